This design comes from an exercise in tuning for small area, a short achievable clock period and few clock cycles on the open sky130 flow, not from production work.
At most, simulation tests tie the RTL to the original design; equivalence was not proved.
Runs are listed by start time; runs that overlapped did not see each other's results, and the first one shown may already differ from the original design.
Not every run is shown, and edits may drop behaviour that the tests do not exercise.
For runs 1 to 10, 14, 16 and 17, only the layout was checked, not whether the RTL still works.

--- flow/run.sh ---
#!/bin/bash
# synth_recipe.tcl (not shown) runs the flow's synth.tcl, then flattens the netlist and writes it again
# the make line also repeats each setting of config.mk as NAME=value (left out here)
make -C /OpenROAD-flow-scripts/flow DESIGN_CONFIG=/design/flow/config.mk WORK_HOME=/design/flow/orfs CLKGATE_MAP_FILE= SYNTH_SCRIPT=/design/flow/synth_recipe.tcl finish
--- flow/config.mk ---
export PLATFORM = sky130hd
export DESIGN_NAME = psiframe
export DESIGN_NICKNAME = psiframe
export VERILOG_FILES = /design/flow/design.v
export SDC_FILE = /design/flow/constraint.sdc
export NUM_CORES = 4
export LEC_CHECK = 0
export CAP_MARGIN = 20
export CORE_MARGIN = 2
export CORE_UTILIZATION = 40
export SLEW_MARGIN = 20
--- flow/constraint.sdc ---
create_clock -name core_clock -period 10.0 [get_ports {clk}]
set_input_delay 2.0000 -clock core_clock [delete_from_list [all_inputs] [get_ports {clk}]]
set_output_delay 2.0000 -clock core_clock [all_outputs]
set_load 0.01 [all_outputs]
--- flow/design.v ---
module psiframe_crc8 (
  input  wire [31:0] crc_in,
  input  wire [7:0]  data,
  output reg  [31:0] crc_out
);
  integer i;
  reg fb;
  always @(*) begin
    crc_out = crc_in;
    for (i = 7; i >= 0; i = i - 1) begin
      fb      = crc_out[31] ^ data[i];
      crc_out = {crc_out[30:0], 1'b0};
      if (fb)
        crc_out = crc_out ^ 32'h04C11DB7;
    end
  end
endmodule
module psiframe (
  input  wire        clk,
  input  wire        rst,         
  input  wire        cmd_valid,
  input  wire [63:0] cmd,
  output wire        cmd_ready,
  output wire        ev_valid,
  output wire [9:0]  ev,
  input  wire        ev_ready,
  output wire        idle,
  output wire [63:0] st
);
  localparam [1:0] M_IDLE = 2'd0, M_SEC = 2'd1, M_FAULT = 2'd3;
  localparam [3:0] F_SIZE = 4'd1, F_FIELD = 4'd2, F_SEQ = 4'd3, F_OPCODE = 4'd6;
  localparam [7:0] OP_NOP = 8'h00, OP_ABORT = 8'h01, OP_CFG = 8'h02,
                   OP_SEC_BEGIN = 8'h10, OP_PUTB = 8'h11, OP_PUT1 = 8'h12,
                   OP_ALIGN = 8'h13, OP_END_CRC = 8'h14, OP_END_NOCRC = 8'h15;
  localparam [12:0] SECTION_LIMIT = 13'd1021;
  localparam [12:0] LEGACY_LIMIT  = 13'd183;
  localparam [63:0] ABORT_WORD    = 64'h0100000000000000;
  localparam [1:0] MK_SE = 2'd0, MK_AB = 2'd3;
  reg [1:0]  mode;
  reg [3:0]  fault;
  reg        legacy;
  reg [7:0]  acc;
  reg [2:0]  nbits;
  reg [31:0] crc;
  reg [11:0] seclen;
  localparam S_READY = 1'b0, S_EMIT = 1'b1;
  reg        state;
  reg [31:0] sh;         
  reg [2:0]  bcnt;       
  reg        absorb;     
  reg        mk_pend;    
  reg [1:0]  mk_code;
  wire [7:0]  op = cmd[63:56];
  wire [5:0]  n  = cmd[37:32];
  wire [31:0] v  = cmd[31:0];
  reg known, rsv;
  always @(*) begin
    known = 1'b1;
    rsv   = 1'b0;
    case (op)
      OP_NOP, OP_ABORT, OP_SEC_BEGIN, OP_ALIGN, OP_END_CRC, OP_END_NOCRC:
        rsv = |cmd[55:0];
      OP_CFG, OP_PUT1:
        rsv = |cmd[55:1];
      OP_PUTB:
        rsv = |cmd[55:38];
      default:
        known = 1'b0;
    endcase
  end
  wire is_nop     = op == OP_NOP;
  wire is_abort   = op == OP_ABORT;
  wire is_cfg     = op == OP_CFG;
  wire is_begin   = op == OP_SEC_BEGIN;
  wire is_putb    = op == OP_PUTB;
  wire is_put1    = op == OP_PUT1;
  wire is_align   = op == OP_ALIGN;
  wire is_endcrc  = op == OP_END_CRC;
  wire is_endno   = op == OP_END_NOCRC;
  wire is_sink    = is_putb | is_put1 | is_align;
  reg mode_ok;
  always @(*) begin
    if (is_nop)                        mode_ok = 1'b1;
    else if (is_abort)                 mode_ok = 1'b1;
    else if (is_cfg | is_begin)        mode_ok = mode == M_IDLE;
    else                               mode_ok = mode == M_SEC;
  end
  reg [5:0]  nb;
  reg [31:0] pv;
  always @(*) begin
    if (is_putb) begin
      nb = n;
      pv = v;
    end else if (is_put1) begin
      nb = 6'd1;
      pv = {31'd0, cmd[0]};
    end else begin                       
      nb = (nbits == 3'd0) ? 6'd0 : (6'd8 - {3'd0, nbits});
      pv = 32'd0;
    end
  end
  wire [12:0] limit   = legacy ? LEGACY_LIMIT : SECTION_LIMIT;
  wire [5:0]  tot     = {3'd0, nbits} + nb;              
  wire [2:0]  k       = tot[5:3];                        
  wire        size_ok = ({1'b0, seclen} + {10'd0, k}) <= limit;
  wire        crc_fit = ({1'b0, seclen} + 13'd4) <= limit;
  wire        n_ok    = (n != 6'd0) && (n <= 6'd32);
  wire        v_ok    = ({32'd0, v} >> n) == 64'd0;
  reg [3:0] fcode;
  always @(*) begin
    fcode = 4'd0;
    if (!known)                              fcode = F_OPCODE;
    else if (rsv)                            fcode = F_FIELD;
    else if (!mode_ok)                       fcode = F_SEQ;
    else if (is_putb && !(n_ok && v_ok))     fcode = F_FIELD;
    else if ((is_endcrc | is_endno) && nbits != 3'd0)
                                             fcode = F_SEQ;
    else if (is_sink && !size_ok)            fcode = F_SIZE;
    else if (is_endcrc && !crc_fit)          fcode = F_SIZE;
  end
  wire [39:0] w      = ({32'd0, acc} << nb) | {8'd0, pv};
  wire [39:0] w_left = w << (6'd40 - tot);               
  wire [7:0]  rmask  = (8'd1 << tot[2:0]) - 8'd1;
  wire [31:0] crc_next;
  psiframe_crc8 u_crc (.crc_in(crc), .data(sh[31:24]), .crc_out(crc_next));
  wire emitting = state == S_EMIT;
  wire last_beat = (bcnt == 3'd0) || (bcnt == 3'd1 && !mk_pend);
  assign cmd_ready = state == S_READY;
  assign idle      = state == S_READY;
  assign ev_valid  = emitting;
  assign ev        = !emitting        ? 10'd0 :
                     (bcnt != 3'd0)   ? {2'b00, sh[31:24]} :
                                        {2'b10, 6'd0, mk_code};
  assign st = {crc, 1'b0, 8'd0, seclen, nbits, 1'b0, legacy, fault, mode};
  wire accept = cmd_ready && cmd_valid;
  always @(posedge clk) begin
    if (rst) begin
      mode    <= M_IDLE;
      fault   <= 4'd0;
      legacy  <= 1'b0;
      acc     <= 8'd0;
      nbits   <= 3'd0;
      crc     <= 32'hFFFFFFFF;
      seclen  <= 12'd0;
      state   <= S_READY;
      sh      <= 32'd0;
      bcnt    <= 3'd0;
      absorb  <= 1'b0;
      mk_pend <= 1'b0;
      mk_code <= 2'd0;
    end else if (state == S_READY) begin
      if (accept) begin
        if (mode == M_FAULT) begin
          if (cmd == ABORT_WORD) begin
            mode   <= M_IDLE;
            fault  <= 4'd0;
            acc    <= 8'd0;
            nbits  <= 3'd0;
            crc    <= 32'hFFFFFFFF;
            seclen <= 12'd0;
            mk_pend <= 1'b1;
            mk_code <= MK_AB;
            bcnt    <= 3'd0;
            state   <= S_EMIT;
          end
        end else if (fcode != 4'd0) begin
          mode  <= M_FAULT;
          fault <= fcode;
        end else if (is_abort) begin
          if (mode != M_IDLE) begin
            mk_pend <= 1'b1;
            mk_code <= MK_AB;
            bcnt    <= 3'd0;
            state   <= S_EMIT;
          end
          mode   <= M_IDLE;
          acc    <= 8'd0;
          nbits  <= 3'd0;
          crc    <= 32'hFFFFFFFF;
          seclen <= 12'd0;
        end else if (is_cfg) begin
          legacy <= cmd[0];
        end else if (is_begin) begin
          mode   <= M_SEC;
          acc    <= 8'd0;
          nbits  <= 3'd0;
          crc    <= 32'hFFFFFFFF;
          seclen <= 12'd0;
        end else if (is_sink) begin
          acc   <= w[7:0] & rmask;
          nbits <= tot[2:0];
          if (k != 3'd0) begin
            sh      <= w_left[39:8];
            bcnt    <= k;
            absorb  <= 1'b1;
            mk_pend <= 1'b0;
            state   <= S_EMIT;
          end
        end else if (is_endcrc) begin
          mode    <= M_IDLE;
          sh      <= crc;
          bcnt    <= 3'd4;
          absorb  <= 1'b0;
          mk_pend <= 1'b1;
          mk_code <= MK_SE;
          state   <= S_EMIT;
        end else if (is_endno) begin
          mode    <= M_IDLE;
          bcnt    <= 3'd0;
          mk_pend <= 1'b1;
          mk_code <= MK_SE;
          state   <= S_EMIT;
        end
      end
    end else begin
      if (ev_ready) begin
        if (bcnt != 3'd0) begin
          if (absorb)
            crc <= crc_next;
          seclen <= seclen + 12'd1;
          sh     <= {sh[23:0], 8'd0};
          bcnt   <= bcnt - 3'd1;
        end else begin
          mk_pend <= 1'b0;
        end
        if (last_beat)
          state <= S_READY;
      end
    end
  end
endmodule
==> flow_summary.toml, run 1 <==
[run_status]
outcome = "complete, no violations"

[grt]
grt_overflow = 0
antenna_found_initial = 0
grt_pass1_wl_mm = 80.19
grt_pass1_vias = 13250
grt_max_degree = 63
grt_usage_pct = 30.98

[routing]
post_drt_wl_per_cell_um = 24.36
drt_first_pass_iters = 8
antenna_left = 0
drtIter0Drc = 2069
totalWireLength_mm = 51.62
drc = 0
via_per_inst = 6.707
vias = 14210

[floorplanning]
die_w_um = 179.7
die_h_um = 179.7
rows = 64
ioPinCount = 145
start_util_pct = 40.49
coreArea_um2 = 30510
design.die.area_um2 = 32300

[critical_path]
cp_slowest_stage_delay_ns = 0.65
worstPathArrival_ns = 9.63
r2r_cells = 32
crit_type = "in2reg"
r2r_start = "nbits[1]"
worst_setup_path_start_kind = "input pin"
crit_start = "cmd[63]"
crit_end = "crc[9]"
r2r-end = "crc[9]"
required_ns = 10.25
end_kind = "register"
cpMaxStageDelayCell = "or4_4"
r2r_setup_slack_ns = 2.04
worst-path-max-fanout = 46

[yosys]
synth-edff-count = 0
yosysMostFrequentCell = "nand2_1"
netlist.area_leader.share_pct = 16.21
yosysSeqAreaShare_pct = 16.21
synth_seq_cells = 100
synthArstFlopShare_pct = 0
synth_warnings = 2
synth_commonest_cells = "147 x nand2_1, 130 x nor2_1, 106 x a21oi_1, 100 x dfxtp_1, 92 x clkbuf_1"
syn-cell-area_um2 = 12350
yosysTopAreaCell = "dfxtp_1"
yosys_most_used_dff = "dfxtp_1"
syn_inst = 1650
ys_types = 110
yosys-top-cells-area = "dfxtp_1 16%, xnor2_1 4.8%, nand2_1 4.5%"
syn_avg_cell_area_um2 = 7.487

[cts]
clockBufferDepth = 2
cts_tree = "built"
cts_setup_buffers = 0
cts-resized-gates = 0
cts.clk_slew.worst_paths_ns = 0.08
cts.sinks = 100
cts_buffers = 9
cts_root_buf = "clkbuf_16"
htree_levels = 3
clock_latency_ns = 0.37
cts_hold_buf = 0

[finish]
n_antenna_cell = 0
syn2layout_area_growth_pct = 15.63
drive_gt1_share_pct = 10.27
nFillCells = 3060
nets = 1819

[place]
hpwlAfterDp_mm = 39.46
gp_congestion = 0.9954
port_buffers = 132

[sta]
worst_slew_pin_slew_ns = 1.029
setup_violations = 0
rsz0062_at_grt = "no"
tns_ns = 0
fin_crit_ns = 9.380
timing.final.crit_share_pct = 93.80
fin_worst_skew_ns = 0.01827
hold_viol_final = 0
max_freq_ghz = 0.1066
final_max_slew_viol_count = 0
relSlewSlack_pct = 30.69

[job]
maxCapViolCount = 0

[min_path]
hp-class = "reg2reg"
==> sequential cells by signal (all words and copies together), names as in the netlist, 2 cells and up <==
register / flops
fault: 3
mode: 2
seclen: 12
acc: 8
nbits: 3
sh: 32
bcnt: 3
crc: 32
==> cell families (layout without fill, tap and decap cells) <==
group,Yosys count,in the layout,share of synthesized area (%)
AO/OA/AOI/OAI,574,574,33.70
other,1,12,0.03036
adder cells (fa/ha/maj),33,33,3.464
AND/OR/NAND/NOR,555,555,22.72
flip-flops,100,100,16.21
multiplexers,92,92,9.673
XOR/XNOR,100,100,7.374
buffers and inverters,195,257,6.837
==> cells in the final DEF, fill, tap and decap left out, types with 47 or more instances in the layout <==
master,synthesis,routed
dfxtp_1,100,99
a21oi_1,106,106
xnor2_1,68,68
clkdlybuf4s50_1,0,131
nor2_1,130,129
inv_1,51,51
mux2i_1,47,47
nand2_1,147,147
nor3_1,50,49
buf_4,18,51
o21ai_0,82,82
==> through the flow <==
stage | cells | utilization, % | hold WS [ns] | area [um^2] | setup WS [ns]
2_1_floorplan | 1661 | - | 0.4197 | 12390 | 1.103
3_3_place_gp | 2103 | 45.87 | 0.4378 | 13990 | 0.4596
3_5_place_dp | 2103 | 45.87 | 0.4433 | 13990 | 0.2433
4_1_cts | 2119 | 46.82 | 0.4555 | 14280 | 0.5984
5_1_grt | 2119 | 46.82 | 0.4790 | 14280 | 0.02734
6_report | 2119 | 46.82 | 0.4561 | 14280 | 0.6198
==> worst min-delay path by stage <==
stage,startpoint,endpoint,depth (start not counted)
2_1_floorplan,sh[7],sh[7],2
3_3_place_gp,sh[11],sh[11],2
3_5_place_dp,sh[7],sh[7],2
4_1_cts,sh[11],sh[11],2
5_1_grt,sh[12],sh[12],2
6_report,sh[11],sh[11],2
==> critical path, delay by kind of cell <==
family                   cells  cell delay (ns)
adder cells (fa/ha/maj)      4             1.37
AND/OR/NAND/NOR              7             1.79
multiplexers                 1             0.25
XOR/XNOR                     2             0.23
buffers and inverters        6             1.32
AO/OA/AOI/OAI               11             2.64
==> cell type report <==
class                      count  area (um^2)  share of cell area (%)
multi-input combinational   1366         9578                   67.06
sequential                   100         2003                   14.02
timing repair buffer         183         1699                   11.90
tap                          396        495.5                   3.469
clock buffer                  10        229.0                   1.603
inverter                      58        217.7                   1.524
clock inverter                 6        61.31                  0.4292
==> metal layers <==
layer / global-route usage (%) / vias to the layer above / share of wire, %
li1: - / 6444 / -
met1: 42.10 / 6787 / 42
met2: 49.09 / 851 / 44
met3: 5.551 / 131 / 9.6
met4: 11.25 / 0 / 3.6
met5: 0 / - / 0
Power of run 1 is not shown: the default activity estimate is doubtful for this run.
==> run 2: changes to the inputs <==
==> flow/design.v (replaced) <==
module psiframe_crc8 (
  input  wire [31:0] crc_in,
  input  wire [7:0]  data,
  output reg  [31:0] crc_out
);
  integer i;
  reg fb;
  always @(*) begin
    crc_out = crc_in;
    for (i = 7; i >= 0; i = i - 1) begin
      fb      = crc_out[31] ^ data[i];
      crc_out = {crc_out[30:0], 1'b0};
      if (fb)
        crc_out = crc_out ^ 32'h04C11DB7;
    end
  end
endmodule
module psiframe (
  input  wire        clk,
  input  wire        rst,         
  input  wire        cmd_valid,
  input  wire [63:0] cmd,
  output wire        cmd_ready,
  output wire        ev_valid,
  output wire [9:0]  ev,
  input  wire        ev_ready,
  output wire        idle,
  output wire [63:0] st
);
  localparam [1:0] M_IDLE = 2'd0, M_SEC = 2'd1, M_FAULT = 2'd3;
  localparam [2:0] F_SIZE = 3'd1, F_FIELD = 3'd2, F_SEQ = 3'd3, F_OPCODE = 3'd6;
  localparam [3:0] C_NOP   = 4'd0,  C_ABORT = 4'd1,  C_CFG   = 4'd2,
                   C_BEGIN = 4'd3,  C_PUT   = 4'd4,  C_ALIGN = 4'd5,
                   C_ENDC  = 4'd6,  C_ENDN  = 4'd7,  C_BADOP = 4'd8,
                   C_RSV   = 4'd9,  C_PUTX  = 4'd10;
  localparam [9:0] SECTION_LIMIT = 10'd1021;
  localparam [9:0] LEGACY_LIMIT  = 10'd183;
  reg [1:0]  mode;
  reg [2:0]  fault;
  reg        legacy;
  reg [7:0]  accl;       
  reg [2:0]  nbits;
  reg [31:0] crc;
  reg [9:0]  seclen;
  reg        pc_v;
  reg [3:0]  pc_cls;
  reg [5:0]  pc_n;
  reg [31:0] pc_d;
  reg [31:0] ev_d;       
  reg [2:0]  ev_cnt;     
  reg        ev_crc;     
  reg        ev_mk;      
  reg        ev_ab;      
  wire [7:0] op = cmd[63:56];
  wire rs_hi  = |cmd[55:38];
  wire rs_mid = |cmd[37:1];
  wire rs_lo  = cmd[0];
  wire [5:0]  n = cmd[37:32];
  reg v_big;
  integer i;
  always @(*) begin
    v_big = 1'b0;
    for (i = 0; i < 32; i = i + 1)
      if (cmd[i] && n <= i) v_big = 1'b1;
  end
  wire putb_bad = (n == 6'd0) || (n > 6'd32) || v_big;
  reg [3:0] cls;
  always @(*) begin
    case (op)
      8'h00: cls = (rs_hi | rs_mid | rs_lo) ? C_RSV : C_NOP;
      8'h01: cls = (rs_hi | rs_mid | rs_lo) ? C_RSV : C_ABORT;
      8'h02: cls = (rs_hi | rs_mid)         ? C_RSV : C_CFG;
      8'h10: cls = (rs_hi | rs_mid | rs_lo) ? C_RSV : C_BEGIN;
      8'h11: cls = rs_hi ? C_RSV : (putb_bad ? C_PUTX : C_PUT);
      8'h12: cls = (rs_hi | rs_mid)         ? C_RSV : C_PUT;
      8'h13: cls = (rs_hi | rs_mid | rs_lo) ? C_RSV : C_ALIGN;
      8'h14: cls = (rs_hi | rs_mid | rs_lo) ? C_RSV : C_ENDC;
      8'h15: cls = (rs_hi | rs_mid | rs_lo) ? C_RSV : C_ENDN;
      default: cls = C_BADOP;
    endcase
  end
  wire [5:0] n_in = {n[5:1], n[0] | (op == 8'h12)};
  wire ev_bytes = ev_cnt != 3'd0;
  assign ev_valid = ev_bytes | ev_mk;
  wire [31:0] ev_src = ev_crc ? crc : ev_d;
  reg  [7:0] ev_byte;
  always @(*) begin
    case (ev_cnt[1:0])
      2'd1:    ev_byte = ev_src[7:0];
      2'd2:    ev_byte = ev_src[15:8];
      2'd3:    ev_byte = ev_src[23:16];
      default: ev_byte = ev_src[31:24];
    endcase
  end
  assign ev = ev_bytes ? {2'b00, ev_byte} : {2'b10, 6'd0, ev_ab, ev_ab};
  wire beat = ev_valid & ev_ready;
  wire last = ev_bytes ? (ev_cnt == 3'd1 && !ev_mk) : 1'b1;
  wire ev_free = !ev_valid | (beat & last);
  wire [31:0] crc_next;
  psiframe_crc8 u_crc (.crc_in(crc), .data(ev_byte), .crc_out(crc_next));
  wire in_idle  = mode == M_IDLE;
  wire in_sec   = mode == M_SEC;
  wire in_fault = mode == M_FAULT;
  wire is_abort = pc_cls == C_ABORT;
  wire is_cfg   = pc_cls == C_CFG;
  wire is_begin = pc_cls == C_BEGIN;
  wire is_put   = pc_cls == C_PUT;
  wire is_align = pc_cls == C_ALIGN;
  wire is_endc  = pc_cls == C_ENDC;
  wire is_endn  = pc_cls == C_ENDN;
  wire is_sink  = is_put | is_align;
  wire [5:0] tot   = is_align ? {2'b00, nbits != 3'd0, 3'b000} : {3'd0, nbits} + pc_n;
  wire [2:0] k     = tot[5:3];
  wire [2:0] r     = tot[2:0];
  wire [9:0] limit = legacy ? LEGACY_LIMIT : SECTION_LIMIT;
  wire [10:0] len_k = {1'b0, seclen} + {8'd0, k};
  wire [10:0] len_4 = {1'b0, seclen} + 11'd4;
  wire size_ok = len_k <= {1'b0, limit};
  wire crc_fit = len_4 <= {1'b0, limit};
  reg [2:0] fcode;
  always @(*) begin
    fcode = 3'd0;
    case (pc_cls)
      C_BADOP: fcode = F_OPCODE;
      C_RSV:   fcode = F_FIELD;
      C_CFG, C_BEGIN:
        if (!in_idle) fcode = F_SEQ;
      C_PUTX:
        fcode = in_sec ? F_FIELD : F_SEQ;
      C_PUT, C_ALIGN:
        if (!in_sec) fcode = F_SEQ;
        else if (!size_ok) fcode = F_SIZE;
      C_ENDC:
        if (!in_sec || nbits != 3'd0) fcode = F_SEQ;
        else if (!crc_fit) fcode = F_SIZE;
      C_ENDN:
        if (!in_sec || nbits != 3'd0) fcode = F_SEQ;
      default: ;
    endcase
  end
  wire may_emit = is_abort | is_begin | is_endc | is_endn |
                  (is_sink & (k != 3'd0));
  wire consume  = pc_v & (!may_emit | ev_free);
  assign cmd_ready = !pc_v | consume;
  wire run   = consume & !in_fault & (fcode == 3'd0);
  wire do_ab = consume & is_abort;           
  wire sink  = run & is_sink;
  wire emitb = sink & (k != 3'd0);
  wire [39:0] t = {pc_d, 8'd0} >> r;
  reg  [31:0] pk;
  always @(*) begin
    pk = t[39:8];
    case (k)
      3'd1: pk[7:0]   = pk[7:0]   | accl;
      3'd2: pk[15:8]  = pk[15:8]  | accl;
      3'd3: pk[23:16] = pk[23:16] | accl;
      3'd4: pk[31:24] = pk[31:24] | accl;
      default: ;
    endcase
  end
  always @(posedge clk) begin
    if (cmd_ready) begin
      pc_cls <= cls;
      pc_n   <= n_in;
      pc_d   <= cmd[31:0];
    end
    if (emitb)
      ev_d <= pk;
    if (rst) begin
      pc_v   <= 1'b0;
      mode   <= M_IDLE;
      fault  <= 3'd0;
      legacy <= 1'b0;
      accl   <= 8'd0;
      nbits  <= 3'd0;
      crc    <= 32'hFFFFFFFF;
      seclen <= 10'd0;
      ev_cnt <= 3'd0;
      ev_crc <= 1'b0;
      ev_mk  <= 1'b0;
      ev_ab  <= 1'b0;
    end else begin
      if (cmd_ready)
        pc_v <= cmd_valid;
      if (beat) begin
        if (ev_bytes) begin
          ev_cnt <= ev_cnt - 3'd1;
          if (!ev_crc)
            crc <= crc_next;
        end else
          ev_mk <= 1'b0;
      end
      if (consume) begin
        if (in_fault) begin
          if (is_abort) begin
            mode   <= M_IDLE;
            fault  <= 3'd0;
            accl   <= 8'd0;
            nbits  <= 3'd0;
            crc    <= 32'hFFFFFFFF;
            seclen <= 10'd0;
            ev_cnt <= 3'd0;
            ev_crc <= 1'b0;
            ev_mk  <= 1'b1;
            ev_ab  <= 1'b1;
          end
        end else if (fcode != 3'd0) begin
          mode  <= M_FAULT;
          fault <= fcode;
        end else begin
          case (pc_cls)
            C_ABORT: begin
              if (!in_idle) begin
                ev_cnt <= 3'd0;
                ev_crc <= 1'b0;
                ev_mk  <= 1'b1;
                ev_ab  <= 1'b1;
              end
              mode   <= M_IDLE;
              accl   <= 8'd0;
              nbits  <= 3'd0;
              crc    <= 32'hFFFFFFFF;
              seclen <= 10'd0;
            end
            C_CFG: legacy <= pc_d[0];
            C_BEGIN: begin
              mode   <= M_SEC;
              accl   <= 8'd0;
              nbits  <= 3'd0;
              crc    <= 32'hFFFFFFFF;
              seclen <= 10'd0;
            end
            C_PUT, C_ALIGN: begin
              accl   <= t[7:0] | ((k == 3'd0) ? accl : 8'd0);
              nbits  <= r;
              seclen <= len_k[9:0];
              if (k != 3'd0) begin
                ev_cnt <= k;
                ev_crc <= 1'b0;
                ev_mk  <= 1'b0;
              end
            end
            C_ENDC: begin
              mode   <= M_IDLE;
              seclen <= len_4[9:0];
              ev_cnt <= 3'd4;
              ev_crc <= 1'b1;
              ev_mk  <= 1'b1;
              ev_ab  <= 1'b0;
            end
            C_ENDN: begin
              mode   <= M_IDLE;
              ev_cnt <= 3'd0;
              ev_mk  <= 1'b1;
              ev_ab  <= 1'b0;
            end
            default: ;
          endcase
        end
      end
    end
  end
  assign idle = !pc_v & !ev_valid;
  assign st = {crc, 1'b0, 8'd0, 2'b00, seclen, nbits, 1'b0, legacy, 1'b0, fault, mode};
endmodule
==> run 2 against run 1 <==
Still clean on timing, DRC and antenna. First-iteration DRC count fell by 70%. Sequential share of layout area rose by 16 points. Wire length fell by 47%. Global-route usage fell by 9.7 points. Synthesized area fell by 20%. Synthesized cell count fell by 35%. Cell count fell by 29%. Critical path depth fell by 23. Worst hold slack improved by 0.021 ns. Die area fell by 20%. Worst setup slack improved by 3.2 ns. Clock skew fell by 0.0024 ns. Critical path type is now in2out. Largest cell class unchanged.
==> flow_summary.toml, run 2 <==
[run_status]
outcome = "complete, no violations"

[cts]
clock_latency_ns = 0.43
cts.sinks = 139
cts-resized-gates = 0
cts_setup_buffers = 0
htree_levels = 4
cts_tree = "built"
cts_root_buf = "clkbuf_16"
clockBufferDepth = 2
cts.clk_slew.worst_paths_ns = 0.06
cts_hold_buf = 0
cts_buffers = 17

[routing]
antenna_left = 0
drtIter0Drc = 612
via_per_inst = 5.616
vias = 8452
drc = 0
totalWireLength_mm = 27.44
drt_first_pass_iters = 6
post_drt_wl_per_cell_um = 18.23

[place]
preCtsSetupSlack_ns = 3.797
gp_congestion = 0.9131
hpwlAfterDp_mm = 20.60
port_buffers = 130

[min_path]
hp-class = "reg2reg"

[sta]
tns_ns = 0
max_freq_ghz = 0.1613
worst_slew_pin_slew_ns = 0.9822
fin_ws_ns = 3.799
final_max_slew_viol_count = 0
hold_ws_ns = 0.4768
setup_violations = 0
hold_viol_final = 0
timing.final.crit_share_pct = 62.01
fin_crit_ns = 6.201
fin_worst_skew_ns = 0.01591
relSlewSlack_pct = 34.02
rsz0062_at_grt = "no"

[floorplanning]
ioPinCount = 145
design.die.area_um2 = 25930
rows = 57
start_util_pct = 40.68
coreArea_um2 = 24250
die_w_um = 161.0
die_h_um = 161.0

[critical_path]
required_ns = 8.00
crit_type = "in2out"
end_kind = "output port"
worstPathArrival_ns = 4.20
worst_setup_path_start_kind = "input pin"
worst-path-max-fanout = 43

[yosys]
synth-edff-count = 74
synthArstFlopShare_pct = 0
syn_avg_cell_area_um2 = 9.134
syn-cell-area_um2 = 9864
synth_commonest_cells = "156 x nand2_1, 75 x nor2_1, 74 x edfxtp_1, 65 x dfxtp_1, 51 x mux2i_1"
yosysTopAreaCell = "edfxtp_1"
yosysMostFrequentCell = "nand2_1"
ys_types = 91
synth_warnings = 2
synth_seq_cells = 139
netlist.area_leader.share_pct = 22.53
yosysSeqAreaShare_pct = 35.72
syn_inst = 1080
yosys-top-cells-area = "edfxtp_1 23%, dfxtp_1 13%, nand2_1 5.9%"
yosys_most_used_dff = "edfxtp_1"

[grt]
antenna_found_initial = 0
grt_pass1_vias = 8041
grt_usage_pct = 21.26
grt_max_degree = 61
grt_overflow = 0
grt_pass1_wl_mm = 44.06

[job]
maxCapViolCount = 0

[finish]
final_cell_mix = "154 x nand2_1, 130 x clkdlybuf4s50_1, 75 x nor2_1, 74 x edfxtp_1, 65 x dfxtp_1"
nets = 1260
reg.largest.list = "crc: 32 flops, ev_d: 32 flops, pc_d: 32 flops"
syn2layout_area_growth_pct = 19.94
layout_commonest_cell = "nand2_1"
drive_gt1_share_pct = 9.060
fin_util_pct = 48.79
nFillCells = 2374
n_antenna_cell = 0
==> run 2: cell count changes in the layout (fill, tap and decap cells not counted), moves of 27 or more <==
cell	previous run	this run
edfxtp_1	0	74
a21oi_1	106	50
nor2_1	129	75
o21ai_0	82	31
buf_4	51	10
dfxtp_1	99	65
nor3_1	49	15
inv_1	51	20
o211ai_2	1	28
==> run 2: worst max-delay path, cell delays in order <==
cell             delay [ns]
clkdlybuf4s50_1        0.54
nand2_1                0.07
nor2_1                 0.11
a21oi_1                0.09
o32a_1                 0.22
nand2_2                0.07
buf_4                  0.44
clkdlybuf4s50_1        0.64
==> run 2: stage by stage <==
step,area [um^2],cells
2_1_floorplan,9913,1093
3_3_place_gp,11260,1473
3_5_place_dp,11260,1473
4_1_cts,11830,1505
5_1_grt,11830,1505
6_report,11830,1505
==> run 2: path summary, 6_finish.rpt <==
check / slack (ns) / from / endpoint / depth (start not counted)
worst min register to register: 0.48 / fault[0] / fault[0] / 2
worst max register to register: 4.01 / pc_cls[1] / nbits[0] / 17
worst min-delay path: 0.48 / fault[0] / fault[0] / 2
worst max-delay path: 3.80 / ev_ready / cmd_ready / 8
==> run 2: kinds of logic (layout without fill, tap and decap cells) <==
kind of cell,count (synthesis),in the layout,synth area share (%)
muxes,61,61,6.317
and+or+nand+nor,386,386,18.28
DFF,139,139,35.72
adders and majority gates,24,24,3.196
xor gates and xnor gates,86,86,8.980
AOI/OAI and AO/OA,278,278,22.20
buffers and inverters,105,193,5.276
other,1,14,0.03802
==> run 2: layout make-up <==
| type | instances | area, um^2 | share of cell area (%) |
|---|---|---|---|
| Clock buffer | 21 | 494.2 | 4.177 |
| Inverter | 21 | 78.83 | 0.6662 |
| Timing Repair Buffer | 140 | 1376 | 11.63 |
| Sequential cell | 139 | 3523 | 29.78 |
| Multi-Input combinational cell | 849 | 5876 | 49.66 |
| Clock inverter | 11 | 77.57 | 0.6557 |
| Tap cell | 324 | 405.4 | 3.426 |
==> run 2: per-layer routing <==
layer  vias up  share of wire [%]  track usage [%]
met5         -                  0                0
met4         0                1.4            5.357
met3        27                5.9            3.544
met2       303                 46            34.20
met1      3964                 47            29.87
li1       4158                  -                -
Power of run 2 is not shown: the default activity estimate is doubtful for this run.
==> run 3: changes to the inputs <==
--- a/flow/design.v
+++ b/flow/design.v
@@ -46,11 +46,11 @@
   reg [3:0]  pc_cls;
   reg [5:0]  pc_n;
   reg [31:0] pc_d;
-  reg [31:0] ev_d;       
-  reg [2:0]  ev_cnt;     
-  reg        ev_crc;     
-  reg        ev_mk;      
-  reg        ev_ab;      
+  reg [31:0] q_d;        
+  reg [2:0]  q_cnt;      
+  reg        q_crc;      
+  reg        q_mk;       
+  reg        q_ab;       
   wire [7:0] op = cmd[63:56];
   wire rs_hi  = |cmd[55:38];
   wire rs_mid = |cmd[37:1];
@@ -80,24 +80,29 @@
     endcase
   end
   wire [5:0] n_in = {n[5:1], n[0] | (op == 8'h12)};
-  wire ev_bytes = ev_cnt != 3'd0;
-  assign ev_valid = ev_bytes | ev_mk;
-  wire [31:0] ev_src = ev_crc ? crc : ev_d;
-  reg  [7:0] ev_byte;
-  always @(*) begin
-    case (ev_cnt[1:0])
-      2'd1:    ev_byte = ev_src[7:0];
-      2'd2:    ev_byte = ev_src[15:8];
-      2'd3:    ev_byte = ev_src[23:16];
-      default: ev_byte = ev_src[31:24];
-    endcase
-  end
-  assign ev = ev_bytes ? {2'b00, ev_byte} : {2'b10, 6'd0, ev_ab, ev_ab};
-  wire beat = ev_valid & ev_ready;
-  wire last = ev_bytes ? (ev_cnt == 3'd1 && !ev_mk) : 1'b1;
-  wire ev_free = !ev_valid | (beat & last);
+  reg        o_v;
+  reg  [7:0] o_d;
+  reg        o_m;        
+  reg        o_body;     
+  assign ev_valid = o_v;
+  assign ev       = {o_m, 1'b0, o_d};
+  wire beat    = o_v & ev_ready;
+  wire or_free = !o_v | ev_ready;
   wire [31:0] crc_next;
-  psiframe_crc8 u_crc (.crc_in(crc), .data(ev_byte), .crc_out(crc_next));
+  psiframe_crc8 u_crc (.crc_in(crc), .data(o_d), .crc_out(crc_next));
+  wire q_bytes = q_cnt != 3'd0;
+  wire q_empty = !q_bytes & !q_mk;
+  wire [31:0] q_src = q_crc ? crc : q_d;
+  reg  [7:0] q_byte;
+  always @(*) begin
+    case (q_cnt[1:0])
+      2'd1:    q_byte = q_src[7:0];
+      2'd2:    q_byte = q_src[15:8];
+      2'd3:    q_byte = q_src[23:16];
+      default: q_byte = q_src[31:24];
+    endcase
+  end
+  wire xfer = or_free & !q_empty & !(q_bytes & q_crc & o_v & o_body);
   wire in_idle  = mode == M_IDLE;
   wire in_sec   = mode == M_SEC;
   wire in_fault = mode == M_FAULT;
@@ -140,7 +145,7 @@
   end
   wire may_emit = is_abort | is_begin | is_endc | is_endn |
                   (is_sink & (k != 3'd0));
-  wire consume  = pc_v & (!may_emit | ev_free);
+  wire consume  = pc_v & (!may_emit | q_empty);
   assign cmd_ready = !pc_v | consume;
   wire run   = consume & !in_fault & (fcode == 3'd0);
   wire do_ab = consume & is_abort;           
@@ -158,14 +163,23 @@
       default: ;
     endcase
   end
+  reg [7:0] first;
+  always @(*) begin
+    case (k[1:0])
+      2'd1:    first = pk[7:0];
+      2'd2:    first = pk[15:8];
+      2'd3:    first = pk[23:16];
+      default: first = pk[31:24];
+    endcase
+  end
   always @(posedge clk) begin
     if (cmd_ready) begin
       pc_cls <= cls;
       pc_n   <= n_in;
       pc_d   <= cmd[31:0];
     end
-    if (emitb)
-      ev_d <= pk;
+    if (q_empty)
+      q_d <= pk;
     if (rst) begin
       pc_v   <= 1'b0;
       mode   <= M_IDLE;
@@ -175,20 +189,35 @@
       nbits  <= 3'd0;
       crc    <= 32'hFFFFFFFF;
       seclen <= 10'd0;
-      ev_cnt <= 3'd0;
-      ev_crc <= 1'b0;
-      ev_mk  <= 1'b0;
-      ev_ab  <= 1'b0;
+      q_cnt  <= 3'd0;
+      q_crc  <= 1'b0;
+      q_mk   <= 1'b0;
+      q_ab   <= 1'b0;
+      o_v    <= 1'b0;
+      o_d    <= 8'd0;
+      o_m    <= 1'b0;
+      o_body <= 1'b0;
     end else begin
       if (cmd_ready)
         pc_v <= cmd_valid;
       if (beat) begin
-        if (ev_bytes) begin
-          ev_cnt <= ev_cnt - 3'd1;
-          if (!ev_crc)
-            crc <= crc_next;
-        end else
-          ev_mk <= 1'b0;
+        o_v <= 1'b0;
+        if (o_body)
+          crc <= crc_next;
+      end
+      if (xfer) begin
+        o_v <= 1'b1;
+        if (q_bytes) begin
+          o_d    <= q_byte;
+          o_m    <= 1'b0;
+          o_body <= !q_crc;
+          q_cnt  <= q_cnt - 3'd1;
+        end else begin
+          o_d    <= {6'd0, q_ab, q_ab};
+          o_m    <= 1'b1;
+          o_body <= 1'b0;
+          q_mk   <= 1'b0;
+        end
       end
       if (consume) begin
         if (in_fault) begin
@@ -199,10 +228,10 @@
             nbits  <= 3'd0;
             crc    <= 32'hFFFFFFFF;
             seclen <= 10'd0;
-            ev_cnt <= 3'd0;
-            ev_crc <= 1'b0;
-            ev_mk  <= 1'b1;
-            ev_ab  <= 1'b1;
+            q_cnt  <= 3'd0;
+            q_mk   <= 1'b1;
+            q_ab   <= 1'b1;
+            o_body <= 1'b0;
           end
         end else if (fcode != 3'd0) begin
           mode  <= M_FAULT;
@@ -211,10 +240,10 @@
           case (pc_cls)
             C_ABORT: begin
               if (!in_idle) begin
-                ev_cnt <= 3'd0;
-                ev_crc <= 1'b0;
-                ev_mk  <= 1'b1;
-                ev_ab  <= 1'b1;
+                q_cnt  <= 3'd0;
+                q_mk   <= 1'b1;
+                q_ab   <= 1'b1;
+                o_body <= 1'b0;
               end
               mode   <= M_IDLE;
               accl   <= 8'd0;
@@ -235,24 +264,31 @@
               nbits  <= r;
               seclen <= len_k[9:0];
               if (k != 3'd0) begin
-                ev_cnt <= k;
-                ev_crc <= 1'b0;
-                ev_mk  <= 1'b0;
+                q_crc <= 1'b0;
+                q_mk  <= 1'b0;
+                if (or_free) begin
+                  o_v    <= 1'b1;
+                  o_d    <= first;
+                  o_m    <= 1'b0;
+                  o_body <= 1'b1;
+                  q_cnt  <= k - 3'd1;
+                end else
+                  q_cnt  <= k;
               end
             end
             C_ENDC: begin
               mode   <= M_IDLE;
               seclen <= len_4[9:0];
-              ev_cnt <= 3'd4;
-              ev_crc <= 1'b1;
-              ev_mk  <= 1'b1;
-              ev_ab  <= 1'b0;
+              q_cnt  <= 3'd4;
+              q_crc  <= 1'b1;
+              q_mk   <= 1'b1;
+              q_ab   <= 1'b0;
             end
             C_ENDN: begin
               mode   <= M_IDLE;
-              ev_cnt <= 3'd0;
-              ev_mk  <= 1'b1;
-              ev_ab  <= 1'b0;
+              q_cnt  <= 3'd0;
+              q_mk   <= 1'b1;
+              q_ab   <= 1'b0;
             end
             default: ;
           endcase
@@ -260,6 +296,6 @@
       end
     end
   end
-  assign idle = !pc_v & !ev_valid;
+  assign idle = !pc_v & q_empty & !o_v;
   assign st = {crc, 1'b0, 8'd0, 2'b00, seclen, nbits, 1'b0, legacy, 1'b0, fault, mode};
 endmodule
==> run 3 against run 2 <==
Still clean on timing, DRC and antenna. Register-to-register slack worse by 0.55 ns. Wire length is 13% higher. Non-clock buffer count is 4 higher. Synthesized cell count is 13% higher. Global-route usage is 0.61 points higher. Cell count is 9.0% higher. Worst hold slack better by 0.016 ns. Clock skew is 0.0012 ns higher. Sequential share of layout area is 0.43 points lower. Highest routed layer unchanged.
==> flow_summary.toml, run 3 <==
[floorplanning]
die_w_um = 167.4
start_util_pct = 40.87
design.die.area_um2 = 28030
coreArea_um2 = 26130
die_h_um = 167.4
rows = 59
ioPinCount = 145

[routing]
totalWireLength_mm = 31.01
via_per_inst = 5.936
post_drt_wl_per_cell_um = 18.91
antenna_left = 0
drtIter0Drc = 905
drc = 0
vias = 9735
drt_first_pass_iters = 26

[critical_path]
required_ns = 8.00
worst_setup_path_start_kind = "register"
worstPathArrival_ns = 4.84
critical_path_buf_inv_count = 4
cpMaxStageDelayCell = "nand4bb_1"
worst-path-max-fanout = 44
crit_top_cell = "inv_1"
cp_top_family = "buffers and inverters"
end_kind = "output port"
crit_type = "reg2out"
cp_slowest_stage_delay_ns = 0.98
crit_path_cell_trace = "nand4bb_1, a21oi_1, ha_1, inv_1, o31ai_1, a31o_2, inv_1, nand2_2, buf_4, clkdlybuf4s50_1"

[yosys]
ys_types = 82
yosysMostFrequentCell = "nand2_1"
yosys_most_used_dff = "dfxtp_1"
syn_inst = 1218
netlist.area_leader.share_pct = 20.80
synth-edff-count = 74
synthArstFlopShare_pct = 0
syn-cell-area_um2 = 10680
yosysSeqAreaShare_pct = 35.05
synth_warnings = 2
synth_commonest_cells = "125 x nand2_1, 83 x a21oi_1, 81 x nor2_1, 76 x dfxtp_1, 74 x edfxtp_1"
yosys-top-cells-area = "edfxtp_1 21%, dfxtp_1 14%, xnor2_1 5.3%"
syn_avg_cell_area_um2 = 8.770
yosysTopAreaCell = "edfxtp_1"
synth_seq_cells = 150

[grt]
grt_pass1_vias = 8844
grt_pass1_wl_mm = 49.35
grt_overflow = 0
grt_max_degree = 71
grt_usage_pct = 21.87
antenna_found_initial = 0

[finish]
final_cell_count_no_fill = 1640
final-seq-area_um2 = 3744
syn2layout_area_growth_pct = 19.41
layout_commonest_cell = "clkdlybuf4s50_1"
stdcell_area_um2 = 12750
nets = 1389
nFillCells = 2488
reg.largest.list = "crc: 32 flops, pc_d: 32 flops, q_d: 32 flops"
n_antenna_cell = 0
final_cell_mix = "130 x clkdlybuf4s50_1, 124 x nand2_1, 83 x a21oi_1, 80 x nor2_1, 76 x dfxtp_1"
drive_gt1_share_pct = 8.506
multi_input_area_um2 = 6439

[place]
port_buffers = 130
hpwlAfterDp_mm = 23.05
gp_congestion = 0.9187
preCtsSetupSlack_ns = 3.531
place_area_um2 = 12130
dp.cells = 1608

[cts]
cts_buffers = 17
cts-resized-gates = 0
cts_root_buf = "clkbuf_16"
clockBufferDepth = 2
cts_hold_buf = 0
htree_levels = 4
clock_latency_ns = 0.44
cts_setup_buffers = 0
cts_tree = "built"
cts.sinks = 150
cts.clk_slew.worst_paths_ns = 0.07

[sta]
setup_violations = 0
rsz0062_at_grt = "no"
max_freq_ghz = 0.1463
timing.final.crit_share_pct = 68.37
fin_worst_skew_ns = 0.01709
worst_slew_pin_slew_ns = 1.031
relSlewSlack_pct = 31.16
final_max_slew_viol_count = 0
fin_ws_ns = 3.163
hold_viol_final = 0
fin_crit_ns = 6.837
tns_ns = 0

[job]
maxCapViolCount = 0

[run_status]
outcome = "complete, no violations"

[min_path]
hp-class = "reg2reg"
-- run 3: cell count changes after synthesis, moves of 16 or more --
cell | before | now
o211ai_1 | 9 | 33
nand2_1 | 156 | 125
a21oi_1 | 50 | 83
a31o_2 | 2 | 21
o21ai_0 | 31 | 58
mux2i_1 | 51 | 32
inv_1 | 20 | 37
xnor2_1 | 49 | 65
o211ai_2 | 28 | 0
clkbuf_1 | 42 | 65
-- run 3: path summary, 6_finish.rpt --
kind	to	cells after the start	slack, ns	startpoint
min	fault[2]	2	0.49	fault[2]
max reg2reg	q_mk	17	3.46	pc_cls[3]
max	cmd_ready	10	3.16	pc_cls[3]
min reg2reg	fault[2]	2	0.49	fault[2]
-- run 3: logic make-up after synthesis --
| kind of cell | share of synthesized area, % |
|---|---|
| fa+ha+maj | 3.538 |
| compound gates | 24.83 |
| other cells | 0.03511 |
| flops | 35.05 |
| xor+xnor | 7.380 |
| mux | 6.689 |
| simple gates | 16.80 |
| buf+inv | 5.681 |
-- run 3: worst register-to-register path, delay by kind of cell, from the launching register on --
kind            cells  cell delay (ns)
flops               1             0.61
compound gates      7             2.29
buf+inv             1             0.19
fa+ha+maj           3             1.05
simple gates        5             2.12
xor+xnor            1             0.16
-- run 3: final cells by class --
class | count | share of cell area [%]
Clock buffer | 17 | 3.335
Clock inverter | 15 | 1.403
Inverter | 38 | 1.118
Multi-Input combinational cell | 941 | 50.48
Sequential cell | 150 | 29.35
Tap cell | 335 | 3.286
Timing Repair Buffer | 144 | 11.03
-- run 3: per-stage QoR --
stage | hold WS (ns) | util (%)
2_1_floorplan | 0.4937 | -
3_3_place_gp | 0.4888 | 46.43
3_5_place_dp | 0.4920 | 46.43
4_1_cts | 0.5036 | 48.75
5_1_grt | 0.5341 | 48.81
6_report | 0.4933 | 48.81
-- run 3: metal layers --
layer | global-route usage, % | vias to the layer above | wire length (um)
li1 | - | 4709 | -
met1 | 31.57 | 4557 | 14340
met5 | 0 | - | 0
met4 | 6.238 | 0 | 520
met3 | 3.262 | 36 | 2211
met2 | 34.06 | 433 | 13940
Power of run 3 is not shown: the default activity estimate is doubtful for this run.
==> run 4: changes to the inputs <==
--- a/flow/config.mk
+++ b/flow/config.mk
@@ -8,4 +8,5 @@
 export CAP_MARGIN = 20
 export CORE_MARGIN = 2
 export CORE_UTILIZATION = 40
+export SETUP_SLACK_MARGIN = 5
 export SLEW_MARGIN = 20
==> run 4 against run 3 <==
Still clean. First-iteration DRC count up 0.99%. Clock skew down 0.0053 ns. Clock-buffer cell count unchanged. Wire length up 4.9%. Fmax up 38%. Worst setup slack better by 1.9 ns. Flip-flop and latch count unchanged. Core utilization up 2.2 points. Worst hold slack better by 0.0032 ns. Register-to-register slack better by 1.6 ns. Die area unchanged.
==> flow_summary.toml, run 4 <==
[run_status]
outcome = "complete, no violations"

[finish]
drive_gt1_share_pct = 13.26
n_antenna_cell = 0
syn2layout_area_growth_pct = 24.76
final_cell_mix = "129 x clkdlybuf4s50_1, 124 x nand2_1, 79 x a21oi_1, 78 x nor2_1, 74 x edfxtp_1"
nets = 1426
stdcell_area_um2 = 13330
layout_commonest_cell = "clkdlybuf4s50_1"
reg.largest.list = "crc: 32 flops, pc_d: 32 flops, q_d: 32 flops"

[yosys]
syn_inst = 1218
yosysTopAreaCell = "edfxtp_1"
syn_avg_cell_area_um2 = 8.770
yosys.area_share.adder_pct = 3.538
synthMuxAreaShare_pct = 6.689
synth_commonest_cells = "125 x nand2_1, 83 x a21oi_1, 81 x nor2_1, 76 x dfxtp_1, 74 x edfxtp_1"
netlist.area_leader.share_pct = 20.80
yosys-top-cells-area = "edfxtp_1 21%, dfxtp_1 14%, xnor2_1 5.3%"
synth_warnings = 2
syn-cell-area_um2 = 10680
yosys_most_used_dff = "dfxtp_1"
synthArstFlopShare_pct = 0
synth-edff-count = 74
synth_seq_cells = 150
synth_compound_area_share_pct = 24.83
synth_xor_area_share_pct = 7.380
yosysMostFrequentCell = "nand2_1"
synth_comb_area_leader = "compound AO/OA/AOI/OAI gates"
yosysSeqAreaShare_pct = 35.05
ys_types = 82
synth-simple-area-share_pct = 16.80

[critical_path]
crit_type = "reg2out"
required_ns = 8.00
end_kind = "output port"
cp_slowest_stage_delay_ns = 0.42
crit_top_cell = "inv_2"
cpMaxStageDelayCell = "edfxtp_1"
crit_path_cell_trace = "ha_4, fa_2, a21oi_2, nor2b_1, xnor2_1, nor2_2, inv_2, ha_4, inv_2, o31ai_2, a31o_2, inv_2, nand2_4, buf_12, buf_2"
worstPathArrival_ns = 2.96
worst_setup_path_start_kind = "register"
worst-path-max-fanout = 4

[sta]
fin_worst_skew_ns = 0.01178
max_freq_ghz = 0.2016
rsz0062_at_grt = "yes"
relSlewSlack_pct = 34.79
worst_slew_pin_slew_ns = 0.9739
tns_ns = 0
fin_crit_ns = 4.961
hold_viol_final = 0
fin_ws_ns = 5.039
final_max_slew_viol_count = 0
timing.final.crit_share_pct = 49.61
setup_violations = 0

[grt]
grt_pass1_wl_mm = 51.78
grt_pass1_vias = 9296
grt_overflow = 0
grt_usage_pct = 22.80
grt_max_degree = 71
antenna_found_initial = 0

[place]
gp_congestion = 0.9298
port_buffers = 130
place_area_um2 = 12160
preCtsSetupSlack_ns = 3.575
hpwlAfterDp_mm = 23.09

[job]
maxCapViolCount = 0

[routing]
post_drt_wl_per_cell_um = 19.39
vias = 10040
via_per_inst = 5.988
drc = 0
drt_first_pass_iters = 16
totalWireLength_mm = 32.53
antenna_left = 0
drtIter0Drc = 914

[floorplanning]
coreArea_um2 = 26130
start_util_pct = 40.87
design.die.area_um2 = 28030
die_w_um = 167.4
ioPinCount = 145
rows = 59
die_h_um = 167.4

[cts]
cts.clk_slew.worst_paths_ns = 0.07
cts_buffers = 17
clock_latency_ns = 0.43
cts_tree = "built"
cts.sinks = 150
htree_levels = 4
cts_root_buf = "clkbuf_16"
clockBufferDepth = 2

[min_path]
hp-class = "reg2reg"
## run 4: changes by cell type in the layout (fill, tap and decap cells not counted), moves of 3 or more
cell	previous run	this run
ha_1	26	21
inv_1	37	33
buf_4	14	40
clkinv_8	5	1
inv_2	1	5
dfxtp_1	76	73
dfxtp_2	0	3
ha_4	0	4
a21oi_2	0	4
a21oi_1	83	79
buf_12	0	4
## run 4: timing repair
item                                    CTS  global route
hold endpoints to repair                  0             0
endpoints found under the setup margin   76            70
gates resized for setup                  23            25
hold buffers                              0             0
pin swaps                                 7            15
setup buffers                            18            15
gates cloned                              3             2
## run 4: critical path, delay by kind of cell, from the launching register on
family	cells	cell delay, ns
and+or+nand+nor	3	0.29
xor gates and xnor gates	1	0.15
buffers and inverters	5	0.50
DFF	1	0.42
AOI/OAI and AO/OA	3	0.43
adders and majority gates	3	0.75
## run 4: worst paths after layout
check / start / endpoint / slack, ns / cells past startpoint
worst max-delay path: pc_n[0] / cmd_ready / 5.04 / 15
worst min-delay path: fault[1] / fault[1] / 0.50 / 2
worst max register to register: pc_n[0] / o_d[0] / 5.08 / 19
worst min register to register: fault[1] / fault[1] / 0.50 / 2
## run 4: layout make-up
cell class / count / area [um^2]
multi-input cells: 942 / 6611
well taps: 335 / 419.2
clock inverters: 15 / 150.1
repair buffers: 180 / 1831
clock buffers: 17 / 425.4
flip-flops and latches: 150 / 3747
fillers: 2469 / 12810
inverters: 38 / 142.6
## run 4: routing by layer
metal	track usage, %	up-vias	wire length, um
met4	7.864	0	773
met5	0	-	0
met2	35.83	426	15000
met1	32.08	4775	14710
met3	3.427	57	2046
li1	-	4784	-
## run 4: through the flow
step | instances | hold slack (ns) | utilization, %
global route | 1677 | 0.5134 | 51.00
detailed placement | 1607 | 0.4875 | 46.52
finish | 1677 | 0.4965 | 51.00
floorplan | 1231 | 0.4937 | -
CTS | 1660 | 0.4988 | 49.96
global placement | 1606 | 0.4729 | 46.42
## run 4: cells by family (layout without fill, tap and decap cells)
logic type                 count (synthesis)  count (layout)
AOI/OAI and AO/OA                        382             382
xor gates and xnor gates                  90              90
adders and majority gates                 29              29
buffers and inverters                    140             250
DFF                                      150             150
muxes                                     59              59
other                                      1              14
and+or+nand+nor                          367             368
Power of run 4 is not shown: the default activity estimate is doubtful for this run.
==> run 5: changes to the inputs <==
==> flow/design.v (replaced) <==
module psiframe_crc8 (
  input  wire [31:0] crc_in,
  input  wire [7:0]  data,
  output reg  [31:0] crc_out
);
  integer i;
  reg fb;
  always @(*) begin
    crc_out = crc_in;
    for (i = 7; i >= 0; i = i - 1) begin
      fb      = crc_out[31] ^ data[i];
      crc_out = {crc_out[30:0], 1'b0};
      if (fb)
        crc_out = crc_out ^ 32'h04C11DB7;
    end
  end
endmodule
module psiframe (
  input  wire        clk,
  input  wire        rst,         
  input  wire        cmd_valid,
  input  wire [63:0] cmd,
  output wire        cmd_ready,
  output wire        ev_valid,
  output wire [9:0]  ev,
  input  wire        ev_ready,
  output wire        idle,
  output wire [63:0] st
);
  localparam [1:0] M_IDLE = 2'd0, M_SEC = 2'd1, M_FAULT = 2'd3;
  localparam [2:0] F_SIZE = 3'd1, F_FIELD = 3'd2, F_SEQ = 3'd3, F_OPCODE = 3'd6;
  reg [1:0]  mode;
  reg [2:0]  fault;
  reg        legacy;
  reg [7:0]  accl;       
  reg [2:0]  nbits;
  reg [31:0] crc;
  reg [9:0]  seclen;
  reg        pc_v;
  reg        pc_bad;     
  reg        pc_badop;   
  reg        pc_abort;
  reg        pc_cfg;
  reg        pc_begin;
  reg        pc_sink;    
  reg        pc_putx;    
  reg        pc_endc;
  reg        pc_endn;
  reg [5:0]  pc_n;       
  reg        pc_align;
  reg [31:0] pc_d;
  reg [31:0] q_d;        
  reg [2:0]  q_cnt;      
  reg        q_crc;      
  reg        q_mk;       
  reg        q_ab;       
  reg        o_v;
  reg  [7:0] o_d;
  reg        o_m;        
  reg        o_body;     
  wire [7:0] op = cmd[63:56];
  wire rs_hi  = |cmd[55:38];
  wire rs_mid = |cmd[37:1];
  wire rs_lo  = cmd[0];
  wire rs_all = rs_hi | rs_mid | rs_lo;
  wire [5:0] n = cmd[37:32];
  reg v_big;
  integer i;
  always @(*) begin
    v_big = 1'b0;
    for (i = 0; i < 32; i = i + 1)
      if (cmd[i] && n <= i) v_big = 1'b1;
  end
  wire putb_bad = (n == 6'd0) || (n > 6'd32) || v_big;
  wire op_nop   = op == 8'h00;
  wire op_abort = op == 8'h01;
  wire op_cfg   = op == 8'h02;
  wire op_begin = op == 8'h10;
  wire op_putb  = op == 8'h11;
  wire op_put1  = op == 8'h12;
  wire op_align = op == 8'h13;
  wire op_endc  = op == 8'h14;
  wire op_endn  = op == 8'h15;
  wire known = op_nop | op_abort | op_cfg | op_begin | op_putb | op_put1 |
               op_align | op_endc | op_endn;
  wire rsv   = (op_putb) ? rs_hi :
               (op_cfg | op_put1) ? (rs_hi | rs_mid) : rs_all;
  assign ev_valid = o_v;
  assign ev       = {o_m, 1'b0, o_d};
  wire beat    = o_v & ev_ready;
  wire or_free = !o_v | ev_ready;
  wire [31:0] crc_next;
  psiframe_crc8 u_crc (.crc_in(crc), .data(o_d), .crc_out(crc_next));
  wire q_bytes = q_cnt != 3'd0;
  wire q_empty = !q_bytes & !q_mk;
  wire [31:0] q_src = q_crc ? crc : q_d;
  reg  [7:0] q_byte;
  always @(*) begin
    case (q_cnt[1:0])
      2'd1:    q_byte = q_src[7:0];
      2'd2:    q_byte = q_src[15:8];
      2'd3:    q_byte = q_src[23:16];
      default: q_byte = q_src[31:24];
    endcase
  end
  wire guard = q_crc & o_v & o_body;
  wire xfer  = or_free & !q_empty & !(q_bytes & guard);
  wire in_idle  = mode == M_IDLE;
  wire in_sec   = mode == M_SEC;
  wire in_fault = mode == M_FAULT;
  wire nb0      = nbits == 3'd0;
  wire [3:0] lo  = {1'b0, nbits} + {1'b0, pc_n[2:0]};
  wire [2:0] k   = pc_n[5:3] + {2'b00, lo[3]};
  wire [2:0] r   = lo[2:0];
  wire       kz  = (pc_n[5:3] == 3'd0) & !lo[3];
  wire [3:0] fit;
  assign fit[0] = legacy ? (seclen <= 10'd182) : (seclen <= 10'd1020);
  assign fit[1] = legacy ? (seclen <= 10'd181) : (seclen <= 10'd1019);
  assign fit[2] = legacy ? (seclen <= 10'd180) : (seclen <= 10'd1018);
  assign fit[3] = legacy ? (seclen <= 10'd179) : (seclen <= 10'd1017);
  reg size_ok;
  always @(*) begin
    case (k)
      3'd0:    size_ok = 1'b1;
      3'd1:    size_ok = fit[0];
      3'd2:    size_ok = fit[1];
      3'd3:    size_ok = fit[2];
      default: size_ok = fit[3];
    endcase
  end
  wire pc_mx    = pc_abort | pc_begin | pc_endc | pc_endn;
  wire may_emit = pc_mx | (pc_sink & !kz);
  assign cmd_ready = !pc_v | q_empty | !may_emit;
  wire consume  = pc_v & (q_empty | !may_emit);
  wire ab_go    = pc_v & q_empty & pc_abort;             
  wire ab_emit  = ab_go & !in_idle;
  wire cfg_go   = pc_v & pc_cfg & in_idle;
  wire begin_go = pc_v & q_empty & pc_begin & in_idle;
  wire sink_go  = pc_v & pc_sink & in_sec & size_ok & (kz | q_empty);
  wire emit_go  = sink_go & !kz;
  wire endc_go  = pc_v & q_empty & pc_endc & in_sec & nb0 & fit[3];
  wire endn_go  = pc_v & q_empty & pc_endn & in_sec & nb0;
  wire need_idle = pc_cfg | pc_begin;
  wire need_sec  = pc_sink | pc_putx | pc_endc | pc_endn;
  wire seq_bad   = (need_idle & !in_idle) | (need_sec & !in_sec);
  wire end_bad   = (pc_endc | pc_endn) & !nb0;
  wire faulty    = pc_bad | seq_bad | pc_putx | end_bad |
                   (pc_sink & !size_ok) | (pc_endc & !fit[3]);
  wire fault_go  = consume & !in_fault & faulty;
  reg [2:0] fcode;
  always @(*) begin
    if (pc_bad)         fcode = pc_badop ? F_OPCODE : F_FIELD;
    else if (seq_bad)   fcode = F_SEQ;
    else if (pc_putx)   fcode = F_FIELD;
    else if (end_bad)   fcode = F_SEQ;
    else                fcode = F_SIZE;
  end
  wire [39:0] t = {pc_d, 8'd0} >> r;
  reg  [31:0] pk;
  always @(*) begin
    pk = t[39:8];
    case (k[1:0])
      2'd1:    pk[7:0]   = pk[7:0]   | accl;
      2'd2:    pk[15:8]  = pk[15:8]  | accl;
      2'd3:    pk[23:16] = pk[23:16] | accl;
      default: pk[31:24] = pk[31:24] | accl;
    endcase
  end
  reg [7:0] first;
  always @(*) begin
    case (k[1:0])
      2'd1:    first = pk[7:0];
      2'd2:    first = pk[15:8];
      2'd3:    first = pk[23:16];
      default: first = pk[31:24];
    endcase
  end
  wire clr = ab_go | begin_go;       
  always @(posedge clk) begin
    if (cmd_ready) begin
      pc_bad   <= !known | rsv;
      pc_badop <= !known;
      pc_abort <= op_abort & !rs_all;
      pc_cfg   <= op_cfg & !rsv;
      pc_begin <= op_begin & !rsv;
      pc_sink  <= ((op_putb & !putb_bad) | op_put1 | op_align) & !rsv;
      pc_putx  <= op_putb & putb_bad & !rsv;
      pc_endc  <= op_endc & !rsv;
      pc_endn  <= op_endn & !rsv;
      pc_align <= op_align;
      pc_n     <= op_align ? 6'd7 : {n[5:1], n[0] | op_put1};
      pc_d     <= cmd[31:0];
    end
    if (q_empty)
      q_d <= pk;
    if (or_free) begin
      o_d    <= q_empty ? first : (q_bytes ? q_byte : {6'd0, q_ab, q_ab});
      o_m    <= !q_empty & !q_bytes;
      o_body <= q_empty | (q_bytes & !q_crc);
    end else if (ab_go)
      o_body <= 1'b0;
    if (rst) begin
      pc_v   <= 1'b0;
      mode   <= M_IDLE;
      fault  <= 3'd0;
      legacy <= 1'b0;
      accl   <= 8'd0;
      nbits  <= 3'd0;
      crc    <= 32'hFFFFFFFF;
      seclen <= 10'd0;
      q_cnt  <= 3'd0;
      q_mk   <= 1'b0;
      o_v    <= 1'b0;
    end else begin
      if (cmd_ready)
        pc_v <= cmd_valid;
      if (or_free)
        o_v <= q_empty ? emit_go : !(q_bytes & guard);
      if (clr)
        crc <= 32'hFFFFFFFF;
      else if (beat & o_body)
        crc <= crc_next;
      if (ab_go | endc_go | endn_go | fault_go)
        mode <= ab_go ? M_IDLE : endc_go ? M_IDLE : endn_go ? M_IDLE : M_FAULT;
      else if (begin_go)
        mode <= M_SEC;
      if (ab_go)
        fault <= 3'd0;
      else if (fault_go)
        fault <= fcode;
      if (cfg_go)
        legacy <= pc_d[0];
      if (clr) begin
        accl   <= 8'd0;
        nbits  <= 3'd0;
        seclen <= 10'd0;
      end else if (sink_go) begin
        accl   <= t[7:0] | (kz ? accl : 8'd0);
        nbits  <= pc_align ? 3'd0 : r;
        seclen <= seclen + {7'd0, k};
      end else if (endc_go)
        seclen <= seclen + 10'd4;
      if (xfer) begin
        if (q_bytes)
          q_cnt <= q_cnt - 3'd1;
        else
          q_mk  <= 1'b0;
      end
      if (emit_go) begin
        q_cnt <= or_free ? k - 3'd1 : k;
        q_crc <= 1'b0;
        q_mk  <= 1'b0;
      end
      if (endc_go) begin
        q_cnt <= 3'd4;
        q_crc <= 1'b1;
        q_mk  <= 1'b1;
        q_ab  <= 1'b0;
      end
      if (endn_go) begin
        q_mk  <= 1'b1;
        q_ab  <= 1'b0;
      end
      if (ab_emit) begin
        q_cnt <= 3'd0;
        q_mk  <= 1'b1;
        q_ab  <= 1'b1;
      end
    end
  end
  assign idle = !pc_v & q_empty & !o_v;
  assign st = {crc, 1'b0, 8'd0, 2'b00, seclen, nbits, 1'b0, legacy, 1'b0, fault, mode};
endmodule
--- a/flow/config.mk
+++ b/flow/config.mk
@@ -8,5 +8,4 @@
 export CAP_MARGIN = 20
 export CORE_MARGIN = 2
 export CORE_UTILIZATION = 40
-export SETUP_SLACK_MARGIN = 5
 export SLEW_MARGIN = 20
==> run 5 against run 4 <==
Via count is 19% lower. Critical endpoint unchanged. Cell count is 13% lower. Core utilization down 1.8 points. Critical path type unchanged. Still clean. Register-to-register slack improved by 0.33 ns. Worst hold slack worse by 0.030 ns. Wire length decreased by 18%.
==> flow_summary.toml, run 5 <==
[yosys]
synth_xor_area_share_pct = 6.784
synthMuxAreaShare_pct = 10.12
synth_warnings = 2
yosysTopAreaCell = "edfxtp_1"
synthArstFlopShare_pct = 0
synth-simple-area-share_pct = 15.31
synth_seq_cells = 157
yosys.area_share.adder_pct = 3.298
synth_comb_area_leader = "compound AO/OA/AOI/OAI gates"
synth_commonest_cells = "116 x nand2_1, 92 x edfxtp_1, 65 x dfxtp_1, 57 x nor2_1"
synth_compound_area_share_pct = 18.21
yosysMostFrequentCell = "nand2_1"
netlist.area_leader.share_pct = 27.79
yosysSeqAreaShare_pct = 40.88
ys_types = 73
syn_avg_cell_area_um2 = 9.727
yosys-top-cells-area = "edfxtp_1 28%, dfxtp_1 13%, mux2i_1 5.1%"
yosys_most_used_dff = "edfxtp_1"
synth-edff-count = 92
syn_inst = 1022
syn-cell-area_um2 = 9941

[grt]
grt_pass1_vias = 7764
grt_usage_pct = 20.62
grt_overflow = 0
antenna_found_initial = 0
grt_max_degree = 51
grt_pass1_wl_mm = 42.46

[min_path]
hold_depth = 2
hp-class = "reg2reg"

[critical_path]
worst_setup_path_start_kind = "register"
end_kind = "output port"
required_ns = 8.00
cp_slowest_stage_delay_ns = 0.65
critical_path_buf_inv_count = 3
crit_top_cell = "buf_4"
worstPathArrival_ns = 3.17
crit_cells = 8
worst-path-max-fanout = 50
crit_path_cell_trace = "ha_1, a21o_1, a211oi_1, buf_4, o21ai_0, nand3_2, buf_4, clkdlybuf4s50_1"
cpMaxStageDelayCell = "clkdlybuf4s50_1"
crit_type = "reg2out"
r2r_cells = 13
cp_top_family = "buffers and inverters"

[sta]
tns_ns = 0
fin_ws_ns = 4.826
hold_viol_final = 0
timing.final.crit_share_pct = 51.74
relSlewSlack_pct = 32.45
fin_worst_skew_ns = 0.01161
fin_crit_ns = 5.174
setup_violations = 0
final_max_slew_viol_count = 0
max_freq_ghz = 0.1933
worst_slew_pin_slew_ns = 1.006
rsz0062_at_grt = "no"

[floorplanning]
start_util_pct = 40.76
die_w_um = 161.6
die_h_um = 161.6
rows = 57
design.die.area_um2 = 26130
ioPinCount = 145
coreArea_um2 = 24390

[cts]
cts.sinks = 157
cts_setup_buffers = 0
htree_levels = 4
cts_hold_buf = 0
cts-resized-gates = 0
cts_buffers = 17
cts_root_buf = "clkbuf_16"
cts.clk_slew.worst_paths_ns = 0.07
cts_tree = "built"
clock_latency_ns = 0.43
clockBufferDepth = 2

[finish]
final_cell_mix = "130 x clkdlybuf4s50_1, 116 x nand2_1, 92 x edfxtp_1, 65 x dfxtp_1, 56 x nor2_1"
syn2layout_area_growth_pct = 20.79
final-seq-area_um2 = 4064
multi_input_area_um2 = 5425
drive_gt1_share_pct = 8.503
stdcell_area_um2 = 12010
nets = 1209
nFillCells = 2301
reg.largest.list = "crc: 32 flops, pc_d: 32 flops, q_d: 32 flops"
layout_commonest_cell = "clkdlybuf4s50_1"
n_antenna_cell = 0

[place]
preCtsSetupSlack_ns = 5.258
gp_congestion = 0.9418
port_buffers = 130
hpwlAfterDp_mm = 20.03
place_area_um2 = 11460

[routing]
drc = 0
totalWireLength_mm = 26.53
vias = 8147
antenna_left = 0
drt_first_pass_iters = 8
post_drt_wl_per_cell_um = 18.26
drtIter0Drc = 832
via_per_inst = 5.607

[run_status]
outcome = "complete, no violations"

[job]
maxCapViolCount = 0
[run 5: cell count changes in the layout (fill, tap and decap cells not counted), sizes merged, moves of 12 or more]
| cell | before | now |
|---|---|---|
| o22ai | 20 | 1 |
| or2 | 3 | 16 |
| a21oi | 83 | 35 |
| a22oi | 16 | 1 |
| nor2 | 81 | 57 |
| edfxtp | 74 | 92 |
| buf | 47 | 9 |
| a31o | 21 | 1 |
| nand3 | 38 | 26 |
| o21ai | 59 | 45 |
| mux2i | 32 | 51 |
| xnor2 | 65 | 51 |
[run 5: cell type report]
| class | count | share of cell area [%] |
|---|---|---|
| clock buffer | 18 | 3.751 |
| clock inverter | 14 | 0.8440 |
| inverter | 46 | 1.438 |
| multi-input combinational | 755 | 45.18 |
| sequential | 157 | 33.84 |
| tap | 324 | 3.376 |
| timing repair buffer | 139 | 11.57 |
[run 5: path summary, 6_finish.rpt]
path / from / endpoint / slack, ns
min reg2reg: fault[2] / fault[2] / 0.47
min: fault[2] / fault[2] / 0.47
max reg2reg: pc_n[1] / q_crc / 5.41
max: pc_n[1] / cmd_ready / 4.83
[run 5: cells by family (layout without fill, tap and decap cells)]
kind of cell	Yosys count	count (layout)
adders and majority gates	25	25
buffers and inverters	123	217
xor gates and xnor gates	77	77
DFF	157	157
AOI/OAI and AO/OA	249	249
and+or+nand+nor	313	313
other	1	14
muxes	77	77
[run 5: stage by stage]
stage / util [%] / std cells / hold WS, ns
after global placement: 46.86 / 1420 / 0.4526
after detailed placement: 46.97 / 1421 / 0.4558
after CTS: 49.23 / 1453 / 0.4672
after global routing: 49.23 / 1453 / 0.4994
after floorplan: - / 1035 / 0.4823
final: 49.23 / 1453 / 0.4661
[run 5: tightest hold or removal path, stage by stage (launching register included)]
cell,delay [ns]
dfxtp_1,0.31
nand2_1,0.05
mux2i_1,0.06
[run 5: metal layers]
layer,track usage (%),vias to the layer above,routed length [um]
met5,0,-,0
met4,7.080,0,643
li1,-,3960,-
met3,3.621,52,1733
met2,33.12,318,12150
met1,28.19,3817,12000
Power of run 5 is not shown: the default activity estimate is doubtful for this run.
==> run 6: changes to the inputs <==
--- a/flow/config.mk
+++ b/flow/config.mk
@@ -8,4 +8,5 @@
 export CAP_MARGIN = 20
 export CORE_MARGIN = 2
 export CORE_UTILIZATION = 40
+export SETUP_SLACK_MARGIN = 5
 export SLEW_MARGIN = 20
==> run 6 against run 5 <==
Clock-buffer cell count unchanged. Still clean. Worst setup slack improved by 0.42 ns. Synthesized cell count unchanged. Fmax increased by 8.7%. Critical endpoint unchanged.
==> flow_summary.toml, run 6 <==
[place]
hpwlAfterDp_mm = 20.03
dp.cells = 1421
port_buffers = 130
gp_congestion = 0.9418

[cts]
cts_buffers = 17
htree_levels = 4
clock_latency_ns = 0.43
cts_tree = "built"
clockBufferDepth = 2
cts.sinks = 157
cts.clk_slew.worst_paths_ns = 0.07
cts_root_buf = "clkbuf_16"

[grt]
grt_overflow = 0
grt_pass1_vias = 7769
grt_pass1_wl_mm = 42.46
grt_max_degree = 51
antenna_found_initial = 0
grt_usage_pct = 20.62

[routing]
drc = 0
via_per_inst = 5.590
drtIter0Drc = 846
totalWireLength_mm = 26.77
drt_first_pass_iters = 6
vias = 8134
post_drt_wl_per_cell_um = 18.40
antenna_left = 0

[job]
maxCapViolCount = 0

[critical_path]
crit_start = "pc_n[1]"
r2r_setup_slack_ns = 5.43
crit_cells = 8
worstPathArrival_ns = 2.76
critical_path_buf_inv_count = 3
cp_top_family = "buffers and inverters"
cp_slowest_stage_delay_ns = 0.56
r2r_cells = 13
end_kind = "output port"
crit_type = "reg2out"
cpMaxStageDelayCell = "clkdlybuf4s50_1"
r2r-end = "q_crc"
worst-path-max-fanout = 25
crit_path_cell_trace = "ha_1, a21o_1, a211oi_1, buf_4, o21ai_0, nand3_2, buf_12, clkdlybuf4s50_1"
worst_setup_path_start_kind = "register"
required_ns = 8.00
crit_end = "cmd_ready"
r2r_start = "pc_n[1]"

[floorplanning]
design.die.area_um2 = 26130
coreArea_um2 = 24390
die_w_um = 161.6
ioPinCount = 145
rows = 57
start_util_pct = 40.76
die_h_um = 161.6

[sta]
timing.final.crit_share_pct = 47.59
hold_ws_ns = 0.4654
max_freq_ghz = 0.2101
final_max_slew_viol_count = 0
hold_viol_final = 0
worst_slew_pin_slew_ns = 1.007
relSlewSlack_pct = 32.35
fin_crit_ns = 4.759
rsz0062_at_grt = "no"
setup_violations = 0
tns_ns = 0
fin_worst_skew_ns = 0.01404

[finish]
layout_commonest_cell = "clkdlybuf4s50_1"
n_antenna_cell = 0
reg.largest.list = "crc: 32 flops, pc_d: 32 flops, q_d: 32 flops"
final_cell_mix = "130 x clkdlybuf4s50_1, 116 x nand2_1, 92 x edfxtp_1, 65 x dfxtp_1, 56 x nor2_1"
final_cell_count_no_fill = 1455
syn2layout_area_growth_pct = 21.27
drive_gt1_share_pct = 8.753
nets = 1211

[yosys]
ys_types = 73
synth_warnings = 2
synth_seq_cells = 157
syn_avg_cell_area_um2 = 9.727
synth_commonest_cells = "116 x nand2_1, 92 x edfxtp_1, 65 x dfxtp_1, 57 x nor2_1"
yosys-top-cells-area = "edfxtp_1 28%, dfxtp_1 13%, mux2i_1 5.1%"
syn_inst = 1022
yosysTopAreaCell = "edfxtp_1"
yosys_most_used_dff = "edfxtp_1"
yosysSeqAreaShare_pct = 40.88
synth-edff-count = 92
synthArstFlopShare_pct = 0
netlist.area_leader.share_pct = 27.79
yosysMostFrequentCell = "nand2_1"
syn-cell-area_um2 = 9941

[min_path]
hp-class = "reg2reg"
hold_depth = 2

[run_status]
outcome = "complete, no violations"
-- run 6: worst min-delay path by stage --
stage	startpoint	end
floorplan	fault[0]	fault[0]
global placement	fault[2]	fault[2]
detailed placement	fault[2]	fault[2]
CTS	fault[2]	fault[2]
global route	fault[2]	fault[2]
finish	fault[2]	fault[2]
-- run 6: tightest hold or removal path, cell delays in order, from the launching register on --
cell and delay (ns):
dfxtp_1 0.31, nand2_1 0.05, mux2i_1 0.06
-- run 6: cell families (layout without fill, tap and decap cells) --
group                    count (synthesis)  count (layout)  synth area share, %
AO/OA/AOI/OAI                          249             249                18.21
XOR/XNOR                                77              77                6.784
adder cells (fa/ha/maj)                 25              25                3.298
buffers and inverters                  123             219                5.362
flip-flops                             157             157                40.88
multiplexers                            77              77                10.12
other                                    1              14              0.03772
AND/OR/NAND/NOR                        313             313                15.31
-- run 6: layout make-up --
| cell class | instances | area, um^2 |
|---|---|---|
| multi-input combinational | 755 | 5428 |
| clock inverter | 14 | 101.3 |
| clock buffer | 18 | 450.4 |
| sequential | 157 | 4064 |
| inverter | 46 | 172.7 |
| timing repair buffer | 141 | 1434 |
| tap | 324 | 405.4 |
| fill | 2297 | 12340 |
-- run 6: timing repair --
action,CTS,global route
cloned,0,1
setup endpoints to repair,1,1
hold buffers,0,0
setup buffers,0,1
resized for setup,3,1
-- run 6: per-layer routing --
layer	wire [um]	global-route usage, %	part of all wire, %	up-vias
met4	584	7.080	2.2	0
met1	12340	28.21	46	3819
met5	0	0	0	-
met3	1470	3.621	5.5	48
li1	-	-	-	3962
met2	12370	33.10	46	305
-- run 6: stage by stage --
step                setup slack [ns]  util (%)  area (um^2)
global placement               5.279     46.86        11430
global route                   5.084     49.43        12060
floorplan                      5.444         -         9990
CTS                            5.061     49.28        12020
detailed placement             5.258     46.97        11460
finish                         5.241     49.43        12060
Power of run 6 is not shown: the default activity estimate is doubtful for this run.
==> run 7: changes to the inputs <==
--- a/flow/design.v
+++ b/flow/design.v
@@ -32,7 +32,7 @@
   reg [1:0]  mode;
   reg [2:0]  fault;
   reg        legacy;
-  reg [7:0]  accl;       
+  reg [7:1]  accl;       
   reg [2:0]  nbits;
   reg [31:0] crc;
   reg [9:0]  seclen;
@@ -46,7 +46,8 @@
   reg        pc_putx;    
   reg        pc_endc;
   reg        pc_endn;
-  reg [5:0]  pc_n;       
+  reg [4:0]  pc_nh;      
+  reg [2:0]  pc_nl;      
   reg        pc_align;
   reg [31:0] pc_d;
   reg [31:0] q_d;        
@@ -109,25 +110,19 @@
   wire in_sec   = mode == M_SEC;
   wire in_fault = mode == M_FAULT;
   wire nb0      = nbits == 3'd0;
-  wire [3:0] lo  = {1'b0, nbits} + {1'b0, pc_n[2:0]};
-  wire [2:0] k   = pc_n[5:3] + {2'b00, lo[3]};
+  wire [3:0] lo  = {1'b0, nbits} + {1'b0, pc_nl};
+  wire       c   = lo[3];
   wire [2:0] r   = lo[2:0];
-  wire       kz  = (pc_n[5:3] == 3'd0) & !lo[3];
+  wire [4:0] kh  = c ? {pc_nh[3:0], 1'b0} : pc_nh;
+  wire       kz  = kh[0];
+  wire [2:0] k   = {kh[4], kh[3] | kh[2], kh[3] | kh[1]};
   wire [3:0] fit;
   assign fit[0] = legacy ? (seclen <= 10'd182) : (seclen <= 10'd1020);
   assign fit[1] = legacy ? (seclen <= 10'd181) : (seclen <= 10'd1019);
   assign fit[2] = legacy ? (seclen <= 10'd180) : (seclen <= 10'd1018);
   assign fit[3] = legacy ? (seclen <= 10'd179) : (seclen <= 10'd1017);
-  reg size_ok;
-  always @(*) begin
-    case (k)
-      3'd0:    size_ok = 1'b1;
-      3'd1:    size_ok = fit[0];
-      3'd2:    size_ok = fit[1];
-      3'd3:    size_ok = fit[2];
-      default: size_ok = fit[3];
-    endcase
-  end
+  wire size_ok = kh[0] | (kh[1] & fit[0]) | (kh[2] & fit[1]) |
+                 (kh[3] & fit[2]) | (kh[4] & fit[3]);
   wire pc_mx    = pc_abort | pc_begin | pc_endc | pc_endn;
   wire may_emit = pc_mx | (pc_sink & !kz);
   assign cmd_ready = !pc_v | q_empty | !may_emit;
@@ -157,27 +152,22 @@
   end
   wire [39:0] t = {pc_d, 8'd0} >> r;
   reg  [31:0] pk;
+  wire [7:0] acc8 = {accl, 1'b0};
   always @(*) begin
     pk = t[39:8];
-    case (k[1:0])
-      2'd1:    pk[7:0]   = pk[7:0]   | accl;
-      2'd2:    pk[15:8]  = pk[15:8]  | accl;
-      2'd3:    pk[23:16] = pk[23:16] | accl;
-      default: pk[31:24] = pk[31:24] | accl;
-    endcase
-  end
-  reg [7:0] first;
-  always @(*) begin
-    case (k[1:0])
-      2'd1:    first = pk[7:0];
-      2'd2:    first = pk[15:8];
-      2'd3:    first = pk[23:16];
-      default: first = pk[31:24];
-    endcase
-  end
+    pk[7:0]   = pk[7:0]   | (kh[1] ? acc8 : 8'd0);
+    pk[15:8]  = pk[15:8]  | (kh[2] ? acc8 : 8'd0);
+    pk[23:16] = pk[23:16] | (kh[3] ? acc8 : 8'd0);
+    pk[31:24] = pk[31:24] | (kh[4] ? acc8 : 8'd0);
+  end
+  wire [7:0] first = ({8{kh[1]}} & pk[7:0])   | ({8{kh[2]}} & pk[15:8]) |
+                     ({8{kh[3]}} & pk[23:16]) | ({8{kh[4]}} & pk[31:24]);
+  wire [9:0] len0 = seclen + {7'd0, pc_nh[4], pc_nh[3] | pc_nh[2], pc_nh[3] | pc_nh[1]};
+  wire [9:0] len1 = len0 + 10'd1;
   wire clr = ab_go | begin_go;       
+  wire take = cmd_valid & cmd_ready;
   always @(posedge clk) begin
-    if (cmd_ready) begin
+    if (take) begin
       pc_bad   <= !known | rsv;
       pc_badop <= !known;
       pc_abort <= op_abort & !rs_all;
@@ -188,7 +178,10 @@
       pc_endc  <= op_endc & !rsv;
       pc_endn  <= op_endn & !rsv;
       pc_align <= op_align;
-      pc_n     <= op_align ? 6'd7 : {n[5:1], n[0] | op_put1};
+      pc_nh    <= op_align ? 5'b00001 :
+                  {n[5:3] == 3'd4, n[5:3] == 3'd3, n[5:3] == 3'd2,
+                   n[5:3] == 3'd1, n[5:3] == 3'd0};
+      pc_nl    <= op_align ? 3'd7 : {n[2:1], n[0] | op_put1};
       pc_d     <= cmd[31:0];
     end
     if (q_empty)
@@ -204,7 +197,7 @@
       mode   <= M_IDLE;
       fault  <= 3'd0;
       legacy <= 1'b0;
-      accl   <= 8'd0;
+      accl   <= 7'd0;
       nbits  <= 3'd0;
       crc    <= 32'hFFFFFFFF;
       seclen <= 10'd0;
@@ -231,13 +224,13 @@
       if (cfg_go)
         legacy <= pc_d[0];
       if (clr) begin
-        accl   <= 8'd0;
+        accl   <= 7'd0;
         nbits  <= 3'd0;
         seclen <= 10'd0;
       end else if (sink_go) begin
-        accl   <= t[7:0] | (kz ? accl : 8'd0);
+        accl   <= t[7:1] | (kz ? accl : 7'd0);
         nbits  <= pc_align ? 3'd0 : r;
-        seclen <= seclen + {7'd0, k};
+        seclen <= c ? len1 : len0;
       end else if (endc_go)
         seclen <= seclen + 10'd4;
       if (xfer) begin
==> run 7 against run 6 <==
Still clean on timing, DRC and antenna. Worst hold slack worse by 0.0061 ns. Non-clock buffer count is 1 lower. Clock skew is 0.0014 ns higher. Clock-buffer cell count is 1 lower. Cell area is 0.69% lower. Synthesized area is 1.5% lower. Highest routed layer unchanged.
==> flow_summary.toml, run 7 <==
[floorplanning]
die_w_um = 160.5
die_h_um = 160.5
coreArea_um2 = 24180
ioPinCount = 145
start_util_pct = 40.50
design.die.area_um2 = 25740
rows = 57

[sta]
tns_ns = 0
setup_violations = 0
fin_worst_skew_ns = 0.01546
hold_viol_final = 0
relSlewSlack_pct = 31.98
fin_crit_ns = 4.796
final_max_slew_viol_count = 0
max_freq_ghz = 0.2085
worst_slew_pin_slew_ns = 1.020
rsz0062_at_grt = "no"
timing.final.crit_share_pct = 47.96

[critical_path]
r2r_start = "nbits[0]"
crit_path_cell_trace = "inv_1, ha_1, nor2b_4, nand2_2, inv_2, clkbuf_8, nor2_1, nand2_1, clkdlybuf4s50_1"
worst-path-max-fanout = 41
worst_setup_path_start_kind = "register"
r2r_cells = 10
r2r_setup_slack_ns = 6.16
cpMaxStageDelayCell = "clkdlybuf4s50_1"
crit_type = "reg2out"
cp_slowest_stage_delay_ns = 0.55
worstPathArrival_ns = 2.80
end_kind = "output port"
r2r-end = "o_d[6]"
required_ns = 8.00

[routing]
via_per_inst = 5.563
post_drt_wl_per_cell_um = 18.01
vias = 8044
drtIter0Drc = 702
antenna_left = 0
drt_first_pass_iters = 5
totalWireLength_mm = 26.05
drc = 0

[place]
gp_congestion = 0.9078
port_buffers = 130
hpwlAfterDp_mm = 19.47

[finish]
final_cell_mix = "130 x clkdlybuf4s50_1, 127 x nand2_1, 94 x edfxtp_1, 70 x nor2_1, 64 x dfxtp_1"
fin_util_pct = 49.52
syn2layout_area_growth_pct = 22.29
reg.largest.list = "crc: 32 flops, pc_d: 32 flops, q_d: 32 flops"
n_antenna_cell = 0
drive_gt1_share_pct = 8.289
layout_commonest_cell = "clkdlybuf4s50_1"
nets = 1197

[grt]
grt_usage_pct = 20.33
grt_max_degree = 65
antenna_found_initial = 0
grt_pass1_wl_mm = 42.03
grt_pass1_vias = 7740
grt_overflow = 0

[yosys]
syn_avg_cell_area_um2 = 9.713
syn-cell-area_um2 = 9791
synth_commonest_cells = "128 x nand2_1, 94 x edfxtp_1, 71 x nor2_1, 64 x dfxtp_1, 62 x xnor2_1"
yosys_most_used_dff = "edfxtp_1"
ys_types = 75
synth_warnings = 2
synth_seq_cells = 158
synth-edff-count = 94
yosysTopAreaCell = "edfxtp_1"
yosys-top-cells-area = "edfxtp_1 29%, dfxtp_1 13%, xnor2_1 5.5%"
synthArstFlopShare_pct = 0
netlist.area_leader.share_pct = 28.83
syn_inst = 1008
yosysSeqAreaShare_pct = 41.92
yosysMostFrequentCell = "nand2_1"

[run_status]
outcome = "complete, no violations"

[cts]
cts.sinks = 158
cts_buffers = 17
clock_latency_ns = 0.44
cts_tree = "built"
cts_hold_buf = 0
cts_root_buf = "clkbuf_16"
cts.clk_slew.worst_paths_ns = 0.07
htree_levels = 4
clockBufferDepth = 2

[min_path]
hold_depth = 2
hp-start = "fault[0]"
hp-class = "reg2reg"
min_to = "fault[0]"

[job]
maxCapViolCount = 0
[run 7: changes by cell type after synthesis, sizes merged, moves of 10 or more]
| cell | delta |
|---|---|
| and2 | -15 |
| nand3 | +10 |
| nor2 | +14 |
| xnor2 | +11 |
| o21ai | -14 |
| o22ai | +11 |
| nand2 | +13 |
[run 7: worst max path at each step]
| stage | slack, ns | to | from |
|---|---|---|---|
| after global routing | 5.02 | cmd_ready | q_cnt[0] |
| after CTS | 5.01 | cmd_ready | pc_nl[2] |
| final | 5.20 | cmd_ready | q_cnt[0] |
| after floorplan | 5.05 | pc_abort | cmd_valid |
| after global placement | 5.02 | cmd_ready | pc_nl[2] |
| after detailed placement | 4.94 | cmd_ready | pc_nl[2] |
[run 7: kinds of logic (layout without fill, tap and decap cells)]
kind of cell | Yosys count | in the layout | synth area share, %
other | 1 | 14 | 0.03830
muxes | 68 | 68 | 8.639
DFF | 158 | 158 | 41.92
adders and majority gates | 22 | 22 | 2.914
xor gates and xnor gates | 86 | 86 | 7.693
buffers and inverters | 115 | 216 | 5.214
AOI/OAI and AO/OA | 231 | 231 | 17.73
and+or+nand+nor | 327 | 327 | 15.86
[run 7: worst max-delay path: cells and delay by family (launching register included)]
family	cells	cell delay, ns
buffers and inverters	4	1.10
and+or+nand+nor	4	0.74
DFF	1	0.33
adders and majority gates	1	0.19
[run 7: timing repair]
item                                    in CTS  in global routing
hold endpoints to repair                     0                  0
gates resized for setup                      5                  2
setup buffers                                0                  1
endpoints found under the setup margin       2                  1
pin swaps                                    0                  1
[run 7: layout make-up]
class | count | area [um^2]
fill | 2276 | 12200
clock inverter | 15 | 188.9
timing repair buffer | 140 | 1383
inverter | 44 | 165.2
tap | 324 | 405.4
clock buffer | 17 | 425.4
sequential | 158 | 4104
multi-input combinational | 748 | 5301
[run 7: routing by layer]
layer	part of all wire [%]	global-route usage, %
met5	0	0
met1	48	28.76
met2	46	32.76
met3	4.5	2.608
met4	1.5	5.938
[run 7: per-stage QoR]
stage / cells / setup WS [ns] / instance area, um^2 / hold slack [ns]
6_report: 1446 / 5.204 / 11970 / 0.4594
4_1_cts: 1445 / 5.011 / 11960 / 0.4653
3_3_place_gp: 1413 / 5.016 / 11330 / 0.4487
5_1_grt: 1446 / 5.021 / 11970 / 0.4872
2_1_floorplan: 1021 / 5.045 / 9839 / 0.4709
3_5_place_dp: 1413 / 4.936 / 11330 / 0.4552
Power of run 7 is not shown: the default activity estimate is doubtful for this run.
==> run 8: changes to the inputs <==
--- a/flow/config.mk
+++ b/flow/config.mk
@@ -7,6 +7,6 @@
 export LEC_CHECK = 0
 export CAP_MARGIN = 20
 export CORE_MARGIN = 2
-export CORE_UTILIZATION = 40
+export CORE_UTILIZATION = 60
 export SETUP_SLACK_MARGIN = 5
 export SLEW_MARGIN = 20
==> run 8 against run 7 <==
Still clean on timing, DRC and antenna. Global-route usage is 8.7 points higher. Clock skew fell by 0.0073 ns. Via count up 3.2%.
==> flow_summary.toml, run 8 <==
[run_status]
outcome = "complete, no violations"

[floorplanning]
rows = 46
start_util_pct = 61.41
die_h_um = 131.7
ioPinCount = 145
design.die.area_um2 = 17360
coreArea_um2 = 15940
die_w_um = 131.7

[grt]
grt_pass1_vias = 7549
antenna_found_initial = 0
grt_max_degree = 51
grt_usage_pct = 29.06
grt_overflow = 0
grt_pass1_wl_mm = 40.50

[cts]
cts.clk_slew.worst_paths_ns = 0.06
clockBufferDepth = 2
cts_tree = "built"
clock_latency_ns = 0.43
cts.sinks = 158
cts_root_buf = "clkbuf_16"
htree_levels = 4
cts_hold_buf = 0
cts_buffers = 17

[yosys]
yosys-top-cells-area = "edfxtp_1 29%, dfxtp_1 13%, xnor2_1 5.5%"
synth_seq_cells = 158
syn-cell-area_um2 = 9791
ys_types = 75
yosysSeqAreaShare_pct = 41.92
synth_warnings = 2
syn_avg_cell_area_um2 = 9.713
synthArstFlopShare_pct = 0
synth-edff-count = 94
yosysMostFrequentCell = "nand2_1"
synth_commonest_cells = "128 x nand2_1, 94 x edfxtp_1, 71 x nor2_1, 64 x dfxtp_1, 62 x xnor2_1"
yosys_most_used_dff = "edfxtp_1"
syn_inst = 1008
netlist.area_leader.share_pct = 28.83
yosysTopAreaCell = "edfxtp_1"

[critical_path]
cpMaxStageDelayCell = "clkdlybuf4s50_1"
worst_setup_path_start_kind = "register"
r2r_start = "nbits[0]"
crit_start = "q_cnt[0]"
cp_top_family = "buffers and inverters"
crit_cells = 8
required_ns = 8.00
crit_path_cell_trace = "inv_1, ha_1, nor2b_4, nand2_2, inv_8, nor2_1, nand2_1, clkdlybuf4s50_1"
worstPathArrival_ns = 2.70
crit_type = "reg2out"
end_kind = "output port"
r2r_setup_slack_ns = 6.12
r2r_cells = 10
worst-path-max-fanout = 41
r2r-end = "o_d[6]"
crit_end = "cmd_ready"
critical_path_buf_inv_count = 3
cp_slowest_stage_delay_ns = 0.54

[routing]
drt_first_pass_iters = 7
vias = 8300
totalWireLength_mm = 25.09
antenna_left = 0
drtIter0Drc = 857
post_drt_wl_per_cell_um = 18.76
drc = 0
via_per_inst = 6.208

[sta]
fin_worst_skew_ns = 0.008180
hold_ws_ns = 0.4530
max_freq_ghz = 0.2125
hold_viol_final = 0
tns_ns = 0
final_max_slew_viol_count = 0
rsz0062_at_grt = "no"
timing.final.crit_share_pct = 47.05
relSlewSlack_pct = 30.43
fin_ws_ns = 5.295
setup_violations = 0
fin_crit_ns = 4.705
worst_slew_pin_slew_ns = 1.044

[finish]
fin_util_pct = 73.85
layout_commonest_cell = "clkdlybuf4s50_1"
n_antenna_cell = 0
drive_gt1_share_pct = 8.207
final_cell_mix = "130 x clkdlybuf4s50_1, 127 x nand2_1, 94 x edfxtp_1, 70 x nor2_1, 64 x dfxtp_1"
nets = 1196
syn2layout_area_growth_pct = 20.26
reg.largest.list = "crc: 32 flops, pc_d: 32 flops, q_d: 32 flops"

[place]
port_buffers = 130
preCtsSetupSlack_ns = 4.811
hpwlAfterDp_mm = 18.59
gp_congestion = 0.9962

[min_path]
hp-class = "reg2reg"

[job]
maxCapViolCount = 0
run 8: stage by stage:
stage	instances	area (um^2)
final	1337	11770
after global routing	1337	11770
after CTS	1335	11750
after detailed placement	1303	11190
after global placement	1302	11170
after floorplan	1021	9839
run 8: worst min-delay path, cell delays in order (launching register included):
cell and delay, ns:
dfxtp_1 0.31, nand2_1 0.05, a21oi_1 0.05
run 8: layer usage:
| metal | global-route usage, % | up-vias | share of wire, % |
|---|---|---|---|
| met2 | 46.89 | 402 | 48 |
| met1 | 38.88 | 3897 | 42 |
| met4 | 12.20 | 0 | 3.8 |
| met3 | 5.267 | 84 | 6.8 |
| li1 | - | 3917 | - |
| met5 | 0 | - | 0 |
run 8: worst min path at each step:
stage | cells after the start | end | from | slack (ns)
floorplan | 2 | accl[7] | accl[7] | 0.47
global placement | 2 | fault[0] | fault[0] | 0.44
detailed placement | 2 | fault[2] | fault[2] | 0.45
CTS | 2 | fault[2] | fault[2] | 0.46
global route | 2 | fault[0] | fault[0] | 0.50
finish | 2 | fault[2] | fault[2] | 0.45
run 8: layout make-up:
class	instances	area [um^2]
fill	1205	4169
timing repair buffer	139	1381
inverter	44	172.7
tap	216	270.3
clock inverter	15	112.6
clock buffer	17	425.4
sequential	158	4104
multi-input combinational	748	5308
run 8: timing repair:
action / CTS / global route
setup endpoints to repair: 2 / 1
setup buffers: 0 / 2
pin swaps: 0 / 1
resized for setup: 8 / 1
hold endpoints to repair: 0 / 0
run 8: kinds of logic after synthesis:
family,count (synthesis),share of synthesized area (%)
AO/OA/AOI/OAI,231,17.73
XOR/XNOR,86,7.693
adder cells (fa/ha/maj),22,2.914
buffers and inverters,115,5.214
flip-flops,158,41.92
multiplexers,68,8.639
other,1,0.03830
AND/OR/NAND/NOR,327,15.86
Power of run 8 is not shown: the default activity estimate is doubtful for this run.
==> run 9: changes to the inputs <==
--- a/flow/design.v
+++ b/flow/design.v
@@ -36,20 +36,24 @@
   reg [2:0]  nbits;
   reg [31:0] crc;
   reg [9:0]  seclen;
+  reg        rdy;        
   reg        pc_v;
+  reg        pc_me;      
   reg        pc_bad;     
   reg        pc_badop;   
   reg        pc_abort;
   reg        pc_cfg;
   reg        pc_begin;
-  reg        pc_sink;    
-  reg        pc_putx;    
+  reg        pc_sinkr;   
+  reg        pc_putb;    
+  reg        pc_nbad;    
   reg        pc_endc;
   reg        pc_endn;
+  reg        pc_align;
   reg [4:0]  pc_nh;      
   reg [2:0]  pc_nl;      
-  reg        pc_align;
   reg [31:0] pc_d;
+  reg        q_e;        
   reg [31:0] q_d;        
   reg [2:0]  q_cnt;      
   reg        q_crc;      
@@ -65,14 +69,6 @@
   wire rs_lo  = cmd[0];
   wire rs_all = rs_hi | rs_mid | rs_lo;
   wire [5:0] n = cmd[37:32];
-  reg v_big;
-  integer i;
-  always @(*) begin
-    v_big = 1'b0;
-    for (i = 0; i < 32; i = i + 1)
-      if (cmd[i] && n <= i) v_big = 1'b1;
-  end
-  wire putb_bad = (n == 6'd0) || (n > 6'd32) || v_big;
   wire op_nop   = op == 8'h00;
   wire op_abort = op == 8'h01;
   wire op_cfg   = op == 8'h02;
@@ -86,6 +82,11 @@
                op_align | op_endc | op_endn;
   wire rsv   = (op_putb) ? rs_hi :
                (op_cfg | op_put1) ? (rs_hi | rs_mid) : rs_all;
+  wire op_sink = op_putb | op_put1 | op_align;
+  wire [4:0] nh_in = op_align ? 5'b00001 :
+                     {n[5:3] == 3'd4, n[5:3] == 3'd3, n[5:3] == 3'd2,
+                      n[5:3] == 3'd1, n[5:3] == 3'd0};
+  wire [2:0] nl_in = op_align ? 3'd7 : {n[2:1], n[0] | op_put1};
   assign ev_valid = o_v;
   assign ev       = {o_m, 1'b0, o_d};
   wire beat    = o_v & ev_ready;
@@ -93,7 +94,6 @@
   wire [31:0] crc_next;
   psiframe_crc8 u_crc (.crc_in(crc), .data(o_d), .crc_out(crc_next));
   wire q_bytes = q_cnt != 3'd0;
-  wire q_empty = !q_bytes & !q_mk;
   wire [31:0] q_src = q_crc ? crc : q_d;
   reg  [7:0] q_byte;
   always @(*) begin
@@ -104,8 +104,9 @@
       default: q_byte = q_src[31:24];
     endcase
   end
-  wire guard = q_crc & o_v & o_body;
-  wire xfer  = or_free & !q_empty & !(q_bytes & guard);
+  wire guard  = q_bytes & q_crc & o_v & o_body;
+  wire xfer   = or_free & !q_e & !guard;
+  wire q_last = q_bytes ? (q_cnt == 3'd1 && !q_mk) : 1'b1;
   wire in_idle  = mode == M_IDLE;
   wire in_sec   = mode == M_SEC;
   wire in_fault = mode == M_FAULT;
@@ -116,6 +117,16 @@
   wire [4:0] kh  = c ? {pc_nh[3:0], 1'b0} : pc_nh;
   wire       kz  = kh[0];
   wire [2:0] k   = {kh[4], kh[3] | kh[2], kh[3] | kh[1]};
+  reg v_big;
+  integer i;
+  always @(*) begin
+    v_big = 1'b0;
+    for (i = 0; i < 32; i = i + 1)
+      if (pc_d[i] && {pc_nh[4], pc_nh[3] | pc_nh[2], pc_nh[3] | pc_nh[1], pc_nl} <= i)
+        v_big = 1'b1;
+  end
+  wire putx = pc_putb & (pc_nbad | v_big);
+  wire sink = pc_sinkr & !putx;
   wire [3:0] fit;
   assign fit[0] = legacy ? (seclen <= 10'd182) : (seclen <= 10'd1020);
   assign fit[1] = legacy ? (seclen <= 10'd181) : (seclen <= 10'd1019);
@@ -123,36 +134,34 @@
   assign fit[3] = legacy ? (seclen <= 10'd179) : (seclen <= 10'd1017);
   wire size_ok = kh[0] | (kh[1] & fit[0]) | (kh[2] & fit[1]) |
                  (kh[3] & fit[2]) | (kh[4] & fit[3]);
-  wire pc_mx    = pc_abort | pc_begin | pc_endc | pc_endn;
-  wire may_emit = pc_mx | (pc_sink & !kz);
-  assign cmd_ready = !pc_v | q_empty | !may_emit;
-  wire consume  = pc_v & (q_empty | !may_emit);
-  wire ab_go    = pc_v & q_empty & pc_abort;             
+  assign cmd_ready = rdy;
+  wire consume  = pc_v & (q_e | !pc_me);
+  wire ab_go    = pc_v & q_e & pc_abort;                 
   wire ab_emit  = ab_go & !in_idle;
   wire cfg_go   = pc_v & pc_cfg & in_idle;
-  wire begin_go = pc_v & q_empty & pc_begin & in_idle;
-  wire sink_go  = pc_v & pc_sink & in_sec & size_ok & (kz | q_empty);
+  wire begin_go = pc_v & q_e & pc_begin & in_idle;
+  wire sink_go  = pc_v & sink & in_sec & size_ok & (kz | q_e);
   wire emit_go  = sink_go & !kz;
-  wire endc_go  = pc_v & q_empty & pc_endc & in_sec & nb0 & fit[3];
-  wire endn_go  = pc_v & q_empty & pc_endn & in_sec & nb0;
+  wire endc_go  = pc_v & q_e & pc_endc & in_sec & nb0 & fit[3];
+  wire endn_go  = pc_v & q_e & pc_endn & in_sec & nb0;
   wire need_idle = pc_cfg | pc_begin;
-  wire need_sec  = pc_sink | pc_putx | pc_endc | pc_endn;
+  wire need_sec  = pc_sinkr | pc_endc | pc_endn;
   wire seq_bad   = (need_idle & !in_idle) | (need_sec & !in_sec);
   wire end_bad   = (pc_endc | pc_endn) & !nb0;
-  wire faulty    = pc_bad | seq_bad | pc_putx | end_bad |
-                   (pc_sink & !size_ok) | (pc_endc & !fit[3]);
+  wire faulty    = pc_bad | seq_bad | putx | end_bad |
+                   (pc_sinkr & !size_ok) | (pc_endc & !fit[3]);
   wire fault_go  = consume & !in_fault & faulty;
   reg [2:0] fcode;
   always @(*) begin
     if (pc_bad)         fcode = pc_badop ? F_OPCODE : F_FIELD;
     else if (seq_bad)   fcode = F_SEQ;
-    else if (pc_putx)   fcode = F_FIELD;
+    else if (putx)      fcode = F_FIELD;
     else if (end_bad)   fcode = F_SEQ;
     else                fcode = F_SIZE;
   end
   wire [39:0] t = {pc_d, 8'd0} >> r;
+  wire [7:0] acc8 = {accl, 1'b0};
   reg  [31:0] pk;
-  wire [7:0] acc8 = {accl, 1'b0};
   always @(*) begin
     pk = t[39:8];
     pk[7:0]   = pk[7:0]   | (kh[1] ? acc8 : 8'd0);
@@ -165,7 +174,15 @@
   wire [9:0] len0 = seclen + {7'd0, pc_nh[4], pc_nh[3] | pc_nh[2], pc_nh[3] | pc_nh[1]};
   wire [9:0] len1 = len0 + 10'd1;
   wire clr = ab_go | begin_go;       
-  wire take = cmd_valid & cmd_ready;
+  wire push = (emit_go & !(or_free & kh[1])) | endc_go | endn_go | ab_emit;
+  wire q_e_next = q_e ? !push : (xfer & q_last);
+  wire [2:0] nbits_next = clr ? 3'd0 : sink_go ? (pc_align ? 3'd0 : r) : nbits;
+  wire [3:0] lo_in = {1'b0, nbits_next} + {1'b0, nl_in};
+  wire me_in = op_abort | op_begin | op_endc | op_endn |
+               (op_sink & !(nh_in[0] & !lo_in[3]));
+  wire take = cmd_valid & rdy;
+  wire pc_v_next  = rdy ? cmd_valid : pc_v;
+  wire pc_me_next = take ? me_in : pc_me;
   always @(posedge clk) begin
     if (take) begin
       pc_bad   <= !known | rsv;
@@ -173,27 +190,28 @@
       pc_abort <= op_abort & !rs_all;
       pc_cfg   <= op_cfg & !rsv;
       pc_begin <= op_begin & !rsv;
-      pc_sink  <= ((op_putb & !putb_bad) | op_put1 | op_align) & !rsv;
-      pc_putx  <= op_putb & putb_bad & !rsv;
+      pc_sinkr <= op_sink & !rsv;
+      pc_putb  <= op_putb;
+      pc_nbad  <= (n == 6'd0) || (n > 6'd32);
       pc_endc  <= op_endc & !rsv;
       pc_endn  <= op_endn & !rsv;
       pc_align <= op_align;
-      pc_nh    <= op_align ? 5'b00001 :
-                  {n[5:3] == 3'd4, n[5:3] == 3'd3, n[5:3] == 3'd2,
-                   n[5:3] == 3'd1, n[5:3] == 3'd0};
-      pc_nl    <= op_align ? 3'd7 : {n[2:1], n[0] | op_put1};
+      pc_nh    <= nh_in;
+      pc_nl    <= nl_in;
       pc_d     <= cmd[31:0];
     end
-    if (q_empty)
+    if (q_e)
       q_d <= pk;
     if (or_free) begin
-      o_d    <= q_empty ? first : (q_bytes ? q_byte : {6'd0, q_ab, q_ab});
-      o_m    <= !q_empty & !q_bytes;
-      o_body <= q_empty | (q_bytes & !q_crc);
+      o_d    <= q_e ? first : (q_bytes ? q_byte : {6'd0, q_ab, q_ab});
+      o_m    <= !q_e & !q_bytes;
+      o_body <= q_e | (q_bytes & !q_crc);
     end else if (ab_go)
       o_body <= 1'b0;
     if (rst) begin
+      rdy    <= 1'b1;
       pc_v   <= 1'b0;
+      pc_me  <= 1'b0;
       mode   <= M_IDLE;
       fault  <= 3'd0;
       legacy <= 1'b0;
@@ -201,14 +219,17 @@
       nbits  <= 3'd0;
       crc    <= 32'hFFFFFFFF;
       seclen <= 10'd0;
+      q_e    <= 1'b1;
       q_cnt  <= 3'd0;
       q_mk   <= 1'b0;
       o_v    <= 1'b0;
     end else begin
-      if (cmd_ready)
-        pc_v <= cmd_valid;
+      pc_v  <= pc_v_next;
+      pc_me <= pc_me_next;
+      rdy   <= !pc_v_next | q_e_next | !pc_me_next;
+      q_e   <= q_e_next;
       if (or_free)
-        o_v <= q_empty ? emit_go : !(q_bytes & guard);
+        o_v <= q_e ? emit_go : !guard;
       if (clr)
         crc <= 32'hFFFFFFFF;
       else if (beat & o_body)
@@ -223,13 +244,12 @@
         fault <= fcode;
       if (cfg_go)
         legacy <= pc_d[0];
+      nbits <= nbits_next;
       if (clr) begin
         accl   <= 7'd0;
-        nbits  <= 3'd0;
         seclen <= 10'd0;
       end else if (sink_go) begin
         accl   <= t[7:1] | (kz ? accl : 7'd0);
-        nbits  <= pc_align ? 3'd0 : r;
         seclen <= c ? len1 : len0;
       end else if (endc_go)
         seclen <= seclen + 10'd4;
@@ -261,6 +281,6 @@
       end
     end
   end
-  assign idle = !pc_v & q_empty & !o_v;
+  assign idle = !pc_v & q_e & !o_v;
   assign st = {crc, 1'b0, 8'd0, 2'b00, seclen, nbits, 1'b0, legacy, 1'b0, fault, mode};
 endmodule
--- a/flow/config.mk
+++ b/flow/config.mk
@@ -7,6 +7,6 @@
 export LEC_CHECK = 0
 export CAP_MARGIN = 20
 export CORE_MARGIN = 2
-export CORE_UTILIZATION = 60
+export CORE_UTILIZATION = 40
 export SETUP_SLACK_MARGIN = 5
 export SLEW_MARGIN = 20
==> run 9 against run 8 <==
Worst setup slack improved by 0.062 ns. Non-clock buffer count up 5. Highest routed layer unchanged. Register-to-register slack worse by 0.76 ns. First-iteration DRC count shrank 6.8%. Synthesized cell count up 7.3%. Flip-flop and latch count up 4.
==> flow_summary.toml, run 9 <==
[floorplanning]
coreArea_um2 = 25110
start_util_pct = 40.62
design.die.area_um2 = 26790
die_h_um = 163.7
rows = 58
ioPinCount = 145
die_w_um = 163.7

[yosys]
synth_commonest_cells = "131 x nand2_1, 95 x edfxtp_1, 89 x nor2_1, 67 x dfxtp_1, 59 x xnor2_1"
yosysMostFrequentCell = "nand2_1"
synthArstFlopShare_pct = 0
synth-edff-count = 95
yosys-top-cells-area = "edfxtp_1 28%, dfxtp_1 13%, xnor2_1 5.1%"
syn-cell-area_um2 = 10200
netlist.area_leader.share_pct = 27.97
synth_warnings = 2
yosys_most_used_dff = "edfxtp_1"
syn_avg_cell_area_um2 = 9.427
synth_seq_cells = 162
yosysSeqAreaShare_pct = 41.12
ys_types = 80
syn_inst = 1082
yosysTopAreaCell = "edfxtp_1"

[place]
gp_congestion = 0.9396
preCtsSetupSlack_ns = 5.028
place_area_um2 = 11730
hpwlAfterDp_mm = 21.42
port_buffers = 130
dp.cells = 1492

[sta]
hold_viol_final = 0
tns_ns = 0
fin_ws_ns = 5.357
max_freq_ghz = 0.2154
setup_violations = 0
rsz0062_at_grt = "no"
timing.final.crit_share_pct = 46.43
fin_worst_skew_ns = 0.01533
worst_slew_pin_slew_ns = 0.9822
fin_crit_ns = 4.643
relSlewSlack_pct = 34.52
final_max_slew_viol_count = 0

[grt]
grt_pass1_vias = 7822
grt_pass1_wl_mm = 43.68
grt_usage_pct = 20.99
grt_overflow = 0
antenna_found_initial = 0
grt_max_degree = 56

[routing]
drt_first_pass_iters = 7
totalWireLength_mm = 28.46
drc = 0
vias = 8667
antenna_left = 0
drtIter0Drc = 799
via_per_inst = 5.683
post_drt_wl_per_cell_um = 18.66

[critical_path]
required_ns = 10.30
crit_type = "reg2reg"
critical_path_buf_inv_count = 0
worst_setup_path_start_kind = "register"
end_kind = "register"
cpMaxStageDelayCell = "edfxtp_1"
worst-path-max-fanout = 19
cp_top_family = "simple AND/OR/NAND/NOR gates"
crit_path_cell_trace = "ha_1, and3_1, nor2_2, mux2_2, o2bb2ai_1, o41ai_2, nor2_1, mux2i_1, nor2_1, ha_1, o211ai_1, nor4_1, nand2_1, mux2i_1, o21ai_1"
cp_slowest_stage_delay_ns = 0.69
worstPathArrival_ns = 4.94

[cts]
clockBufferDepth = 2
cts_hold_buf = 0
htree_levels = 4
cts_tree = "built"
cts.clk_slew.worst_paths_ns = 0.07
cts_buffers = 17
clock_latency_ns = 0.43
cts.sinks = 162
cts_root_buf = "clkbuf_16"

[finish]
nets = 1271
n_antenna_cell = 0
reg.largest.list = "crc: 32 flops, pc_d: 32 flops, q_d: 32 flops"
layout_commonest_cell = "nand2_1"
drive_gt1_share_pct = 7.364
syn2layout_area_growth_pct = 20.94
final_cell_count_no_fill = 1525
nFillCells = 2422
final_cell_mix = "131 x nand2_1, 130 x clkdlybuf4s50_1, 95 x edfxtp_1, 89 x nor2_1, 66 x dfxtp_1"
stdcell_area_um2 = 12340

[min_path]
hp-class = "reg2reg"

[run_status]
outcome = "complete, no violations"

[job]
maxCapViolCount = 0
[run 9: changes by cell type in the layout (fill, tap and decap cells not counted), moves of 5 or more]
| cell | change |
|---|---|
| a21oi_1 | +9 |
| buf_4 | +5 |
| mux2i_1 | -8 |
| nand2b_1 | +6 |
| nor2_1 | +19 |
| nor2b_1 | +6 |
| nor4_1 | +9 |
| o211ai_1 | +5 |
| o21ai_0 | +5 |
| o21ai_1 | +5 |
| o22ai_1 | -9 |
| or2_2 | -5 |
[run 9: layer usage]
layer  part of all wire (%)  GRT usage [%]  vias up
met5                      0              0        -
met4                    1.5          5.941        0
met3                    5.1          3.428       32
met2                     47          34.24      276
met1                     46          28.80     4161
li1                       -              -     4198
[run 9: area by class of cell]
cell class	count	area, um^2	share of cell area, %
multi-input combinational	809	5540	44.91
timing repair buffer	144	1419	11.50
inverter	48	180.2	1.461
clock inverter	13	112.6	0.9129
sequential	162	4195	34.01
clock buffer	19	475.5	3.854
tap	330	412.9	3.347
[run 9: per-stage QoR]
step	hold slack (ns)	util [%]
floorplan	0.4483	-
global placement	0.4465	46.65
detailed placement	0.4476	46.73
CTS	0.4570	49.10
global route	0.4952	49.13
finish	0.4568	49.13
[run 9: cells by family (layout without fill, tap and decap cells)]
| family | Yosys count | count (layout) | synth area share, % |
|---|---|---|---|
| AOI/OAI and AO/OA | 262 | 262 | 18.74 |
| xor gates and xnor gates | 85 | 85 | 7.299 |
| adders and majority gates | 21 | 21 | 2.723 |
| buffers and inverters | 124 | 224 | 5.422 |
| DFF | 162 | 162 | 41.12 |
| muxes | 62 | 62 | 7.839 |
| other | 1 | 14 | 0.03677 |
| and+or+nand+nor | 365 | 365 | 16.82 |
[run 9: tightest hold or removal path: stages (launching register included)]
cell and delay [ns]:
dfxtp_1 0.31, nand2_1 0.05, a21oi_1 0.05
[run 9: final timing paths]
kind / start / cells past startpoint / slack (ns) / endpoint
setup / recovery: pc_nl[1] / 15 / 5.36 / rdy
hold / removal: fault[1] / 2 / 0.46 / fault[1]
setup reg to reg: pc_nl[1] / 15 / 5.36 / rdy
hold reg to reg: fault[1] / 2 / 0.46 / fault[1]
[run 9: what timing repair did]
| action | 4_1_cts | 5_1_grt |
|---|---|---|
| setup buffers | 0 | 1 |
| gates resized for setup | 1 | 0 |
| hold endpoints to repair | 0 | 0 |
| endpoints found under the setup margin | 2 | 2 |
| pin swaps | 0 | 0 |
Power of run 9 is not shown: the default activity estimate is doubtful for this run.
==> run 10: changes to the inputs <==
--- a/flow/config.mk
+++ b/flow/config.mk
@@ -7,6 +7,6 @@
 export LEC_CHECK = 0
 export CAP_MARGIN = 20
 export CORE_MARGIN = 2
-export CORE_UTILIZATION = 40
+export CORE_UTILIZATION = 70
 export SETUP_SLACK_MARGIN = 5
 export SLEW_MARGIN = 20
==> run 10 against run 9 <==
Global-route usage grew 17 points. Wire length grew 2.3%. Clock-buffer cell count grew 7. Cell count shrank 9.7%. Flip-flop and latch count is the same. Fmax shrank 2.1%. Non-clock buffer count shrank 2. Worst setup slack lost 0.099 ns. Sequential share of layout area grew 0.51 points.
==> flow_summary.toml, run 10 <==
[yosys]
synth_commonest_cells = "131 x nand2_1, 95 x edfxtp_1, 89 x nor2_1, 67 x dfxtp_1, 59 x xnor2_1"
yosysMostFrequentCell = "nand2_1"
yosysSeqAreaShare_pct = 41.12
synth_warnings = 2
yosysTopAreaCell = "edfxtp_1"
synth-edff-count = 95
synth_seq_cells = 162
netlist.area_leader.share_pct = 27.97
ys_types = 80
syn_inst = 1082
yosys-top-cells-area = "edfxtp_1 28%, dfxtp_1 13%, xnor2_1 5.1%"
syn-cell-area_um2 = 10200
syn_avg_cell_area_um2 = 9.427
yosys_most_used_dff = "edfxtp_1"
synthArstFlopShare_pct = 0

[place]
gp_congestion = 0.9720
port_buffers = 130
hpwlAfterDp_mm = 20.10
preCtsSetupSlack_ns = 4.912

[sta]
worst_slew_pin_slew_ns = 0.9623
fin_crit_ns = 4.742
rsz0062_at_grt = "no"
fin_ws_ns = 5.258
hold_viol_final = 0
max_freq_ghz = 0.2109
setup_violations = 0
final_max_slew_viol_count = 0
tns_ns = 0
timing.final.crit_share_pct = 47.42
relSlewSlack_pct = 35.85
fin_worst_skew_ns = 0.01215

[critical_path]
r2r_setup_slack_ns = 5.26
worstPathArrival_ns = 5.12
worst-path-max-fanout = 19
crit_type = "reg2reg"
required_ns = 10.38
worst_setup_path_start_kind = "register"
end_kind = "register"

[finish]
syn2layout_area_growth_pct = 19.15
drive_gt1_share_pct = 7.041
final_cell_mix = "131 x nand2_1, 130 x clkdlybuf4s50_1, 95 x edfxtp_1, 89 x nor2_1, 66 x dfxtp_1"
layout_commonest_cell = "nand2_1"
reg.largest.list = "crc: 32 flops, pc_d: 32 flops, q_d: 32 flops"
nFillCells = 817
n_antenna_cell = 0
nets = 1269

[routing]
drtIter0Drc = 1183
drt_first_pass_iters = 7
vias = 9315
post_drt_wl_per_cell_um = 21.14
totalWireLength_mm = 29.10
antenna_left = 0
drc = 0
via_per_inst = 6.765

[floorplanning]
start_util_pct = 70.99
die_h_um = 124.7
design.die.area_um2 = 15550
die_w_um = 124.7
ioPinCount = 145
rows = 44
coreArea_um2 = 14370

[grt]
grt_overflow = 0
grt_pass1_vias = 8802
grt_pass1_wl_mm = 46.74
grt_max_degree = 65
grt_usage_pct = 37.72
antenna_found_initial = 0

[cts]
clock_latency_ns = 0.44
cts.sinks = 162
cts.clk_slew.worst_paths_ns = 0.06
htree_levels = 4
clockBufferDepth = 2
cts_buffers = 17
cts_root_buf = "clkbuf_16"
cts_tree = "built"
cts_hold_buf = 0

[job]
maxCapViolCount = 0

[min_path]
hp-class = "reg2reg"

[run_status]
outcome = "complete, no violations"
run 10: changes by cell type in the layout (fill, tap and decap cells not counted), sizes merged:
cell,previous run,this run
buf,14,12
clkbuf,19,26
clkinv,8,6
clkinvlp,1,0
inv,52,48
run 10: what timing repair did:
item | in CTS | in global routing
resized for setup | 1 | 2
cloned | 0 | 0
endpoints found under the setup margin | 2 | 2
endpoints found under the hold margin | 0 | 0
setup buffers | 0 | 1
run 10: worst paths after layout:
check,from,end,cells past startpoint
max reg2reg,pc_nl[1],pc_me,15
min reg2reg,fault[1],fault[1],2
min,fault[1],fault[1],2
max,pc_nl[1],pc_me,15
run 10: worst max-delay path: stages (launching register included):
cell	delay, ns
edfxtp_1	0.66
ha_1	0.33
and3_1	0.24
nor2_4	0.30
mux2_2	0.54
o2bb2ai_1	0.28
o41ai_4	0.55
nor2_1	0.18
mux2i_1	0.25
nor2_1	0.09
ha_1	0.34
o211ai_1	0.11
nor4_1	0.29
nand2_1	0.13
mux2i_1	0.24
o21ba_2	0.16
run 10: logic make-up after synthesis:
group	after synthesis	synth area share [%]
AOI/OAI and AO/OA	262	18.74
xor gates and xnor gates	85	7.299
adders and majority gates	21	2.723
buffers and inverters	124	5.422
DFF	162	41.12
muxes	62	7.839
other	1	0.03677
and+or+nand+nor	365	16.82
run 10: routing by layer:
metal	up-vias	track usage (%)	part of all wire (%)
met4	0	17.98	4.1
met2	668	62.10	49
li1	4202	-	-
met5	-	0	0
met3	102	8.462	9.9
met1	4343	47.32	37
run 10: final cells by class:
cell class | instances | area (um^2) | share of cell area, %
clock buffers | 26 | 551.8 | 4.540
clock inverters | 6 | 40.04 | 0.3295
repair buffers | 142 | 1391 | 11.45
well taps | 184 | 230.2 | 1.894
inverters | 48 | 180.2 | 1.483
multi-input cells | 809 | 5564 | 45.78
flip-flops and latches | 162 | 4195 | 34.52
run 10: stage by stage:
step / util [%] / hold WS, ns / cells / instance area (um^2)
final: 84.58 / 0.4682 / 1377 / 12150
after global routing: 84.58 / 0.4985 / 1377 / 12150
after detailed placement: 80.19 / 0.4605 / 1344 / 11520
after CTS: 84.36 / 0.4691 / 1376 / 12120
after global placement: 80.19 / 0.4389 / 1344 / 11520
after floorplan: - / 0.4483 / 1095 / 10250
Power of run 10 is not shown: the default activity estimate is doubtful for this run.
==> run 11: changes to the inputs <==
--- a/flow/design.v
+++ b/flow/design.v
@@ -83,10 +83,10 @@
   wire rsv   = (op_putb) ? rs_hi :
                (op_cfg | op_put1) ? (rs_hi | rs_mid) : rs_all;
   wire op_sink = op_putb | op_put1 | op_align;
-  wire [4:0] nh_in = op_align ? 5'b00001 :
+  wire [4:0] nh_in = op_align ? 5'b00001 : op_endc ? 5'b10000 :
                      {n[5:3] == 3'd4, n[5:3] == 3'd3, n[5:3] == 3'd2,
                       n[5:3] == 3'd1, n[5:3] == 3'd0};
-  wire [2:0] nl_in = op_align ? 3'd7 : {n[2:1], n[0] | op_put1};
+  wire [2:0] nl_in = op_align ? 3'd7 : op_endc ? 3'd0 : {n[2:1], n[0] | op_put1};
   assign ev_valid = o_v;
   assign ev       = {o_m, 1'b0, o_d};
   wire beat    = o_v & ev_ready;
@@ -142,14 +142,14 @@
   wire begin_go = pc_v & q_e & pc_begin & in_idle;
   wire sink_go  = pc_v & sink & in_sec & size_ok & (kz | q_e);
   wire emit_go  = sink_go & !kz;
-  wire endc_go  = pc_v & q_e & pc_endc & in_sec & nb0 & fit[3];
+  wire endc_go  = pc_v & q_e & pc_endc & in_sec & nb0 & size_ok;
   wire endn_go  = pc_v & q_e & pc_endn & in_sec & nb0;
   wire need_idle = pc_cfg | pc_begin;
   wire need_sec  = pc_sinkr | pc_endc | pc_endn;
   wire seq_bad   = (need_idle & !in_idle) | (need_sec & !in_sec);
   wire end_bad   = (pc_endc | pc_endn) & !nb0;
   wire faulty    = pc_bad | seq_bad | putx | end_bad |
-                   (pc_sinkr & !size_ok) | (pc_endc & !fit[3]);
+                   ((pc_sinkr | pc_endc) & !size_ok);
   wire fault_go  = consume & !in_fault & faulty;
   reg [2:0] fcode;
   always @(*) begin
@@ -177,7 +177,10 @@
   wire push = (emit_go & !(or_free & kh[1])) | endc_go | endn_go | ab_emit;
   wire q_e_next = q_e ? !push : (xfer & q_last);
   wire [2:0] nbits_next = clr ? 3'd0 : sink_go ? (pc_align ? 3'd0 : r) : nbits;
-  wire [3:0] lo_in = {1'b0, nbits_next} + {1'b0, nl_in};
+  wire [2:0] nbits_pred = !pc_v ? nbits :
+                          pc_sinkr ? (pc_align ? 3'd0 : r) :
+                          (pc_begin | pc_abort) ? 3'd0 : nbits;
+  wire [3:0] lo_in = {1'b0, nbits_pred} + {1'b0, nl_in};
   wire me_in = op_abort | op_begin | op_endc | op_endn |
                (op_sink & !(nh_in[0] & !lo_in[3]));
   wire take = cmd_valid & rdy;
@@ -248,11 +251,12 @@
       if (clr) begin
         accl   <= 7'd0;
         seclen <= 10'd0;
-      end else if (sink_go) begin
-        accl   <= t[7:1] | (kz ? accl : 7'd0);
-        seclen <= c ? len1 : len0;
-      end else if (endc_go)
-        seclen <= seclen + 10'd4;
+      end else begin
+        if (sink_go)
+          accl   <= t[7:1] | (kz ? accl : 7'd0);
+        if (sink_go | endc_go)
+          seclen <= c ? len1 : len0;
+      end
       if (xfer) begin
         if (q_bytes)
           q_cnt <= q_cnt - 3'd1;
--- a/flow/config.mk
+++ b/flow/config.mk
@@ -7,6 +7,6 @@
 export LEC_CHECK = 0
 export CAP_MARGIN = 20
 export CORE_MARGIN = 2
-export CORE_UTILIZATION = 70
+export CORE_UTILIZATION = 60
 export SETUP_SLACK_MARGIN = 5
 export SLEW_MARGIN = 20
==> run 11 against run 10 <==
Cell count shrank 0.15%. Flip-flop and latch count did not move. Critical path type is now in2reg. Clock skew down 0.00069 ns. Largest cell class unchanged. Synthesized area decreased by 2.1%. Wire length decreased by 11%. Core utilization shrank 12 points.
==> flow_summary.toml, run 11 <==
[sta]
setup_violations = 0
final_max_slew_viol_count = 0
timing.final.crit_share_pct = 46.35
max_freq_ghz = 0.2157
rsz0062_at_grt = "no"
relSlewSlack_pct = 29.75
fin_worst_skew_ns = 0.01146
worst_slew_pin_slew_ns = 1.054
hold_viol_final = 0
fin_crit_ns = 4.635
hold_ws_ns = 0.4722
tns_ns = 0

[yosys]
synthArstFlopShare_pct = 0
synth-edff-count = 95
syn-cell-area_um2 = 9988
syn_avg_cell_area_um2 = 9.558
yosysMostFrequentCell = "nand2_1"
synth_warnings = 2
syn_inst = 1045
netlist.area_leader.share_pct = 28.56
synth_commonest_cells = "121 x nand2_1, 95 x edfxtp_1, 86 x nor2_1, 67 x dfxtp_1, 63 x xnor2_1"
yosys_most_used_dff = "edfxtp_1"
yosysTopAreaCell = "edfxtp_1"
yosysSeqAreaShare_pct = 41.99
yosys-top-cells-area = "edfxtp_1 29%, dfxtp_1 13%, xnor2_1 5.5%"
synth_seq_cells = 162
ys_types = 83

[floorplanning]
die_h_um = 133.0
die_w_um = 133.0
coreArea_um2 = 16410
ioPinCount = 145
design.die.area_um2 = 17700
start_util_pct = 60.88
rows = 47

[place]
place_area_um2 = 11360
port_buffers = 130
hpwlAfterDp_mm = 19.32
dp.cells = 1343
gp_congestion = 0.9516

[job]
maxCapViolCount = 0

[min_path]
hp-class = "reg2reg"
hold_depth = 2

[grt]
antenna_found_initial = 0
grt_pass1_wl_mm = 41.92
grt_max_degree = 56
grt_overflow = 0
grt_pass1_vias = 8007
grt_usage_pct = 29.82

[cts]
htree_levels = 4
cts_buffers = 17
cts.sinks = 162
clock_latency_ns = 0.44
cts_tree = "built"
cts-resized-gates = 0
cts_root_buf = "clkbuf_16"
cts_setup_buffers = 0
clockBufferDepth = 2
cts.clk_slew.worst_paths_ns = 0.06
cts_hold_buf = 0

[critical_path]
required_ns = 10.30
cp_top_family = "simple AND/OR/NAND/NOR gates"
crit_type = "in2reg"
cp_slowest_stage_delay_ns = 0.50
worstPathArrival_ns = 4.93
r2r_cells = 10
crit_cells = 10
worst_setup_path_start_kind = "input pin"
end_kind = "register"
crit_path_cell_trace = "clkdlybuf4s50_1, nor4_1, nand3_1, nor3_1, nor2_1, ha_1, a31o_2, a2111oi_0, o41ai_1, nor2b_1"
critical_path_buf_inv_count = 1
worst-path-max-fanout = 6
cpMaxStageDelayCell = "nor4_1"

[finish]
drive_gt1_share_pct = 7.879
reg.largest.list = "crc: 32 flops, pc_d: 32 flops, q_d: 32 flops"
nets = 1227
final_cell_count_no_fill = 1375
layout_commonest_cell = "clkdlybuf4s50_1"
final_cell_mix = "130 x clkdlybuf4s50_1, 121 x nand2_1, 95 x edfxtp_1, 85 x nor2_1, 66 x dfxtp_1"
syn2layout_area_growth_pct = 20.03
n_antenna_cell = 0
stdcell_area_um2 = 11990

[routing]
antenna_left = 0
via_per_inst = 6.261
totalWireLength_mm = 25.99
dr_wl_met3_mm = 1.731
m1WireLength_mm = 11.17
drt_first_pass_iters = 6
dr_wl_met2_mm = 12.51
highest_layer = "met4"
drc = 0
vias = 8609
drtIter0Drc = 902
post_drt_wl_per_cell_um = 18.90

[run_status]
outcome = "complete, no violations"
==> run 11: kinds of logic (layout without fill, tap and decap cells) <==
logic type                 count (synthesis)  in the layout  share of synthesized area, %
AOI/OAI and AO/OA                        252            252                         18.77
xor gates and xnor gates                  85             85                         7.453
adders and majority gates                 19             19                         2.493
buffers and inverters                    116            213                         5.386
DFF                                      162            162                         41.99
muxes                                     54             54                         6.702
other                                      1             14                       0.03754
and+or+nand+nor                          356            356                         17.17
==> run 11: layout make-up <==
| type | count | area (um^2) |
|---|---|---|
| Multi-Input combinational cell | 780 | 5330 |
| Fill cell | 1228 | 4418 |
| Sequential cell | 162 | 4195 |
| Timing Repair Buffer | 141 | 1404 |
| Clock buffer | 18 | 429.2 |
| Tap cell | 220 | 275.3 |
| Clock inverter | 14 | 200.2 |
| Inverter | 40 | 155.1 |
==> run 11: worst paths after layout <==
check        startpoint       end  slack [ns]
max             cmd[59]     pc_me        5.36
min            fault[0]  fault[0]        0.47
max reg2reg    pc_nl[0]    o_d[3]        5.73
min reg2reg    fault[0]  fault[0]        0.47
==> run 11: worst reg2reg max path: stages (launching register included) <==
cell	delay, ns
edfxtp_1	0.57
ha_1	0.27
inv_1	0.07
fa_2	1.23
mux2_2	0.44
o21ai_0	0.35
nor2_1	0.07
a221o_1	0.28
a22o_1	0.24
a221o_1	0.26
a22o_1	0.23
==> run 11: layer usage <==
metal	up-vias	global-route usage, %
met5	-	0
met4	0	9.080
met3	47	5.556
met2	384	48.73
met1	4111	40.55
li1	4067	-
==> run 11: metrics by stage <==
stage | utilization [%] | worst slack [ns]
after detailed placement | 69.24 | 4.944
final | 73.07 | 5.365
after floorplan | - | 5.596
after global placement | 69.07 | 4.996
after CTS | 73.07 | 5.372
after global routing | 73.07 | 5.075
Testbench counts for the RTL of run 11, summed over its fixed seeds: cycles 110,582.
Power of run 11 is not shown: the default activity estimate is doubtful for this run.
==> run 12: changes to the inputs <==
==> flow/flow/run.sh (new file) <==
#!/bin/bash
set -euo pipefail
bash standard.sh SETUP_SLACK_MARGIN=6.6 finish > flow_make.log 2>&1
==> flow/standard.sh (new file) <==
#!/bin/bash
# synth_recipe.tcl (not shown) runs the flow's synth.tcl, then flattens the netlist and writes it again
# the make line also repeats each setting of config.mk as NAME=value (left out here)
make -C /OpenROAD-flow-scripts/flow DESIGN_CONFIG=/design/flow/config.mk WORK_HOME=/design/flow/orfs CLKGATE_MAP_FILE= SYNTH_SCRIPT=/design/flow/synth_recipe.tcl "${@:-finish}"
removed: flow/run.sh
==> run 12 against run 11 <==
Cell count is 2.7% higher. Core utilization up 5.5 points. Non-clock buffer count up 37. Worst setup slack gained 0.66 ns. First-iteration DRC count rose by 15%. Sequential share of layout area down 1.9 points. Fmax up 17%. Synthesized area did not move. Clock skew grew 0.0012 ns. Register-to-register slack improved by 0.62 ns.
==> flow_summary.toml, run 12 <==
[sta]
tns_ns = 0
relSlewSlack_pct = 31.85
fin_worst_skew_ns = 0.01269
fin_crit_ns = 3.973
timing.final.crit_share_pct = 39.73
setup_violations = 0
rsz0062_at_grt = "yes"
worst_slew_pin_slew_ns = 1.015
final_max_slew_viol_count = 0
max_freq_ghz = 0.2517
hold_viol_final = 0

[cts]
cts_tree = "built"
clock_latency_ns = 0.43
cts_hold_buf = 0
cts.sinks = 162
cts.clk_slew.worst_paths_ns = 0.07
clockBufferDepth = 2
htree_levels = 4
cts_buffers = 17
cts_root_buf = "clkbuf_16"

[critical_path]
worst_setup_path_start_kind = "input pin"
cp_top_family = "simple AND/OR/NAND/NOR gates"
cpMaxStageDelayCell = "or4_4"
crit_type = "in2reg"
critical_path_buf_inv_count = 1
worst-path-max-fanout = 2
cp_slowest_stage_delay_ns = 0.53
worstPathArrival_ns = 4.27
crit_top_cell = "nor2_4"
crit_cells = 11
crit_path_cell_trace = "buf_2, or4_4, nor3_4, and3_4, nor2_4, nor2_4, ha_4, a31o_4, a2111oi_4, o41ai_2, nor2b_1"
required_ns = 10.30
end_kind = "register"
r2r_cells = 11

[routing]
drt_first_pass_iters = 6
vias = 9025
via_per_inst = 6.392
drc = 0
drtIter0Drc = 1036
totalWireLength_mm = 28.86
post_drt_wl_per_cell_um = 20.44
antenna_left = 0

[yosys]
synthMuxAreaShare_pct = 6.702
syn_avg_cell_area_um2 = 9.558
synth_warnings = 2
yosys-top-cells-area = "edfxtp_1 29%, dfxtp_1 13%, xnor2_1 5.5%"
synth_seq_cells = 162
syn_inst = 1045
ys_types = 83
synth_comb_area_leader = "compound AO/OA/AOI/OAI gates"
synth_compound_area_share_pct = 18.76
synth-simple-area-share_pct = 17.17
yosys.area_share.adder_pct = 2.493
synth-edff-count = 95
yosysMostFrequentCell = "nand2_1"
yosys_most_used_dff = "edfxtp_1"
synth_commonest_cells = "121 x nand2_1, 95 x edfxtp_1, 86 x nor2_1, 67 x dfxtp_1, 63 x xnor2_1"
netlist.area_leader.share_pct = 28.56
synthArstFlopShare_pct = 0
yosysSeqAreaShare_pct = 41.99
synth_xor_area_share_pct = 7.453
yosysTopAreaCell = "edfxtp_1"
syn-cell-area_um2 = 9988

[finish]
nets = 1264
final_cell_count_no_fill = 1412
final_cell_mix = "118 x nand2_1, 95 x edfxtp_1, 90 x clkdlybuf4s50_1, 77 x nor2_1, 62 x xnor2_1"
stdcell_area_um2 = 12900
layout_commonest_cell = "nand2_1"
n_antenna_cell = 0
syn2layout_area_growth_pct = 29.14
drive_gt1_share_pct = 19.04
reg.largest.list = "crc: 32 flops, pc_d: 32 flops, q_d: 32 flops"

[place]
dp.cells = 1340
port_buffers = 130
place_area_um2 = 11360
gp_congestion = 0.9962
hpwlAfterDp_mm = 19.25

[grt]
grt_use_met2_pct = 51.64
grt_max_degree = 52
met1_usage_pct = 42.31
grt_util_met3_pct = 4.406
antenna_found_initial = 0
grt_usage_pct = 31.14
grt_overflow = 0
busiest_layer = "met2"
grt_pass1_wl_mm = 43.72
grt_pass1_vias = 8236

[min_path]
hold_depth = 2
hp-class = "reg2reg"

[floorplanning]
design.die.area_um2 = 17700
start_util_pct = 60.88
die_h_um = 133.0
die_w_um = 133.0
ioPinCount = 145
coreArea_um2 = 16410
rows = 47

[run_status]
outcome = "complete, no violations"

[job]
maxCapViolCount = 0
-- run 12: cell types whose count changed in the layout (fill, tap and decap cells not counted), moves of 11 or more --
| cell | change |
|---|---|
| clkdlybuf4s50_1 | -40 |
| dfxtp_1 | -37 |
| dfxtp_2 | +26 |
| dlymetal6s2s_1 | +26 |
| buf_4 | +23 |
| mux2i_1 | -12 |
| dfxtp_4 | +11 |
-- run 12: metrics by stage --
step / utilization [%] / setup slack, ns / hold slack, ns
floorplan: - / 5.769 / 0.4708
global placement: 69.11 / 5.197 / 0.4562
detailed placement: 69.23 / 5.112 / 0.4628
CTS: 75.80 / 5.984 / 0.4719
global route: 78.62 / 5.931 / 0.4914
finish: 78.62 / 6.027 / 0.4685
-- run 12: area by class of cell --
class,count,area (um^2)
inverter,40,160.2
tap,220,275.3
clock buffer,19,432.9
clock inverter,13,137.6
multi-input combinational,780,5782
fill,1084,3508
sequential,162,4269
timing repair buffer,178,1842
-- run 12: worst paths after layout --
kind                            startpoint  slack [ns]        to
worst max register to register    pc_nl[0]        6.35    o_d[5]
worst max-delay path               cmd[61]        6.03     pc_me
worst min-delay path              fault[0]        0.47  fault[0]
worst min register to register    fault[0]        0.47  fault[0]
-- run 12: routing by layer --
metal	vias to the layer above	wire length, um	share of wire [%]
li1	4130	-	-
met1	4286	11700	41
met2	521	13760	48
met3	88	2296	8.0
met4	0	1095	3.8
met5	-	0	0
-- run 12: logic make-up after synthesis --
kind of cell / Yosys count
and+or+nand+nor: 356
AOI/OAI and AO/OA: 252
DFF: 162
buffers and inverters: 116
xor gates and xnor gates: 85
muxes: 54
adders and majority gates: 19
other: 1
-- run 12: worst register-to-register path: stages (launching register included) --
cell and delay (ns):
edfxtp_1 0.43, ha_2 0.22, inv_2 0.04, fa_4 0.87
buf_6 0.15, buf_6 0.12, mux2i_1 0.29, a21oi_1 0.15
a221o_1 0.38, a22o_1 0.24, a221o_1 0.29, a22o_1 0.22
-- run 12: timing repair --
| action | 4_1_cts | 5_1_grt |
|---|---|---|
| resized for setup | 117 | 91 |
| pin swaps | 18 | 25 |
| setup buffers | 29 | 9 |
| setup endpoints to repair | 81 | 58 |
| gates cloned | 0 | 2 |
Power of run 12 is not shown: the default activity estimate is doubtful for this run.
==> run 13: changes to the inputs <==
==> flow/flow/run.sh (replaced) <==
#!/bin/bash
set -euo pipefail
bash standard.sh SETUP_SLACK_MARGIN=7.0 finish > flow_make.log 2>&1
==> run 13 against run 12 <==
Sequential share of layout area down 2.6 points. Worst hold slack better by 0.025 ns. Clock skew rose by 0.0092 ns. Clock-buffer cell count grew 3. Synthesized area is the same. Non-clock buffer count rose by 104. Die area is the same. Global-route usage increased by 4.4 points. Worst setup slack worse by 0.070 ns. Still clean. Via count increased by 13%. Cell count increased by 7.6%. Cell area is 10% higher.
==> flow_summary.toml, run 13 <==
[sta]
hold_viol_final = 0
fin_worst_skew_ns = 0.02191
rsz0062_at_grt = "yes"
max_freq_ghz = 0.2473
relSlewSlack_pct = 37.81
fin_ws_ns = 5.956
fin_crit_ns = 4.044
hold_ws_ns = 0.4932
worst_slew_pin_slew_ns = 0.9262
timing.final.crit_share_pct = 40.44
tns_ns = 0
final_max_slew_viol_count = 0
setup_violations = 0

[finish]
final_cell_mix = "115 x buf_4, 113 x nand2_1, 95 x edfxtp_1, 71 x nor2_1, 61 x xnor2_1"
reg.largest.list = "crc: 32 flops, pc_d: 32 flops, q_d: 32 flops"
nFillCells = 816
drive_gt1_share_pct = 37.15
nets = 1372
fin_util_pct = 86.78
n_antenna_cell = 0
syn2layout_area_growth_pct = 42.55
layout_commonest_cell = "buf_4"

[cts]
clock_latency_ns = 0.44
cts.clk_slew.worst_paths_ns = 0.06
cts_tree = "built"
cts.sinks = 162
cts_hold_buf = 0
cts_buffers = 17
cts_root_buf = "clkbuf_16"
clockBufferDepth = 2
htree_levels = 4

[critical_path]
required_ns = 10.31
critical_path_buf_inv_count = 1
crit_path_cell_trace = "buf_6, or4_4, nor3_4, and3_4, nor2_2, nor2_4, ha_4, a31o_4, a2111oi_4, o41ai_2, nor2b_2"
end_kind = "register"
cpMaxStageDelayCell = "or4_4"
cp_top_family = "simple AND/OR/NAND/NOR gates"
worstPathArrival_ns = 4.35
worst-path-max-fanout = 2
cp_slowest_stage_delay_ns = 0.55
crit_type = "in2reg"
worst_setup_path_start_kind = "input pin"

[routing]
totalWireLength_mm = 36.38
drc = 0
post_drt_wl_per_cell_um = 23.93
via_per_inst = 6.695
vias = 10180
drt_first_pass_iters = 8
drtIter0Drc = 1236
antenna_left = 0

[place]
gp_congestion = 0.9785
hpwlAfterDp_mm = 19.20
port_buffers = 130
preCtsSetupSlack_ns = 5.178

[yosys]
syn_avg_cell_area_um2 = 9.558
synth-edff-count = 95
synth_warnings = 2
yosys-top-cells-area = "edfxtp_1 29%, dfxtp_1 13%, xnor2_1 5.5%"
synth_commonest_cells = "121 x nand2_1, 95 x edfxtp_1, 86 x nor2_1, 67 x dfxtp_1, 63 x xnor2_1"
synth_seq_cells = 162
ys_types = 83
yosys_most_used_dff = "edfxtp_1"
netlist.area_leader.share_pct = 28.56
synthArstFlopShare_pct = 0
yosysMostFrequentCell = "nand2_1"
syn-cell-area_um2 = 9988
yosysSeqAreaShare_pct = 41.99
yosysTopAreaCell = "edfxtp_1"
syn_inst = 1045

[grt]
grt_max_degree = 38
grt_pass1_vias = 9316
antenna_found_initial = 0
grt_overflow = 0
grt_usage_pct = 35.59
grt_pass1_wl_mm = 49.56

[floorplanning]
die_w_um = 133.0
coreArea_um2 = 16410
start_util_pct = 60.88
design.die.area_um2 = 17700
die_h_um = 133.0
rows = 47
ioPinCount = 145

[run_status]
outcome = "complete, no violations"

[min_path]
hp-class = "reg2reg"

[job]
maxCapViolCount = 0
-- run 13: logic make-up after synthesis --
group | count (synthesis) | share of synthesized area, %
AOI/OAI and AO/OA | 252 | 18.77
xor gates and xnor gates | 85 | 7.453
adders and majority gates | 19 | 2.493
buffers and inverters | 116 | 5.386
DFF | 162 | 41.99
muxes | 54 | 6.702
other | 1 | 0.03754
and+or+nand+nor | 356 | 17.17
-- run 13: path summary, 6_finish.rpt --
kind / from / to / slack (ns) / depth (start not counted)
min: fault[1] / fault[1] / 0.49 / 2
max: cmd[61] / pc_me / 5.96 / 11
min reg2reg: fault[1] / fault[1] / 0.49 / 2
max reg2reg: pc_nl[0] / o_d[7] / 6.28 / 13
-- run 13: per-stage QoR --
step / instances / cell area, um^2
2_1_floorplan: 1058 / 10220
3_3_place_gp: 1337 / 11400
3_5_place_dp: 1338 / 11430
4_1_cts: 1481 / 13400
5_1_grt: 1520 / 14240
6_report: 1520 / 14240
-- run 13: repair_timing --
item / in CTS / in global routing
hold endpoints to repair: 0 / 0
pin swaps: 47 / 57
cloned: 6 / 0
gates resized for setup: 428 / 165
setup buffers: 105 / 39
endpoints found under the setup margin: 234 / 96
-- run 13: area by class of cell --
cell class	count	area (um^2)	area share (%)
clock buffer	22	454.2	3.190
clock inverter	10	135.1	0.9490
inverter	40	166.4	1.169
multi-input combinational	781	6289	44.17
sequential	162	4339	30.47
tap	220	275.3	1.933
timing repair buffer	282	2557	17.96
timing repair inverter	3	22.52	0.1582
-- run 13: routing by layer --
metal | wire (um) | vias up | global-route usage (%)
li1 | - | 4358 | -
met1 | 12810 | 4777 | 44.04
met2 | 17370 | 801 | 58.81
met3 | 3571 | 240 | 7.126
met4 | 2622 | 0 | 19.24
met5 | 0 | - | 0
-- run 13: tightest hold or removal path, delay by kind of cell (launching register included) --
family,cells,cell delay [ns]
DFF,1,0.31
AOI/OAI and AO/OA,2,0.14
Power of run 13 is not shown: the default activity estimate is doubtful for this run.
==> run 14: changes to the inputs <==
--- a/flow/design.v
+++ b/flow/design.v
@@ -39,8 +39,8 @@
   reg        rdy;        
   reg        pc_v;
   reg        pc_me;      
-  reg        pc_bad;     
   reg        pc_badop;   
+  reg        pc_rsv;     
   reg        pc_abort;
   reg        pc_cfg;
   reg        pc_begin;
@@ -94,16 +94,16 @@
   wire [31:0] crc_next;
   psiframe_crc8 u_crc (.crc_in(crc), .data(o_d), .crc_out(crc_next));
   wire q_bytes = q_cnt != 3'd0;
-  wire [31:0] q_src = q_crc ? crc : q_d;
-  reg  [7:0] q_byte;
+  reg  [7:0] q_dbyte, q_cbyte;
   always @(*) begin
     case (q_cnt[1:0])
-      2'd1:    q_byte = q_src[7:0];
-      2'd2:    q_byte = q_src[15:8];
-      2'd3:    q_byte = q_src[23:16];
-      default: q_byte = q_src[31:24];
+      2'd1:    begin q_dbyte = q_d[7:0];   q_cbyte = crc[7:0];   end
+      2'd2:    begin q_dbyte = q_d[15:8];  q_cbyte = crc[15:8];  end
+      2'd3:    begin q_dbyte = q_d[23:16]; q_cbyte = crc[23:16]; end
+      default: begin q_dbyte = q_d[31:24]; q_cbyte = crc[31:24]; end
     endcase
   end
+  wire [7:0] q_byte = q_crc ? q_cbyte : q_dbyte;
   wire guard  = q_bytes & q_crc & o_v & o_body;
   wire xfer   = or_free & !q_e & !guard;
   wire q_last = q_bytes ? (q_cnt == 3'd1 && !q_mk) : 1'b1;
@@ -111,6 +111,7 @@
   wire in_sec   = mode == M_SEC;
   wire in_fault = mode == M_FAULT;
   wire nb0      = nbits == 3'd0;
+  wire pc_bad   = pc_badop | pc_rsv;
   wire [3:0] lo  = {1'b0, nbits} + {1'b0, pc_nl};
   wire       c   = lo[3];
   wire [2:0] r   = lo[2:0];
@@ -180,16 +181,18 @@
   wire [2:0] nbits_pred = !pc_v ? nbits :
                           pc_sinkr ? (pc_align ? 3'd0 : r) :
                           (pc_begin | pc_abort) ? 3'd0 : nbits;
-  wire [3:0] lo_in = {1'b0, nbits_pred} + {1'b0, nl_in};
+  wire [3:0] lo_in = {1'b0, nbits_pred} + {1'b0, n[2:0]};
   wire me_in = op_abort | op_begin | op_endc | op_endn |
-               (op_sink & !(nh_in[0] & !lo_in[3]));
+               (op_putb & ((n[5:3] != 3'd0) | lo_in[3])) |
+               (op_put1 & (nbits_pred == 3'd7)) |
+               (op_align & (nbits_pred != 3'd0));
   wire take = cmd_valid & rdy;
   wire pc_v_next  = rdy ? cmd_valid : pc_v;
   wire pc_me_next = take ? me_in : pc_me;
   always @(posedge clk) begin
     if (take) begin
-      pc_bad   <= !known | rsv;
       pc_badop <= !known;
+      pc_rsv   <= known & rsv;
       pc_abort <= op_abort & !rs_all;
       pc_cfg   <= op_cfg & !rsv;
       pc_begin <= op_begin & !rsv;
==> flow/flow/run.sh (replaced) <==
#!/bin/bash
set -euo pipefail
bash standard.sh SETUP_SLACK_MARGIN=6.3 finish > flow_make.log 2>&1
==> run 14 against run 13 <==
Critical endpoint is now rdy. Highest routed layer unchanged. Clock-buffer cell count shrank 2. Critical path type unchanged. Synthesized area is essentially flat. First-iteration DRC count shrank 45%. Clock skew shrank 0.010 ns. Largest cell class unchanged. Global-route usage shrank 5.4 points. Critical path depth shrank 4.
==> flow_summary.toml, run 14 <==
[grt]
grt_usage_pct = 30.15
grt_overflow = 0
grt_max_degree = 65
antenna_found_initial = 0
grt_pass1_vias = 7941
grt_pass1_wl_mm = 42.26

[cts]
clockBufferDepth = 2
cts_buffers = 17
cts_root_buf = "clkbuf_16"
cts.clk_slew.worst_paths_ns = 0.06
clock_latency_ns = 0.43
htree_levels = 4
cts_tree = "built"
cts.sinks = 162

[sta]
worst_slew_pin_slew_ns = 0.9157
relSlewSlack_pct = 38.51
hold_ws_ns = 0.4625
max_freq_ghz = 0.2695
final_max_slew_viol_count = 0
hold_viol_final = 0
tns_ns = 0
fin_crit_ns = 3.710
fin_worst_skew_ns = 0.01165
rsz0062_at_grt = "yes"
timing.final.crit_share_pct = 37.10
setup_violations = 0

[yosys]
synthArstFlopShare_pct = 0
synth-simple-area-share_pct = 16.02
synth-edff-count = 95
synth_commonest_cells = "126 x nand2_1, 95 x edfxtp_1, 74 x nor2_1, 67 x dfxtp_1, 58 x xnor2_1"
synth_warnings = 2
synth_seq_cells = 162
netlist.area_leader.share_pct = 28.58
yosysSeqAreaShare_pct = 42.01
yosys_most_used_dff = "edfxtp_1"
syn_inst = 1028
syn_avg_cell_area_um2 = 9.711
ys_types = 80
synthMuxAreaShare_pct = 8.109
synth_comb_area_leader = "compound AO/OA/AOI/OAI gates"
yosys.area_share.adder_pct = 2.381
yosys-top-cells-area = "edfxtp_1 29%, dfxtp_1 13%, xnor2_1 5.1%"
yosysMostFrequentCell = "nand2_1"
synth_xor_area_share_pct = 7.194
synth_compound_area_share_pct = 19.15
yosysTopAreaCell = "edfxtp_1"
syn-cell-area_um2 = 9983

[finish]
layout_commonest_cell = "nand2_1"
fin_util_pct = 74.34
reg.largest.list = "crc: 32 flops, pc_d: 32 flops, q_d: 32 flops"
syn2layout_area_growth_pct = 22.17
nets = 1226
final_cell_mix = "126 x nand2_1, 121 x clkdlybuf4s50_1, 95 x edfxtp_1, 72 x nor2_1, 65 x dfxtp_1"
n_antenna_cell = 0
drive_gt1_share_pct = 11.18
nFillCells = 1232
multi_input_area_um2 = 5458
final-seq-area_um2 = 4199

[place]
gp_congestion = 0.9043
hpwlAfterDp_mm = 18.60
port_buffers = 130

[floorplanning]
ioPinCount = 145
rows = 47
design.die.area_um2 = 17690
start_util_pct = 60.85
die_w_um = 133.0
die_h_um = 133.0
coreArea_um2 = 16410

[critical_path]
required_ns = 10.31
cp_slowest_stage_delay_ns = 0.59
end_kind = "register"
crit_type = "in2reg"
worst-path-max-fanout = 5
crit_path_cell_trace = "dlygate4sd2_1, or4_4, or3_1, nor2_2, a221o_1, o211ai_1, a311o_1"
worstPathArrival_ns = 4.02
cpMaxStageDelayCell = "or4_4"
worst_setup_path_start_kind = "input pin"

[routing]
via_per_inst = 6.248
drc = 0
drtIter0Drc = 676
totalWireLength_mm = 26.04
drt_first_pass_iters = 6
vias = 8585
antenna_left = 0
post_drt_wl_per_cell_um = 18.95

[run_status]
outcome = "complete, no violations"

[min_path]
hp-class = "reg2reg"

[job]
maxCapViolCount = 0
-- run 14: cell families (layout without fill, tap and decap cells) --
| group | after synthesis | count (layout) |
|---|---|---|
| AOI/OAI and AO/OA | 255 | 255 |
| buffers and inverters | 118 | 231 |
| and+or+nand+nor | 334 | 334 |
| adders and majority gates | 18 | 18 |
| other | 1 | 14 |
| DFF | 162 | 162 |
| muxes | 58 | 58 |
| xor gates and xnor gates | 82 | 82 |
-- run 14: through the flow --
step / instances / area (um^2) / setup slack [ns]
after floorplan: 1041 / 10050 / 6.193
after global placement: 1324 / 11380 / 5.632
after detailed placement: 1324 / 11380 / 5.560
after CTS: 1371 / 12130 / 6.295
after global routing: 1374 / 12200 / 6.248
final: 1374 / 12200 / 6.290
-- run 14: worst max-delay path, delay by kind of cell --
kind            cells  cell delay [ns]
compound gates      3             0.65
simple gates        3             1.14
buf+inv             1             0.24
-- run 14: per-layer routing --
layer | part of all wire [%] | global-route usage (%) | vias up
li1 | - | - | 4059
met1 | 42 | 39.97 | 4086
met2 | 49 | 49.42 | 382
met3 | 6.5 | 5.019 | 58
met4 | 2.9 | 12.37 | 0
met5 | 0 | 0 | -
-- run 14: layout make-up --
class	count	area share (%)
clock buffers	20	3.867
clock inverters	12	0.6463
inverters	40	1.282
multi-input cells	761	44.75
flip-flops and latches	162	34.43
well taps	220	2.257
repair buffers	159	12.77
-- run 14: path summary, 6_finish.rpt --
path,from,endpoint,slack (ns),cells past startpoint
max reg2reg,pc_nl[0],rdy,6.41,11
min reg2reg,fault[0],fault[0],0.46,2
min,fault[0],fault[0],0.46,2
max,cmd[59],rdy,6.29,7
-- run 14: timing repair --
item | 4_1_cts | 5_1_grt
setup buffers | 15 | 3
setup endpoints to repair | 63 | 21
pin swaps | 8 | 4
resized for setup | 23 | 12
hold buffers | 0 | 0
Power of run 14 is not shown: the default activity estimate is doubtful for this run.
==> run 15: changes to the inputs <==
--- a/flow/design.v
+++ b/flow/design.v
@@ -39,8 +39,8 @@
   reg        rdy;        
   reg        pc_v;
   reg        pc_me;      
+  reg        pc_bad;     
   reg        pc_badop;   
-  reg        pc_rsv;     
   reg        pc_abort;
   reg        pc_cfg;
   reg        pc_begin;
@@ -94,16 +94,16 @@
   wire [31:0] crc_next;
   psiframe_crc8 u_crc (.crc_in(crc), .data(o_d), .crc_out(crc_next));
   wire q_bytes = q_cnt != 3'd0;
-  reg  [7:0] q_dbyte, q_cbyte;
+  wire [31:0] q_src = q_crc ? crc : q_d;
+  reg  [7:0] q_byte;
   always @(*) begin
     case (q_cnt[1:0])
-      2'd1:    begin q_dbyte = q_d[7:0];   q_cbyte = crc[7:0];   end
-      2'd2:    begin q_dbyte = q_d[15:8];  q_cbyte = crc[15:8];  end
-      2'd3:    begin q_dbyte = q_d[23:16]; q_cbyte = crc[23:16]; end
-      default: begin q_dbyte = q_d[31:24]; q_cbyte = crc[31:24]; end
+      2'd1:    q_byte = q_src[7:0];
+      2'd2:    q_byte = q_src[15:8];
+      2'd3:    q_byte = q_src[23:16];
+      default: q_byte = q_src[31:24];
     endcase
   end
-  wire [7:0] q_byte = q_crc ? q_cbyte : q_dbyte;
   wire guard  = q_bytes & q_crc & o_v & o_body;
   wire xfer   = or_free & !q_e & !guard;
   wire q_last = q_bytes ? (q_cnt == 3'd1 && !q_mk) : 1'b1;
@@ -111,7 +111,6 @@
   wire in_sec   = mode == M_SEC;
   wire in_fault = mode == M_FAULT;
   wire nb0      = nbits == 3'd0;
-  wire pc_bad   = pc_badop | pc_rsv;
   wire [3:0] lo  = {1'b0, nbits} + {1'b0, pc_nl};
   wire       c   = lo[3];
   wire [2:0] r   = lo[2:0];
@@ -181,18 +180,16 @@
   wire [2:0] nbits_pred = !pc_v ? nbits :
                           pc_sinkr ? (pc_align ? 3'd0 : r) :
                           (pc_begin | pc_abort) ? 3'd0 : nbits;
-  wire [3:0] lo_in = {1'b0, nbits_pred} + {1'b0, n[2:0]};
+  wire [3:0] lo_in = {1'b0, nbits_pred} + {1'b0, nl_in};
   wire me_in = op_abort | op_begin | op_endc | op_endn |
-               (op_putb & ((n[5:3] != 3'd0) | lo_in[3])) |
-               (op_put1 & (nbits_pred == 3'd7)) |
-               (op_align & (nbits_pred != 3'd0));
+               (op_sink & !(nh_in[0] & !lo_in[3]));
   wire take = cmd_valid & rdy;
   wire pc_v_next  = rdy ? cmd_valid : pc_v;
   wire pc_me_next = take ? me_in : pc_me;
   always @(posedge clk) begin
     if (take) begin
+      pc_bad   <= !known | rsv;
       pc_badop <= !known;
-      pc_rsv   <= known & rsv;
       pc_abort <= op_abort & !rs_all;
       pc_cfg   <= op_cfg & !rsv;
       pc_begin <= op_begin & !rsv;
==> run 15 against run 14 <==
Still clean. Wire length rose by 3.5%. Non-clock buffer count up 3. Fmax is 5.4% lower. Largest cell class unchanged. Highest routed layer unchanged.
==> flow_summary.toml, run 15 <==
[floorplanning]
ioPinCount = 145
start_util_pct = 60.88
design.die.area_um2 = 17700
die_w_um = 133.0
coreArea_um2 = 16410
rows = 47
die_h_um = 133.0

[yosys]
synth_commonest_cells = "121 x nand2_1, 95 x edfxtp_1, 86 x nor2_1, 67 x dfxtp_1, 63 x xnor2_1"
syn_avg_cell_area_um2 = 9.558
synth_seq_cells = 162
synthArstFlopShare_pct = 0
yosys-top-cells-area = "edfxtp_1 29%, dfxtp_1 13%, xnor2_1 5.5%"
synth-edff-count = 95
synth_warnings = 2
yosysMostFrequentCell = "nand2_1"
syn_inst = 1045
yosys_most_used_dff = "edfxtp_1"
yosysTopAreaCell = "edfxtp_1"
syn-cell-area_um2 = 9988
ys_types = 83
yosysSeqAreaShare_pct = 41.99
netlist.area_leader.share_pct = 28.56

[finish]
final-seq-area_um2 = 4197
nets = 1248
final_cell_mix = "124 x clkdlybuf4s50_1, 121 x nand2_1, 95 x edfxtp_1, 83 x nor2_1, 65 x dfxtp_1"
layout_commonest_cell = "clkdlybuf4s50_1"
multi_input_area_um2 = 5475
reg.largest.list = "crc: 32 flops, pc_d: 32 flops, q_d: 32 flops"
drive_gt1_share_pct = 11.65
nFillCells = 1190
n_antenna_cell = 0
syn2layout_area_growth_pct = 22.66

[sta]
worst_slew_pin_slew_ns = 0.9389
setup_violations = 0
timing.final.crit_share_pct = 39.20
final_max_slew_viol_count = 0
fin_worst_skew_ns = 0.01301
relSlewSlack_pct = 36.95
rsz0062_at_grt = "yes"
tns_ns = 0
fin_crit_ns = 3.920
max_freq_ghz = 0.2551
hold_viol_final = 0

[min_path]
hp-class = "reg2reg"

[cts]
cts_root_buf = "clkbuf_16"
clockBufferDepth = 2
cts.clk_slew.worst_paths_ns = 0.06
clock_latency_ns = 0.43
cts_tree = "built"
cts.sinks = 162
cts_hold_buf = 0
cts_buffers = 17
htree_levels = 4

[job]
maxCapViolCount = 0

[critical_path]
crit_type = "in2reg"
r2r_setup_slack_ns = 6.31
required_ns = 10.30
worst_setup_path_start_kind = "input pin"
worst-path-max-fanout = 2
r2r_start = "nbits[1]"
r2r_cells = 12
end_kind = "register"
crit_end = "pc_me"
r2r-end = "o_d[5]"
worstPathArrival_ns = 4.22
crit_start = "cmd[62]"

[grt]
grt_pass1_wl_mm = 43.15
antenna_found_initial = 0
grt_usage_pct = 30.57
grt_overflow = 0
grt_pass1_vias = 8159
grt_max_degree = 56

[run_status]
outcome = "complete, no violations"

[routing]
antenna_left = 0
via_per_inst = 6.307
drtIter0Drc = 810
drc = 0
post_drt_wl_per_cell_um = 19.32
drt_first_pass_iters = 6
vias = 8804
totalWireLength_mm = 26.97

[place]
port_buffers = 130
hpwlAfterDp_mm = 19.34
gp_congestion = 0.9708
==> run 15: cell count changes after synthesis, sizes merged, moves of 6 or more <==
cell,change
nor2,+13
clkbuf,-11
nand2b,+10
buf,+9
mux4,-8
mux2i,+7
a21oi,+6
nand4b,-6
==> run 15: worst min path at each step <==
stage / startpoint / endpoint / slack [ns] / cells after the start
global placement: fault[0] / fault[0] / 0.45 / 2
CTS: fault[0] / fault[0] / 0.46 / 2
floorplan: accl[7] / accl[7] / 0.47 / 2
global route: fault[1] / fault[1] / 0.51 / 2
finish: fault[0] / fault[0] / 0.46 / 2
detailed placement: fault[0] / fault[0] / 0.46 / 2
==> run 15: per-stage QoR <==
stage               cell area, um^2  util, %  setup slack [ns]  hold slack [ns]  instances
detailed placement            11360    69.27             5.090           0.4568       1342
global route                  12250    74.67             6.008           0.5055       1396
floorplan                     10060        -             5.769           0.4708       1058
CTS                           12090    73.70             5.937           0.4648       1384
global placement              11340    69.15             5.192           0.4546       1341
finish                        12250    74.67             6.080           0.4577       1396
==> run 15: cell type report <==
class                   instances  share of cell area [%]
clock buffers                  21                   3.676
clock inverters                11                   1.042
inverters                      40                   1.287
multi-input cells             780                   44.69
flip-flops and latches        162                   34.25
well taps                     220                   2.247
repair buffers                162                   12.81
==> run 15: per-layer routing <==
layer / up-vias / part of all wire [%] / track usage (%)
li1: 4102 / - / -
met1: 4172 / 43 / 42.19
met2: 465 / 47 / 50.20
met3: 65 / 7.1 / 4.138
met4: 0 / 3.0 / 9.737
met5: - / 0 / 0
==> run 15: worst max-delay path: stages <==
cell	delay, ns
buf_6	0.09
or4_4	0.55
nor3_4	0.15
and3_4	0.23
nor2_4	0.04
nor2_4	0.11
ha_4	0.22
a31o_4	0.22
a2111oi_4	0.35
o41ai_2	0.11
nor2b_1	0.15
==> run 15: timing repair <==
item / in CTS / in global routing
pin swaps: 10 / 9
hold endpoints to repair: 0 / 0
resized for setup: 31 / 24
setup buffers: 10 / 12
endpoints found under the setup margin: 13 / 15
==> run 15: cell families (layout without fill, tap and decap cells) <==
logic type                 after synthesis  in the layout  synth area share (%)
AOI/OAI and AO/OA                      252            252                 18.77
and+or+nand+nor                        356            356                 17.17
buffers and inverters                  116            234                 5.386
other                                    1             14               0.03754
DFF                                    162            162                 41.99
muxes                                   54             54                 6.702
adders and majority gates               19             19                 2.493
xor gates and xnor gates                85             85                 7.453
Testbench counts for the RTL of run 15, summed over its fixed seeds: cycles 110,582.
Power of run 15 is not shown: the default activity estimate is doubtful for this run.
==> run 16: changes to the inputs <==
--- a/flow/design.v
+++ b/flow/design.v
@@ -39,8 +39,8 @@
   reg        rdy;        
   reg        pc_v;
   reg        pc_me;      
-  reg        pc_bad;     
   reg        pc_badop;   
+  reg        pc_rsv;     
   reg        pc_abort;
   reg        pc_cfg;
   reg        pc_begin;
@@ -52,6 +52,7 @@
   reg        pc_align;
   reg [4:0]  pc_nh;      
   reg [2:0]  pc_nl;      
+  reg [3:0]  pc_lo;      
   reg [31:0] pc_d;
   reg        q_e;        
   reg [31:0] q_d;        
@@ -94,16 +95,16 @@
   wire [31:0] crc_next;
   psiframe_crc8 u_crc (.crc_in(crc), .data(o_d), .crc_out(crc_next));
   wire q_bytes = q_cnt != 3'd0;
-  wire [31:0] q_src = q_crc ? crc : q_d;
-  reg  [7:0] q_byte;
+  reg  [7:0] q_dbyte, q_cbyte;
   always @(*) begin
     case (q_cnt[1:0])
-      2'd1:    q_byte = q_src[7:0];
-      2'd2:    q_byte = q_src[15:8];
-      2'd3:    q_byte = q_src[23:16];
-      default: q_byte = q_src[31:24];
+      2'd1:    begin q_dbyte = q_d[7:0];   q_cbyte = crc[7:0];   end
+      2'd2:    begin q_dbyte = q_d[15:8];  q_cbyte = crc[15:8];  end
+      2'd3:    begin q_dbyte = q_d[23:16]; q_cbyte = crc[23:16]; end
+      default: begin q_dbyte = q_d[31:24]; q_cbyte = crc[31:24]; end
     endcase
   end
+  wire [7:0] q_byte = q_crc ? q_cbyte : q_dbyte;
   wire guard  = q_bytes & q_crc & o_v & o_body;
   wire xfer   = or_free & !q_e & !guard;
   wire q_last = q_bytes ? (q_cnt == 3'd1 && !q_mk) : 1'b1;
@@ -111,9 +112,9 @@
   wire in_sec   = mode == M_SEC;
   wire in_fault = mode == M_FAULT;
   wire nb0      = nbits == 3'd0;
-  wire [3:0] lo  = {1'b0, nbits} + {1'b0, pc_nl};
-  wire       c   = lo[3];
-  wire [2:0] r   = lo[2:0];
+  wire pc_bad   = pc_badop | pc_rsv;
+  wire       c   = pc_lo[3];
+  wire [2:0] r   = pc_lo[2:0];
   wire [4:0] kh  = c ? {pc_nh[3:0], 1'b0} : pc_nh;
   wire       kz  = kh[0];
   wire [2:0] k   = {kh[4], kh[3] | kh[2], kh[3] | kh[1]};
@@ -171,8 +172,7 @@
   end
   wire [7:0] first = ({8{kh[1]}} & pk[7:0])   | ({8{kh[2]}} & pk[15:8]) |
                      ({8{kh[3]}} & pk[23:16]) | ({8{kh[4]}} & pk[31:24]);
-  wire [9:0] len0 = seclen + {7'd0, pc_nh[4], pc_nh[3] | pc_nh[2], pc_nh[3] | pc_nh[1]};
-  wire [9:0] len1 = len0 + 10'd1;
+  wire [9:0] len = seclen + {7'd0, k};
   wire clr = ab_go | begin_go;       
   wire push = (emit_go & !(or_free & kh[1])) | endc_go | endn_go | ab_emit;
   wire q_e_next = q_e ? !push : (xfer & q_last);
@@ -181,15 +181,18 @@
                           pc_sinkr ? (pc_align ? 3'd0 : r) :
                           (pc_begin | pc_abort) ? 3'd0 : nbits;
   wire [3:0] lo_in = {1'b0, nbits_pred} + {1'b0, nl_in};
+  wire [3:0] lo_b  = {1'b0, nbits_pred} + {1'b0, n[2:0]};
   wire me_in = op_abort | op_begin | op_endc | op_endn |
-               (op_sink & !(nh_in[0] & !lo_in[3]));
+               (op_putb & ((n[5:3] != 3'd0) | lo_b[3])) |
+               (op_put1 & (nbits_pred == 3'd7)) |
+               (op_align & (nbits_pred != 3'd0));
   wire take = cmd_valid & rdy;
   wire pc_v_next  = rdy ? cmd_valid : pc_v;
   wire pc_me_next = take ? me_in : pc_me;
   always @(posedge clk) begin
     if (take) begin
-      pc_bad   <= !known | rsv;
       pc_badop <= !known;
+      pc_rsv   <= known & rsv;
       pc_abort <= op_abort & !rs_all;
       pc_cfg   <= op_cfg & !rsv;
       pc_begin <= op_begin & !rsv;
@@ -201,6 +204,7 @@
       pc_align <= op_align;
       pc_nh    <= nh_in;
       pc_nl    <= nl_in;
+      pc_lo    <= lo_in;
       pc_d     <= cmd[31:0];
     end
     if (q_e)
@@ -255,7 +259,7 @@
         if (sink_go)
           accl   <= t[7:1] | (kz ? accl : 7'd0);
         if (sink_go | endc_go)
-          seclen <= c ? len1 : len0;
+          seclen <= len;
       end
       if (xfer) begin
         if (q_bytes)
==> flow/flow/run.sh (replaced) <==
#!/bin/bash
set -euo pipefail
bash standard.sh SETUP_SLACK_MARGIN=6.5 finish > flow_make.log 2>&1
==> run 16 against run 15 <==
Clock-buffer cell count decreased by 4. Sequential share of layout area increased by 1.0 points. Flip-flop and latch count increased by 4. Critical path type unchanged. Still clean on timing, DRC and antenna. Critical endpoint is now pc_lo[1]. Worst hold slack improved by 0.0043 ns. Fmax increased by 11%. Highest routed layer unchanged.
==> flow_summary.toml, run 16 <==
[critical_path]
end_kind = "register"
required_ns = 10.17
crit_type = "in2reg"
worst_setup_path_start_kind = "input pin"
crit_path_cell_trace = "buf_6, nor4_4, nor2b_4, buf_4, nand3_1, a21oi_2, ha_2, fa_2"
worstPathArrival_ns = 3.70
cp_slowest_stage_delay_ns = 0.43
cpMaxStageDelayCell = "fa_2"
worst-path-max-fanout = 4
critical_path_buf_inv_count = 2
cp_top_family = "simple AND/OR/NAND/NOR gates"
r2r_setup_slack_ns = 6.60

[sta]
max_freq_ghz = 0.2827
tns_ns = 0
fin_ws_ns = 6.463
relSlewSlack_pct = 35.46
hold_viol_final = 0
timing.final.crit_share_pct = 35.37
fin_worst_skew_ns = 0.01258
fin_crit_ns = 3.537
worst_slew_pin_slew_ns = 0.9611
rsz0062_at_grt = "yes"
final_max_slew_viol_count = 0
setup_violations = 0

[grt]
grt_pass1_wl_mm = 43.52
grt_max_degree = 59
grt_pass1_vias = 8234
antenna_found_initial = 0
grt_usage_pct = 31.25
grt_overflow = 0

[finish]
final_cell_mix = "117 x nand2_1, 99 x edfxtp_1, 95 x nor2_1, 95 x clkdlybuf4s50_1, 65 x xnor2_1"
syn2layout_area_growth_pct = 24.74
layout_commonest_cell = "nand2_1"
final_cell_count_no_fill = 1388
fin_util_pct = 77.04
n_antenna_cell = 0
nets = 1243
reg.largest.list = "crc: 32 flops, pc_d: 32 flops, q_d: 32 flops"
drive_gt1_share_pct = 13.65
nFillCells = 1127

[min_path]
hp-class = "reg2reg"

[routing]
drt_first_pass_iters = 6
post_drt_wl_per_cell_um = 20.02
via_per_inst = 6.339
vias = 8798
antenna_left = 0
totalWireLength_mm = 27.79
drc = 0
drtIter0Drc = 1020

[yosys]
yosysMostFrequentCell = "nand2_1"
synth_warnings = 2
synthArstFlopShare_pct = 0
yosysSeqAreaShare_pct = 43.82
syn_avg_cell_area_um2 = 9.476
syn_inst = 1039
synth-edff-count = 99
yosysTopAreaCell = "edfxtp_1"
ys_types = 81
syn-cell-area_um2 = 9846
netlist.area_leader.share_pct = 30.19
synth_seq_cells = 166
yosys_most_used_dff = "edfxtp_1"
synth_commonest_cells = "117 x nand2_1, 102 x nor2_1, 99 x edfxtp_1, 67 x dfxtp_1, 65 x xnor2_1"
yosys-top-cells-area = "edfxtp_1 30%, dfxtp_1 14%, xnor2_1 5.8%"

[floorplanning]
start_util_pct = 61.76
die_h_um = 132.1
rows = 46
die_w_um = 132.1
design.die.area_um2 = 17450
ioPinCount = 145
coreArea_um2 = 15940

[place]
preCtsSetupSlack_ns = 5.461
hpwlAfterDp_mm = 19.63
gp_congestion = 0.9667
port_buffers = 130
dp.cells = 1333

[cts]
cts.sinks = 166
cts.clk_slew.worst_paths_ns = 0.06
cts_hold_buf = 0
cts_root_buf = "clkbuf_16"
cts_buffers = 17
htree_levels = 4
cts_tree = "built"
clock_latency_ns = 0.43
clockBufferDepth = 2

[job]
maxCapViolCount = 0

[run_status]
outcome = "complete, no violations"
-- run 16: cell types whose count changed in the layout (fill, tap and decap cells not counted), sizes merged, moves of 10 or more --
cell and change:
a22o -12, nor3 +11, o211ai +13, dlymetal6s2s +11, clkdlybuf4s50 -29, nand3 -10
dlygate4sd2 +15, nor2 +15
-- run 16: what timing repair did --
item	4_1_cts	5_1_grt
pin swaps	19	21
endpoints found under the setup margin	45	26
setup buffers	16	7
gates resized for setup	59	51
-- run 16: through the flow --
step,hold slack [ns],cell area [um^2]
after global placement,0.4509,11260
final,0.4620,12280
after global routing,0.4831,12280
after CTS,0.4624,12110
after floorplan,0.4708,9960
after detailed placement,0.4531,11290
-- run 16: worst register-to-register path, cell delays in order, from the launching register on --
cell	delay, ns
edfxtp_1	0.44
buf_4	0.20
or3_1	0.39
a2111oi_2	0.34
nor3_1	0.10
nor3_2	0.26
a31oi_2	0.24
or3_4	0.51
o211a_1	0.27
or4b_1	0.53
-- run 16: logic make-up after synthesis --
group / after synthesis / share of synthesized area, %
xor gates and xnor gates: 85 / 7.561
other: 1 / 0.03809
DFF: 166 / 43.82
AOI/OAI and AO/OA: 262 / 19.27
and+or+nand+nor: 357 / 17.21
muxes: 46 / 5.147
buffers and inverters: 106 / 4.778
adders and majority gates: 16 / 2.186
-- run 16: final cells by class --
class | count | area (um^2) | share of cell area [%]
multi-input cells | 780 | 5338 | 43.46
inverters | 30 | 118.9 | 0.9678
repair buffers | 164 | 1622 | 13.20
flip-flops and latches | 166 | 4332 | 35.27
clock inverters | 15 | 176.4 | 1.436
well taps | 216 | 270.3 | 2.200
clock buffers | 17 | 425.4 | 3.464
-- run 16: per-layer routing --
| layer | GRT usage [%] | wire length [um] | part of all wire [%] | up-vias |
|---|---|---|---|---|
| met5 | 0 | 0 | 0 | - |
| met4 | 11.41 | 825 | 3.0 | 0 |
| met3 | 5.306 | 2142 | 7.7 | 61 |
| met2 | 51.79 | 13660 | 49 | 505 |
| met1 | 41.42 | 11170 | 40 | 4151 |
| li1 | - | - | - | 4081 |
-- run 16: final timing paths --
| check | end | start | depth (start not counted) |
|---|---|---|---|
| worst max-delay path | pc_lo[1] | cmd[59] | 8 |
| worst min-delay path | fault[1] | fault[1] | 2 |
| worst max register to register | rdy | pc_nh[1] | 9 |
| worst min register to register | fault[1] | fault[1] | 2 |
Power of run 16 is not shown: the default activity estimate is doubtful for this run.
==> run 17: changes to the inputs <==
==> flow/flow/run.sh (replaced) <==
#!/bin/bash
set -euo pipefail
bash standard.sh SETUP_SLACK_MARGIN=6.3 finish > flow_make.log 2>&1
==> run 17 against run 16 <==
Global-route usage is 0.29 points lower. Die area unchanged. Clock skew is 0.0038 ns lower. Still clean on timing, DRC and antenna. Wire length shrank 2.3%. Highest routed layer unchanged. Register-to-register slack better by 0.03 ns.
==> flow_summary.toml, run 17 <==
[critical_path]
worst-path-max-fanout = 3
end_kind = "register"
worst_setup_path_start_kind = "input pin"
worstPathArrival_ns = 3.85
required_ns = 10.19
crit_type = "in2reg"

[sta]
fin_worst_skew_ns = 0.008753
worst_slew_pin_slew_ns = 0.9107
max_freq_ghz = 0.2729
hold_viol_final = 0
relSlewSlack_pct = 39.22
timing.final.crit_share_pct = 36.64
setup_violations = 0
final_max_slew_viol_count = 0
fin_crit_ns = 3.664
rsz0062_at_grt = "no"
tns_ns = 0

[cts]
cts_root_buf = "clkbuf_16"
clockBufferDepth = 2
cts.clk_slew.worst_paths_ns = 0.06
clock_latency_ns = 0.44
htree_levels = 4
cts_tree = "built"
cts_hold_buf = 0
cts_buffers = 17
cts.sinks = 166

[grt]
grt_pass1_vias = 7981
grt_pass1_wl_mm = 42.78
grt_max_degree = 59
antenna_found_initial = 0
grt_overflow = 0
grt_usage_pct = 30.96

[place]
port_buffers = 130
gp_congestion = 0.9947
hpwlAfterDp_mm = 19.65

[finish]
multi_input_area_um2 = 5240
nFillCells = 1150
syn2layout_area_growth_pct = 22.91
drive_gt1_share_pct = 10.40
n_antenna_cell = 0
final_cell_mix = "118 x clkdlybuf4s50_1, 117 x nand2_1, 99 x nor2_1, 99 x edfxtp_1, 66 x dfxtp_1"
layout_commonest_cell = "clkdlybuf4s50_1"
nets = 1235
reg.largest.list = "crc: 32 flops, pc_d: 32 flops, q_d: 32 flops"
final-seq-area_um2 = 4315

[yosys]
yosys-top-cells-area = "edfxtp_1 30%, dfxtp_1 14%, xnor2_1 5.8%"
synthArstFlopShare_pct = 0
syn-cell-area_um2 = 9846
yosys_most_used_dff = "edfxtp_1"
yosysTopAreaCell = "edfxtp_1"
netlist.area_leader.share_pct = 30.19
synth_commonest_cells = "117 x nand2_1, 102 x nor2_1, 99 x edfxtp_1, 67 x dfxtp_1, 65 x xnor2_1"
yosysMostFrequentCell = "nand2_1"
synth_seq_cells = 166
yosysSeqAreaShare_pct = 43.82
ys_types = 81
syn_avg_cell_area_um2 = 9.476
syn_inst = 1039
synth-edff-count = 99
synth_warnings = 2

[floorplanning]
rows = 46
die_h_um = 132.1
coreArea_um2 = 15940
start_util_pct = 61.76
design.die.area_um2 = 17450
die_w_um = 132.1
ioPinCount = 145

[routing]
totalWireLength_mm = 27.14
post_drt_wl_per_cell_um = 19.67
vias = 8738
drt_first_pass_iters = 8
drc = 0
drtIter0Drc = 872
antenna_left = 0
via_per_inst = 6.332

[min_path]
hp-class = "reg2reg"

[run_status]
outcome = "complete, no violations"

[job]
maxCapViolCount = 0
==> run 17: cell counts after synthesis <==
Identical to the previous run, type by type.
==> run 17: per-stage QoR <==
stage                     instances  instance area (um^2)  util (%)  hold WS [ns]  worst slack, ns
after CTS                      1373                 11980     75.16        0.4569            6.249
after global placement         1333                 11250     70.55        0.4466            5.563
after global routing           1380                 12100     75.91        0.4991            6.253
after detailed placement       1334                 11270     70.68        0.4458            5.495
after floorplan                1052                  9945         -        0.4708            6.186
final                          1380                 12100     75.91        0.4578            6.336
==> run 17: routing by layer <==
| metal | global-route usage [%] | up-vias | wire, um |
|---|---|---|---|
| met5 | 0 | - | 0 |
| met4 | 10.69 | 0 | 740 |
| met3 | 5.729 | 53 | 2049 |
| met2 | 50.84 | 451 | 13120 |
| met1 | 41.36 | 4172 | 11230 |
| li1 | - | 4062 | - |
==> run 17: timing repair <==
item	CTS	global route
pin swaps	6	8
gates resized for setup	16	21
setup endpoints to repair	12	9
gates cloned	0	0
setup buffers	7	7
==> run 17: layout make-up <==
class | instances | area share [%]
repair buffers | 156 | 12.63
flip-flops and latches | 166 | 35.66
clock inverters | 14 | 1.665
clock buffers | 18 | 3.546
inverters | 30 | 0.9615
multi-input cells | 780 | 43.30
well taps | 216 | 2.233
==> run 17: kinds of logic (layout without fill, tap and decap cells) <==
logic type      after synthesis  after routing  share of synthesized area [%]
flops                       166            166                          43.82
fa+ha+maj                    16             16                          2.186
mux                          46             46                          5.147
xor+xnor                     85             85                          7.561
compound gates              262            262                          19.27
other cells                   1             14                        0.03809
buf+inv                     106            218                          4.778
simple gates                357            357                          17.21
==> run 17: final timing paths <==
check        startpoint        to  slack [ns]  cells after the start
max             cmd[63]  pc_lo[2]        6.34                      8
min            fault[1]  fault[1]        0.46                      2
min reg2reg    fault[1]  fault[1]        0.46                      2
max reg2reg    pc_nh[1]       rdy        6.63                      9
==> run 17: worst max-delay path, stage by stage <==
cell and delay (ns):
dlygate4sd2_1 0.26, nor4_4 0.29, nand3_2 0.18, nor3_4 0.25, a21oi_2 0.07, ha_2 0.21, fa_1 0.43, xor2_1 0.17
Power of run 17 is not shown: the default activity estimate is doubtful for this run.
==> run 18: changes to the inputs <==
--- a/flow/design.v
+++ b/flow/design.v
@@ -36,7 +36,6 @@
   reg [2:0]  nbits;
   reg [31:0] crc;
   reg [9:0]  seclen;
-  reg        rdy;        
   reg        pc_v;
   reg        pc_me;      
   reg        pc_badop;   
@@ -135,7 +134,7 @@
   assign fit[3] = legacy ? (seclen <= 10'd179) : (seclen <= 10'd1017);
   wire size_ok = kh[0] | (kh[1] & fit[0]) | (kh[2] & fit[1]) |
                  (kh[3] & fit[2]) | (kh[4] & fit[3]);
-  assign cmd_ready = rdy;
+  assign cmd_ready = !pc_v | q_e | !pc_me;
   wire consume  = pc_v & (q_e | !pc_me);
   wire ab_go    = pc_v & q_e & pc_abort;                 
   wire ab_emit  = ab_go & !in_idle;
@@ -182,12 +181,11 @@
                           (pc_begin | pc_abort) ? 3'd0 : nbits;
   wire [3:0] lo_in = {1'b0, nbits_pred} + {1'b0, nl_in};
   wire [3:0] lo_b  = {1'b0, nbits_pred} + {1'b0, n[2:0]};
-  wire me_in = op_abort | op_begin | op_endc | op_endn |
-               (op_putb & ((n[5:3] != 3'd0) | lo_b[3])) |
-               (op_put1 & (nbits_pred == 3'd7)) |
-               (op_align & (nbits_pred != 3'd0));
-  wire take = cmd_valid & rdy;
-  wire pc_v_next  = rdy ? cmd_valid : pc_v;
+  wire me_in = !((op_putb & (n[5:3] == 3'd0) & !lo_b[3]) |
+                 (op_put1 & (nbits_pred != 3'd7)) |
+                 (op_align & (nbits_pred == 3'd0)));
+  wire take = cmd_valid & cmd_ready;
+  wire pc_v_next  = cmd_ready ? cmd_valid : pc_v;
   wire pc_me_next = take ? me_in : pc_me;
   always @(posedge clk) begin
     if (take) begin
@@ -216,7 +214,6 @@
     end else if (ab_go)
       o_body <= 1'b0;
     if (rst) begin
-      rdy    <= 1'b1;
       pc_v   <= 1'b0;
       pc_me  <= 1'b0;
       mode   <= M_IDLE;
@@ -233,7 +230,6 @@
     end else begin
       pc_v  <= pc_v_next;
       pc_me <= pc_me_next;
-      rdy   <= !pc_v_next | q_e_next | !pc_me_next;
       q_e   <= q_e_next;
       if (or_free)
         o_v <= q_e ? emit_go : !guard;
==> run 18 against run 17 <==
Worst setup slack lost 0.0072 ns. Critical path type unchanged. Fmax down 0.20%. Still clean. Worst hold slack gained 0.030 ns. Largest cell class unchanged. Cell area down 0.82%. Flip-flop and latch count down 1. Wire length increased by 0.94%. Clock skew grew 0.0023 ns. Cell count decreased by 0.87%. Sequential share of layout area is 0.16 points higher. Non-clock buffer count fell by 1.
==> flow_summary.toml, run 18 <==
[yosys]
yosysTopAreaCell = "edfxtp_1"
synth_seq_cells = 165
syn_avg_cell_area_um2 = 9.509
synth-edff-count = 99
yosys-top-cells-area = "edfxtp_1 30%, dfxtp_1 13%, nand2_1 4.3%"
netlist.area_leader.share_pct = 30.35
syn_inst = 1030
yosysMostFrequentCell = "nand2_1"
ys_types = 70
yosys_most_used_dff = "edfxtp_1"
syn-cell-area_um2 = 9794
synth_warnings = 2
yosysSeqAreaShare_pct = 43.84
synth_commonest_cells = "113 x nand2_1, 99 x edfxtp_1, 91 x nor2_1, 67 x a21oi_1, 66 x dfxtp_1"
synthArstFlopShare_pct = 0

[finish]
final_cell_mix = "120 x clkdlybuf4s50_1, 113 x nand2_1, 99 x edfxtp_1, 88 x nor2_1, 67 x a21oi_1"
final-seq-area_um2 = 4299
reg.largest.list = "crc: 32 flops, pc_d: 32 flops, q_d: 32 flops"
syn2layout_area_growth_pct = 22.55
nFillCells = 1184
nets = 1223
layout_commonest_cell = "clkdlybuf4s50_1"
drive_gt1_share_pct = 10.07
stdcell_area_um2 = 12000
multi_input_area_um2 = 5209
fin_util_pct = 75.29
n_antenna_cell = 0

[grt]
met1_usage_pct = 42.90
grt_use_met2_pct = 50.81
grt_util_met3_pct = 4.998
grt_usage_pct = 31.29
grt_pass1_vias = 8161
grt_overflow = 0
grt_max_degree = 58
antenna_found_initial = 0
busiest_layer = "met2"
grt_pass1_wl_mm = 43.62

[routing]
vias = 8831
drt_first_pass_iters = 6
drtIter0Drc = 971
drc = 0
post_drt_wl_per_cell_um = 20.03
via_per_inst = 6.455
antenna_left = 0
totalWireLength_mm = 27.40

[floorplanning]
rows = 46
die_h_um = 131.8
die_w_um = 131.8
coreArea_um2 = 15940
design.die.area_um2 = 17360
ioPinCount = 145
start_util_pct = 61.43

[sta]
final_max_slew_viol_count = 0
setup_violations = 0
relSlewSlack_pct = 26.83
max_freq_ghz = 0.2724
tns_ns = 0
rsz0062_at_grt = "yes"
hold_viol_final = 0
fin_worst_skew_ns = 0.01104
fin_crit_ns = 3.671
timing.final.crit_share_pct = 36.71
worst_slew_pin_slew_ns = 1.098

[job]
maxCapViolCount = 0

[cts]
clock_latency_ns = 0.44
clockBufferDepth = 2
cts_root_buf = "clkbuf_16"
cts.clk_slew.worst_paths_ns = 0.06
cts_buffers = 17
htree_levels = 4
cts_tree = "built"
cts.sinks = 165

[critical_path]
crit_path_cell_trace = "clkdlybuf4s50_1, nor2b_4, and3_4, and2_4, a21o_1, buf_4, fa_2, xor2_1"
cp_top_family = "buffers and inverters"
worstPathArrival_ns = 3.86
critical_path_buf_inv_count = 2
cp_slowest_stage_delay_ns = 0.61
required_ns = 10.18
worst_setup_path_start_kind = "input pin"
worst-path-max-fanout = 6
end_kind = "register"
crit_type = "in2reg"
cpMaxStageDelayCell = "clkdlybuf4s50_1"

[place]
place_area_um2 = 11150
hpwlAfterDp_mm = 19.27
port_buffers = 130
gp_congestion = 0.9229

[min_path]
hp-class = "reg2reg"

[run_status]
outcome = "complete, no violations"
==> run 18: worst register-to-register path, delay by kind of cell (launching register included) <==
family,cells,cell delay [ns]
flops,1,0.77
compound gates,5,1.36
buf+inv,2,0.36
simple gates,3,0.69
==> run 18: logic make-up after synthesis <==
group | count (synthesis) | share of synthesized area [%]
AOI/OAI and AO/OA | 274 | 19.72
xor gates and xnor gates | 74 | 6.834
adders and majority gates | 16 | 2.197
buffers and inverters | 102 | 4.791
DFF | 165 | 43.84
muxes | 47 | 5.646
other | 1 | 0.03829
and+or+nand+nor | 351 | 16.93
==> run 18: final cells by class <==
| class | instances | area share (%) |
|---|---|---|
| inverter | 24 | 0.7818 |
| sequential | 165 | 35.82 |
| clock buffer | 24 | 4.399 |
| tap | 216 | 2.252 |
| timing repair buffer | 155 | 12.87 |
| multi-input combinational | 776 | 43.40 |
| clock inverter | 8 | 0.4795 |
==> run 18: stage by stage <==
step	hold slack (ns)	worst slack, ns	cells
2_1_floorplan	0.4693	6.147	1043
3_3_place_gp	0.4732	5.572	1317
3_5_place_dp	0.4798	5.502	1318
4_1_cts	0.4922	6.265	1362
5_1_grt	0.5262	6.263	1368
6_report	0.4878	6.329	1368
==> run 18: layer usage <==
metal / part of all wire [%] / vias up
met2: 47 / 518
met5: 0 / -
li1: - / 4065
met3: 8.4 / 68
met4: 2.6 / 0
met1: 41 / 4180
==> run 18: path summary, 6_finish.rpt <==
| check | cells after the start | slack [ns] | endpoint | from |
|---|---|---|---|---|
| setup / recovery | 8 | 6.33 | pc_lo[2] | cmd[58] |
| hold / removal | 2 | 0.49 | fault[0] | fault[0] |
| setup reg to reg | 10 | 6.51 | q_crc | pc_nl[2] |
| hold reg to reg | 2 | 0.49 | fault[0] | fault[0] |
==> run 18: what timing repair did <==
action,in CTS,in global routing
endpoints found under the setup margin,26,18
endpoints found under the hold margin,0,0
gates resized for setup,18,21
setup buffers,12,6
pin swaps,5,7
hold buffers,0,0
Testbench counts for the RTL of run 18, summed over its fixed seeds: cycles 110,582.
Power of run 18 is not shown: the default activity estimate is doubtful for this run.
==> run 19: changes to the inputs <==
==> flow/flow/run.sh (replaced) <==
#!/bin/bash
set -euo pipefail
bash standard.sh SETUP_SLACK_MARGIN=6.8 finish > flow_make.log 2>&1
==> run 19 against run 18 <==
Clock skew about the same. Fmax up 4.3%. Die area unchanged. Critical endpoint is now pc_lo[3]. Largest cell class unchanged. Highest routed layer unchanged.
==> flow_summary.toml, run 19 <==
[floorplanning]
ioPinCount = 145
die_w_um = 131.8
rows = 46
die_h_um = 131.8
start_util_pct = 61.43
coreArea_um2 = 15940
design.die.area_um2 = 17360

[routing]
via_per_inst = 6.508
antenna_left = 0
totalWireLength_mm = 29.69
drt_first_pass_iters = 12
drc = 0
vias = 9222
post_drt_wl_per_cell_um = 20.96
drtIter0Drc = 1070

[cts]
htree_levels = 4
cts_buffers = 17
cts_hold_buf = 0
cts_root_buf = "clkbuf_16"
clockBufferDepth = 2
cts.clk_slew.worst_paths_ns = 0.07
cts_tree = "built"
clock_latency_ns = 0.43
cts.sinks = 165

[critical_path]
crit_path_cell_trace = "buf_6, nor4_4, nor2b_4, and3_4, and2_4, a21o_1, ha_1, a21o_1, a21o_1"
cpMaxStageDelayCell = "nor4_4"
crit_type = "in2reg"
cp_slowest_stage_delay_ns = 0.31
end_kind = "register"
worst-path-max-fanout = 3
crit_top_cell = "a21o_1"
worstPathArrival_ns = 3.71
worst_setup_path_start_kind = "input pin"
r2r_cells = 11
required_ns = 10.19

[place]
preCtsSetupSlack_ns = 5.543
hpwlAfterDp_mm = 18.90
gp_congestion = 0.9009
port_buffers = 130

[yosys]
ys_types = 70
syn-cell-area_um2 = 9794
yosysTopAreaCell = "edfxtp_1"
syn_inst = 1030
synth_warnings = 2
yosys-top-cells-area = "edfxtp_1 30%, dfxtp_1 13%, nand2_1 4.3%"
synth_commonest_cells = "113 x nand2_1, 99 x edfxtp_1, 91 x nor2_1, 67 x a21oi_1, 66 x dfxtp_1"
synth_seq_cells = 165
synthArstFlopShare_pct = 0
yosysSeqAreaShare_pct = 43.84
netlist.area_leader.share_pct = 30.35
yosysMostFrequentCell = "nand2_1"
synth-edff-count = 99
syn_avg_cell_area_um2 = 9.509
yosys_most_used_dff = "edfxtp_1"

[job]
maxCapViolCount = 0

[sta]
fin_ws_ns = 6.481
setup_violations = 0
hold_viol_final = 0
fin_worst_skew_ns = 0.01096
worst_slew_pin_slew_ns = 1.037
fin_crit_ns = 3.519
final_max_slew_viol_count = 0
timing.final.crit_share_pct = 35.19
rsz0062_at_grt = "yes"
relSlewSlack_pct = 30.88
max_freq_ghz = 0.2842
hold_ws_ns = 0.5007
tns_ns = 0

[finish]
final_cell_mix = "113 x nand2_1, 99 x edfxtp_1, 86 x nor2_1, 84 x dlygate4sd2_1, 66 x a21oi_1"
layout_commonest_cell = "nand2_1"
drive_gt1_share_pct = 21.48
syn2layout_area_growth_pct = 27.64
nets = 1272
fin_util_pct = 78.42
nFillCells = 1120
reg.largest.list = "crc: 32 flops, pc_d: 32 flops, q_d: 32 flops"
n_antenna_cell = 0

[min_path]
hp-class = "reg2reg"
hold_depth = 2

[grt]
antenna_found_initial = 0
grt_pass1_wl_mm = 45.48
grt_overflow = 0
grt_pass1_vias = 8659
grt_usage_pct = 32.70
grt_max_degree = 65

[run_status]
outcome = "complete, no violations"
-- run 19: cell counts after synthesis --
No cell type changed its count.
-- run 19: kinds of logic (layout without fill, tap and decap cells) --
kind of cell	Yosys count	count (layout)	share of synthesized area, %
other	1	14	0.03829
AND/OR/NAND/NOR	351	351	16.93
AO/OA/AOI/OAI	274	275	19.72
XOR/XNOR	74	74	6.834
multiplexers	47	47	5.646
flip-flops	165	165	43.84
adder cells (fa/ha/maj)	16	16	2.197
buffers and inverters	102	259	4.791
-- run 19: final timing paths --
| path | from | end | slack (ns) |
|---|---|---|---|
| setup / recovery | cmd[61] | pc_lo[3] | 6.48 |
| hold / removal | q_mk | q_mk | 0.50 |
| setup reg to reg | pc_nl[2] | q_crc | 6.84 |
| hold reg to reg | q_mk | q_mk | 0.50 |
-- run 19: area by class of cell --
type                    count  area, um^2  share of cell area (%)
multi-input cells         777        5451                   43.60
flip-flops and latches    165        4348                   34.78
repair buffers            203        1700                   13.60
clock buffers              18       429.2                   3.433
well taps                 216       270.3                   2.162
clock inverters            14       190.2                   1.521
inverters                  24       112.6                  0.9007
-- run 19: critical path: cells and delay by family --
kind,cells,cell delay [ns]
AO/OA/AOI/OAI,3,0.50
buffers and inverters,1,0.09
adder cells (fa/ha/maj),1,0.25
AND/OR/NAND/NOR,4,0.87
-- run 19: layer usage --
metal  vias to the layer above  global-route usage [%]  wire length [um]
met5                         -                       0                 0
met4                         0                   12.80              1059
met3                        99                   6.075              2426
met2                       591                   54.62             14540
met1                      4362                   42.44             11670
li1                       4170                       -                 -
-- run 19: repair_timing --
action	4_1_cts	5_1_grt
gates cloned	0	1
setup endpoints to repair	202	47
pin swaps	32	12
setup buffers	55	13
resized for setup	290	55
-- run 19: through the flow --
stage	std cells	area (um^2)
floorplan	1043	9918
global placement	1316	11150
detailed placement	1316	11150
CTS	1403	12270
global route	1417	12500
finish	1417	12500
Power of run 19 is not shown: the default activity estimate is doubtful for this run.
==> run 20: changes to the inputs <==
==> flow/flow/run.sh (replaced) <==
#!/bin/bash
set -euo pipefail
bash standard.sh SETUP_SLACK_MARGIN=6.6 finish > flow_make.log 2>&1
==> run 20 against run 19 <==
Still clean. Clock-buffer cell count shrank 1. Die area is the same. Non-clock buffer count shrank 28. Via count is 4.5% lower. Sequential share of layout area is 0.49 points higher. Flip-flop and latch count did not move. Global-route usage is 1.5 points lower. Clock skew is 0.0013 ns lower. Synthesized area unchanged. Register-to-register slack worse by 0.13 ns. Fmax grew 0.43%. Critical path type unchanged. Highest routed layer unchanged.
==> flow_summary.toml, run 20 <==
[run_status]
outcome = "complete, no violations"

[routing]
via_per_inst = 6.341
drc = 0
drt_first_pass_iters = 7
post_drt_wl_per_cell_um = 20.22
drtIter0Drc = 942
totalWireLength_mm = 28.08
vias = 8808
antenna_left = 0

[sta]
max_freq_ghz = 0.2854
rsz0062_at_grt = "yes"
hold_viol_final = 0
setup_violations = 0
final_max_slew_viol_count = 0
timing.final.crit_share_pct = 35.04
fin_ws_ns = 6.496
fin_worst_skew_ns = 0.009656
relSlewSlack_pct = 32.61
fin_crit_ns = 3.504
worst_slew_pin_slew_ns = 1.011
tns_ns = 0

[critical_path]
end_kind = "register"
worst_setup_path_start_kind = "input pin"
required_ns = 10.17
worst-path-max-fanout = 3
r2r-end = "seclen[8]"
crit_end = "pc_lo[2]"
crit_path_cell_trace = "buf_6, nor4_4, buf_4, nand4_1, buf_4, a21o_1, buf_6, fa_2, xor2_1"
r2r_cells = 11
cp_slowest_stage_delay_ns = 0.37
critical_path_buf_inv_count = 4
crit_type = "in2reg"
crit_start = "cmd[61]"
crit_cells = 9
cp_top_family = "buffers and inverters"
cpMaxStageDelayCell = "fa_2"
r2r_setup_slack_ns = 6.71
worstPathArrival_ns = 3.68
r2r_start = "pc_nh[3]"

[yosys]
synthArstFlopShare_pct = 0
synth_seq_cells = 165
synth_warnings = 2
syn_inst = 1030
yosysTopAreaCell = "edfxtp_1"
netlist.area_leader.share_pct = 30.35
yosys_most_used_dff = "edfxtp_1"
ys_types = 70
synth_commonest_cells = "113 x nand2_1, 99 x edfxtp_1, 91 x nor2_1, 67 x a21oi_1, 66 x dfxtp_1"
yosysSeqAreaShare_pct = 43.84
syn-cell-area_um2 = 9794
yosys-top-cells-area = "edfxtp_1 30%, dfxtp_1 13%, nand2_1 4.3%"
yosysMostFrequentCell = "nand2_1"
synth-edff-count = 99
syn_avg_cell_area_um2 = 9.509

[cts]
cts_hold_buf = 0
cts.clk_slew.worst_paths_ns = 0.07
cts.sinks = 165
clock_latency_ns = 0.43
clockBufferDepth = 2
cts_root_buf = "clkbuf_16"
cts_buffers = 17
cts_tree = "built"
htree_levels = 4

[finish]
reg.largest.list = "crc: 32 flops, pc_d: 32 flops, q_d: 32 flops"
final_cell_mix = "113 x nand2_1, 99 x edfxtp_1, 89 x nor2_1, 67 x a21oi_1, 48 x xnor2_1"
n_antenna_cell = 0
stdcell_area_um2 = 12330
drive_gt1_share_pct = 16.54
layout_commonest_cell = "nand2_1"
nets = 1244
syn2layout_area_growth_pct = 25.89

[place]
port_buffers = 130
preCtsSetupSlack_ns = 5.537
place_area_um2 = 11160
hpwlAfterDp_mm = 18.99
gp_congestion = 0.9040

[grt]
grt_overflow = 0
grt_pass1_vias = 8226
antenna_found_initial = 0
grt_usage_pct = 31.16
grt_max_degree = 58
grt_pass1_wl_mm = 43.46

[floorplanning]
ioPinCount = 145
start_util_pct = 61.43
die_h_um = 131.8
coreArea_um2 = 15940
die_w_um = 131.8
design.die.area_um2 = 17360
rows = 46

[job]
maxCapViolCount = 0

[min_path]
hp-class = "reg2reg"
[run 20: cell counts after synthesis]
No cell type changed its count.
[run 20: worst register-to-register path: stages (launching register included)]
cell and delay (ns):
edfxtp_1 0.53, clkbuf_2 0.22, o211ai_1 0.19, a2111oi_0 0.12
a211o_1 0.26, nor4_2 0.26, o2111ai_1 0.24, o41ai_4 0.37
buf_4 0.21, a21oi_2 0.15, or4_1 0.51, a21oi_1 0.15
[run 20: kinds of logic (layout without fill, tap and decap cells)]
kind of cell,count (synthesis),after routing,synth area share [%]
flops,165,165,43.84
compound gates,274,275,19.72
xor+xnor,74,74,6.834
other cells,1,14,0.03829
fa+ha+maj,16,16,2.197
simple gates,351,351,16.93
buf+inv,102,231,4.791
mux,47,47,5.646
[run 20: per-stage QoR]
step | utilization (%) | hold WS (ns) | std cells
6_report | 77.34 | 0.5002 | 1389
5_1_grt | 77.34 | 0.5357 | 1389
4_1_cts | 75.26 | 0.4726 | 1371
3_5_place_dp | 70.03 | 0.4642 | 1317
3_3_place_gp | 69.86 | 0.4635 | 1316
2_1_floorplan | - | 0.4693 | 1043
[run 20: how the worst min path moves through the flow]
stage	slack, ns	cells after the start	end	start
2_1_floorplan	0.47	2	q_mk	q_mk
3_3_place_gp	0.46	2	fault[0]	fault[0]
3_5_place_dp	0.46	2	fault[0]	fault[0]
4_1_cts	0.47	2	fault[0]	fault[0]
5_1_grt	0.54	2	fault[2]	fault[2]
6_report	0.50	2	seclen[5]	seclen[5]
[run 20: layer usage]
| metal | wire (um) | vias up | global-route usage [%] |
|---|---|---|---|
| li1 | - | 4116 | - |
| met1 | 11520 | 4174 | 41.47 |
| met2 | 13900 | 466 | 52.09 |
| met4 | 556 | 0 | 9.843 |
| met3 | 2104 | 52 | 5.613 |
| met5 | 0 | - | 0 |
[run 20: layout make-up]
type / count / area [um^2]
flip-flops and latches: 165 / 4349
well taps: 216 / 270.3
inverters: 24 / 111.4
repair buffers: 175 / 1690
clock inverters: 15 / 131.4
clock buffers: 17 / 425.4
multi-input cells: 777 / 5353
fillers: 1156 / 3612
[run 20: what timing repair did]
| item | CTS | global route |
|---|---|---|
| gates cloned | 0 | 1 |
| gates resized for setup | 130 | 67 |
| endpoints found under the setup margin | 87 | 110 |
| pin swaps | 28 | 24 |
| setup buffers | 22 | 17 |
Power of run 20 is not shown: the default activity estimate is doubtful for this run.
==> run 21: changes to the inputs <==
--- a/flow/design.v
+++ b/flow/design.v
@@ -179,8 +179,10 @@
   wire [2:0] nbits_pred = !pc_v ? nbits :
                           pc_sinkr ? (pc_align ? 3'd0 : r) :
                           (pc_begin | pc_abort) ? 3'd0 : nbits;
-  wire [3:0] lo_in = {1'b0, nbits_pred} + {1'b0, nl_in};
   wire [3:0] lo_b  = {1'b0, nbits_pred} + {1'b0, n[2:0]};
+  wire [3:0] lo_1  = {1'b0, nbits_pred} + 4'd1;
+  wire [3:0] lo_7  = {1'b0, nbits_pred} + 4'd7;
+  wire [3:0] lo_in = op_put1 ? lo_1 : op_align ? lo_7 : op_endc ? {1'b0, nbits_pred} : lo_b;
   wire me_in = !((op_putb & (n[5:3] == 3'd0) & !lo_b[3]) |
                  (op_put1 & (nbits_pred != 3'd7)) |
                  (op_align & (nbits_pred == 3'd0)));
==> run 21 against run 20 <==
Still clean. Cell count increased by 3.5%. First-iteration DRC count increased by 4.1%. Wire length increased by 2.3%. Worst hold slack got worse by 0.038 ns. Sequential share of layout area decreased by 0.53 points. Synthesized cell count increased by 5.0%. Critical path type is now reg2out. Largest cell class unchanged.
==> flow_summary.toml, run 21 <==
[run_status]
outcome = "complete, no violations"

[floorplanning]
die_h_um = 132.9
die_w_um = 132.9
rows = 47
design.die.area_um2 = 17670
start_util_pct = 60.79
ioPinCount = 145
coreArea_um2 = 16410

[sta]
relSlewSlack_pct = 30.17
setup_violations = 0
tns_ns = 0
fin_ws_ns = 6.627
hold_ws_ns = 0.4617
worst_slew_pin_slew_ns = 1.047
final_max_slew_viol_count = 0
rsz0062_at_grt = "yes"
max_freq_ghz = 0.2965
hold_viol_final = 0
fin_worst_skew_ns = 0.01684
timing.final.crit_share_pct = 33.73
fin_crit_ns = 3.373

[yosys]
yosysSeqAreaShare_pct = 43.06
syn_avg_cell_area_um2 = 9.217
synth_warnings = 2
syn_inst = 1082
synth_commonest_cells = "128 x nand2_1, 99 x edfxtp_1, 95 x nor2_1, 69 x a21oi_1, 66 x dfxtp_1"
synth_seq_cells = 165
yosys-top-cells-area = "edfxtp_1 30%, dfxtp_1 13%, xnor2_1 5.3%"
yosys_most_used_dff = "edfxtp_1"
synthArstFlopShare_pct = 0
netlist.area_leader.share_pct = 29.81
yosysTopAreaCell = "edfxtp_1"
ys_types = 69
synth-edff-count = 99
yosysMostFrequentCell = "nand2_1"
syn-cell-area_um2 = 9973

[routing]
vias = 9120
totalWireLength_mm = 28.73
via_per_inst = 6.342
drtIter0Drc = 981
post_drt_wl_per_cell_um = 19.98
drt_first_pass_iters = 8
antenna_left = 0
drc = 0

[finish]
nets = 1291
syn2layout_area_growth_pct = 25.76
n_antenna_cell = 0
nFillCells = 1183
final_cell_mix = "128 x nand2_1, 99 x edfxtp_1, 94 x nor2_1, 69 x a21oi_1, 60 x xnor2_1"
layout_commonest_cell = "nand2_1"
drive_gt1_share_pct = 14.53
reg.largest.list = "crc: 32 flops, pc_d: 32 flops, q_d: 32 flops"
final-seq-area_um2 = 4357
multi_input_area_um2 = 5524

[critical_path]
worst-path-max-fanout = 5
worstPathArrival_ns = 1.37
end_kind = "output port"
cp_slowest_stage_delay_ns = 0.54
r2r_cells = 10
cpMaxStageDelayCell = "clkdlybuf4s50_1"
crit_cells = 1
critical_path_buf_inv_count = 1
crit_type = "reg2out"
cp_top_family = "buffers and inverters"
required_ns = 8.00
worst_setup_path_start_kind = "register"
crit_path_cell_trace = "clkdlybuf4s50_1"

[job]
maxCapViolCount = 0

[grt]
grt_pass1_vias = 8210
grt_usage_pct = 31.75
antenna_found_initial = 0
grt_pass1_wl_mm = 44.37
grt_overflow = 0
grt_max_degree = 57

[cts]
htree_levels = 4
cts.clk_slew.worst_paths_ns = 0.06
cts_hold_buf = 0
cts_tree = "built"
clockBufferDepth = 2
clock_latency_ns = 0.44
cts.sinks = 165
cts_root_buf = "clkbuf_16"
cts_buffers = 17

[place]
port_buffers = 130
hpwlAfterDp_mm = 19.76
preCtsSetupSlack_ns = 5.526
gp_congestion = 0.9130

[min_path]
hold_depth = 2
hp-class = "reg2reg"
-- run 21: changes by cell type after synthesis, sizes merged, moves of 7 or more --
cell	before	now
inv	22	31
xnor2	49	60
a221o	18	8
mux2i	26	33
o21ai	35	49
nand2	114	128
-- run 21: per-stage QoR --
stage               std cells  utilization [%]  area (um^2)
floorplan                1095                -        10130
global placement         1371            69.30        11370
detailed placement       1372            69.47        11400
CTS                      1423            74.62        12240
global route             1438            76.44        12540
finish                   1438            76.44        12540
-- run 21: worst paths after layout --
kind / start / end / slack [ns]
worst max-delay path: o_v / ev_valid / 6.63
worst min-delay path: fault[0] / fault[0] / 0.46
worst max register to register: pc_nl[0] / q_e / 6.64
worst min register to register: fault[0] / fault[0] / 0.46
-- run 21: layout make-up --
cell class	instances	share of cell area, %
Inverter	31	1.077
Clock buffer	20	3.482
Multi-Input combinational cell	817	44.04
Clock inverter	12	0.8480
Sequential cell	165	34.74
Tap cell	220	2.195
Timing Repair Buffer	173	13.62
-- run 21: logic make-up after synthesis --
group | share of synthesized area, %
compound gates | 19.17
xor+xnor | 7.113
fa+ha+maj | 2.409
buf+inv | 5.056
flops | 43.06
mux | 5.909
other cells | 0.03760
simple gates | 17.25
-- run 21: repair_timing --
item                       CTS  global route
gates resized for setup    117            68
pin swaps                   23            19
setup endpoints to repair  111           125
setup buffers               19            15
hold endpoints to repair     0             0
-- run 21: worst min-delay path, cell delays in order (launching register included) --
cell and delay (ns):
dfxtp_1 0.31, nand2_1 0.05, a21oi_1 0.06
-- run 21: metal layers --
metal | wire length (um) | GRT usage (%)
met5 | 0 | 0
met4 | 932 | 12.49
met3 | 2448 | 5.402
met2 | 13750 | 51.93
met1 | 11600 | 42.29
Testbench counts for the RTL of run 21, summed over its fixed seeds: cycles 110,582.
Power of run 21 is not shown: the default activity estimate is doubtful for this run.
==> run 22: changes to the inputs <==
--- a/flow/design.v
+++ b/flow/design.v
@@ -179,10 +179,8 @@
   wire [2:0] nbits_pred = !pc_v ? nbits :
                           pc_sinkr ? (pc_align ? 3'd0 : r) :
                           (pc_begin | pc_abort) ? 3'd0 : nbits;
+  wire [3:0] lo_in = {1'b0, nbits_pred} + {1'b0, nl_in};
   wire [3:0] lo_b  = {1'b0, nbits_pred} + {1'b0, n[2:0]};
-  wire [3:0] lo_1  = {1'b0, nbits_pred} + 4'd1;
-  wire [3:0] lo_7  = {1'b0, nbits_pred} + 4'd7;
-  wire [3:0] lo_in = op_put1 ? lo_1 : op_align ? lo_7 : op_endc ? {1'b0, nbits_pred} : lo_b;
   wire me_in = !((op_putb & (n[5:3] == 3'd0) & !lo_b[3]) |
                  (op_put1 & (nbits_pred != 3'd7)) |
                  (op_align & (nbits_pred == 3'd0)));
==> flow/flow/run.sh (replaced) <==
#!/bin/bash
set -euo pipefail
bash standard.sh SETUP_SLACK_MARGIN=6.6 "BUFFER_PORTS_ARGS=-buffer_cell sky130_fd_sc_hd__buf_1" finish > flow_make.log 2>&1
==> run 22 against run 21 <==
Synthesized cell count down 4.8%. Cell area shrank 9.9%. Register-to-register slack better by 0.11 ns. First-iteration DRC count shrank 22%. Critical endpoint is now pc_lo[3]. Core utilization shrank 5.6 points. Largest cell class unchanged. Still clean. Flip-flop and latch count unchanged. Die area shrank 1.7%. Clock-buffer cell count is 2 higher.
==> flow_summary.toml, run 22 <==
[run_status]
outcome = "complete, no violations"

[cts]
cts_hold_buf = 0
cts.sinks = 165
cts_buffers = 17
cts.clk_slew.worst_paths_ns = 0.07
clockBufferDepth = 2
cts_root_buf = "clkbuf_16"
htree_levels = 4
cts_tree = "built"
clock_latency_ns = 0.44

[finish]
final_cell_mix = "129 x buf_1, 113 x nand2_1, 99 x edfxtp_1, 89 x nor2_1, 66 x a21oi_1"
layout_commonest_cell = "buf_1"
multi_input_area_um2 = 5211
drive_gt1_share_pct = 10.61
syn2layout_area_growth_pct = 15.34
nFillCells = 1272
n_antenna_cell = 0
nets = 1230
reg.largest.list = "crc: 32 flops, pc_d: 32 flops, q_d: 32 flops"
final-seq-area_um2 = 4299

[floorplanning]
ioPinCount = 145
coreArea_um2 = 15940
design.die.area_um2 = 17360
die_w_um = 131.8
die_h_um = 131.8
rows = 46
start_util_pct = 61.43

[critical_path]
worst-path-max-fanout = 3
crit_end = "pc_lo[3]"
crit_start = "cmd[62]"
r2r-end = "q_cnt[2]"
crit_type = "in2reg"
end_kind = "register"
worst_setup_path_start_kind = "input pin"
cp_slowest_stage_delay_ns = 0.32
crit_top_cell = "a21o_1"
required_ns = 10.19
r2r_start = "pc_nh[1]"
r2r_cells = 12
cp_top_family = "simple AND/OR/NAND/NOR gates"
worstPathArrival_ns = 3.65
r2r_setup_slack_ns = 6.75
crit_path_cell_trace = "buf_6, nor4_4, nor2b_4, and3_4, and2_4, a21o_1, ha_1, a21o_1, a21o_1"
critical_path_buf_inv_count = 1
cpMaxStageDelayCell = "nor4_4"
crit_cells = 9

[yosys]
yosysTopAreaCell = "edfxtp_1"
yosys_most_used_dff = "edfxtp_1"
yosys-top-cells-area = "edfxtp_1 30%, dfxtp_1 13%, nand2_1 4.3%"
yosysSeqAreaShare_pct = 43.84
synthArstFlopShare_pct = 0
synth_commonest_cells = "113 x nand2_1, 99 x edfxtp_1, 91 x nor2_1, 67 x a21oi_1, 66 x dfxtp_1"
syn_inst = 1030
syn_avg_cell_area_um2 = 9.509
netlist.area_leader.share_pct = 30.35
ys_types = 70
syn-cell-area_um2 = 9794
yosysMostFrequentCell = "nand2_1"
synth_warnings = 2
synth-edff-count = 99
synth_seq_cells = 165

[sta]
fin_crit_ns = 3.460
hold_viol_final = 0
relSlewSlack_pct = 28.28
final_max_slew_viol_count = 0
timing.final.crit_share_pct = 34.60
rsz0062_at_grt = "yes"
max_freq_ghz = 0.2890
worst_slew_pin_slew_ns = 1.076
setup_violations = 0
tns_ns = 0
fin_worst_skew_ns = 0.01124

[grt]
antenna_found_initial = 0
grt_overflow = 0
grt_pass1_vias = 7831
grt_max_degree = 58
grt_pass1_wl_mm = 41.64
grt_usage_pct = 29.94

[job]
maxCapViolCount = 0

[routing]
dr_wl_met2_mm = 12.70
via_per_inst = 6.271
antenna_left = 0
totalWireLength_mm = 26.49
vias = 8623
post_drt_wl_per_cell_um = 19.27
drc = 0
drt_first_pass_iters = 5
drtIter0Drc = 761
highest_layer = "met4"
m1WireLength_mm = 11.39
dr_wl_met3_mm = 1.978

[min_path]
hp-class = "reg2reg"
hp-start = "fault[0]"

[place]
hpwlAfterDp_mm = 18.35
port_buffers = 130
gp_congestion = 0.9178
[run 22: changes by cell type after synthesis, moves of 5 or more]
cell,before,now
a221o_1,8,18
a31oi_1,6,12
inv_1,31,21
mux2i_1,33,26
nand2_1,128,113
nand3_1,41,36
o211ai_1,47,42
o21ai_0,45,35
or2_2,2,7
or3_1,1,6
xnor2_1,60,48
[run 22: final cells by class]
type / instances / share of cell area [%]
clock buffer: 22 / 4.773
tap: 216 / 2.392
clock inverter: 10 / 0.7642
sequential: 165 / 38.06
multi-input combinational: 777 / 46.13
inverter: 24 / 0.9414
timing repair buffer: 161 / 6.944
[run 22: cell families (layout without fill, tap and decap cells)]
logic type      after synthesis  after routing  synth area share, %
fa+ha+maj                    16             16                2.197
other cells                   1             14              0.03829
flops                       165            165                43.84
compound gates              274            275                19.72
xor+xnor                     74             74                6.834
buf+inv                     102            217                4.791
mux                          47             47                5.646
simple gates                351            351                16.93
[run 22: routing by layer]
metal / vias to the layer above / track usage, %
met5: - / 0
met4: 0 / 8.937
met3: 38 / 4.960
met2: 443 / 48.95
met1: 4063 / 41.31
li1: 4079 / -
[run 22: worst min-delay path by stage]
stage	end	slack (ns)	cells after the start
global route	fault[0]	0.51	2
floorplan	q_mk	0.47	2
finish	fault[0]	0.47	2
CTS	fault[0]	0.47	2
detailed placement	fault[0]	0.46	2
global placement	fault[0]	0.45	2
[run 22: metrics by stage]
step | worst slack (ns) | utilization, % | hold WS [ns] | instances | cell area (um^2)
finish | 6.540 | 70.86 | 0.4726 | 1375 | 11300
CTS | 6.544 | 69.90 | 0.4733 | 1364 | 11140
global placement | 5.973 | 64.75 | 0.4549 | 1316 | 10320
floorplan | 6.176 | - | 0.4693 | 1043 | 9901
global route | 6.471 | 70.86 | 0.5066 | 1375 | 11300
detailed placement | 5.889 | 64.93 | 0.4633 | 1317 | 10350
[run 22: repair_timing]
item	CTS	global route
setup buffers	15	10
cloned	0	1
endpoints found under the setup margin	31	34
resized for setup	8	13
pin swaps	4	5
[run 22: worst reg2reg max path, delay by kind of cell (launching register included)]
kind,cells,cell delay (ns)
AND/OR/NAND/NOR,4,1.06
AO/OA/AOI/OAI,5,1.16
flip-flops,1,0.42
buffers and inverters,3,0.50
Testbench counts for the RTL of run 22, summed over its fixed seeds: cycles 110,582.
Power of run 22 is not shown: the default activity estimate is doubtful for this run.
==> run 23: changes to the inputs <==
==> flow/flow/run.sh (replaced) <==
#!/bin/bash
set -euo pipefail
bash standard.sh SETUP_SLACK_MARGIN=6.6 "BUFFER_PORTS_ARGS=-buffer_cell sky130_fd_sc_hd__buf_2" finish > flow_make.log 2>&1
==> run 23 against run 22 <==
Cell count is 0.95% higher. Cell area is 2.4% higher. Highest routed layer unchanged. Clock skew is 0.0019 ns higher. Largest cell class unchanged. Still clean on timing, DRC and antenna. Critical endpoint unchanged. First-iteration DRC count is 20% higher. Worst setup slack worse by 0.0032 ns.
==> flow_summary.toml, run 23 <==
[run_status]
outcome = "complete, no violations"

[critical_path]
end_kind = "register"
worst_setup_path_start_kind = "input pin"
crit_type = "in2reg"
crit_path_cell_trace = "buf_6, nor4_4, buf_4, nand4_1, buf_4, a21o_4, ha_4, a21o_1, a21o_1"
cp_top_family = "compound AO/OA/AOI/OAI gates"
cpMaxStageDelayCell = "nor4_4"
cp_slowest_stage_delay_ns = 0.29
required_ns = 10.19
worst-path-max-fanout = 3
critical_path_buf_inv_count = 3
worstPathArrival_ns = 3.65

[yosys]
yosys_most_used_dff = "edfxtp_1"
syn_inst = 1030
yosysMostFrequentCell = "nand2_1"
yosysSeqAreaShare_pct = 43.84
synthArstFlopShare_pct = 0
synth_seq_cells = 165
yosysTopAreaCell = "edfxtp_1"
yosys-top-cells-area = "edfxtp_1 30%, dfxtp_1 13%, nand2_1 4.3%"
syn-cell-area_um2 = 9794
synth-edff-count = 99
syn_avg_cell_area_um2 = 9.509
netlist.area_leader.share_pct = 30.35
synth_warnings = 2
ys_types = 70
synth_commonest_cells = "113 x nand2_1, 99 x edfxtp_1, 91 x nor2_1, 67 x a21oi_1, 66 x dfxtp_1"

[sta]
relSlewSlack_pct = 29.97
final_max_slew_viol_count = 0
fin_worst_skew_ns = 0.01315
hold_viol_final = 0
worst_slew_pin_slew_ns = 1.050
tns_ns = 0
max_freq_ghz = 0.2887
timing.final.crit_share_pct = 34.63
fin_crit_ns = 3.463
setup_violations = 0
rsz0062_at_grt = "yes"

[finish]
layout_commonest_cell = "buf_2"
final_cell_mix = "128 x buf_2, 113 x nand2_1, 99 x edfxtp_1, 88 x nor2_1, 67 x a21oi_1"
final-seq-area_um2 = 4298
multi_input_area_um2 = 5260
reg.largest.list = "crc: 32 flops, pc_d: 32 flops, q_d: 32 flops"
nets = 1243
syn2layout_area_growth_pct = 18.10
drive_gt1_share_pct = 22.87
n_antenna_cell = 0
nFillCells = 1222

[floorplanning]
start_util_pct = 61.43
die_w_um = 131.8
rows = 46
coreArea_um2 = 15940
die_h_um = 131.8
ioPinCount = 145
design.die.area_um2 = 17360

[place]
port_buffers = 130
gp_congestion = 0.9226
hpwlAfterDp_mm = 18.66

[grt]
grt_max_degree = 58
grt_pass1_vias = 7914
grt_pass1_wl_mm = 42.20
grt_overflow = 0
antenna_found_initial = 0
grt_usage_pct = 30.20

[cts]
cts_buffers = 17
cts.sinks = 165
clock_latency_ns = 0.43
cts_tree = "built"
cts_root_buf = "clkbuf_16"
htree_levels = 4
cts.clk_slew.worst_paths_ns = 0.06
clockBufferDepth = 2

[routing]
totalWireLength_mm = 27.04
drtIter0Drc = 917
drt_first_pass_iters = 7
via_per_inst = 6.370
post_drt_wl_per_cell_um = 19.48
drc = 0
antenna_left = 0
vias = 8841

[min_path]
hp-class = "reg2reg"

[job]
maxCapViolCount = 0
==> run 23: cell counts after synthesis <==
No cell type changed its count.
==> run 23: layout make-up <==
class / instances / area share (%)
clock buffer: 25 / 4.500
tap: 216 / 2.336
timing repair buffer: 175 / 9.259
clock inverter: 7 / 0.3570
sequential: 165 / 37.16
inverter: 24 / 0.9194
multi-input combinational: 776 / 45.47
==> run 23: final timing paths <==
check        cells after the start  endpoint  slack [ns]  startpoint
max                              9  pc_lo[3]        6.54     cmd[61]
min                              2  fault[0]        0.46    fault[0]
max reg2reg                     13  fault[2]        6.64    pc_nh[1]
min reg2reg                      2  fault[0]        0.46    fault[0]
==> run 23: repair_timing <==
action | CTS | global route
endpoints found under the setup margin | 30 | 33
resized for setup | 11 | 26
gates cloned | 0 | 0
pin swaps | 6 | 5
setup buffers | 24 | 16
hold buffers | 0 | 0
==> run 23: worst reg2reg max path, cell delays in order, from the launching register on <==
cell,delay [ns]
edfxtp_1,0.43
buf_4,0.20
or4b_2,0.68
a2111oi_1,0.43
a211o_1,0.18
nor4_2,0.05
o2111ai_1,0.15
o41ai_4,0.11
buf_4,0.17
buf_4,0.15
buf_4,0.15
a31oi_2,0.24
mux2i_1,0.23
nor2_1,0.06
==> run 23: per-layer routing <==
metal / part of all wire [%] / vias up / GRT usage [%]
met2: 47 / 468 / 47.82
met5: 0 / - / 0
met4: 2.6 / 0 / 10.51
met3: 7.5 / 64 / 5.575
li1: - / 4098 / -
met1: 43 / 4211 / 41.95
==> run 23: kinds of logic after synthesis <==
logic type      count (synthesis)  synth area share (%)
flops                         165                 43.84
buf+inv                       102                 4.791
other cells                     1               0.03829
xor+xnor                       74                 6.834
fa+ha+maj                      16                 2.197
compound gates                274                 19.72
simple gates                  351                 16.93
mux                            47                 5.646
==> run 23: stage by stage <==
step | cells | utilization (%) | hold slack, ns | instance area, um^2 | worst slack, ns
final | 1388 | 72.56 | 0.4559 | 11570 | 6.537
after global routing | 1388 | 72.56 | 0.4857 | 11570 | 6.472
after CTS | 1372 | 71.03 | 0.4615 | 11320 | 6.503
after detailed placement | 1316 | 65.93 | 0.4527 | 10510 | 5.903
after global placement | 1315 | 65.76 | 0.4495 | 10480 | 5.964
after floorplan | 1043 | - | 0.4693 | 9901 | 6.176
Power of run 23 is not shown: the default activity estimate is doubtful for this run.
==> run 24: changes to the inputs <==
--- a/flow/design.v
+++ b/flow/design.v
@@ -179,8 +179,10 @@
   wire [2:0] nbits_pred = !pc_v ? nbits :
                           pc_sinkr ? (pc_align ? 3'd0 : r) :
                           (pc_begin | pc_abort) ? 3'd0 : nbits;
-  wire [3:0] lo_in = {1'b0, nbits_pred} + {1'b0, nl_in};
   wire [3:0] lo_b  = {1'b0, nbits_pred} + {1'b0, n[2:0]};
+  wire [3:0] lo_1  = {1'b0, nbits_pred} + 4'd1;
+  wire [3:0] lo_7  = {1'b0, nbits_pred} + 4'd7;
+  wire [3:0] lo_in = op_put1 ? lo_1 : op_align ? lo_7 : op_endc ? {1'b0, nbits_pred} : lo_b;
   wire me_in = !((op_putb & (n[5:3] == 3'd0) & !lo_b[3]) |
                  (op_put1 & (nbits_pred != 3'd7)) |
                  (op_align & (nbits_pred == 3'd0)));
==> flow/flow/run.sh (replaced) <==
#!/bin/bash
set -euo pipefail
bash standard.sh SETUP_SLACK_MARGIN=7.0 "BUFFER_PORTS_ARGS=-buffer_cell sky130_fd_sc_hd__buf_1" finish > flow_make.log 2>&1
==> run 24 against run 23 <==
Clock skew is 0.0043 ns lower. Non-clock buffer count is 24 higher. Synthesized cell count is 5.0% higher. Wire length is 8.4% higher. Global-route usage is 1.7 points higher. Worst hold slack better by 0.0083 ns. Cell area is 6.2% higher. Core utilization is 2.3 points higher. Worst setup slack better by 0.24 ns. Cell count is 5.5% higher. Critical path type is now reg2out. Largest cell class unchanged. Highest routed layer unchanged.
==> flow_summary.toml, run 24 <==
[cts]
cts.clk_slew.worst_paths_ns = 0.06
cts.sinks = 165
cts_buffers = 17
clock_latency_ns = 0.43
htree_levels = 4
clockBufferDepth = 2
cts_root_buf = "clkbuf_16"
cts_tree = "built"

[yosys]
synth_comb_area_leader = "compound AO/OA/AOI/OAI gates"
synth_warnings = 2
synth_xor_area_share_pct = 7.113
yosysSeqAreaShare_pct = 43.06
yosys_most_used_dff = "edfxtp_1"
synthArstFlopShare_pct = 0
syn-cell-area_um2 = 9973
syn_avg_cell_area_um2 = 9.217
yosys-top-cells-area = "edfxtp_1 30%, dfxtp_1 13%, xnor2_1 5.3%"
synth_commonest_cells = "128 x nand2_1, 99 x edfxtp_1, 95 x nor2_1, 69 x a21oi_1, 66 x dfxtp_1"
synth-edff-count = 99
yosysMostFrequentCell = "nand2_1"
synth_compound_area_share_pct = 19.17
synth_seq_cells = 165
ys_types = 69
yosys.area_share.adder_pct = 2.409
synthMuxAreaShare_pct = 5.909
synth-simple-area-share_pct = 17.25
yosysTopAreaCell = "edfxtp_1"
netlist.area_leader.share_pct = 29.81
syn_inst = 1082

[routing]
m1WireLength_mm = 12.05
drt_first_pass_iters = 8
highest_layer = "met4"
via_per_inst = 6.322
drtIter0Drc = 963
antenna_left = 0
vias = 9255
dr_wl_met2_mm = 14.07
post_drt_wl_per_cell_um = 20.02
totalWireLength_mm = 29.31
drc = 0
dr_wl_met3_mm = 2.143

[finish]
multi_input_area_um2 = 5673
n_antenna_cell = 0
nFillCells = 1195
final_cell_mix = "125 x nand2_1, 99 x edfxtp_1, 88 x nor2_1, 85 x buf_1, 69 x a21oi_1"
syn2layout_area_growth_pct = 23.13
layout_commonest_cell = "nand2_1"
nets = 1317
final-seq-area_um2 = 4380
drive_gt1_share_pct = 22.43
reg.largest.list = "crc: 32 flops, pc_d: 32 flops, q_d: 32 flops"

[place]
hpwlAfterDp_mm = 19.64
port_buffers = 130
gp_congestion = 0.9258

[critical_path]
worstPathArrival_ns = 1.22
worst-path-max-fanout = 4
crit_type = "reg2out"
r2r_start = "pc_nl[0]"
end_kind = "output port"
crit_start = "q_e"
required_ns = 8.00
worst_setup_path_start_kind = "register"

[sta]
hold_viol_final = 0
worst_slew_pin_slew_ns = 1.050
fin_worst_skew_ns = 0.008833
tns_ns = 0
fin_crit_ns = 3.223
relSlewSlack_pct = 30.03
setup_violations = 0
timing.final.crit_share_pct = 32.24
final_max_slew_viol_count = 0
max_freq_ghz = 0.3102
rsz0062_at_grt = "yes"

[grt]
antenna_found_initial = 0
grt_usage_pct = 31.88
grt_pass1_vias = 8313
grt_max_degree = 57
grt_pass1_wl_mm = 44.46
grt_overflow = 0

[min_path]
hp-class = "reg2reg"
hp-start = "fault[0]"

[floorplanning]
ioPinCount = 145
coreArea_um2 = 16410
start_util_pct = 60.79
design.die.area_um2 = 17670
die_h_um = 132.9
die_w_um = 132.9
rows = 47

[job]
maxCapViolCount = 0

[run_status]
outcome = "complete, no violations"
==> run 24: changes by cell type after synthesis, sizes merged, moves of 5 or more <==
cell    delta
nand2     +14
o21ai     +14
a221o     -10
inv        +9
xnor2     +11
o211ai     +5
a31oi      -6
or2        -5
nand3      +5
or3        -5
mux2i      +7
==> run 24: path summary, 6_finish.rpt <==
path | depth (start not counted) | slack (ns) | endpoint
max | 3 | 6.78 | idle
min | 2 | 0.46 | fault[0]
max reg2reg | 9 | 6.97 | q_e
min reg2reg | 2 | 0.46 | fault[0]
==> run 24: cell type report <==
type                       instances  share of cell area [%]
multi-input combinational        817                   46.19
sequential                       165                   35.67
timing repair buffer             199                   9.862
clock buffer                      24                   3.678
tap                              220                   2.241
clock inverter                     8                   1.233
inverter                          31                   1.121
==> run 24: metrics by stage <==
step | utilization, % | cell area, um^2 | setup WS (ns) | instances | hold WS [ns]
2_1_floorplan | - | 10250 | 6.325 | 1095 | 0.4645
3_3_place_gp | 64.65 | 10610 | 5.902 | 1372 | 0.4486
3_5_place_dp | 64.82 | 10640 | 5.890 | 1373 | 0.4587
4_1_cts | 72.06 | 11820 | 6.787 | 1443 | 0.4679
5_1_grt | 74.85 | 12280 | 6.703 | 1464 | 0.4978
6_report | 74.85 | 12280 | 6.777 | 1464 | 0.4642
==> run 24: kinds of logic (layout without fill, tap and decap cells) <==
family / count (synthesis) / after routing
AO/OA/AOI/OAI: 280 / 280
XOR/XNOR: 81 / 81
adder cells (fa/ha/maj): 18 / 18
buffers and inverters: 113 / 262
flip-flops: 165 / 165
multiplexers: 52 / 52
other: 1 / 14
AND/OR/NAND/NOR: 372 / 372
==> run 24: repair_timing <==
item	4_1_cts	5_1_grt
setup buffers	38	21
gates resized for setup	103	101
endpoints found under the setup margin	146	97
hold buffers	0	0
pin swaps	20	31
endpoints found under the hold margin	0	0
gates cloned	0	0
==> run 24: metal layers <==
| layer | vias up | track usage [%] |
|---|---|---|
| met5 | - | 0 |
| met4 | 0 | 12.90 |
| met3 | 85 | 5.057 |
| met2 | 486 | 52.25 |
| met1 | 4403 | 42.45 |
| li1 | 4281 | - |
==> run 24: worst max-delay path: stages (launching register included) <==
cell and delay, ns:
dfxtp_4 0.37, clkinvlp_4 0.15, nor3_4 0.14, buf_2 0.15
Testbench counts for the RTL of run 24, summed over its fixed seeds: cycles 110,582.
Power of run 24 is not shown: the default activity estimate is doubtful for this run.
==> run 25: changes to the inputs <==
==> flow/flow/run.sh (replaced) <==
#!/bin/bash
set -euo pipefail
bash standard.sh SETUP_SLACK_MARGIN=6.8 "BUFFER_PORTS_ARGS=-buffer_cell sky130_fd_sc_hd__buf_1" finish > flow_make.log 2>&1
==> run 25 against run 24 <==
Sequential share of layout area is 1.2 points higher. Still clean. Wire length shrank 4.5%. Highest routed layer unchanged. Synthesized cell count did not move. Largest cell class unchanged. Global-route usage is 0.50 points lower. Critical endpoint unchanged. Die area stayed put.
==> flow_summary.toml, run 25 <==
[yosys]
syn-cell-area_um2 = 9973
synth_warnings = 2
yosys-top-cells-area = "edfxtp_1 30%, dfxtp_1 13%, xnor2_1 5.3%"
yosysMostFrequentCell = "nand2_1"
synth_seq_cells = 165
synth-edff-count = 99
yosysTopAreaCell = "edfxtp_1"
yosys_most_used_dff = "edfxtp_1"
synthArstFlopShare_pct = 0
syn_inst = 1082
ys_types = 69
syn_avg_cell_area_um2 = 9.217
yosysSeqAreaShare_pct = 43.06
netlist.area_leader.share_pct = 29.81
synth_commonest_cells = "128 x nand2_1, 99 x edfxtp_1, 95 x nor2_1, 69 x a21oi_1, 66 x dfxtp_1"

[place]
gp_congestion = 0.9303
port_buffers = 130
hpwlAfterDp_mm = 19.52

[grt]
grt_overflow = 0
grt_usage_pct = 31.38
grt_pass1_wl_mm = 43.79
grt_max_degree = 57
antenna_found_initial = 0
grt_pass1_vias = 8204

[floorplanning]
design.die.area_um2 = 17670
ioPinCount = 145
rows = 47
die_w_um = 132.9
coreArea_um2 = 16410
die_h_um = 132.9
start_util_pct = 60.79

[critical_path]
worst_setup_path_start_kind = "register"
worstPathArrival_ns = 1.24
required_ns = 8.00
crit_type = "reg2out"
end_kind = "output port"
worst-path-max-fanout = 4

[cts]
cts_tree = "built"
cts.clk_slew.worst_paths_ns = 0.06
clock_latency_ns = 0.42
cts_hold_buf = 0
cts_root_buf = "clkbuf_16"
cts.sinks = 165
htree_levels = 4
clockBufferDepth = 2
cts_buffers = 17

[routing]
antenna_left = 0
drt_first_pass_iters = 9
vias = 8860
post_drt_wl_per_cell_um = 19.53
via_per_inst = 6.179
drc = 0
totalWireLength_mm = 28.00
drtIter0Drc = 830

[finish]
syn2layout_area_growth_pct = 17.19
n_antenna_cell = 0
layout_commonest_cell = "nand2_1"
nets = 1287
drive_gt1_share_pct = 11.78
final_cell_mix = "127 x nand2_1, 123 x buf_1, 99 x edfxtp_1, 93 x nor2_1, 69 x a21oi_1"
reg.largest.list = "crc: 32 flops, pc_d: 32 flops, q_d: 32 flops"

[sta]
max_freq_ghz = 0.3086
timing.final.crit_share_pct = 32.40
fin_worst_skew_ns = 0.01007
rsz0062_at_grt = "yes"
relSlewSlack_pct = 31.81
final_max_slew_viol_count = 0
tns_ns = 0
worst_slew_pin_slew_ns = 1.022
fin_crit_ns = 3.240
hold_viol_final = 0
setup_violations = 0

[run_status]
outcome = "complete, no violations"

[job]
maxCapViolCount = 0

[min_path]
hp-class = "reg2reg"
## run 25: path summary, 6_finish.rpt
path              slack [ns]  cells past startpoint        to     start
setup reg to reg        6.88                      9       q_e  pc_nh[2]
hold reg to reg         0.46                      2  fault[0]  fault[0]
setup / recovery        6.76                      4      idle       q_e
hold / removal          0.46                      2  fault[0]  fault[0]
## run 25: logic make-up after synthesis
group / synth area share (%)
flip-flops: 43.06
adder cells (fa/ha/maj): 2.409
AND/OR/NAND/NOR: 17.25
buffers and inverters: 5.056
other: 0.03760
XOR/XNOR: 7.113
multiplexers: 5.909
AO/OA/AOI/OAI: 19.17
## run 25: worst max-delay path, cell delays in order (launching register included)
cell        delay [ns]
dfxtp_4           0.36
clkinvlp_4        0.08
buf_6             0.14
nor3_4            0.09
buf_2             0.15
## run 25: repair_timing
item / CTS / global route
pin swaps: 11 / 13
setup endpoints to repair: 38 / 27
resized for setup: 32 / 29
setup buffers: 19 / 10
## run 25: final cells by class
type,instances,area (um^2)
multi-input combinational,817,5497
fill,1290,4720
sequential,165,4304
timing repair buffer,169,887.1
clock buffer,24,535.5
tap,220,275.3
inverter,31,132.6
clock inverter,8,56.30
## run 25: metrics by stage
step | util (%) | instance area (um^2) | hold WS [ns] | cells | setup slack [ns]
6_report | 71.23 | 11690 | 0.4573 | 1434 | 6.760
5_1_grt | 71.23 | 11690 | 0.4906 | 1434 | 6.690
4_1_cts | 70.14 | 11510 | 0.4583 | 1424 | 6.665
3_5_place_dp | 64.65 | 10610 | 0.4491 | 1373 | 5.879
3_3_place_gp | 64.49 | 10580 | 0.4448 | 1372 | 5.902
2_1_floorplan | - | 10180 | 0.4693 | 1095 | 6.325
## run 25: routing by layer
| metal | track usage [%] | vias up | wire (um) |
|---|---|---|---|
| met3 | 4.904 | 44 | 1802 |
| li1 | - | 4223 | - |
| met5 | 0 | - | 0 |
| met4 | 9.438 | 0 | 518 |
| met1 | 42.38 | 4211 | 12020 |
| met2 | 52.39 | 382 | 13660 |
Power of run 25 is not shown: the default activity estimate is doubtful for this run.
==> run 26: changes to the inputs <==
--- a/flow/config.mk
+++ b/flow/config.mk
@@ -8,5 +8,6 @@
 export CAP_MARGIN = 20
 export CORE_MARGIN = 2
 export CORE_UTILIZATION = 60
+export CTS_BUF_LIST = sky130_fd_sc_hd__clkbuf_4 sky130_fd_sc_hd__clkbuf_8
 export SETUP_SLACK_MARGIN = 5
 export SLEW_MARGIN = 20
==> run 26 against run 25 <==
Critical endpoint unchanged. Largest cell class unchanged. Highest routed layer unchanged. Core utilization down 0.72 points. Worst setup slack worse by 0.063 ns. Non-clock buffer count grew 4. Global-route usage shrank 0.33 points. Flip-flop and latch count did not move. Die area unchanged. Still clean on timing, DRC and antenna.
==> flow_summary.toml, run 26 <==
[critical_path]
crit_path_cell_trace = "clkinvlp_4, buf_6, nor3_4, buf_2"
crit_type = "reg2out"
cp_top_family = "flip-flops"
worstPathArrival_ns = 1.30
cpMaxStageDelayCell = "dfxtp_4"
worst_setup_path_start_kind = "register"
end_kind = "output port"
worst-path-max-fanout = 3
cp_slowest_stage_delay_ns = 0.37
critical_path_buf_inv_count = 3
required_ns = 8.00

[run_status]
outcome = "complete, no violations"

[routing]
drt_first_pass_iters = 5
antenna_left = 0
via_per_inst = 6.184
vias = 8893
drc = 0
post_drt_wl_per_cell_um = 19.27
drtIter0Drc = 842
totalWireLength_mm = 27.72

[yosys]
yosys_most_used_dff = "edfxtp_1"
yosysSeqAreaShare_pct = 43.06
netlist.area_leader.share_pct = 29.81
synth-edff-count = 99
yosys.area_share.adder_pct = 2.409
yosysTopAreaCell = "edfxtp_1"
synth_seq_cells = 165
synth_warnings = 2
synth-simple-area-share_pct = 17.25
syn_inst = 1082
ys_types = 69
yosysMostFrequentCell = "nand2_1"
syn-cell-area_um2 = 9973
synth_comb_area_leader = "compound AO/OA/AOI/OAI gates"
synth_commonest_cells = "128 x nand2_1, 99 x edfxtp_1, 95 x nor2_1, 69 x a21oi_1, 66 x dfxtp_1"
synthArstFlopShare_pct = 0
yosys-top-cells-area = "edfxtp_1 30%, dfxtp_1 13%, xnor2_1 5.3%"
synth_xor_area_share_pct = 7.113
synthMuxAreaShare_pct = 5.909
synth_compound_area_share_pct = 19.17
syn_avg_cell_area_um2 = 9.217

[cts]
htree_levels = 4
cts.sinks = 165
clock_latency_ns = 0.48
clockBufferDepth = 2
cts_buffers = 17
cts.clk_slew.worst_paths_ns = 0.09
cts_root_buf = "clkbuf_8"
cts_tree = "built"

[sta]
fin_crit_ns = 3.303
hold_viol_final = 0
rsz0062_at_grt = "yes"
tns_ns = 0
max_freq_ghz = 0.3028
final_max_slew_viol_count = 0
setup_violations = 0
fin_worst_skew_ns = 0.01425
relSlewSlack_pct = 31.29
worst_slew_pin_slew_ns = 1.030
timing.final.crit_share_pct = 33.03

[floorplanning]
die_h_um = 132.9
ioPinCount = 145
die_w_um = 132.9
rows = 47
design.die.area_um2 = 17670
coreArea_um2 = 16410
start_util_pct = 60.79

[finish]
syn2layout_area_growth_pct = 16.00
layout_commonest_cell = "nand2_1"
drive_gt1_share_pct = 12.40
fin_util_pct = 70.51
n_antenna_cell = 0
reg.largest.list = "crc: 32 flops, pc_d: 32 flops, q_d: 32 flops"
nets = 1291
final_cell_mix = "127 x nand2_1, 123 x buf_1, 99 x edfxtp_1, 93 x nor2_1, 68 x a21oi_1"

[place]
gp_congestion = 0.9303
hpwlAfterDp_mm = 19.52
port_buffers = 130

[grt]
grt_pass1_wl_mm = 43.39
grt_usage_pct = 31.05
grt_max_degree = 57
antenna_found_initial = 0
grt_pass1_vias = 8167
grt_overflow = 0

[min_path]
hp-class = "reg2reg"

[job]
maxCapViolCount = 0
==> run 26: cell counts after synthesis <==
Identical to the previous run, type by type.
==> run 26: timing repair <==
item	CTS	global route
hold endpoints to repair	0	0
setup buffers	20	13
resized for setup	29	34
pin swaps	9	13
setup endpoints to repair	37	30
hold buffers	0	0
==> run 26: worst paths after layout <==
check,startpoint,endpoint,slack (ns),depth (start not counted)
setup / recovery,q_e,idle,6.70,4
setup reg to reg,pc_nl[0],q_e,6.83,9
hold / removal,fault[0],fault[0],0.46,2
hold reg to reg,fault[0],fault[0],0.46,2
==> run 26: per-stage QoR <==
step                      cells  cell area (um^2)  hold slack [ns]  setup WS (ns)
after floorplan            1095             10180           0.4693          6.325
after global placement     1372             10580           0.4448          5.902
after detailed placement   1373             10610           0.4491          5.879
after CTS                  1425             11320           0.4617          6.655
after global routing       1438             11570           0.4949          6.661
final                      1438             11570           0.4604          6.697
==> run 26: final cells by class <==
type / instances / area (um^2)
fill: 1314 / 4838
inverter: 31 / 132.6
clock inverter: 11 / 146.4
clock buffer: 21 / 276.5
timing repair buffer: 173 / 933.4
tap: 220 / 275.3
multi-input combinational: 817 / 5499
sequential: 165 / 4305
==> run 26: layer usage <==
layer / part of all wire [%] / global-route usage (%)
met1: 42 / 42.33
met2: 48 / 51.41
met3: 7.2 / 4.521
met4: 2.2 / 9.797
met5: 0 / 0
==> run 26: logic make-up after synthesis <==
family | after synthesis
simple gates | 372
compound gates | 280
flops | 165
buf+inv | 113
xor+xnor | 81
mux | 52
fa+ha+maj | 18
other cells | 1
==> run 26: worst register-to-register path, cell delays in order (launching register included) <==
cell and delay, ns:
edfxtp_1 0.53, and2_2 0.25, nand3_1 0.08, a221oi_1 0.28
a21oi_1 0.13, o41ai_2 0.49, nand4_1 0.25, or3b_4 0.53
a21o_1 0.18, a311o_1 0.34
Power of run 26 is not shown: the default activity estimate is doubtful for this run.
==> run 27: changes to the inputs <==
--- a/flow/design.v
+++ b/flow/design.v
@@ -179,10 +179,8 @@
   wire [2:0] nbits_pred = !pc_v ? nbits :
                           pc_sinkr ? (pc_align ? 3'd0 : r) :
                           (pc_begin | pc_abort) ? 3'd0 : nbits;
+  wire [3:0] lo_in = {1'b0, nbits_pred} + {1'b0, nl_in};
   wire [3:0] lo_b  = {1'b0, nbits_pred} + {1'b0, n[2:0]};
-  wire [3:0] lo_1  = {1'b0, nbits_pred} + 4'd1;
-  wire [3:0] lo_7  = {1'b0, nbits_pred} + 4'd7;
-  wire [3:0] lo_in = op_put1 ? lo_1 : op_align ? lo_7 : op_endc ? {1'b0, nbits_pred} : lo_b;
   wire me_in = !((op_putb & (n[5:3] == 3'd0) & !lo_b[3]) |
                  (op_put1 & (nbits_pred != 3'd7)) |
                  (op_align & (nbits_pred == 3'd0)));
==> run 27 against run 26 <==
Non-clock buffer count rose by 4. Global-route usage shrank 1.3 points. Cell count is 3.3% lower. Synthesized cell count down 4.8%. Register-to-register slack improved by 0.08 ns. Worst hold slack better by 0.0082 ns. Critical path type is now in2reg. Critical endpoint is now pc_lo[3].
==> flow_summary.toml, run 27 <==
[critical_path]
crit_top_cell = "a21o_1"
crit_path_cell_trace = "buf_6, nor4_4, buf_4, nand4_1, buf_4, a21o_1, ha_1, a21o_1, a21o_1"
cp_slowest_stage_delay_ns = 0.30
cp_top_family = "compound AO/OA/AOI/OAI gates"
crit_type = "in2reg"
end_kind = "register"
cpMaxStageDelayCell = "ha_1"
worst-path-max-fanout = 3
critical_path_buf_inv_count = 3
worst_setup_path_start_kind = "input pin"
required_ns = 10.22
worstPathArrival_ns = 3.70

[yosys]
ys_types = 70
yosys_most_used_dff = "edfxtp_1"
yosysSeqAreaShare_pct = 43.84
syn_inst = 1030
synth_commonest_cells = "113 x nand2_1, 99 x edfxtp_1, 91 x nor2_1, 67 x a21oi_1, 66 x dfxtp_1"
synthArstFlopShare_pct = 0
synth_xor_area_share_pct = 6.834
synth_comb_area_leader = "compound AO/OA/AOI/OAI gates"
netlist.area_leader.share_pct = 30.35
yosysTopAreaCell = "edfxtp_1"
yosys-top-cells-area = "edfxtp_1 30%, dfxtp_1 13%, nand2_1 4.3%"
yosys.area_share.adder_pct = 2.197
yosysMostFrequentCell = "nand2_1"
synthMuxAreaShare_pct = 5.646
synth_warnings = 2
synth_seq_cells = 165
syn-cell-area_um2 = 9794
synth-edff-count = 99
syn_avg_cell_area_um2 = 9.509
synth_compound_area_share_pct = 19.72
synth-simple-area-share_pct = 16.93

[place]
dp.cells = 1318
hpwlAfterDp_mm = 18.45
gp_congestion = 0.9125
port_buffers = 130
place_area_um2 = 10380
preCtsSetupSlack_ns = 5.939

[run_status]
outcome = "complete, no violations"

[cts]
htree_levels = 4
cts.clk_slew.worst_paths_ns = 0.09
cts_root_buf = "clkbuf_8"
cts_buffers = 17
cts.sinks = 165
cts_tree = "built"
clockBufferDepth = 2
clock_latency_ns = 0.47

[routing]
drc = 0
via_per_inst = 6.198
drtIter0Drc = 807
totalWireLength_mm = 26.60
vias = 8621
post_drt_wl_per_cell_um = 19.12
drt_first_pass_iters = 8
antenna_left = 0

[finish]
final_cell_mix = "127 x buf_1, 113 x nand2_1, 99 x edfxtp_1, 89 x nor2_1, 66 x a21oi_1"
multi_input_area_um2 = 5303
syn2layout_area_growth_pct = 15.37
drive_gt1_share_pct = 13.28
final-seq-area_um2 = 4307
final_cell_count_no_fill = 1391
layout_commonest_cell = "buf_1"
nFillCells = 1275
n_antenna_cell = 0
reg.largest.list = "crc: 32 flops, pc_d: 32 flops, q_d: 32 flops"
stdcell_area_um2 = 11300
nets = 1246

[sta]
hold_viol_final = 0
final_max_slew_viol_count = 0
fin_ws_ns = 6.524
relSlewSlack_pct = 29.03
worst_slew_pin_slew_ns = 1.065
tns_ns = 0
fin_crit_ns = 3.476
fin_worst_skew_ns = 0.01263
rsz0062_at_grt = "yes"
max_freq_ghz = 0.2876
timing.final.crit_share_pct = 34.76
setup_violations = 0

[grt]
grt_max_degree = 58
grt_pass1_vias = 7856
antenna_found_initial = 0
grt_overflow = 0
grt_pass1_wl_mm = 41.46
grt_usage_pct = 29.73

[floorplanning]
die_h_um = 131.8
design.die.area_um2 = 17360
ioPinCount = 145
coreArea_um2 = 15940
rows = 46
die_w_um = 131.8
start_util_pct = 61.43

[job]
maxCapViolCount = 0

[min_path]
hp-class = "reg2reg"
==> run 27: area by class of cell <==
class                      count  area share (%)
multi-input combinational    777           46.93
sequential                   165           38.11
timing repair buffer         177           8.039
clock buffer                  21           2.502
tap                          216           2.392
clock inverter                11           1.052
inverter                      24          0.9744
==> run 27: metrics by stage <==
step / util, % / hold WS (ns)
6_report: 70.88 / 0.4686
5_1_grt: 70.88 / 0.5235
4_1_cts: 69.60 / 0.4720
3_5_place_dp: 65.12 / 0.4596
3_3_place_gp: 64.85 / 0.4552
2_1_floorplan: - / 0.4693
==> run 27: logic make-up (layout without fill, tap and decap cells) <==
kind of cell             after synthesis  after routing
flip-flops                           165            165
other                                  1             14
buffers and inverters                102            233
AND/OR/NAND/NOR                      351            351
multiplexers                          47             47
XOR/XNOR                              74             74
AO/OA/AOI/OAI                        274            275
adder cells (fa/ha/maj)               16             16
==> run 27: worst paths after layout <==
kind	startpoint	endpoint	slack [ns]	cells after the start
min	fault[0]	fault[0]	0.47	2
max	cmd[59]	pc_lo[3]	6.52	9
max reg2reg	seclen[3]	seclen[8]	6.91	10
min reg2reg	fault[0]	fault[0]	0.47	2
==> run 27: tightest hold or removal path: cells and delay by family, from the launching register on <==
kind	cells	cell delay [ns]
DFF	1	0.32
AOI/OAI and AO/OA	1	0.06
and+or+nand+nor	1	0.05
==> run 27: what timing repair did <==
| action | in CTS | in global routing |
|---|---|---|
| endpoints found under the setup margin | 41 | 42 |
| pin swaps | 5 | 10 |
| hold buffers | 0 | 0 |
| cloned | 0 | 1 |
| setup buffers | 29 | 11 |
| resized for setup | 19 | 29 |
==> run 27: per-layer routing <==
layer  wire (um)  vias up  share of wire (%)  GRT usage (%)
li1            -     4103                  -              -
met1       11800     4104                 44          41.98
met2       12720      368                 48          48.40
met3        1666       46                6.3          3.652
met4         417        0                1.6          8.998
met5           0        -                  0              0
Testbench counts for the RTL of run 27, summed over its fixed seeds: cycles 110,582.
Power of run 27 is not shown: the default activity estimate is doubtful for this run.
==> run 28: changes to the inputs <==
--- a/flow/design.v
+++ b/flow/design.v
@@ -179,8 +179,10 @@
   wire [2:0] nbits_pred = !pc_v ? nbits :
                           pc_sinkr ? (pc_align ? 3'd0 : r) :
                           (pc_begin | pc_abort) ? 3'd0 : nbits;
-  wire [3:0] lo_in = {1'b0, nbits_pred} + {1'b0, nl_in};
   wire [3:0] lo_b  = {1'b0, nbits_pred} + {1'b0, n[2:0]};
+  wire [3:0] lo_1  = {1'b0, nbits_pred} + 4'd1;
+  wire [3:0] lo_7  = {1'b0, nbits_pred} + 4'd7;
+  wire [3:0] lo_in = op_put1 ? lo_1 : op_align ? lo_7 : op_endc ? {1'b0, nbits_pred} : lo_b;
   wire me_in = !((op_putb & (n[5:3] == 3'd0) & !lo_b[3]) |
                  (op_put1 & (nbits_pred != 3'd7)) |
                  (op_align & (nbits_pred == 3'd0)));
--- a/flow/config.mk
+++ b/flow/config.mk
@@ -7,7 +7,7 @@
 export LEC_CHECK = 0
 export CAP_MARGIN = 20
 export CORE_MARGIN = 2
-export CORE_UTILIZATION = 60
+export CORE_UTILIZATION = 65
 export CTS_BUF_LIST = sky130_fd_sc_hd__clkbuf_4 sky130_fd_sc_hd__clkbuf_8
 export SETUP_SLACK_MARGIN = 5
 export SLEW_MARGIN = 20
==> run 28 against run 27 <==
Cell area rose by 1.2%. Flip-flop and latch count did not move. Cell count rose by 0.50%. Still clean on timing, DRC and antenna. Clock-buffer cell count rose by 2. Synthesized area rose by 1.8%. Sequential share of layout area fell by 0.44 points. Die area fell by 5.8%. Global-route usage rose by 2.9 points. Critical path depth fell by 1.
==> flow_summary.toml, run 28 <==
[critical_path]
crit_path_cell_trace = "clkbuf_2, nor4_2, nand4_1, nor3_4, and2_4, o21ai_4, or2_4, nor3_2"
r2r-end = "q_e"
worstPathArrival_ns = 3.67
end_kind = "register"
worst_setup_path_start_kind = "input pin"
critical_path_buf_inv_count = 1
cp_top_family = "simple AND/OR/NAND/NOR gates"
cpMaxStageDelayCell = "nor4_2"
crit_type = "in2reg"
required_ns = 10.31
r2r_setup_slack_ns = 6.96
cp_slowest_stage_delay_ns = 0.38
r2r_cells = 9
worst-path-max-fanout = 3
r2r_start = "pc_nh[2]"

[yosys]
syn_inst = 1082
syn_avg_cell_area_um2 = 9.217
synth_commonest_cells = "128 x nand2_1, 99 x edfxtp_1, 95 x nor2_1, 69 x a21oi_1, 66 x dfxtp_1"
syn-cell-area_um2 = 9973
yosysMostFrequentCell = "nand2_1"
synth_warnings = 2
synthArstFlopShare_pct = 0
yosys-top-cells-area = "edfxtp_1 30%, dfxtp_1 13%, xnor2_1 5.3%"
netlist.area_leader.share_pct = 29.81
synth_seq_cells = 165
yosys_most_used_dff = "edfxtp_1"
yosysTopAreaCell = "edfxtp_1"
synth-edff-count = 99
ys_types = 69
yosysSeqAreaShare_pct = 43.06

[sta]
timing.final.crit_share_pct = 33.55
rsz0062_at_grt = "yes"
fin_worst_skew_ns = 0.01708
tns_ns = 0
final_max_slew_viol_count = 0
setup_violations = 0
max_freq_ghz = 0.2980
relSlewSlack_pct = 29.99
hold_viol_final = 0
worst_slew_pin_slew_ns = 1.050
fin_crit_ns = 3.355

[floorplanning]
design.die.area_um2 = 16350
die_h_um = 127.9
die_w_um = 127.9
start_util_pct = 66.09
coreArea_um2 = 15090
rows = 45
ioPinCount = 145

[cts]
cts_hold_buf = 0
htree_levels = 4
cts_tree = "built"
cts_root_buf = "clkbuf_8"
cts.clk_slew.worst_paths_ns = 0.08
clockBufferDepth = 2
cts.sinks = 165
clock_latency_ns = 0.46
cts_buffers = 17

[grt]
grt_usage_pct = 32.63
grt_overflow = 0
antenna_found_initial = 0
grt_max_degree = 57
grt_pass1_wl_mm = 41.92
grt_pass1_vias = 8068

[place]
port_buffers = 130
hpwlAfterDp_mm = 19.15
place_area_um2 = 10570
gp_congestion = 0.9348

[routing]
drt_first_pass_iters = 6
totalWireLength_mm = 27.43
drtIter0Drc = 875
post_drt_wl_per_cell_um = 19.62
via_per_inst = 6.461
antenna_left = 0
vias = 9033
drc = 0

[finish]
reg.largest.list = "crc: 32 flops, pc_d: 32 flops, q_d: 32 flops"
layout_commonest_cell = "nand2_1"
n_antenna_cell = 0
stdcell_area_um2 = 11430
nets = 1283
drive_gt1_share_pct = 12.31
fin_util_pct = 75.76
syn2layout_area_growth_pct = 14.63
final_cell_mix = "128 x nand2_1, 119 x buf_1, 99 x edfxtp_1, 94 x nor2_1, 69 x a21oi_1"

[min_path]
hp-start = "fault[0]"
min_to = "fault[0]"
hp-class = "reg2reg"
hold_depth = 2

[run_status]
outcome = "complete, no violations"

[job]
maxCapViolCount = 0
==> run 28: layout make-up <==
type | instances | area [um^2]
Inverter | 31 | 132.6
Clock inverter | 9 | 103.9
Tap cell | 188 | 235.2
Timing Repair Buffer | 165 | 855.8
Fill cell | 1091 | 3657
Sequential cell | 165 | 4307
Clock buffer | 23 | 291.5
Multi-Input combinational cell | 817 | 5507
==> run 28: worst max path at each step <==
stage	startpoint	endpoint	depth (start not counted)	slack, ns
after floorplan	cmd[59]	pc_lo[3]	9	6.32
after global placement	cmd[35]	pc_begin	8	5.99
after detailed placement	cmd[35]	pc_begin	8	5.97
after CTS	q_e	cmd_ready	3	6.73
after global routing	cmd[28]	pc_begin	8	6.64
final	cmd[28]	pc_begin	8	6.64
==> run 28: kinds of logic after synthesis <==
kind of cell | count (synthesis) | synth area share (%)
XOR/XNOR | 81 | 7.113
AND/OR/NAND/NOR | 372 | 17.25
other | 1 | 0.03760
buffers and inverters | 113 | 5.056
flip-flops | 165 | 43.06
AO/OA/AOI/OAI | 280 | 19.17
adder cells (fa/ha/maj) | 18 | 2.409
multiplexers | 52 | 5.909
==> run 28: stage by stage <==
step / worst slack (ns) / hold WS (ns) / cells
2_1_floorplan: 6.325 / 0.4693 / 1095
3_3_place_gp: 5.994 / 0.4438 / 1341
3_5_place_dp: 5.972 / 0.4505 / 1342
4_1_cts: 6.727 / 0.4626 / 1389
5_1_grt: 6.638 / 0.4902 / 1398
6_report: 6.645 / 0.4609 / 1398
==> run 28: repair_timing <==
item,CTS,global route
gates resized for setup,16,54
setup endpoints to repair,36,25
pin swaps,5,16
setup buffers,15,9
==> run 28: metal layers <==
metal  GRT usage [%]  part of all wire (%)
met4           13.12                   3.3
met1           43.79                    40
met5               0                     0
met2           52.78                    48
met3           5.968                   8.3
==> run 28: worst register-to-register path, stage by stage (launching register included) <==
cell and delay, ns:
edfxtp_1 0.68, mux2i_1 0.35, o21a_1 0.25, o21ai_0 0.14, o211ai_1 0.14, a31oi_1 0.18, nand4_1 0.17, or3b_4 0.52
a21o_1 0.19, a311o_1 0.33
Testbench counts for the RTL of run 28, summed over its fixed seeds: cycles 110,582.
Power of run 28 is not shown: the default activity estimate is doubtful for this run.
==> run 29: changes to the inputs <==
==> flow/flow/run.sh (replaced) <==
#!/bin/bash
set -euo pipefail
bash standard.sh SETUP_SLACK_MARGIN=6.9 "BUFFER_PORTS_ARGS=-buffer_cell sky130_fd_sc_hd__buf_1" finish > flow_make.log 2>&1
--- a/flow/config.mk
+++ b/flow/config.mk
@@ -7,7 +7,7 @@
 export LEC_CHECK = 0
 export CAP_MARGIN = 20
 export CORE_MARGIN = 2
-export CORE_UTILIZATION = 65
+export CORE_UTILIZATION = 60
 export CTS_BUF_LIST = sky130_fd_sc_hd__clkbuf_4 sky130_fd_sc_hd__clkbuf_8
 export SETUP_SLACK_MARGIN = 5
 export SLEW_MARGIN = 20
==> run 29 against run 28 <==
Highest routed layer unchanged. Global-route usage down 0.81 points. Die area increased by 8.1%. Critical path type unchanged. Register-to-register slack lost 0.03 ns. Non-clock buffer count grew 9. Cell area up 2.1%. Worst hold slack better by 0.0039 ns. Worst setup slack improved by 0.0020 ns.
==> flow_summary.toml, run 29 <==
[yosys]
yosysMostFrequentCell = "nand2_1"
syn-cell-area_um2 = 9973
synth-edff-count = 99
synth_warnings = 2
synth_commonest_cells = "128 x nand2_1, 99 x edfxtp_1, 95 x nor2_1, 69 x a21oi_1, 66 x dfxtp_1"
syn_inst = 1082
yosys-top-cells-area = "edfxtp_1 30%, dfxtp_1 13%, xnor2_1 5.3%"
yosys_most_used_dff = "edfxtp_1"
synth_seq_cells = 165
yosysSeqAreaShare_pct = 43.06
ys_types = 69
yosysTopAreaCell = "edfxtp_1"
syn_avg_cell_area_um2 = 9.217
synthArstFlopShare_pct = 0
netlist.area_leader.share_pct = 29.81

[routing]
antenna_left = 0
post_drt_wl_per_cell_um = 19.77
via_per_inst = 6.301
vias = 9067
drc = 0
totalWireLength_mm = 28.45
drtIter0Drc = 880
drt_first_pass_iters = 9

[sta]
final_max_slew_viol_count = 0
tns_ns = 0
timing.final.crit_share_pct = 33.53
relSlewSlack_pct = 29.03
fin_worst_skew_ns = 0.01539
max_freq_ghz = 0.2982
setup_violations = 0
rsz0062_at_grt = "yes"
hold_viol_final = 0
fin_crit_ns = 3.353
worst_slew_pin_slew_ns = 1.065

[cts]
clockBufferDepth = 2
htree_levels = 4
cts_root_buf = "clkbuf_8"
cts_tree = "built"
cts_hold_buf = 0
cts.clk_slew.worst_paths_ns = 0.09
cts.sinks = 165
clock_latency_ns = 0.46
cts_buffers = 17

[critical_path]
worst_setup_path_start_kind = "input pin"
worst-path-max-fanout = 5
worstPathArrival_ns = 3.54
required_ns = 10.18
end_kind = "register"
crit_type = "in2reg"

[finish]
multi_input_area_um2 = 5583
nets = 1292
drive_gt1_share_pct = 15.18
reg.largest.list = "crc: 32 flops, pc_d: 32 flops, q_d: 32 flops"
final-seq-area_um2 = 4330
nFillCells = 1314
layout_commonest_cell = "nand2_1"
final_cell_mix = "126 x nand2_1, 114 x buf_1, 99 x edfxtp_1, 93 x nor2_1, 67 x a21oi_1"
n_antenna_cell = 0
final_cell_count_no_fill = 1439
syn2layout_area_growth_pct = 17.04

[grt]
grt_overflow = 0
grt_usage_pct = 31.81
grt_pass1_vias = 8253
grt_max_degree = 57
antenna_found_initial = 0
grt_pass1_wl_mm = 44.53

[floorplanning]
ioPinCount = 145
die_w_um = 132.9
die_h_um = 132.9
coreArea_um2 = 16410
start_util_pct = 60.79
design.die.area_um2 = 17670
rows = 47

[run_status]
outcome = "complete, no violations"

[place]
gp_congestion = 0.9438
hpwlAfterDp_mm = 19.74
dp.cells = 1373
port_buffers = 130

[min_path]
hp-class = "reg2reg"

[job]
maxCapViolCount = 0
-- run 29: cell type report --
cell class | instances | share of cell area [%]
Clock buffer | 23 | 2.498
Tap cell | 220 | 2.358
Clock inverter | 9 | 0.8790
Timing Repair Buffer | 174 | 8.179
Multi-Input combinational cell | 817 | 47.83
Sequential cell | 165 | 37.10
Inverter | 31 | 1.158
-- run 29: final timing paths --
check             depth (start not counted)  slack (ns)  startpoint  endpoint
setup reg to reg                          9        6.93    pc_nl[2]       q_e
hold reg to reg                           2        0.46    fault[0]  fault[0]
hold / removal                            2        0.46    fault[0]  fault[0]
setup / recovery                          9        6.65     cmd[62]  pc_lo[0]
-- run 29: kinds of logic after synthesis --
family / Yosys count / synth area share, %
XOR/XNOR: 81 / 7.113
other: 1 / 0.03760
buffers and inverters: 113 / 5.056
multiplexers: 52 / 5.909
adder cells (fa/ha/maj): 18 / 2.409
AO/OA/AOI/OAI: 280 / 19.17
flip-flops: 165 / 43.06
AND/OR/NAND/NOR: 372 / 17.25
-- run 29: what timing repair did --
action                                  in CTS  in global routing
endpoints found under the setup margin      52                 49
pin swaps                                   13                 18
gates resized for setup                     48                 62
setup buffers                               23                 11
gates cloned                                 0                  0
-- run 29: stage by stage --
stage               cell area (um^2)  hold slack, ns  setup WS [ns]  util (%)
floorplan                      10220          0.4681          6.325         -
global placement               10590          0.4448          5.887     64.56
detailed placement             10620          0.4511          5.842     64.73
CTS                            11370          0.4647          6.737     69.28
global route                   11670          0.4695          6.617     71.14
finish                         11670          0.4648          6.647     71.14
-- run 29: per-layer routing --
metal	GRT usage, %	vias to the layer above	part of all wire, %
li1	-	4234	-
met5	0	-	0
met3	4.291	65	7.3
met2	52.01	444	48
met1	43.67	4324	42
met4	11.23	0	2.6
-- run 29: worst max-delay path, stage by stage --
cell,delay [ns]
buf_6,0.10
nor4_4,0.32
buf_4,0.18
nand3_4,0.08
nor3_4,0.30
buf_6,0.17
nand2_2,0.05
o211ai_1,0.17
o21ai_1,0.15
Power of run 29 is not shown: the default activity estimate is doubtful for this run.

[re-timing with driven ports]
The results above use ideal ports. As a check the final layouts listed here were re-extracted and re-timed, cells and wires unchanged.
Step 1 assumes that a clkbuf_16 drives the clock port and a buf_2 every other input.
Step 2 moves the port delays by t, midway between the first and last clock arrival at a register: inputs arrive t later, outputs are due t later. That takes back most of the time a late clock gives input paths.
Slacks: no drivers / after step 1 / after step 2; pairs: no drivers / after step 1.
run | t (ns) | setup slack, ns | clock arrival spread, ns | worst register clock-pin slew, ns | pins driven straight from the clock port
run 1 | 0.408 | 0.620 / 0.640 / 0.231 | 0.019 / 0.019 | 0.09 / 0.09 | 1
run 2 | 0.470 | 3.799 / 3.740 / 3.740 | 0.016 / 0.016 | 0.07 / 0.07 | 1
run 3 | 0.481 | 3.163 / 3.117 / 3.461 | 0.017 / 0.017 | 0.08 / 0.08 | 1
run 4 | 0.471 | 5.039 / 4.997 / 5.027 | 0.013 / 0.013 | 0.07 / 0.07 | 1
run 5 | 0.470 | 4.826 / 4.776 / 5.246 | 0.012 / 0.011 | 0.07 / 0.07 | 1
run 6 | 0.472 | 5.241 / 5.192 / 5.335 | 0.014 / 0.014 | 0.07 / 0.07 | 1
run 7 | 0.476 | 5.204 / 5.157 / 5.292 | 0.019 / 0.018 | 0.08 / 0.08 | 1
run 8 | 0.474 | 5.295 / 5.249 / 5.286 | 0.008 / 0.009 | 0.07 / 0.07 | 1
run 9 | 0.474 | 5.357 / 5.357 / 5.339 | 0.017 / 0.017 | 0.08 / 0.08 | 1
run 10 | 0.478 | 5.258 / 5.258 / 5.258 | 0.013 / 0.012 | 0.07 / 0.07 | 1
run 11 | 0.468 | 5.365 / 5.377 / 4.909 | 0.013 / 0.013 | 0.07 / 0.07 | 1
run 12 | 0.465 | 6.027 / 6.034 / 5.569 | 0.013 / 0.014 | 0.07 / 0.07 | 1
run 13 | 0.469 | 5.956 / 5.965 / 5.496 | 0.022 / 0.022 | 0.07 / 0.07 | 1
run 14 | 0.474 | 6.290 / 6.319 / 5.846 | 0.012 / 0.011 | 0.07 / 0.07 | 1
run 15 | 0.459 | 6.080 / 6.086 / 5.627 | 0.013 / 0.013 | 0.07 / 0.07 | 1
run 16 | 0.466 | 6.463 / 6.468 / 6.002 | 0.014 / 0.014 | 0.07 / 0.07 | 1
run 17 | 0.484 | 6.336 / 6.364 / 5.880 | 0.009 / 0.008 | 0.07 / 0.07 | 1
run 18 | 0.468 | 6.329 / 6.323 / 5.876 | 0.011 / 0.011 | 0.07 / 0.07 | 1
run 19 | 0.470 | 6.481 / 6.494 / 6.024 | 0.011 / 0.010 | 0.07 / 0.07 | 1
run 20 | 0.468 | 6.496 / 6.507 / 6.039 | 0.011 / 0.011 | 0.07 / 0.07 | 1
run 21 | 0.468 | 6.627 / 6.588 / 6.200 | 0.017 / 0.017 | 0.07 / 0.07 | 1
run 22 | 0.475 | 6.540 / 6.551 / 6.076 | 0.012 / 0.012 | 0.07 / 0.07 | 1
run 23 | 0.469 | 6.537 / 6.546 / 6.077 | 0.013 / 0.014 | 0.07 / 0.07 | 1
run 24 | 0.467 | 6.776 / 6.734 / 6.342 | 0.009 / 0.009 | 0.06 / 0.06 | 1
run 25 | 0.464 | 6.760 / 6.717 / 6.309 | 0.012 / 0.012 | 0.07 / 0.07 | 1
run 26 | 0.506 | 6.697 / 6.660 / 6.299 | 0.016 / 0.017 | 0.10 / 0.10 | 1
run 27 | 0.495 | 6.524 / 6.525 / 6.029 | 0.013 / 0.013 | 0.09 / 0.09 | 1
run 28 | 0.490 | 6.645 / 6.654 / 6.163 | 0.017 / 0.017 | 0.09 / 0.09 | 1
run 29 | 0.486 | 6.647 / 6.650 / 6.164 | 0.016 / 0.016 | 0.09 / 0.09 | 1
After both steps every run listed still meets setup and hold. The setup slack of run 27, which loses most, moves by +0.001 ns with the drivers and by -0.495 ns with both steps.
